Context: an optimization exercise on an open-source flow, tuned for small area and a short achievable clock period. The choices shown serve that exercise and are no tape-out recipe.
Only simulation tests tie the RTL to the original design; equivalence was not proved.
Runs are listed by start time; runs that overlapped did not see each other's results, and the first one shown may already differ from the original design.
Some runs may be left out. An edit can pass the tests and still lose a function that they never use.
Power and IR drop assume default switching activity.

[flow/constraint.sdc]
create_clock -name core_clock -period 9.0 [get_ports {clk}]
set_input_delay 1.8000 -clock core_clock [delete_from_list [all_inputs] [get_ports {clk}]]
set_output_delay 1.8000 -clock core_clock [all_outputs]
set_load 0.01 [all_outputs]
[flow/config.mk]
export PLATFORM = sky130hd
export DESIGN_NAME = cps_core
export DESIGN_NICKNAME = cps_core
export VERILOG_FILES = /design/flow/design.v
export SDC_FILE = /design/flow/constraint.sdc
export NUM_CORES = 4
export LEC_CHECK = 0
export CAP_MARGIN = 20
export CORE_MARGIN = 2
export CORE_UTILIZATION = 40
export SLEW_MARGIN = 20
[flow/run.sh]
#!/bin/bash
# synth_recipe.tcl (not shown) runs the flow's synth.tcl, then flattens the netlist and writes it again
# the make line also repeats each setting of config.mk as NAME=value (left out here)
make -C /OpenROAD-flow-scripts/flow DESIGN_CONFIG=/design/flow/config.mk WORK_HOME=/design/flow/orfs CLKGATE_MAP_FILE= SYNTH_SCRIPT=/design/flow/synth_recipe.tcl finish
[flow/design.v]
module cps_hd (
    input  wire [60:0] id_l,
    input  wire [60:0] ex_l,
    input  wire [60:0] mem_l,
    input  wire [60:0] wb_l,
    input  wire        fwd_en,
    output wire        hz_stall,
    output reg  [1:0]  fwd_sel1,
    output reg  [1:0]  fwd_sel2
);
    localparam K_INSTR = 2'd1;
    localparam OP_ADD = 3'd0, OP_SUB = 3'd1, OP_LOAD = 3'd2, OP_STORE = 3'd3,
               OP_BEQ = 3'd4, OP_BNE = 3'd5;
    wire [1:0] id_kind = id_l[60:59];
    wire [2:0] id_op   = id_l[58:56];
    wire       id_is   = (id_kind == K_INSTR);
    wire       uses1   = id_is && (id_op == OP_ADD || id_op == OP_SUB || id_op == OP_LOAD ||
                                   id_op == OP_STORE || id_op == OP_BEQ || id_op == OP_BNE);
    wire       uses2   = id_is && (id_op == OP_ADD || id_op == OP_SUB || id_op == OP_STORE ||
                                   id_op == OP_BEQ || id_op == OP_BNE);
    wire       src1_v  = uses1 && id_l[49];
    wire       src2_v  = uses2 && id_l[43];
    wire [4:0] src1    = id_l[48:44];
    wire [4:0] src2    = id_l[42:38];
    wire ex_prod  = (ex_l[60:59]  == K_INSTR) && (ex_l[58:56]  == OP_ADD || ex_l[58:56]  == OP_SUB || ex_l[58:56]  == OP_LOAD) && ex_l[55];
    wire mem_prod = (mem_l[60:59] == K_INSTR) && (mem_l[58:56] == OP_ADD || mem_l[58:56] == OP_SUB || mem_l[58:56] == OP_LOAD) && mem_l[55];
    wire wb_prod  = (wb_l[60:59]  == K_INSTR) && (wb_l[58:56]  == OP_ADD || wb_l[58:56]  == OP_SUB || wb_l[58:56]  == OP_LOAD) && wb_l[55];
    wire [4:0] ex_rd  = ex_l[54:50];
    wire [4:0] mem_rd = mem_l[54:50];
    wire [4:0] wb_rd  = wb_l[54:50];
    wire ex_hit  = ex_prod  && ((src1_v && ex_rd  == src1) || (src2_v && ex_rd  == src2));
    wire mem_hit = mem_prod && ((src1_v && mem_rd == src1) || (src2_v && mem_rd == src2));
    wire wb_hit  = wb_prod  && ((src1_v && wb_rd  == src1) || (src2_v && wb_rd  == src2));
    assign hz_stall = fwd_en ? (ex_hit && ex_l[58:56] == OP_LOAD)
                             : (ex_hit || mem_hit || wb_hit);
    always @(*) begin
        if (!fwd_en || !src1_v)                 fwd_sel1 = 2'd0;
        else if (ex_prod  && ex_rd  == src1)    fwd_sel1 = 2'd1;
        else if (mem_prod && mem_rd == src1)    fwd_sel1 = 2'd2;
        else if (wb_prod  && wb_rd  == src1)    fwd_sel1 = 2'd3;
        else                                    fwd_sel1 = 2'd0;
        if (!fwd_en || !src2_v)                 fwd_sel2 = 2'd0;
        else if (ex_prod  && ex_rd  == src2)    fwd_sel2 = 2'd1;
        else if (mem_prod && mem_rd == src2)    fwd_sel2 = 2'd2;
        else if (wb_prod  && wb_rd  == src2)    fwd_sel2 = 2'd3;
        else                                    fwd_sel2 = 2'd0;
    end
endmodule
module cps_bpu #(
    parameter PA_W  = 6,
    parameter CNT_W = 32
) (
    input  wire             clk,
    input  wire             bp_rst,
    input  wire [2:0]       kind,
    input  wire             pred_req,
    input  wire [PA_W-1:0]  pred_pc,
    output reg              pred_taken,
    input  wire             upd_req,
    input  wire [PA_W-1:0]  upd_pc,
    input  wire             upd_taken,
    output reg  [CNT_W-1:0] bp_calls,
    output reg  [CNT_W-1:0] t_calls1,
    output reg  [CNT_W-1:0] t_calls2
);
    localparam NENT = 1 << PA_W;
    localparam K_STATIC_NT = 3'd0, K_STATIC_T = 3'd1, K_ONE_BIT = 3'd2,
               K_TWO_BIT = 3'd3, K_TOURNAMENT = 3'd4;
    reg [NENT-1:0]   ob;
    reg [2*NENT-1:0] tb;
    reg [NENT-1:0]   t_ob;
    reg [2*NENT-1:0] t_tb;
    reg [2*NENT-1:0] t_ch;
    reg [NENT-1:0]   t_lp1;
    reg [NENT-1:0]   t_lp2;
    wire       p_ob   = ob[pred_pc];
    wire [1:0] p_tb   = tb[pred_pc*2 +: 2];
    wire       p1     = t_ob[pred_pc];
    wire       p2     = t_tb[pred_pc*2 + 1];
    wire       p_sel2 = t_ch[pred_pc*2 + 1];
    always @(*) begin
        case (kind)
            K_STATIC_NT:  pred_taken = 1'b0;
            K_STATIC_T:   pred_taken = 1'b1;
            K_ONE_BIT:    pred_taken = p_ob;
            K_TWO_BIT:    pred_taken = p_tb[1];
            K_TOURNAMENT: pred_taken = p_sel2 ? p2 : p1;
            default:      pred_taken = 1'b0;
        endcase
    end
    wire       same_pc = pred_req && (pred_pc == upd_pc);
    wire       q1      = same_pc ? p1 : t_lp1[upd_pc];
    wire       q2      = same_pc ? p2 : t_lp2[upd_pc];
    wire [1:0] u_tb    = tb[upd_pc*2 +: 2];
    wire [1:0] u_ttb   = t_tb[upd_pc*2 +: 2];
    wire [1:0] u_ch    = t_ch[upd_pc*2 +: 2];
    wire [1:0] u_tb_n  = upd_taken ? ((u_tb  == 2'd3) ? 2'd3 : u_tb  + 2'd1)
                                   : ((u_tb  == 2'd0) ? 2'd0 : u_tb  - 2'd1);
    wire [1:0] u_ttb_n = upd_taken ? ((u_ttb == 2'd3) ? 2'd3 : u_ttb + 2'd1)
                                   : ((u_ttb == 2'd0) ? 2'd0 : u_ttb - 2'd1);
    reg  [1:0] u_ch_n;
    always @(*) begin
        u_ch_n = u_ch;
        if (q1 != q2) begin
            if (q2 == upd_taken) u_ch_n = (u_ch == 2'd3) ? 2'd3 : u_ch + 2'd1;
            else                 u_ch_n = (u_ch == 2'd0) ? 2'd0 : u_ch - 2'd1;
        end
    end
    always @(posedge clk) begin
        if (bp_rst) begin
            ob       <= {NENT{1'b0}};
            tb       <= {NENT{2'b01}};
            t_ob     <= {NENT{1'b0}};
            t_tb     <= {NENT{2'b01}};
            t_ch     <= {NENT{2'b01}};
            t_lp1    <= {NENT{1'b0}};
            t_lp2    <= {NENT{1'b0}};
            bp_calls <= {CNT_W{1'b0}};
            t_calls1 <= {CNT_W{1'b0}};
            t_calls2 <= {CNT_W{1'b0}};
        end else begin
            if (pred_req) begin
                bp_calls <= bp_calls + 1'b1;
                if (kind == K_TOURNAMENT) begin
                    t_lp1[pred_pc] <= p1;
                    t_lp2[pred_pc] <= p2;
                    t_calls1       <= t_calls1 + 1'b1;
                    t_calls2       <= t_calls2 + 1'b1;
                end
            end
            if (upd_req) begin
                case (kind)
                    K_ONE_BIT: ob[upd_pc] <= upd_taken;
                    K_TWO_BIT: tb[upd_pc*2 +: 2] <= u_tb_n;
                    K_TOURNAMENT: begin
                        t_ob[upd_pc]        <= upd_taken;
                        t_tb[upd_pc*2 +: 2] <= u_ttb_n;
                        t_ch[upd_pc*2 +: 2] <= u_ch_n;
                    end
                    default: ;
                endcase
            end
        end
    end
endmodule
module cps_core #(
    parameter PA_W  = 6,
    parameter CNT_W = 32
) (
    input  wire             clk,
    input  wire             rst,
    input  wire             bp_rst,
    input  wire             cfg_fwd_en,
    input  wire             cfg_bp_en,
    input  wire [2:0]       cfg_bp_kind,
    input  wire [PA_W:0]    cfg_prog_len,
    output wire [PA_W-1:0]  rom_addr,
    output wire             rom_en,
    input  wire [63:0]      rom_data,
    output wire             running,
    output wire             halted,
    output wire [CNT_W-1:0] m_cycles,
    output wire [CNT_W-1:0] m_retired,
    output wire [CNT_W-1:0] m_raw_stalls,
    output wire [CNT_W-1:0] m_control_stalls,
    output wire [CNT_W-1:0] m_bp_predictions,
    output wire [CNT_W-1:0] m_bp_mispredictions,
    output wire [CNT_W-1:0] bp_calls,
    output wire [CNT_W-1:0] t_calls1,
    output wire [CNT_W-1:0] t_calls2,
    output wire             rec_valid,
    output wire [20:0]      rec_if,
    output wire [20:0]      rec_id,
    output wire [20:0]      rec_ex,
    output wire [20:0]      rec_mem,
    output wire [20:0]      rec_wb,
    output wire             hz_stall,
    output wire [1:0]       fwd_sel1,
    output wire [1:0]       fwd_sel2
);
    localparam K_EMPTY = 2'd0, K_INSTR = 2'd1, K_STALL = 2'd2, K_FLUSH = 2'd3;
    localparam OP_BEQ = 3'd4, OP_BNE = 3'd5, OP_NOP = 3'd6, OP_HALT = 3'd7;
    localparam PC_W = 32;
    localparam [60:0] BUBBLE_EMPTY = {K_EMPTY, 59'd0};
    localparam [60:0] BUBBLE_STALL = {K_STALL, 59'd0};
    localparam [60:0] BUBBLE_FLUSH = {K_FLUSH, 59'd0};
    reg [60:0]           ifid, idex, exmem, memwb;
    reg                  idex_pred_v, idex_pred_t;
    reg signed [PC_W-1:0] pc;
    reg                  halted_q;
    reg [1:0]            flush;
    reg [CNT_W-1:0]      cyc_q, ret_q, raw_q, ctl_q, bpp_q, bpm_q;
    reg [20:0]           wb_rec;
    reg                  rec_valid_q;
    wire [1:0]  ifid_kind  = ifid[60:59];
    wire [2:0]  ifid_op    = ifid[58:56];
    wire [15:0] ifid_imm   = ifid[37:22];
    wire [PA_W-1:0] ifid_pos = ifid[5:0];
    wire [1:0]  idex_kind  = idex[60:59];
    wire [2:0]  idex_op    = idex[58:56];
    wire [15:0] idex_imm   = idex[37:22];
    wire [PA_W-1:0] idex_pos = idex[5:0];
    wire [1:0]  memwb_kind = memwb[60:59];
    wire [2:0]  memwb_op   = memwb[58:56];
    wire exec = !rst && !halted_q;      
    wire hz;
    cps_hd u_hd (
        .id_l(ifid), .ex_l(idex), .mem_l(exmem), .wb_l(memwb),
        .fwd_en(cfg_fwd_en),
        .hz_stall(hz), .fwd_sel1(fwd_sel1), .fwd_sel2(fwd_sel2)
    );
    reg              pred_req;
    wire             pred_taken;
    reg              upd_req;
    reg              upd_taken;
    cps_bpu #(.PA_W(PA_W), .CNT_W(CNT_W)) u_bpu (
        .clk(clk), .bp_rst(bp_rst), .kind(cfg_bp_kind),
        .pred_req(pred_req), .pred_pc(ifid_pos), .pred_taken(pred_taken),
        .upd_req(upd_req), .upd_pc(idex_pos), .upd_taken(upd_taken),
        .bp_calls(bp_calls), .t_calls1(t_calls1), .t_calls2(t_calls2)
    );
    reg [60:0]            n_ifid, n_idex, n_exmem, n_memwb;
    reg                   n_pred_v, n_pred_t;
    reg signed [PC_W-1:0] n_pc;
    reg                   n_halted;
    reg [1:0]             n_flush;
    reg                   inc_ret, inc_raw, inc_ctl, inc_bpp, inc_bpm;
    reg                   suppress;
    reg signed [PC_W-1:0] faddr;
    reg                   fetch_ok;
    reg                   act, pred;
    wire signed [PC_W-1:0] ifid_target = $signed({{(PC_W-PA_W){1'b0}}, ifid_pos}) + 1 +
                                         $signed({{(PC_W-16){ifid_imm[15]}}, ifid_imm});
    wire signed [PC_W-1:0] ifid_fall   = $signed({{(PC_W-PA_W){1'b0}}, ifid_pos}) + 1;
    wire signed [PC_W-1:0] idex_target = $signed({{(PC_W-PA_W){1'b0}}, idex_pos}) + 1 +
                                         $signed({{(PC_W-16){idex_imm[15]}}, idex_imm});
    wire signed [PC_W-1:0] idex_fall   = $signed({{(PC_W-PA_W){1'b0}}, idex_pos}) + 1;
    wire signed [PC_W-1:0] prog_len    = $signed({{(PC_W-PA_W-1){1'b0}}, cfg_prog_len});
    wire ifid_branch = (ifid_kind == K_INSTR) && (ifid_op == OP_BEQ || ifid_op == OP_BNE);
    wire idex_branch = (idex_kind == K_INSTR) && (idex_op == OP_BEQ || idex_op == OP_BNE);
    wire [60:0] fetched = {K_INSTR, rom_data[2:0], rom_data[11], rom_data[10:6],
                           rom_data[17], rom_data[16:12], rom_data[23], rom_data[22:18],
                           rom_data[47:32], rom_data[63:48], faddr[PA_W-1:0]};
    always @(*) begin
        n_halted = 1'b0;
        inc_ret  = 1'b0;
        if (memwb_kind == K_INSTR && memwb_op == OP_HALT)
            n_halted = 1'b1;
        else if (memwb_kind == K_INSTR && memwb_op != OP_NOP)
            inc_ret = 1'b1;
        n_memwb  = exmem;
        n_exmem  = idex;
        n_idex   = ifid;
        n_pred_v = 1'b0;
        n_pred_t = 1'b0;
        n_ifid   = ifid;
        n_pc     = pc;
        n_flush  = flush;
        inc_raw  = 1'b0;
        inc_ctl  = 1'b0;
        inc_bpp  = 1'b0;
        inc_bpm  = 1'b0;
        pred_req = 1'b0;
        upd_req  = 1'b0;
        upd_taken = 1'b0;
        faddr    = pc;
        fetch_ok = 1'b0;
        act      = 1'b0;
        pred     = 1'b0;
        if (flush != 2'd0) begin
            n_idex   = BUBBLE_FLUSH;
            suppress = 1'b1;
            n_flush  = flush - 2'd1;
            inc_ctl  = 1'b1;
        end else if (hz) begin
            n_idex   = BUBBLE_STALL;
            suppress = 1'b1;
            inc_raw  = 1'b1;
        end else begin
            suppress = 1'b0;
            if (ifid_branch && cfg_bp_en) begin
                pred_req = exec;
                n_pred_v = 1'b1;
                n_pred_t = pred_taken;
                faddr    = pred_taken ? ifid_target : ifid_fall;
            end
        end
        if (!suppress) begin
            if (faddr >= 0 && faddr < prog_len && !n_halted) begin
                fetch_ok = 1'b1;
                n_ifid   = fetched;
                n_pc     = faddr + 1;
            end else begin
                n_ifid   = BUBBLE_EMPTY;
            end
        end
        if (idex_branch) begin
            act     = idex_imm[15];
            pred    = idex_pred_v ? idex_pred_t : 1'b0;
            inc_bpp = 1'b1;
            if (pred != act) begin
                inc_bpm = 1'b1;
                n_flush = 2'd2;
                n_pc    = act ? idex_target : idex_fall;
                n_ifid  = BUBBLE_FLUSH;
            end
            if (cfg_bp_en) begin
                upd_req   = exec;
                upd_taken = act;
            end
        end
    end
    assign rom_en   = exec && fetch_ok;
    assign rom_addr = faddr[PA_W-1:0];
    always @(posedge clk) begin
        if (rst) begin
            ifid        <= BUBBLE_EMPTY;
            idex        <= BUBBLE_EMPTY;
            idex_pred_v <= 1'b0;
            idex_pred_t <= 1'b0;
            exmem       <= BUBBLE_EMPTY;
            memwb       <= BUBBLE_EMPTY;
            pc          <= {PC_W{1'b0}};
            halted_q    <= 1'b0;
            flush       <= 2'd0;
            cyc_q       <= {CNT_W{1'b0}};
            ret_q       <= {CNT_W{1'b0}};
            raw_q       <= {CNT_W{1'b0}};
            ctl_q       <= {CNT_W{1'b0}};
            bpp_q       <= {CNT_W{1'b0}};
            bpm_q       <= {CNT_W{1'b0}};
            rec_valid_q <= 1'b0;
        end else if (!halted_q) begin
            ifid        <= n_ifid;
            idex        <= n_idex;
            idex_pred_v <= n_pred_v;
            idex_pred_t <= n_pred_t;
            exmem       <= n_exmem;
            memwb       <= n_memwb;
            pc          <= n_pc;
            halted_q    <= n_halted;
            flush       <= n_flush;
            cyc_q       <= cyc_q + 1'b1;
            if (inc_ret) ret_q <= ret_q + 1'b1;
            if (inc_raw) raw_q <= raw_q + 1'b1;
            if (inc_ctl) ctl_q <= ctl_q + 1'b1;
            if (inc_bpp) bpp_q <= bpp_q + 1'b1;
            if (inc_bpm) bpm_q <= bpm_q + 1'b1;
            rec_valid_q <= 1'b1;
        end else begin
            rec_valid_q <= 1'b0;
        end
    end
    always @(posedge clk) begin
        if (exec)
            wb_rec <= {memwb[60:56], memwb[21:6]};
    end
    assign halted  = halted_q;
    assign running = !halted_q;
    assign m_cycles            = cyc_q;
    assign m_retired           = ret_q;
    assign m_raw_stalls        = raw_q;
    assign m_control_stalls    = ctl_q;
    assign m_bp_predictions    = bpp_q;
    assign m_bp_mispredictions = bpm_q;
    assign rec_valid = rec_valid_q;
    assign rec_if    = {ifid[60:56],  ifid[21:6]};
    assign rec_id    = {idex[60:56],  idex[21:6]};
    assign rec_ex    = {exmem[60:56], exmem[21:6]};
    assign rec_mem   = {memwb[60:56], memwb[21:6]};
    assign rec_wb    = wb_rec;
    assign hz_stall = hz;
endmodule
==> results of run 1 <==
routing by layer:
metal	GRT usage, %	vias to the layer above	wire length [µm]
li1	-	21200	-
met4	10.8	4	7150
met1	33.1	22100	73700
met2	39.8	1912	81400
met5	0	-	27
met3	5.01	366	14100
cell type report:
class	count	area (µm²)	area share, %
Tap cell	1755	2200	3.46
Inverter	86	323	0.508
Clock inverter	42	536	0.843
Sequential cell	1151	23300	36.7
Clock buffer	198	3970	6.25
Timing Repair Buffer	567	5600	8.81
Antenna cell	7	17.5	0.0276
Multi-Input combinational cell	4138	27600	43.5
state kept, by name, indices dropped and copies added (netlist names), 49 cells and up:
name,count
u_bpu.t_lp2,64
u_bpu.t_ch,128
u_bpu.t_lp1,64
u_bpu.t_tb,128
u_bpu.t_ob,64
idex,49
ifid,61
u_bpu.ob,64
u_bpu.tb,128
through the flow:
step / hold WS (ps) / area [µm²] / util, % / total power [mW] / cells
floorplan: 423 / 53100 / - / 5.86 / 5827
CTS: 445 / 63400 / 48.1 / 11.7 / 7930
finish: 445 / 63500 / 48.3 / 11.6 / 7944
detailed placement: 436 / 58800 / 44.7 / 6.18 / 7689
global placement: 432 / 58800 / 44.7 / 6.17 / 7689
global route: 462 / 63500 / 48.2 / 12.0 / 7943
where the power goes:
group	internal, mW	switching [mW]
sequential	5.16	0.0709
clock	3.29	2.25
combinational	0.306	0.565
total	8.76	2.89
kinds of logic (layout without fill, tap and decap cells):
| kind of cell | Yosys count | after routing | share of synthesized area (%) |
|---|---|---|---|
| DFF | 1151 | 1151 | 43.8 |
| xor gates and xnor gates | 301 | 301 | 4.96 |
| buffers and inverters | 538 | 893 | 4.52 |
| muxes | 391 | 391 | 13.2 |
| adders and majority gates | 48 | 48 | 1.14 |
| AOI/OAI and AO/OA | 1247 | 1247 | 14.3 |
| other | 0 | 7 | 0 |
| and+or+nand+nor | 2151 | 2151 | 18.1 |
worst min-delay path by stage:
stage	from	endpoint	slack, ps	depth (start not counted)
floorplan	idex_pred_v	idex_pred_v	420	2
global placement	idex_pred_v	idex_pred_v	430	2
detailed placement	idex_pred_v	idex_pred_v	440	2
CTS	idex_pred_v	idex_pred_v	440	2
global route	idex_pred_v	idex_pred_v	460	2
finish	idex_pred_v	idex_pred_v	440	2
cell usage in the layout, fill, tap and decap left out, types with 18 or more instances in the layout:
| cell | synthesis | routed |
|---|---|---|
| a211o_1 | 83 | 83 |
| a211oi_1 | 55 | 55 |
| a21oi_1 | 437 | 437 |
| a22o_1 | 110 | 110 |
| a22oi_1 | 69 | 69 |
| a311oi_1 | 18 | 18 |
| and2_1 | 30 | 30 |
| and3_1 | 74 | 74 |
| and4_1 | 27 | 27 |
| buf_4 | 92 | 82 |
| clkbuf_1 | 283 | 31 |
| clkbuf_16 | 0 | 138 |
| clkbuf_8 | 0 | 29 |
| clkdlybuf4s50_1 | 0 | 473 |
| dfxtp_1 | 1130 | 1122 |
| edfxtp_1 | 21 | 21 |
| ha_1 | 42 | 42 |
| inv_1 | 80 | 80 |
| mux2i_1 | 137 | 137 |
| mux4_2 | 247 | 247 |
| nand2_1 | 657 | 657 |
| nand2b_1 | 57 | 57 |
| nand3_1 | 222 | 222 |
| nand4_1 | 54 | 54 |
| nor2_1 | 756 | 751 |
| nor2b_1 | 19 | 19 |
| nor3_1 | 128 | 121 |
| nor4_1 | 27 | 25 |
| o21ai_0 | 383 | 382 |
| or3_1 | 67 | 67 |
| xnor2_1 | 117 | 116 |
| xor2_1 | 184 | 183 |
what timing repair did:
action	in CTS	in global routing
resized for setup	0	3
setup buffers	1	7
setup endpoints to repair	1	1
pin swaps	0	0
hold endpoints to repair	0	0
worst register-to-register path, delay by kind of cell, from the launching register on:
kind | cells | cell delay [ps]
AO/OA/AOI/OAI | 6 | 1490
adder cells (fa/ha/maj) | 1 | 240
flip-flops | 1 | 390
multiplexers | 3 | 1360
buffers and inverters | 4 | 1180
AND/OR/NAND/NOR | 6 | 2050
==> impl_results.md, run 1 <==
* Initial Util at between 40 and 50%
* Final worst path period need at 8780 ps
* First-pass detailed-route iteration total at 7
* RSZ-0062 raised after global routing: false
* Die X at 369 µm
* Synth unique cells at 80
* Hold buffer count at cts at 0
* Total GRT Usage at between 20% and 30%
* First-pass GRT wire length at about 270 mm
* Sequential area share after synthesis at 43.8%
* Mapped cell area at between 0.05 and 0.06 mm²
* Crit path max fanout at 13
* CP Data Required Time at 7200 ps
* # port buffers at 475
* Pwr per Cell Area at 183 mW/mm²
* Status: timing/DRC/antenna clean
* Post-synth top area share at 42.6%
* CP Class: register to primary output
* Critical Path, Cell by Cell: buf_12 -> buf_4 -> mux4_2 -> mux4_2 -> and3_1 -> a41o_1 -> or4_4 -> a31o_2 -> mux2_2 -> o21ai_1 -> inv_1 -> ha_1 -> nor4b_2 -> a311o_1 -> nand4_1 -> o21a_1 -> or3_4 -> nor2_1 -> clkdlybuf4s50_1
* Slew headroom at between 10% and 20%
* H-tree levels at 4
* GPL Wtd Cong at 0.924
* DIE HEIGHT at 369 µm
* Slowest stage delay, CP at around 650 ps
* Grt total ovfl at 0
* Core area at 0.132 mm²
* I/O pins at 487
* Antenna violations before repair at 11
* FFs w/ async S/R, synth at 0%
* Final period util at between 90% and 100%
* DR iter-0 viols at 4790
* Static leakage at 20.6 nW
* Synth top area cells: dfxtp_1 43%, mux4_2 10%, nor2_1 5.3%
* Final setup vio count at 0
* Mapped Cells at 5827
* R2R Setup Slk at 2240 ps
* Top-count cell post-synth: dfxtp_1
* Clock Skews at ~35 ps
* Root Buffer: clkbuf_16
* Avg WL per Cell at approximately 22 µm
* Reg2reg start: ifid[0]
* CTS tree: built
* R2R depth at 20
* Area leader, netlist: dfxtp_1
* R2r endpoint: ifid[9]
* HPWL after DPL at 120 mm
* Setup crit start: ifid[0]
* CP Depth at 19
* Final WL at 176 mm
* Filler instances at 12200
* Drt via density at 5.73
* Fin worst setup slack at 222 ps
* Synth Register Bits at 1151
* CP arrival at 6980 ps
* Hold crit path type: register to register
* P&R area growth vs syn at 19.5%
* Crit. End Element: primary output
* Worst path bufs/invs at 4
* Max VDD drop at between 0.15 and 0.2 mV
* Share of cells above drive strength 1 at 9.84%
* Most frequent CP cell: mux4_2
* Top FF cell, synth: dfxtp_1
* Num rows at between 100 and 150
* Worst-path clk slew at 60 ps
* Final ANT Viol Nets at 0
* Via Count at roughly 46000
* Synth top cells by count: 1130 x dfxtp_1, 756 x nor2_1, 657 x nand2_1, 437 x a21oi_1, 383 x o21ai_0
* Synth warnings at 3
* Slowest CP cell: clkdlybuf4s50_1
* Post-Syn Area per Cell at 9.12 µm²
* Longest Clk Path Bufs at 3
* Pin count of the biggest net entering global routing at 217
* Startpoint Class: register
* Final hold vios at 0
* Worst setup endpoint: rom_en
* Vias in the first global route at 42200
* Max-Cap Viols at 0
* Worst-skew pair later-pin latency at 780 ps
* Final Max Slew Viols at 0
* Worst Max-Slew Pin Slew at 1250 ps
* Number of synthesized flops with an enable pin at 21
* Final #Nets at about 6200
* # clock sinks at 1151
* F_max at 114 MHz
* Die area at ~0.14 mm²
* Crit path max-delay family: simple AND/OR/NAND/NOR gates
* TritonCTS buffer count at 132
* DRC at 0
* DP Worst Slack at roughly 410 ps
* Fin Setup TNS at 0 ps
==> run 2, diff against run 1 <==
==> flow/design.v (replaced) <==
module cps_hd (
    input  wire [63:0] w,
    input  wire        a_prod,
    input  wire [4:0]  a_rd,
    input  wire        b_prod,
    input  wire [4:0]  b_rd,
    input  wire        c_prod,
    input  wire [4:0]  c_rd,
    output wire [5:0]  m
);
    wire [2:0] op    = w[2:0];
    wire       s1_v  = (op <= 3'd5) && w[17];
    wire       s2_v  = (op <= 3'd5) && (op != 3'd2) && w[23];
    wire [4:0] s1    = w[16:12];
    wire [4:0] s2    = w[22:18];
    assign m[0] = s1_v && a_prod && (a_rd == s1);
    assign m[1] = s1_v && b_prod && (b_rd == s1);
    assign m[2] = s1_v && c_prod && (c_rd == s1);
    assign m[3] = s2_v && a_prod && (a_rd == s2);
    assign m[4] = s2_v && b_prod && (b_rd == s2);
    assign m[5] = s2_v && c_prod && (c_rd == s2);
endmodule
module cps_bpu #(
    parameter PA_W = 6
) (
    input  wire            clk,
    input  wire            bp_rst,
    input  wire            we,
    input  wire [PA_W-1:0] wa,
    input  wire [4:0]      wd,
    input  wire [PA_W-1:0] ra,
    output wire [4:0]      rd
);
    localparam NENT = 1 << PA_W;
    localparam [4:0] E_RST = 5'b01_01_0;
    reg [4:0] tab [0:NENT-1];
    genvar i;
    generate
        for (i = 0; i < NENT; i = i + 1) begin : g_ent
            always @(posedge clk) begin
                if (bp_rst)
                    tab[i] <= E_RST;
                else if (we && wa == i)
                    tab[i] <= wd;
            end
        end
    endgenerate
    assign rd = tab[ra];
endmodule
module cps_core #(
    parameter PA_W  = 6,
    parameter CNT_W = 32
) (
    input  wire             clk,
    input  wire             rst,
    input  wire             bp_rst,
    input  wire             cfg_fwd_en,
    input  wire             cfg_bp_en,
    input  wire [2:0]       cfg_bp_kind,
    input  wire [PA_W:0]    cfg_prog_len,
    output wire [PA_W-1:0]  rom_addr,
    output wire             rom_en,
    input  wire [63:0]      rom_data,
    output wire             running,
    output wire             halted,
    output wire [CNT_W-1:0] m_cycles,
    output wire [CNT_W-1:0] m_retired,
    output wire [CNT_W-1:0] m_raw_stalls,
    output wire [CNT_W-1:0] m_control_stalls,
    output wire [CNT_W-1:0] m_bp_predictions,
    output wire [CNT_W-1:0] m_bp_mispredictions,
    output wire [CNT_W-1:0] bp_calls,
    output wire [CNT_W-1:0] t_calls1,
    output wire [CNT_W-1:0] t_calls2,
    output wire             rec_valid,
    output wire [20:0]      rec_if,
    output wire [20:0]      rec_id,
    output wire [20:0]      rec_ex,
    output wire [20:0]      rec_mem,
    output wire [20:0]      rec_wb,
    output wire             hz_stall,
    output wire [1:0]       fwd_sel1,
    output wire [1:0]       fwd_sel2
);
    localparam K_EMPTY = 2'd0, K_INSTR = 2'd1, K_STALL = 2'd2, K_FLUSH = 2'd3;
    localparam OP_LOAD = 3'd2, OP_BEQ = 3'd4, OP_BNE = 3'd5, OP_NOP = 3'd6, OP_HALT = 3'd7;
    reg          fwd_q, bpen_q, k1_q, k2_q, k3_q, k4_q;
    reg [PA_W:0] len_q;
    always @(posedge clk) begin
        fwd_q  <= cfg_fwd_en;
        bpen_q <= cfg_bp_en;
        k1_q   <= (cfg_bp_kind == 3'd1);
        k2_q   <= (cfg_bp_kind == 3'd2);
        k3_q   <= (cfg_bp_kind == 3'd3);
        k4_q   <= (cfg_bp_kind == 3'd4);
        len_q  <= cfg_prog_len;
    end
    reg             halted_q, running_q, recv_q;
    reg [1:0]       flush_q;
    reg [PA_W-1:0]  pc_q;           
    reg             pcok_q;         
    reg [PA_W-1:0]  ra_q;           
    reg             re_q;           
    reg             hz_q;
    reg [1:0]       fs1_q, fs2_q;
    reg [1:0]  if_kind;  reg [2:0] if_op;  reg [15:0] if_id;
    reg        if_prod;  reg [4:0] if_rd;  reg        if_ld;
    reg        if_br;    reg       if_act;
    reg [PA_W-1:0] if_tgt;  reg    if_tok;   
    reg [PA_W-1:0] if_pos;
    reg [4:0]  if_e;                          
    reg [5:0]  if_m;                          
    reg [1:0]  id_kind;  reg [2:0] id_op;  reg [15:0] id_id;
    reg        id_prod;  reg [4:0] id_rd;
    reg        id_br;    reg       id_misp;  reg id_act;
    reg [PA_W-1:0] id_corr; reg    id_cok;    
    reg [PA_W-1:0] id_pos;
    reg [4:0]  id_e;                          
    reg        id_q1, id_q2;                  
    reg [1:0]  ex_kind;  reg [2:0] ex_op;  reg [15:0] ex_id;
    reg        ex_prod;  reg [4:0] ex_rd;
    reg [1:0]  mw_kind;  reg [2:0] mw_op;  reg [15:0] mw_id;
    reg [1:0]  wb_kind;  reg [2:0] wb_op;  reg [15:0] wb_id;
    reg [CNT_W-1:0] cyc_q, ret_q, raw_q, ctl_q, bpp_q, bpm_q, calls_q;
    wire exec     = !rst && !halted_q;
    wire flushing = (flush_q != 2'd0);
    wire suppress = flushing || hz_q;
    wire fetched  = re_q;
    wire misp     = id_misp;
    wire mw_halt = (mw_kind == K_INSTR) && (mw_op == OP_HALT);
    wire mw_ret  = (mw_kind == K_INSTR) && (mw_op != OP_HALT) && (mw_op != OP_NOP);
    wire ex_halt = (ex_kind == K_INSTR) && (ex_op == OP_HALT);
    function pred_of(input [4:0] e, input k1, input k2, input k3, input k4);
        pred_of = k1 | (k2 & e[0]) | (k3 & e[2]) | (k4 & (e[4] ? e[2] : e[0]));
    endfunction
    wire pred_req = !suppress && if_br && bpen_q;
    wire upd      = id_br && bpen_q;
    wire same     = pred_req && (if_pos == id_pos);
    wire q1       = same ? if_e[0] : id_q1;
    wire q2       = same ? if_e[2] : id_q2;
    wire [1:0] tb = id_e[2:1];
    wire [1:0] ch = id_e[4:3];
    wire [1:0] tb_n = id_act ? ((tb == 2'd3) ? 2'd3 : tb + 2'd1)
                             : ((tb == 2'd0) ? 2'd0 : tb - 2'd1);
    wire [1:0] ch_n = (q1 == q2) ? ch :
                      (q2 == id_act) ? ((ch == 2'd3) ? 2'd3 : ch + 2'd1)
                                     : ((ch == 2'd0) ? 2'd0 : ch - 2'd1);
    wire [4:0] e_new = {k4_q ? ch_n : ch, (k3_q | k4_q) ? tb_n : tb,
                        (k2_q | k4_q) ? id_act : id_e[0]};
    wire [4:0] e_f;
    cps_bpu #(.PA_W(PA_W)) u_bpu (
        .clk(clk), .bp_rst(bp_rst), .we(exec && upd), .wa(id_pos), .wd(e_new),
        .ra(ra_q), .rd(e_f)
    );
    wire [4:0] if_e_fix = (upd && id_pos == if_pos) ? e_new : if_e;
    wire [4:0] e_f_fix  = (upd && id_pos == ra_q)   ? e_new : e_f;
    wire [2:0]  w_op   = rom_data[2:0];
    wire        w_prod = (w_op <= OP_LOAD) && rom_data[11];
    wire        w_ld   = (w_op == OP_LOAD) && rom_data[11];
    wire        w_br   = (w_op == OP_BEQ) || (w_op == OP_BNE);
    wire [15:0] w_imm  = rom_data[47:32];
    wire [PA_W:0]   f1    = {1'b0, ra_q} + 1'b1;           
    wire            f1_ok = (f1 < len_q);
    wire [PA_W-1:0] w_tgt = f1[PA_W-1:0] + w_imm[PA_W-1:0];
    wire signed [16:0] w_immx = {w_imm[15], w_imm};
    wire signed [16:0] lo     = -$signed({10'd0, f1});
    wire signed [16:0] hi     = $signed({10'd0, len_q}) - $signed({10'd0, f1});
    wire            w_tok = (w_immx >= lo) && (w_immx < hi);
    wire            w_pt  = w_br && bpen_q && pred_of(e_f_fix, k1_q, k2_q, k3_q, k4_q);
    wire [5:0] w_m;
    cps_hd u_hd (
        .w(rom_data),
        .a_prod(if_prod), .a_rd(if_rd),
        .b_prod(id_prod), .b_rd(id_rd),
        .c_prod(ex_prod), .c_rd(ex_rd),
        .m(w_m)
    );
    reg [5:0] n_m;
    always @(*) begin
        if (misp)          n_m = 6'd0;
        else if (fetched)  n_m = w_m;
        else if (suppress) n_m = {if_m[4:3], 1'b0, if_m[1:0], 1'b0};
        else               n_m = 6'd0;
    end
    wire n_hz = fwd_q ? ((n_m[0] | n_m[3]) & if_ld) : (|n_m);
    wire [1:0] n_fs1 = !fwd_q ? 2'd0 : n_m[0] ? 2'd1 : n_m[1] ? 2'd2 : n_m[2] ? 2'd3 : 2'd0;
    wire [1:0] n_fs2 = !fwd_q ? 2'd0 : n_m[3] ? 2'd1 : n_m[4] ? 2'd2 : n_m[5] ? 2'd3 : 2'd0;
    wire if_pt  = if_br && bpen_q && pred_of(if_e_fix, k1_q, k2_q, k3_q, k4_q);
    wire hold_t = suppress && if_pt;
    wire [PA_W-1:0] n_ra = fetched ? (w_pt ? w_tgt : f1[PA_W-1:0])
                                   : (hold_t ? if_tgt : pc_q);
    wire n_aok = fetched ? (w_pt ? w_tok : f1_ok) : (hold_t ? if_tok : pcok_q);
    wire n_re  = !misp && (flush_q != 2'd2) && !n_hz && n_aok && !ex_halt && !mw_halt;
    wire if_pred  = bpen_q && pred_of(if_e, k1_q, k2_q, k3_q, k4_q);
    wire n_misp   = if_br && (if_pred != if_act);
    always @(posedge clk) begin
        if (rst) begin
            halted_q  <= 1'b0;
            running_q <= 1'b1;
            recv_q    <= 1'b0;
            flush_q   <= 2'd0;
            pc_q      <= {PA_W{1'b0}};
            pcok_q    <= (cfg_prog_len != 0);
            ra_q      <= {PA_W{1'b0}};
            re_q      <= (cfg_prog_len != 0);
            hz_q      <= 1'b0;
            fs1_q     <= 2'd0;
            fs2_q     <= 2'd0;
            if_kind   <= K_EMPTY;
            if_prod   <= 1'b0;
            if_ld     <= 1'b0;
            if_br     <= 1'b0;
            if_m      <= 6'd0;
            id_kind   <= K_EMPTY;
            id_prod   <= 1'b0;
            id_br     <= 1'b0;
            id_misp   <= 1'b0;
            ex_kind   <= K_EMPTY;
            ex_prod   <= 1'b0;
            mw_kind   <= K_EMPTY;
            cyc_q     <= {CNT_W{1'b0}};
            ret_q     <= {CNT_W{1'b0}};
            raw_q     <= {CNT_W{1'b0}};
            ctl_q     <= {CNT_W{1'b0}};
            bpp_q     <= {CNT_W{1'b0}};
            bpm_q     <= {CNT_W{1'b0}};
        end else if (!halted_q) begin
            recv_q    <= 1'b1;
            halted_q  <= mw_halt;
            running_q <= !mw_halt;
            flush_q   <= misp ? 2'd2 : flushing ? flush_q - 2'd1 : 2'd0;
            if (misp) begin
                pc_q   <= id_corr;
                pcok_q <= id_cok;
            end else if (fetched) begin
                pc_q   <= f1[PA_W-1:0];
                pcok_q <= f1_ok;
            end
            ra_q  <= n_ra;
            re_q  <= n_re;
            hz_q  <= n_hz;
            fs1_q <= n_fs1;
            fs2_q <= n_fs2;
            if (fetched) begin
                if_op  <= w_op;
                if_id  <= rom_data[63:48];
                if_rd  <= rom_data[10:6];
                if_act <= w_imm[15];
                if_tgt <= w_tgt;
                if_tok <= w_tok;
                if_pos <= ra_q;
            end
            if_e <= fetched ? e_f_fix : if_e_fix;
            if_m <= n_m;
            if (misp) begin
                if_kind <= K_FLUSH;
                if_prod <= 1'b0;
                if_ld   <= 1'b0;
                if_br   <= 1'b0;
            end else if (fetched) begin
                if_kind <= K_INSTR;
                if_prod <= w_prod;
                if_ld   <= w_ld;
                if_br   <= w_br;
            end else if (!suppress) begin
                if_kind <= K_EMPTY;
                if_prod <= 1'b0;
                if_ld   <= 1'b0;
                if_br   <= 1'b0;
            end
            id_kind <= flushing ? K_FLUSH : hz_q ? K_STALL : if_kind;
            id_prod <= !suppress && if_prod;
            id_br   <= !suppress && if_br;
            id_misp <= !suppress && n_misp;
            id_op   <= if_op;
            id_id   <= if_id;
            id_rd   <= if_rd;
            id_act  <= if_act;
            id_corr <= if_act ? if_tgt : pc_q;
            id_cok  <= if_act ? if_tok : pcok_q;
            id_pos  <= if_pos;
            id_e    <= if_e_fix;
            id_q1   <= if_e[0];
            id_q2   <= if_e[2];
            ex_kind <= id_kind;  ex_op <= id_op;  ex_id <= id_id;
            ex_prod <= id_prod;  ex_rd <= id_rd;
            mw_kind <= ex_kind;  mw_op <= ex_op;  mw_id <= ex_id;
            wb_kind <= mw_kind;  wb_op <= mw_op;  wb_id <= mw_id;
            cyc_q <= cyc_q + 1'b1;
            if (mw_ret)              ret_q <= ret_q + 1'b1;
            if (!flushing && hz_q)   raw_q <= raw_q + 1'b1;
            if (flushing)            ctl_q <= ctl_q + 1'b1;
            if (id_br)               bpp_q <= bpp_q + 1'b1;
            if (misp)                bpm_q <= bpm_q + 1'b1;
        end else begin
            recv_q <= 1'b0;
        end
    end
    always @(posedge clk) begin
        if (bp_rst)
            calls_q <= {CNT_W{1'b0}};
        else if (exec && pred_req)
            calls_q <= calls_q + 1'b1;
    end
    assign rom_addr = ra_q;
    assign rom_en   = re_q;
    assign halted   = halted_q;
    assign running  = running_q;
    assign m_cycles            = cyc_q;
    assign m_retired           = ret_q;
    assign m_raw_stalls        = raw_q;
    assign m_control_stalls    = ctl_q;
    assign m_bp_predictions    = bpp_q;
    assign m_bp_mispredictions = bpm_q;
    assign bp_calls            = calls_q;
    assign t_calls1            = k4_q ? calls_q : {CNT_W{1'b0}};
    assign t_calls2            = t_calls1;
    assign rec_valid = recv_q;
    assign rec_if    = {if_kind, if_op, if_id};
    assign rec_id    = {id_kind, id_op, id_id};
    assign rec_ex    = {ex_kind, ex_op, ex_id};
    assign rec_mem   = {mw_kind, mw_op, mw_id};
    assign rec_wb    = {wb_kind, wb_op, wb_id};
    assign hz_stall = hz_q;
    assign fwd_sel1 = fs1_q;
    assign fwd_sel2 = fs2_q;
endmodule
==> impl_results.md, run 2 <==
* Crit path max fanout at 12 (was 13)
* Hold crit path type: register to register (unchanged)
* Switching Power at 2.16 mW (was 2.89 mW)
* Crit. End Element: register (was primary output)
* Die area at 0.0877 mm² (was 0.136 mm²)
* Synth Register Bits at 752 (was 1151)
* Largest Register: u_bpu.tab
* Mapped Cells at 3803 (was 5827)
* Finished layout cell area at 0.0426 mm² (was 0.0635 mm²)
* Clock Skews at 30.3 ps (was 35.3 ps)
* CP Data Required Time at 9500 ps (was 7200 ps)
* Max FFs per register at 320
* # port buffers at 475 (unchanged)
* Sw Ratio at 26.8% (was 24.8%)
* Post-CTS sizing at 0 (unchanged)
* Most frequent cells in the layout: 674 x nor2_1, 594 x dfxtp_1, 473 x clkdlybuf4s50_1, 310 x nand2_1, 274 x a21oi_1 (was 1122 x dfxtp_1, 751 x nor2_1, 657 x nand2_1, 473 x clkdlybuf4s50_1, 437 x a21oi_1)
* Slew headroom at 20.5% (was 16.5%)
* R2R Setup Slk at 3260 ps (was 2240 ps)
* Number of synthesized flops with an enable pin at 154 (was 21)
* First-pass GRT wire length at 172 mm (was 265 mm)
* Final WL at 116 mm (was 176 mm)
* Synth top cells by count: 678 x nor2_1, 598 x dfxtp_1, 310 x nand2_1, 274 x a21oi_1, 207 x nand3_1 (was 1130 x dfxtp_1, 756 x nor2_1, 657 x nand2_1, 437 x a21oi_1, 383 x o21ai_0)
* CP Class: register to register (was register to primary output)
* Antenna violations before repair at 3 (was 11)
* Pwr per Cell Area at 189 mW/mm² (was 183 mW/mm²)
* F_max at 174 MHz (was 114 MHz)
* Synth top area cells: dfxtp_1 35%, edfxtp_1 14%, nor2_1 7.5% (was dfxtp_1 43%, mux4_2 10%, nor2_1 5.3%)
* DP Worst Slack at 3200 ps (was 407 ps)
* Flop pwr share at 44.6% (was 44.9%)
* Final hold vios at 0 (unchanged)
* Top FF cell, synth: dfxtp_1 (unchanged)
* Worst setup endpoint: re_q (was rom_en)
* Drt via density at 5.57 (was 5.73)
* Sequential area share after synthesis at 48.6% (was 43.8%)
* Top-count cell post-synth: nor2_1 (was dfxtp_1)
* Hold buffer count at cts at 0 (unchanged)
* Via Count at 29900 (was 45600)
* Worst-skew pair later-pin latency at 660 ps (was 780 ps)
* Area leader, netlist: dfxtp_1 (unchanged)
* Initial Util at 40.2% (was 40.4%)
* H-tree levels at 3 (was 4)
* R2r endpoint: re_q (was ifid[9])
* Synth unique cells at 89 (was 80)
* Commonest non-fill, non-tap cell in the layout: nor2_1 (was dfxtp_1)
* Final worst path period need at 5740 ps (was 8780 ps)
* Core area at 0.0849 mm² (was 0.132 mm²)
* Setup crit start: ra_q[0] (was ifid[0])
* Post-Syn Area per Cell at 8.97 µm² (was 9.12 µm²)
* Num rows at 107 (was 133)
* Share of cells above drive strength 1 at 6.09% (was 9.84%)
* Vias in the first global route at 27300 (was 42200)
* HPWL after DPL at 78.7 mm (was 120 mm)
* DRC at 0 (unchanged)
* Static leakage at 15.2 nW (was 20.6 nW)
* Pin count of the biggest net entering global routing at 185 (was 217)
* CTS tree: built (unchanged)
* I/O pins at 487 (unchanged)
* Fin Setup TNS at 0 ps (unchanged)
* Status: timing/DRC/antenna clean (unchanged)
* CP arrival at 6240 ps (was 6980 ps)
* Worst Max-Slew Pin Slew at 1190 ps (was 1250 ps)
* RSZ-0062 raised after global routing: false (unchanged)
* Int Pwr at 5.90 mW (was 8.76 mW)
* Reg2reg start: ra_q[0] (was ifid[0])
* Clock share of power at 44.3% (was 47.6%)
* Synth warnings at 3 (unchanged)
* Final ANT Viol Nets at 0 (unchanged)
* Die X at 296 µm (was 369 µm)
* Avg WL per Cell at 21.6 µm (was 22.2 µm)
* Comb power frac at 11.1% (was 7.5%)
* P&R area growth vs syn at 24.7% (was 19.5%)
* Longest Clk Path Bufs at 3 (unchanged)
* TritonCTS buffer count at 85 (was 132)
* Final Max Slew Viols at 0 (unchanged)
* Fin worst setup slack at 3260 ps (was 222 ps)
* Final #Nets at 4284 (was 6199)
* Max VDD drop at 0.149 mV (was 0.197 mV)
* DIE HEIGHT at 296 µm (was 369 µm)
* GPL Wtd Cong at 0.975 (was 0.924)
* Max-Cap Viols at 0 (unchanged)
* R2R depth at 17 (was 20)
* Postcts setup bufs at 0 (was 1)
* Area after DPL at 0.0396 mm² (was 0.0588 mm²)
* Startpoint Class: register (unchanged)
* First-pass detailed-route iteration total at 7 (unchanged)
* Final period util at 63.8% (was 97.5%)
* Post-synth top area share at 35.1% (was 42.6%)
* Mapped cell area at 0.0341 mm² (was 0.0531 mm²)
* Final setup vio count at 0 (unchanged)
* Total GRT Usage at 25.4% (was 25.0%)
* Grt total ovfl at 0 (unchanged)
* Root Buffer: clkbuf_16 (unchanged)
* # clock sinks at 752 (was 1151)
* DR iter-0 viols at 2997 (was 4790)
* FFs w/ async S/R, synth at 0% (unchanged)
* Worst-path clk slew at 60 ps (about the same)
-- run 2: changes by cell type after synthesis, moves of 54 or more --
cell,previous run,this run
nor3_1,128,40
edfxtp_1,21,154
buf_4,92,38
mux2i_1,137,35
o21ai_0,383,84
a22o_1,110,20
nor2_1,756,678
nand2_1,657,310
a21oi_1,437,274
clkbuf_1,283,172
dfxtp_1,1130,598
mux4_2,247,0
-- run 2: power by group through the flow --
| stage | clock, mW | combinational, mW | sequential, mW |
|---|---|---|---|
| after floorplan | 0 | 0.509 | 3.65 |
| after global placement | 0 | 0.872 | 3.66 |
| after detailed placement | 0 | 0.875 | 3.66 |
| after CTS | 3.63 | 0.879 | 3.59 |
| after global routing | 3.77 | 0.949 | 3.60 |
| final | 3.57 | 0.897 | 3.59 |
-- run 2: logic make-up after synthesis --
| group | synth area share, % |
|---|---|
| AND/OR/NAND/NOR | 22.6 |
| flip-flops | 48.6 |
| AO/OA/AOI/OAI | 14.2 |
| buffers and inverters | 3.98 |
| XOR/XNOR | 6.52 |
| multiplexers | 1.85 |
| adder cells (fa/ha/maj) | 2.21 |
-- run 2: per-layer routing --
layer	wire, µm	part of all wire [%]	GRT usage, %
met4	5320	4.6	11.5
met2	53200	46	40.8
met5	20	0.017	0
met3	9800	8.4	5.13
met1	47700	41	33.0
-- run 2: area by class of cell --
class,instances,area (µm²)
Multi-Input combinational cell,2739,16300
Sequential cell,752,16600
Clock inverter,41,468
Tap cell,1144,1430
Clock buffer,116,2420
Inverter,52,198
Fill cell,8070,42300
Antenna cell,1,2.50
Timing Repair Buffer,519,5140
-- run 2: critical path, stage by stage (launching register included) --
cell      delay, ps
dfxtp_1         720
inv_1           320
ha_1            450
inv_1           210
ha_1            280
a21o_1          180
a21o_1          190
maj3_1          350
a22o_1          240
maj3_1          350
a21o_1          300
ha_1            340
a21o_1          190
a2111o_1        430
o41ai_1         410
and3_1          290
nor3_1           80
o31ai_2         240
-- run 2: stage by stage --
| stage | total power, mW | instances | hold slack [ps] | util [%] |
|---|---|---|---|---|
| floorplan | 4.16 | 3803 | 424 | - |
| global placement | 4.53 | 5205 | 427 | 46.7 |
| detailed placement | 4.54 | 5205 | 431 | 46.7 |
| CTS | 8.10 | 5362 | 443 | 50.1 |
| global route | 8.32 | 5363 | 450 | 50.1 |
| finish | 8.05 | 5364 | 442 | 50.1 |
-- run 2: how the worst min path moves through the flow --
stage / startpoint / endpoint / cells after the start / slack [ps]
final: ex_id[10] / mw_id[10] / 0 / 440
after global routing: mw_id[14] / wb_id[14] / 0 / 450
after CTS: ex_id[6] / mw_id[6] / 0 / 440
after detailed placement: if_id[12] / id_id[12] / 0 / 430
after global placement: id_id[2] / ex_id[2] / 0 / 430
after floorplan: if_act / id_act / 0 / 420
==> run 3, diff against run 2 <==
--- a/flow/design.v
+++ b/flow/design.v
@@ -21,4 +21,42 @@
     assign m[5] = s2_v && c_prod && (c_rd == s2);
 endmodule
+module cps_add6 (
+    input  wire [5:0] a,
+    input  wire [5:0] b,
+    output wire [5:0] s
+);
+    wire [5:0] g = a & b;
+    wire [5:0] p = a ^ b;
+    wire g10 = g[1] | (p[1] & g[0]);
+    wire g32 = g[3] | (p[3] & g[2]);
+    wire p32 = p[3] & p[2];
+    wire g20 = g[2] | (p[2] & g10);
+    wire g30 = g32 | (p32 & g10);
+    wire g40 = g[4] | (p[4] & g30);
+    wire [5:0] c = {g40, g30, g20, g10, g[0], 1'b0};
+    assign s = p ^ c;
+endmodule
+module cps_lt8 (
+    input  wire [7:0] a,
+    input  wire [7:0] b,
+    output wire       lt
+);
+    wire [7:0] ua = {~a[7], a[6:0]};
+    wire [7:0] ub = {~b[7], b[6:0]};
+    wire [7:0] l1 = ~ua & ub;
+    wire [7:0] e1 = ~(ua ^ ub);
+    wire [3:0] l2, e2;
+    genvar i;
+    generate
+        for (i = 0; i < 4; i = i + 1) begin : g2
+            assign l2[i] = l1[2*i+1] | (e1[2*i+1] & l1[2*i]);
+            assign e2[i] = e1[2*i+1] & e1[2*i];
+        end
+    endgenerate
+    wire l3a = l2[3] | (e2[3] & l2[2]);
+    wire e3a = e2[3] & e2[2];
+    wire l3b = l2[1] | (e2[1] & l2[0]);
+    assign lt = l3a | (e3a & l3b);
+endmodule
 module cps_bpu #(
     parameter PA_W = 6
@@ -29,10 +67,16 @@
     input  wire [PA_W-1:0] wa,
     input  wire [4:0]      wd,
+    input  wire            k1,
+    input  wire            k2,
+    input  wire            k3,
+    input  wire            k4,
     input  wire [PA_W-1:0] ra,
-    output wire [4:0]      rd
+    output wire [4:0]      rd,
+    output wire            rp       
 );
     localparam NENT = 1 << PA_W;
     localparam [4:0] E_RST = 5'b01_01_0;
     reg [4:0] tab [0:NENT-1];
+    wire [NENT-1:0] pt;
     genvar i;
     generate
@@ -44,7 +88,10 @@
                     tab[i] <= wd;
             end
+            assign pt[i] = k1 | (k2 & tab[i][0]) | (k3 & tab[i][2]) |
+                           (k4 & (tab[i][4] ? tab[i][2] : tab[i][0]));
         end
     endgenerate
     assign rd = tab[ra];
+    assign rp = pt[ra];
 endmodule
 module cps_core #(
@@ -102,4 +149,7 @@
     reg [PA_W-1:0]  ra_q;           
     reg             re_q;           
+    reg [PA_W-1:0]  ra_o;           
+    reg             re_o;           
+    reg             hz_o, halted_o;
     reg             hz_q;
     reg [1:0]       fs1_q, fs2_q;
@@ -131,4 +181,20 @@
     wire mw_ret  = (mw_kind == K_INSTR) && (mw_op != OP_HALT) && (mw_op != OP_NOP);
     wire ex_halt = (ex_kind == K_INSTR) && (ex_op == OP_HALT);
+    function [31:0] inc32(input [31:0] q);
+        integer i;
+        reg [7:0]  g;       
+        reg [8:0]  gp;      
+        reg [31:0] c;
+        begin
+            for (i = 0; i < 8; i = i + 1) g[i] = &q[4*i +: 4];
+            gp[0] = 1'b1;
+            for (i = 0; i < 8; i = i + 1) gp[i+1] = gp[i] & g[i];
+            for (i = 0; i < 32; i = i + 1)
+                c[i] = gp[i/4] & ((i % 4 == 0) ? 1'b1 :
+                                  (i % 4 == 1) ? q[4*(i/4)] :
+                                  (i % 4 == 2) ? &q[4*(i/4) +: 2] : &q[4*(i/4) +: 3]);
+            inc32 = q ^ c;
+        end
+    endfunction
     function pred_of(input [4:0] e, input k1, input k2, input k3, input k4);
         pred_of = k1 | (k2 & e[0]) | (k3 & e[2]) | (k4 & (e[4] ? e[2] : e[0]));
@@ -151,5 +217,6 @@
     cps_bpu #(.PA_W(PA_W)) u_bpu (
         .clk(clk), .bp_rst(bp_rst), .we(exec && upd), .wa(id_pos), .wd(e_new),
-        .ra(ra_q), .rd(e_f)
+        .k1(k1_q), .k2(k2_q), .k3(k3_q), .k4(k4_q),
+        .ra(ra_q), .rd(e_f), .rp(p_f)
     );
     wire [4:0] if_e_fix = (upd && id_pos == if_pos) ? e_new : if_e;
@@ -162,10 +229,17 @@
     wire [PA_W:0]   f1    = {1'b0, ra_q} + 1'b1;           
     wire            f1_ok = (f1 < len_q);
-    wire [PA_W-1:0] w_tgt = f1[PA_W-1:0] + w_imm[PA_W-1:0];
-    wire signed [16:0] w_immx = {w_imm[15], w_imm};
-    wire signed [16:0] lo     = -$signed({10'd0, f1});
-    wire signed [16:0] hi     = $signed({10'd0, len_q}) - $signed({10'd0, f1});
-    wire            w_tok = (w_immx >= lo) && (w_immx < hi);
-    wire            w_pt  = w_br && bpen_q && pred_of(e_f_fix, k1_q, k2_q, k3_q, k4_q);
+    wire [PA_W-1:0] w_tgt;
+    cps_add6 u_tgt (.a(f1[PA_W-1:0]), .b(w_imm[PA_W-1:0]), .s(w_tgt));
+    wire [7:0] lo8 = {2'b11, ~ra_q};                  
+    wire [7:0] hi8 = {1'b0, len_q} + {2'b11, ~ra_q};  
+    wire       imm_small = (w_imm[15:7] == 9'd0) || (w_imm[15:7] == 9'h1ff);
+    wire       ge_lo_n, lt_hi;
+    cps_lt8 u_lo (.a(w_imm[7:0]), .b(lo8), .lt(ge_lo_n));
+    cps_lt8 u_hi (.a(w_imm[7:0]), .b(hi8), .lt(lt_hi));
+    wire       ge_lo = !ge_lo_n;
+    wire            w_tok = imm_small && ge_lo && lt_hi;
+    wire            p_f;
+    wire            p_f_fix = (upd && id_pos == ra_q) ? pred_of(e_new, k1_q, k2_q, k3_q, k4_q) : p_f;
+    wire            w_pt  = w_br && bpen_q && p_f_fix;
     wire [5:0] w_m;
     cps_hd u_hd (
@@ -204,4 +278,8 @@
             ra_q      <= {PA_W{1'b0}};
             re_q      <= (cfg_prog_len != 0);
+            ra_o      <= {PA_W{1'b0}};
+            re_o      <= (cfg_prog_len != 0);
+            hz_o      <= 1'b0;
+            halted_o  <= 1'b0;
             hz_q      <= 1'b0;
             fs1_q     <= 2'd0;
@@ -228,4 +306,5 @@
             recv_q    <= 1'b1;
             halted_q  <= mw_halt;
+            halted_o  <= mw_halt;
             running_q <= !mw_halt;
             flush_q   <= misp ? 2'd2 : flushing ? flush_q - 2'd1 : 2'd0;
@@ -239,4 +318,7 @@
             ra_q  <= n_ra;
             re_q  <= n_re;
+            ra_o  <= n_ra;
+            re_o  <= n_re;
+            hz_o  <= n_hz;
             hz_q  <= n_hz;
             fs1_q <= n_fs1;
@@ -287,10 +369,10 @@
             mw_kind <= ex_kind;  mw_op <= ex_op;  mw_id <= ex_id;
             wb_kind <= mw_kind;  wb_op <= mw_op;  wb_id <= mw_id;
-            cyc_q <= cyc_q + 1'b1;
-            if (mw_ret)              ret_q <= ret_q + 1'b1;
-            if (!flushing && hz_q)   raw_q <= raw_q + 1'b1;
-            if (flushing)            ctl_q <= ctl_q + 1'b1;
-            if (id_br)               bpp_q <= bpp_q + 1'b1;
-            if (misp)                bpm_q <= bpm_q + 1'b1;
+            cyc_q <= inc32(cyc_q);
+            if (mw_ret)              ret_q <= inc32(ret_q);
+            if (!flushing && hz_q)   raw_q <= inc32(raw_q);
+            if (flushing)            ctl_q <= inc32(ctl_q);
+            if (id_br)               bpp_q <= inc32(bpp_q);
+            if (misp)                bpm_q <= inc32(bpm_q);
         end else begin
             recv_q <= 1'b0;
@@ -301,9 +383,9 @@
             calls_q <= {CNT_W{1'b0}};
         else if (exec && pred_req)
-            calls_q <= calls_q + 1'b1;
+            calls_q <= inc32(calls_q);
     end
-    assign rom_addr = ra_q;
-    assign rom_en   = re_q;
-    assign halted   = halted_q;
+    assign rom_addr = ra_o;
+    assign rom_en   = re_o;
+    assign halted   = halted_o;
     assign running  = running_q;
     assign m_cycles            = cyc_q;
@@ -322,5 +404,5 @@
     assign rec_mem   = {mw_kind, mw_op, mw_id};
     assign rec_wb    = {wb_kind, wb_op, wb_id};
-    assign hz_stall = hz_q;
+    assign hz_stall = hz_o;
     assign fwd_sel1 = fs1_q;
     assign fwd_sel2 = fs2_q;
==> impl_results.md, run 3 <==
* Status: timing/DRC/antenna clean (unchanged)
* Drt via density at 5.74 (was 5.57)
* Area leader, netlist: dfxtp_1 (unchanged)
* Placed insts at 5540 (was 5205)
* # port buffers at 475 (unchanged)
* Slew headroom at 12.7% (was 20.5%)
* Post-CTS sizing at 0 (unchanged)
* Sequential area share after synthesis at 46.8% (was 48.6%)
* DIE HEIGHT at 302 µm (was 296 µm)
* Die X at 302 µm (was 296 µm)
* Largest Register: u_bpu.tab (unchanged)
* Synth top area cells: dfxtp_1 34%, edfxtp_1 13%, nor2_1 7.8% (was dfxtp_1 35%, edfxtp_1 14%, nor2_1 7.5%)
* Crit path max fanout at 35 (was 12)
* Core area at 0.0881 mm² (was 0.0849 mm²)
* Share of cells above drive strength 1 at 5.58% (was 6.09%)
* DRC at 0 (unchanged)
* TritonCTS buffer count at 86 (was 85)
* Filler instances at 8405 (was 8070)
* Pin count of the biggest net entering global routing at 107 (was 185)
* CP Class: register to register (unchanged)
* Commonest non-fill, non-tap cell in the layout: nor2_1 (unchanged)
* Postcts setup bufs at 0 (unchanged)
* HPWL after DPL at 99.4 mm (was 78.7 mm)
* RSZ-0062 raised after global routing: false (unchanged)
* Slowest stage delay, CP at 840 ps (was 720 ps)
* Mapped Cells at 4108 (was 3803)
* Static leakage at 16.3 nW (was 15.2 nW)
* Final hold vios at 0 (unchanged)
* Antenna violations before repair at 6 (was 3)
* First-pass GRT wire length at 204 mm (was 172 mm)
* Synth unique cells at 86 (was 89)
* F_max at 197 MHz (was 174 MHz)
* Clock Skews at 29.3 ps (was 30.3 ps)
* Top FF cell, synth: dfxtp_1 (unchanged)
* FFs w/ async S/R, synth at 0% (unchanged)
* Final period util at 56.5% (was 63.8%)
* Die area at 0.0911 mm² (was 0.0877 mm²)
* Post-synth top area share at 33.8% (was 35.1%)
* Worst-skew pair later-pin latency at 670 ps (was 660 ps)
* Startpoint Class: register (unchanged)
* Max-Cap Viols at 0 (unchanged)
* Synth top cells by count: 734 x nor2_1, 599 x dfxtp_1, 524 x nand2_1, 364 x a21oi_1, 204 x clkbuf_1 (was 678 x nor2_1, 598 x dfxtp_1, 310 x nand2_1, 274 x a21oi_1, 207 x nand3_1)
* Num rows at 109 (was 107)
* H-tree levels at 3 (unchanged)
* Post-Syn Area per Cell at 8.64 µm² (was 8.97 µm²)
* Final non-filler cell total at 5704 (was 5364)
* FF/Latch Area at 0.0166 mm² (about the same)
* # clock sinks at 753 (was 752)
* Final ANT Viol Nets at 0 (unchanged)
* Synth Register Bits at 753 (was 752)
* Root Buffer: clkbuf_16 (unchanged)
* Hold crit path type: register to register (unchanged)
* Worst-path clk slew at 60 ps (about the same)
* Longest Clk Path Bufs at 3 (unchanged)
* Final Max Slew Viols at 0 (unchanged)
* Hold buffer count at cts at 0 (unchanged)
* CP arrival at 5630 ps (was 6240 ps)
* Top-count cell post-synth: nor2_1 (unchanged)
* Final worst path period need at 5080 ps (was 5740 ps)
* Grt total ovfl at 0 (unchanged)
* CTS tree: built (unchanged)
* Crit. End Element: register (unchanged)
* Most frequent cells in the layout: 730 x nor2_1, 593 x dfxtp_1, 524 x nand2_1, 473 x clkdlybuf4s50_1, 364 x a21oi_1 (was 674 x nor2_1, 594 x dfxtp_1, 473 x clkdlybuf4s50_1, 310 x nand2_1, 274 x a21oi_1)
* Via Count at 32700 (was 29900)
* CP Data Required Time at 9540 ps (was 9500 ps)
* Number of synthesized flops with an enable pin at 154 (unchanged)
* GPL Wtd Cong at 1.07 (was 0.975)
* P&R area growth vs syn at 24.1% (was 24.7%)
* Initial Util at 40.3% (was 40.2%)
* Multi-input gate area at 0.0176 mm² (was 0.0163 mm²)
* Final #Nets at 4642 (was 4284)
* Final WL at 142 mm (was 116 mm)
* Fin Setup TNS at 0 ps (unchanged)
* Avg WL per Cell at 24.8 µm (was 21.6 µm)
* Final setup vio count at 0 (unchanged)
* Mapped cell area at 0.0355 mm² (was 0.0341 mm²)
* DR iter-0 viols at 3660 (was 2997)
* Max FFs per register at 320 (unchanged)
* Pwr per Cell Area at 185 mW/mm² (was 189 mW/mm²)
* Synth warnings at 3 (unchanged)
* I/O pins at 487 (unchanged)
* Total GRT Usage at 30.0% (was 25.4%)
* First-pass detailed-route iteration total at 6 (was 7)
* Max VDD drop at 0.129 mV (was 0.149 mV)
* Worst Max-Slew Pin Slew at 1300 ps (was 1190 ps)
* Critical Path, Cell by Cell: inv_1 -> buf_4 -> o21ai_0 -> a221oi_1 -> a211o_1 -> a311oi_1 -> a32oi_1 -> nand3_1 -> nand2_1 -> mux2_2 -> a221o_1 (was inv_1 -> ha_1 -> inv_1 -> ha_1 -> a21o_1 -> a21o_1 -> maj3_1 -> a22o_1 -> maj3_1 -> a21o_1 -> ha_1 -> a21o_1 -> a2111o_1 -> o41ai_1 -> and3_1 -> nor3_1 -> o31ai_2)
* Slowest CP cell: inv_1 (was dfxtp_1)
* Vias in the first global route at 29900 (was 27300)
==> run 3: cells by family after synthesis <==
kind of cell,after synthesis,synth area share (%)
compound gates,918,17.1
flops,753,46.8
fa+ha+maj,102,3.67
simple gates,1732,21.4
xor+xnor,214,5.28
buf+inv,326,3.83
mux,63,1.93
==> run 3: report_power, final <==
| part | internal [mW] | switching, mW |
|---|---|---|
| registers | 3.53 | 0.0628 |
| clock network | 2.13 | 1.50 |
| logic | 0.278 | 0.636 |
==> run 3: cell type report <==
cell class / count / share of cell area, %
repair buffers: 529 / 11.7
well taps: 1165 / 3.31
multi-input cells: 3029 / 40.0
inverters: 64 / 0.551
clock inverters: 32 / 0.881
clock buffers: 129 / 5.74
flip-flops and latches: 753 / 37.8
diodes: 3 / 0.0170
==> run 3: critical path, delay by kind of cell (launching register included) <==
family / cells / cell delay (ps)
AO/OA/AOI/OAI: 6 / 2050
buffers and inverters: 2 / 1340
AND/OR/NAND/NOR: 2 / 720
flip-flops: 1 / 440
multiplexers: 1 / 370
==> run 3: per-stage QoR <==
step / instance area [µm²] / hold slack (ps) / setup slack (ps) / utilization (%) / power, mW
2_1_floorplan: 35500 / 424 / 2880 / - / 4.13
3_3_place_gp: 41100 / 428 / 3720 / 46.7 / 4.55
3_5_place_dp: 41100 / 430 / 3730 / 46.7 / 4.56
4_1_cts: 44000 / 432 / 4130 / 50.0 / 8.18
5_1_grt: 44000 / 437 / 3910 / 50.0 / 8.38
6_report: 44000 / 430 / 3920 / 50.0 / 8.13
==> run 3: path summary, 6_finish.rpt <==
| kind | slack (ps) | from | to | cells past startpoint |
|---|---|---|---|---|
| worst max-delay path | 3920 | k4_q | ra_q[3] | 11 |
| worst min register to register | 430 | if_id[0] | id_id[0] | 0 |
| worst max register to register | 3920 | k4_q | ra_q[3] | 11 |
| worst min-delay path | 430 | if_id[0] | id_id[0] | 0 |
==> run 3: metal layers <==
layer  GRT usage, %  wire length, µm  part of all wire [%]
met1           37.9            56900                    40
met2           47.3            62900                    44
met5              0               18                 0.013
met4           17.8             9820                   6.9
met3           6.39            12000                   8.5
==> run 4, diff against run 3 <==
--- a/flow/config.mk
+++ b/flow/config.mk
@@ -9,3 +9,4 @@
 export CORE_MARGIN = 2
 export CORE_UTILIZATION = 40
+export SETUP_SLACK_MARGIN = 5
 export SLEW_MARGIN = 20
==> impl_results.md, run 4 <==
* Status: timing/DRC/antenna clean (unchanged)
* Top-count cell post-synth: nor2_1 (unchanged)
* I/O pins at 487 (unchanged)
* Final worst path period need at 4250 ps (was 5080 ps)
* Worst Max-Slew Pin Slew at 1280 ps (was 1300 ps)
* Synth unique cells at 86 (unchanged)
* HPWL after DPL at 94.2 mm (was 99.4 mm)
* Worst-skew pair later-pin latency at 670 ps (about the same)
* Filler instances at 8337 (was 8405)
* Static leakage at 16.7 nW (was 16.3 nW)
* Final non-filler cell total at 5730 (was 5704)
* Clock Skews at 34.0 ps (was 29.3 ps)
* Worst-path clk slew at 60 ps (about the same)
* Pin count of the biggest net entering global routing at 92 (was 107)
* First-pass detailed-route iteration total at 7 (was 6)
* DRC at 0 (unchanged)
* CP arrival at 4800 ps (was 5630 ps)
* Final ANT Viol Nets at 0 (unchanged)
* Longest Clk Path Bufs at 3 (unchanged)
* DIE HEIGHT at 302 µm (unchanged)
* Worst setup endpoint: ra_q[1] (was ra_q[3])
* Post-synth top area share at 33.8% (unchanged)
* Max FFs per register at 320 (unchanged)
* Post-Syn Area per Cell at 8.64 µm² (unchanged)
* Num rows at 109 (unchanged)
* # port buffers at 475 (unchanged)
* Multi-input gate area at 0.0179 mm² (was 0.0176 mm²)
* Crit. End Element: register (unchanged)
* Sequential area share after synthesis at 46.8% (unchanged)
* Most frequent cells in the layout: 726 x nor2_1, 592 x dfxtp_1, 505 x nand2_1, 472 x clkdlybuf4s50_1, 364 x a21oi_1 (was 730 x nor2_1, 593 x dfxtp_1, 524 x nand2_1, 473 x clkdlybuf4s50_1, 364 x a21oi_1)
* Core area at 0.0881 mm² (unchanged)
* R2R depth at 11 (unchanged)
* CP Data Required Time at 9540 ps (about the same)
* Max-Cap Viols at 0 (unchanged)
* Final Max Slew Viols at 0 (unchanged)
* GPL Wtd Cong at 1.08 (was 1.07)
* Placed insts at 5537 (was 5540)
* RSZ-0062 raised after global routing: true (was false)
* Vias in the first global route at 30000 (was 29900)
* Via Count at 32800 (was 32700)
* Slew headroom at 14.1% (was 12.7%)
* Max VDD drop at 0.169 mV (was 0.129 mV)
* Hold crit path type: register to register (unchanged)
* Die X at 302 µm (unchanged)
* Final setup vio count at 0 (unchanged)
* Antenna violations before repair at 4 (was 6)
* Share of cells above drive strength 1 at 7.76% (was 5.58%)
* Largest Register: u_bpu.tab (unchanged)
* Final #Nets at 4670 (was 4642)
* FF/Latch Area at 0.0166 mm² (about the same)
* Pwr per Cell Area at 184 mW/mm² (was 185 mW/mm²)
* Root Buffer: clkbuf_16 (unchanged)
* Total GRT Usage at 28.8% (was 30.0%)
* Grt total ovfl at 0 (unchanged)
* Final hold vios at 0 (unchanged)
* Number of synthesized flops with an enable pin at 154 (unchanged)
* H-tree levels at 3 (unchanged)
* R2r endpoint: ra_q[1] (was ra_q[3])
* Top FF cell, synth: dfxtp_1 (unchanged)
* Reg2reg start: ra_q[0] (was k4_q)
* P&R area growth vs syn at 26.4% (was 24.1%)
* CTS tree: built (unchanged)
* Avg WL per Cell at 24.0 µm (was 24.8 µm)
* Initial Util at 40.3% (unchanged)
* Area leader, netlist: dfxtp_1 (unchanged)
* Synth top area cells: dfxtp_1 34%, edfxtp_1 13%, nor2_1 7.8% (unchanged)
* F_max at 235 MHz (was 197 MHz)
* DR iter-0 viols at 3946 (was 3660)
* Commonest non-fill, non-tap cell in the layout: nor2_1 (unchanged)
* Synth Register Bits at 753 (unchanged)
* CP Class: register to register (unchanged)
* Drt via density at 5.72 (was 5.74)
* # clock sinks at 753 (unchanged)
* Final WL at 137 mm (was 142 mm)
* Final period util at 47.2% (was 56.5%)
* Mapped cell area at 0.0355 mm² (unchanged)
* R2R Setup Slk at 4750 ps (was 3920 ps)
* Die area at 0.0911 mm² (unchanged)
* Synth top cells by count: 734 x nor2_1, 599 x dfxtp_1, 524 x nand2_1, 364 x a21oi_1, 204 x clkbuf_1 (unchanged)
* FFs w/ async S/R, synth at 0% (unchanged)
* TritonCTS buffer count at 85 (was 86)
* Mapped Cells at 4108 (unchanged)
* Fin Setup TNS at 0 ps (unchanged)
* Crit path max fanout at 6 (was 35)
* Synth warnings at 3 (unchanged)
* First-pass GRT wire length at 198 mm (was 204 mm)
* Startpoint Class: register (unchanged)
* Setup crit start: ra_q[0] (was k4_q)
## run 4: logic make-up (layout without fill, tap and decap cells)
kind of cell / Yosys count / count (layout) / share of synthesized area, %
AND/OR/NAND/NOR: 1732 / 1733 / 21.4
AO/OA/AOI/OAI: 918 / 918 / 17.1
flip-flops: 753 / 753 / 46.8
buffers and inverters: 326 / 779 / 3.83
XOR/XNOR: 214 / 214 / 5.28
adder cells (fa/ha/maj): 102 / 102 / 3.67
multiplexers: 63 / 63 / 1.93
other: 0 / 3 / 0
## run 4: per-stage QoR
stage               worst slack [ps]  hold slack, ps  instance area [µm²]  utilization, %  power (mW)
finish                          4750             430                44800            50.9        8.26
global route                    4910             438                44800            50.9        8.49
CTS                             4900             428                44400            50.4        8.26
detailed placement              3760             431                41200            46.7        4.54
global placement                3740             428                41200            46.7        4.53
floorplan                       4320             424                35600               -        4.13
## run 4: cell type report
| type | instances | share of cell area [%] |
|---|---|---|
| Tap cell | 1165 | 3.25 |
| Clock buffer | 110 | 5.31 |
| Antenna cell | 3 | 0.0167 |
| Inverter | 64 | 0.564 |
| Clock inverter | 48 | 1.43 |
| Multi-Input combinational cell | 3030 | 40.0 |
| Timing Repair Buffer | 556 | 12.4 |
| Timing Repair inverter | 1 | 0.0112 |
| Sequential cell | 753 | 37.1 |
## run 4: per-layer routing
layer / GRT usage [%] / share of wire, % / routed length, µm / vias to the layer above
li1: - / - / - / 15200
met3: 7.99 / 10 / 14200 / 493
met2: 45.0 / 44 / 60900 / 1709
met5: 0 / 0.021 / 29 / -
met1: 35.5 / 39 / 53200 / 15400
met4: 17.4 / 6.6 / 9110 / 4
## run 4: how the worst min path moves through the flow
stage | startpoint | endpoint | slack (ps) | cells after the start
after global placement | mw_id[9] | wb_id[9] | 430 | 0
after global routing | id_op[0] | ex_op[0] | 440 | 0
after CTS | id_op[0] | ex_op[0] | 430 | 0
after detailed placement | if_op[2] | id_op[2] | 430 | 0
after floorplan | if_act | id_act | 420 | 0
final | id_op[0] | ex_op[0] | 430 | 0
## run 4: critical path, cell delays in order (launching register included)
cell,delay [ps]
dfxtp_2,380
buf_12,150
buf_4,190
nor2_1,840
nand2_1,430
o21ai_0,450
nor4_1,140
a311oi_1,380
nand3_2,250
nand2_2,230
mux2_2,350
a221o_1,320
## run 4: what timing repair did
| action | in CTS | in global routing |
|---|---|---|
| cloned | 2 | 2 |
| pin swaps | 2 | 6 |
| setup endpoints to repair | 181 | 69 |
| setup buffers | 5 | 23 |
| hold buffers | 0 | 0 |
| resized for setup | 38 | 27 |
## run 4: where the power goes
group | switching, mW | internal [mW] | total, mW
sequential | 0.0554 | 3.53 | 3.58
clock | 1.53 | 2.19 | 3.71
combinational | 0.659 | 0.304 | 0.963
total | 2.24 | 6.02 | 8.26
==> run 5, diff against run 4 <==
--- a/flow/design.v
+++ b/flow/design.v
@@ -181,5 +181,5 @@
     wire mw_ret  = (mw_kind == K_INSTR) && (mw_op != OP_HALT) && (mw_op != OP_NOP);
     wire ex_halt = (ex_kind == K_INSTR) && (ex_op == OP_HALT);
-    function [31:0] inc32(input [31:0] q);
+    function [31:0] inc32(input [31:0] q, input en);
         integer i;
         reg [7:0]  g;       
@@ -188,5 +188,5 @@
         begin
             for (i = 0; i < 8; i = i + 1) g[i] = &q[4*i +: 4];
-            gp[0] = 1'b1;
+            gp[0] = en;
             for (i = 0; i < 8; i = i + 1) gp[i+1] = gp[i] & g[i];
             for (i = 0; i < 32; i = i + 1)
@@ -269,18 +269,37 @@
     wire n_misp   = if_br && (if_pred != if_act);
     always @(posedge clk) begin
+        if (fetched) begin
+            if_op  <= w_op;
+            if_id  <= rom_data[63:48];
+            if_rd  <= rom_data[10:6];
+            if_act <= w_imm[15];
+            if_tgt <= w_tgt;
+            if_tok <= w_tok;
+            if_pos <= ra_q;
+        end
+        if_e    <= fetched ? e_f_fix : if_e_fix;
+        id_op   <= if_op;
+        id_id   <= if_id;
+        id_rd   <= if_rd;
+        id_act  <= if_act;
+        id_corr <= if_act ? if_tgt : pc_q;
+        id_cok  <= if_act ? if_tok : pcok_q;
+        id_pos  <= if_pos;
+        id_e    <= if_e_fix;
+        id_q1   <= if_e[0];
+        id_q2   <= if_e[2];
+        ex_op <= id_op;  ex_id <= id_id;  ex_rd <= id_rd;
+        mw_op <= ex_op;  mw_id <= ex_id;
+        wb_kind <= mw_kind;  wb_op <= mw_op;  wb_id <= mw_id;
+    end
+    always @(posedge clk) begin
         if (rst) begin
-            halted_q  <= 1'b0;
-            running_q <= 1'b1;
-            recv_q    <= 1'b0;
             flush_q   <= 2'd0;
             pc_q      <= {PA_W{1'b0}};
             pcok_q    <= (cfg_prog_len != 0);
             ra_q      <= {PA_W{1'b0}};
-            re_q      <= (cfg_prog_len != 0);
             ra_o      <= {PA_W{1'b0}};
-            re_o      <= (cfg_prog_len != 0);
-            hz_o      <= 1'b0;
-            halted_o  <= 1'b0;
             hz_q      <= 1'b0;
+            hz_o      <= 1'b0;
             fs1_q     <= 2'd0;
             fs2_q     <= 2'd0;
@@ -297,15 +316,5 @@
             ex_prod   <= 1'b0;
             mw_kind   <= K_EMPTY;
-            cyc_q     <= {CNT_W{1'b0}};
-            ret_q     <= {CNT_W{1'b0}};
-            raw_q     <= {CNT_W{1'b0}};
-            ctl_q     <= {CNT_W{1'b0}};
-            bpp_q     <= {CNT_W{1'b0}};
-            bpm_q     <= {CNT_W{1'b0}};
-        end else if (!halted_q) begin
-            recv_q    <= 1'b1;
-            halted_q  <= mw_halt;
-            halted_o  <= mw_halt;
-            running_q <= !mw_halt;
+        end else begin
             flush_q   <= misp ? 2'd2 : flushing ? flush_q - 2'd1 : 2'd0;
             if (misp) begin
@@ -317,21 +326,9 @@
             end
             ra_q  <= n_ra;
-            re_q  <= n_re;
             ra_o  <= n_ra;
-            re_o  <= n_re;
-            hz_o  <= n_hz;
             hz_q  <= n_hz;
+            hz_o  <= n_hz;
             fs1_q <= n_fs1;
             fs2_q <= n_fs2;
-            if (fetched) begin
-                if_op  <= w_op;
-                if_id  <= rom_data[63:48];
-                if_rd  <= rom_data[10:6];
-                if_act <= w_imm[15];
-                if_tgt <= w_tgt;
-                if_tok <= w_tok;
-                if_pos <= ra_q;
-            end
-            if_e <= fetched ? e_f_fix : if_e_fix;
             if_m <= n_m;
             if (misp) begin
@@ -355,26 +352,37 @@
             id_br   <= !suppress && if_br;
             id_misp <= !suppress && n_misp;
-            id_op   <= if_op;
-            id_id   <= if_id;
-            id_rd   <= if_rd;
-            id_act  <= if_act;
-            id_corr <= if_act ? if_tgt : pc_q;
-            id_cok  <= if_act ? if_tok : pcok_q;
-            id_pos  <= if_pos;
-            id_e    <= if_e_fix;
-            id_q1   <= if_e[0];
-            id_q2   <= if_e[2];
-            ex_kind <= id_kind;  ex_op <= id_op;  ex_id <= id_id;
-            ex_prod <= id_prod;  ex_rd <= id_rd;
-            mw_kind <= ex_kind;  mw_op <= ex_op;  mw_id <= ex_id;
-            wb_kind <= mw_kind;  wb_op <= mw_op;  wb_id <= mw_id;
-            cyc_q <= inc32(cyc_q);
-            if (mw_ret)              ret_q <= inc32(ret_q);
-            if (!flushing && hz_q)   raw_q <= inc32(raw_q);
-            if (flushing)            ctl_q <= inc32(ctl_q);
-            if (id_br)               bpp_q <= inc32(bpp_q);
-            if (misp)                bpm_q <= inc32(bpm_q);
+            ex_kind <= id_kind;
+            ex_prod <= id_prod;
+            mw_kind <= ex_kind;
+        end
+    end
+    wire run = !halted_q;
+    always @(posedge clk) begin
+        if (rst) begin
+            halted_q  <= 1'b0;
+            halted_o  <= 1'b0;
+            running_q <= 1'b1;
+            recv_q    <= 1'b0;
+            re_q      <= (cfg_prog_len != 0);
+            re_o      <= (cfg_prog_len != 0);
+            cyc_q     <= {CNT_W{1'b0}};
+            ret_q     <= {CNT_W{1'b0}};
+            raw_q     <= {CNT_W{1'b0}};
+            ctl_q     <= {CNT_W{1'b0}};
+            bpp_q     <= {CNT_W{1'b0}};
+            bpm_q     <= {CNT_W{1'b0}};
         end else begin
-            recv_q <= 1'b0;
+            halted_q  <= halted_q | mw_halt;
+            halted_o  <= halted_q | mw_halt;
+            running_q <= !(halted_q | mw_halt);
+            recv_q    <= run;
+            re_q      <= run && n_re;
+            re_o      <= run && n_re;
+            cyc_q <= inc32(cyc_q, run);
+            ret_q <= inc32(ret_q, run && mw_ret);
+            raw_q <= inc32(raw_q, run && !flushing && hz_q);
+            ctl_q <= inc32(ctl_q, run && flushing);
+            bpp_q <= inc32(bpp_q, run && id_br);
+            bpm_q <= inc32(bpm_q, run && misp);
         end
     end
@@ -383,5 +391,5 @@
             calls_q <= {CNT_W{1'b0}};
         else if (exec && pred_req)
-            calls_q <= inc32(calls_q);
+            calls_q <= inc32(calls_q, 1'b1);
     end
     assign rom_addr = ra_o;
==> impl_results.md, run 5 <==
* Worst Max-Slew Pin Slew at 1130 ps (was 1280 ps)
* Worst-skew pair later-pin latency at 650 ps (was 670 ps)
* Commonest non-fill, non-tap cell in the layout: nor2_1 (unchanged)
* Compound-Gate Fraction of Synth Area at 16.3% (was 17.1%)
* H-tree levels at 3 (unchanged)
* Core area at 0.0834 mm² (was 0.0881 mm²)
* Startpoint Class: register (unchanged)
* Final Max Slew Viols at 0 (unchanged)
* Max VDD drop at 0.152 mV (was 0.169 mV)
* Fraction of synthesized cell area in xor and xnor cells at 5.52% (was 5.28%)
* Largest Register: u_bpu.tab (unchanged)
* FFs w/ async S/R, synth at 0% (unchanged)
* Final WL at 131 mm (was 137 mm)
* Grt total ovfl at 0 (unchanged)
* Crit path max fanout at 32 (was 6)
* First-pass GRT wire length at 190 mm (was 198 mm)
* Synth top cells by count: 797 x nor2_1, 713 x dfxtp_1, 305 x a21oi_1, 281 x nand2_1, 151 x clkbuf_1 (was 734 x nor2_1, 599 x dfxtp_1, 524 x nand2_1, 364 x a21oi_1, 204 x clkbuf_1)
* Post-synth top area share at 42.5% (was 33.8%)
* Mapped Cells at 3895 (was 4108)
* Pwr Total at 8.46 mW (was 8.26 mW)
* Synth Register Bits at 752 (was 753)
* Grt met2 use at 45.5% (was 45.0%)
* HPWL after DPL at 91.4 mm (was 94.2 mm)
* Pin count of the biggest net entering global routing at 101 (was 92)
* # port buffers at 475 (unchanged)
* Combinational family with the most area after synthesis: simple AND/OR/NAND/NOR gates (unchanged)
* Static leakage at 16.0 nW (was 16.7 nW)
* First-pass detailed-route iteration total at 7 (unchanged)
* Hold crit path type: register to register (unchanged)
* Pwr per Cell Area at 200 mW/mm² (was 184 mW/mm²)
* DIE HEIGHT at 294 µm (was 302 µm)
* Final ANT Viol Nets at 0 (unchanged)
* Initial Util at 40.3% (about the same)
* RSZ-0062 raised after global routing: true (unchanged)
* # clock sinks at 752 (was 753)
* Crit. End Element: register (unchanged)
* Final period util at 45.7% (was 47.2%)
* Gr busiest metal: met2 (unchanged)
* Via Count at 30700 (was 32800)
* Final hold vios at 0 (unchanged)
* Share of cells above drive strength 1 at 6.72% (was 7.76%)
* CTS tree: built (unchanged)
* Top-count cell post-synth: nor2_1 (unchanged)
* Placed insts at 5257 (was 5537)
* Top FF cell, synth: dfxtp_1 (unchanged)
* Vias in the first global route at 28100 (was 30000)
* Slew headroom at 25.0% (was 14.1%)
* Hold_ws at 335 ps (was 430 ps)
* Met3 Usage GRT at 7.35% (was 7.99%)
* I/O pins at 487 (unchanged)
* Final non-filler cell total at 5428 (was 5730)
* F_max at 243 MHz (was 235 MHz)
* Sequential area share after synthesis at 45.9% (was 46.8%)
* Simple-Gate Fraction of Synth Area at 22.8% (was 21.4%)
* DR iter-0 viols at 3232 (was 3946)
* CP arrival at 4630 ps (was 4800 ps)
* M1 GR Usage at 37.4% (was 35.5%)
* Max FFs per register at 320 (unchanged)
* Final worst path period need at 4110 ps (was 4250 ps)
* Hold buffer count at cts at 0 (unchanged)
* GPL Wtd Cong at 1.07 (was 1.08)
* Clock Skews at 35.3 ps (was 34.0 ps)
* Post-synthesis mux area share at 1.45% (was 1.93%)
* Final Util at 50.6% (was 50.9%)
* Synth warnings at 3 (unchanged)
* CP Class: register to register (unchanged)
* P&R area growth vs syn at 25.7% (was 26.4%)
* Area leader, netlist: dfxtp_1 (unchanged)
* Die X at 294 µm (was 302 µm)
* Root Buffer: clkbuf_16 (unchanged)
* Status: timing/DRC/antenna clean (unchanged)
* Synth top area cells: dfxtp_1 42%, nor2_1 8.9%, a21oi_1 4.5% (was dfxtp_1 34%, edfxtp_1 13%, nor2_1 7.8%)
* Max-Cap Viols at 0 (unchanged)
* Adder-Cell Fraction of Synth Area at 3.62% (was 3.67%)
* Final setup vio count at 0 (unchanged)
* Avg WL per Cell at 24.1 µm (was 24.0 µm)
* Fin Setup TNS at 0 ps (unchanged)
* Filler instances at 7858 (was 8337)
* CP Data Required Time at 9510 ps (was 9540 ps)
* Most frequent cells in the layout: 791 x nor2_1, 706 x dfxtp_1, 473 x clkdlybuf4s50_1, 305 x a21oi_1, 279 x nand2_1 (was 726 x nor2_1, 592 x dfxtp_1, 505 x nand2_1, 472 x clkdlybuf4s50_1, 364 x a21oi_1)
* Mapped cell area at 0.0336 mm² (was 0.0355 mm²)
* Number of synthesized flops with an enable pin at 39 (was 154)
* Drt via density at 5.66 (was 5.72)
* TritonCTS buffer count at 85 (unchanged)
* Longest Clk Path Bufs at 3 (unchanged)
* DRC at 0 (unchanged)
* Num rows at 106 (was 109)
* Synth unique cells at 90 (was 86)
* Die area at 0.0864 mm² (was 0.0911 mm²)
* Total GRT Usage at 29.3% (was 28.8%)
* Antenna violations before repair at 6 (was 4)
* Worst-path clk slew at 60 ps (about the same)
* Final #Nets at 4449 (was 4670)
* Post-Syn Area per Cell at 8.63 µm² (was 8.64 µm²)
## run 5: changes by cell type in the layout (fill, tap and decap cells not counted), moves of 28 or more
cell | previous run | this run
nor2b_1 | 39 | 130
a21oi_1 | 364 | 305
edfxtp_1 | 154 | 39
nand2_1 | 505 | 279
xnor2_1 | 59 | 132
xor2_1 | 154 | 78
inv_1 | 58 | 86
dfxtp_1 | 592 | 706
nor2_1 | 726 | 791
## run 5: worst paths after layout
| path | endpoint | depth (start not counted) | startpoint | slack, ps |
|---|---|---|---|---|
| setup reg to reg | if_e[3] | 12 | ra_q[3] | 4890 |
| setup / recovery | if_e[3] | 12 | ra_q[3] | 4890 |
| hold / removal | mw_id[0] | 0 | ex_id[0] | 340 |
| hold reg to reg | mw_id[0] | 0 | ex_id[0] | 340 |
## run 5: critical path, stage by stage (launching register included)
cell       delay [ps]
dfxtp_2           480
buf_6             350
or2_4             390
nor3_1            120
buf_2             220
a22o_1            260
a221oi_1          360
nand3_1           320
nor2_1            280
o311ai_0          170
a2111oi_1         630
mux2_2            300
a21oi_1            70
## run 5: cells by family (layout without fill, tap and decap cells)
kind of cell	after synthesis	after routing
XOR/XNOR	211	211
multiplexers	44	45
other	0	3
AO/OA/AOI/OAI	829	829
AND/OR/NAND/NOR	1627	1627
flip-flops	752	752
adder cells (fa/ha/maj)	95	95
buffers and inverters	337	786
## run 5: layer usage
| layer | share of wire (%) | vias up |
|---|---|---|
| li1 | - | 14200 |
| met1 | 40 | 14400 |
| met2 | 44 | 1631 |
| met3 | 10 | 474 |
| met4 | 6.3 | 2 |
| met5 | 0.010 | - |
## run 5: layout make-up
cell class	count	area [µm²]	share of cell area [%]
Sequential cell	752	15500	36.6
Clock buffer	129	2510	5.94
Antenna cell	3	7.51	0.0178
Clock inverter	27	332	0.785
Inverter	93	362	0.856
Tap cell	1080	1350	3.20
Multi-Input combinational cell	2807	16900	40.1
Timing Repair Buffer	537	5300	12.5
## run 5: per-stage QoR
step | setup slack [ps] | instance area, µm²
2_1_floorplan | 5410 | 33600
3_3_place_gp | 4090 | 39100
3_5_place_dp | 4120 | 39100
4_1_cts | 4860 | 42100
5_1_grt | 4920 | 42200
6_report | 4890 | 42200
## run 5: repair_timing
action / 4_1_cts / 5_1_grt
setup buffers: 5 / 6
gates cloned: 1 / 0
pin swaps: 0 / 1
endpoints found under the setup margin: 76 / 160
resized for setup: 17 / 22
## run 5: power by group
group	internal, mW	switching [mW]
clock network	2.10	1.44
registers	3.48	0.100
logic	0.409	0.931
==> run 6, diff against run 5 <==
--- a/flow/design.v
+++ b/flow/design.v
@@ -72,4 +72,6 @@
     input  wire            k4,
     input  wire [PA_W-1:0] ra,
+    input  wire [7:0]      ra_lo,   
+    input  wire [7:0]      ra_hi,   
     output wire [4:0]      rd,
     output wire            rp       
@@ -78,4 +80,12 @@
     localparam [4:0] E_RST = 5'b01_01_0;
     reg [4:0] tab [0:NENT-1];
+    reg            we_q;
+    reg [PA_W-1:0] wa_q;
+    reg [4:0]      wd_q;
+    always @(posedge clk) begin
+        we_q <= we;
+        wa_q <= wa;
+        wd_q <= wd;
+    end
     wire [NENT-1:0] pt;
     genvar i;
@@ -85,6 +95,6 @@
                 if (bp_rst)
                     tab[i] <= E_RST;
-                else if (we && wa == i)
-                    tab[i] <= wd;
+                else if (we_q && wa_q == i)
+                    tab[i] <= wd_q;
             end
             assign pt[i] = k1 | (k2 & tab[i][0]) | (k3 & tab[i][2]) |
@@ -92,6 +102,25 @@
         end
     endgenerate
-    assign rd = tab[ra];
-    assign rp = pt[ra];
+    wire hit = we_q && (wa_q == ra);
+    reg [5:0] grp [0:7];
+    reg [4:0] rd_t;
+    reg       rp_t;
+    integer h, l;
+    always @(*) begin
+        for (h = 0; h < 8; h = h + 1) begin
+            grp[h] = 6'd0;
+            for (l = 0; l < 8; l = l + 1)
+                grp[h] = grp[h] | ({6{ra_lo[l]}} & {pt[8*h+l], tab[8*h+l]});
+        end
+        rd_t = 5'd0;
+        rp_t = 1'b0;
+        for (h = 0; h < 8; h = h + 1) begin
+            rd_t = rd_t | ({5{ra_hi[h]}} & grp[h][4:0]);
+            rp_t = rp_t | (ra_hi[h] & grp[h][5]);
+        end
+    end
+    assign rd = hit ? wd_q : rd_t;
+    assign rp = hit ? (k1 | (k2 & wd_q[0]) | (k3 & wd_q[2]) | (k4 & (wd_q[4] ? wd_q[2] : wd_q[0])))
+                    : rp_t;
 endmodule
 module cps_core #(
@@ -134,4 +163,7 @@
     reg          fwd_q, bpen_q, k1_q, k2_q, k3_q, k4_q;
     reg [PA_W:0] len_q;
+    reg          k4t_q;   
+    always @(posedge clk)
+        if (rst) k4t_q <= (cfg_bp_kind == 3'd4);
     always @(posedge clk) begin
         fwd_q  <= cfg_fwd_en;
@@ -148,4 +180,5 @@
     reg             pcok_q;         
     reg [PA_W-1:0]  ra_q;           
+    reg [7:0]       ra_lo, ra_hi;   
     reg             re_q;           
     reg [PA_W-1:0]  ra_o;           
@@ -218,5 +251,5 @@
         .clk(clk), .bp_rst(bp_rst), .we(exec && upd), .wa(id_pos), .wd(e_new),
         .k1(k1_q), .k2(k2_q), .k3(k3_q), .k4(k4_q),
-        .ra(ra_q), .rd(e_f), .rp(p_f)
+        .ra(ra_q), .ra_lo(ra_lo), .ra_hi(ra_hi), .rd(e_f), .rp(p_f)
     );
     wire [4:0] if_e_fix = (upd && id_pos == if_pos) ? e_new : if_e;
@@ -299,5 +332,8 @@
             pcok_q    <= (cfg_prog_len != 0);
             ra_q      <= {PA_W{1'b0}};
+            ra_lo     <= 8'd1;
+            ra_hi     <= 8'd1;
             ra_o      <= {PA_W{1'b0}};
+            re_q      <= (cfg_prog_len != 0);
             hz_q      <= 1'b0;
             hz_o      <= 1'b0;
@@ -326,7 +362,12 @@
             end
             ra_q  <= n_ra;
-            ra_o  <= n_ra;
+            ra_lo <= 8'd1 << n_ra[2:0];
+            ra_hi <= 8'd1 << n_ra[5:3];
             hz_q  <= n_hz;
-            hz_o  <= n_hz;
+            re_q  <= n_re;
+            if (!halted_q) begin
+                ra_o <= n_ra;
+                hz_o <= n_hz;
+            end
             fs1_q <= n_fs1;
             fs2_q <= n_fs2;
@@ -364,5 +405,4 @@
             running_q <= 1'b1;
             recv_q    <= 1'b0;
-            re_q      <= (cfg_prog_len != 0);
             re_o      <= (cfg_prog_len != 0);
             cyc_q     <= {CNT_W{1'b0}};
@@ -374,8 +414,7 @@
         end else begin
             halted_q  <= halted_q | mw_halt;
-            halted_o  <= halted_q | mw_halt;
-            running_q <= !(halted_q | mw_halt);
+            halted_o  <= halted_o | mw_halt;
+            running_q <= running_q & !mw_halt;
             recv_q    <= run;
-            re_q      <= run && n_re;
             re_o      <= run && n_re;
             cyc_q <= inc32(cyc_q, run);
@@ -390,6 +429,6 @@
         if (bp_rst)
             calls_q <= {CNT_W{1'b0}};
-        else if (exec && pred_req)
-            calls_q <= inc32(calls_q, 1'b1);
+        else if (!rst)
+            calls_q <= inc32(calls_q, !halted_q && pred_req);
     end
     assign rom_addr = ra_o;
@@ -404,5 +443,5 @@
     assign m_bp_mispredictions = bpm_q;
     assign bp_calls            = calls_q;
-    assign t_calls1            = k4_q ? calls_q : {CNT_W{1'b0}};
+    assign t_calls1            = k4t_q ? calls_q : {CNT_W{1'b0}};
     assign t_calls2            = t_calls1;
     assign rec_valid = recv_q;
==> flow/flow/run.sh (new file) <==
#!/bin/bash
set -o pipefail
export BUFFER_PORTS_ARGS="-buffer_cell sky130_fd_sc_hd__buf_2"
bash standard.sh SETUP_SLACK_MARGIN=6 finish > standard.log 2>&1
==> flow/standard.sh (new file) <==
#!/bin/bash
# synth_recipe.tcl (not shown) runs the flow's synth.tcl, then flattens the netlist and writes it again
# the make line also repeats each setting of config.mk as NAME=value (left out here)
make -C /OpenROAD-flow-scripts/flow DESIGN_CONFIG=/design/flow/config.mk WORK_HOME=/design/flow/orfs CLKGATE_MAP_FILE= SYNTH_SCRIPT=/design/flow/synth_recipe.tcl "${@:-finish}"
--- a/flow/config.mk
+++ b/flow/config.mk
@@ -8,5 +8,4 @@
 export CAP_MARGIN = 20
 export CORE_MARGIN = 2
-export CORE_UTILIZATION = 40
-export SETUP_SLACK_MARGIN = 5
+export CORE_UTILIZATION = 60
 export SLEW_MARGIN = 20
removed: flow/run.sh
==> impl_results.md, run 6 <==
* Worst-path clk slew at 70 ps (was 60 ps)
* First-pass GRT wire length at 160 mm (was 190 mm)
* Clock Skews at 22.2 ps (was 35.3 ps)
* Max FFs per register at 320 (unchanged)
* Final non-filler cell total at 5131 (was 5428)
* FFs w/ async S/R, synth at 0% (unchanged)
* Drt via density at 5.98 (was 5.66)
* Synth top cells by count: 750 x dfxtp_1, 343 x nand2_1, 336 x nor2_1, 249 x a21oi_1, 244 x nand3_1 (was 797 x nor2_1, 713 x dfxtp_1, 305 x a21oi_1, 281 x nand2_1, 151 x clkbuf_1)
* Vias in the first global route at 28400 (was 28100)
* Critical Path, Cell by Cell: buf_16 -> a21o_1 -> a221o_1 -> a2111oi_4 -> a41oi_2 -> or4_4 -> o31a_4 -> a31o_4 -> o22ai_4 -> and4b_1 (was buf_6 -> or2_4 -> nor3_1 -> buf_2 -> a22o_1 -> a221oi_1 -> nand3_1 -> nor2_1 -> o311ai_0 -> a2111oi_1 -> mux2_2 -> a21oi_1)
* Top FF cell, synth: dfxtp_1 (unchanged)
* Share of cells above drive strength 1 at 25.8% (was 6.72%)
* Num rows at 88 (was 106)
* Mapped Cells at 3889 (was 3895)
* Placed insts at 4863 (was 5257)
* Hold crit path type: register to register (unchanged)
* Most frequent cells in the layout: 594 x dfxtp_1, 404 x buf_2, 336 x nand2_1, 331 x nor2_1 (was 791 x nor2_1, 706 x dfxtp_1, 473 x clkdlybuf4s50_1, 305 x a21oi_1, 279 x nand2_1)
* Mapped cell area at 0.0349 mm² (was 0.0336 mm²)
* Avg WL per Cell at 20.8 µm (was 24.1 µm)
* Via Count at 30700 (about the same)
* GPL Wtd Cong at 0.900 (was 1.07)
* Pin count of the biggest net entering global routing at 219 (was 101)
* Max VDD drop at 0.185 mV (was 0.152 mV)
* Pwr per Cell Area at 191 mW/mm² (was 200 mW/mm²)
* Top-count cell post-synth: dfxtp_1 (was nor2_1)
* F_max at 276 MHz (was 243 MHz)
* Number of synthesized flops with an enable pin at 40 (was 39)
* CP arrival at 4150 ps (was 4630 ps)
* Fin Setup TNS at 0 ps (unchanged)
* Synth top area cells: dfxtp_1 43%, xnor2_1 4.1%, a22oi_1 3.9% (was dfxtp_1 42%, nor2_1 8.9%, a21oi_1 4.5%)
* Static leakage at 17.6 nW (was 16.0 nW)
* Final period util at 40.3% (was 45.7%)
* Startpoint Class: register (unchanged)
* Synth unique cells at 83 (was 90)
* TritonCTS buffer count at 82 (was 85)
* Max-Cap Viols at 0 (unchanged)
* Synth Register Bits at 790 (was 752)
* Grt total ovfl at 0 (unchanged)
* Commonest non-fill, non-tap cell in the layout: dfxtp_1 (was nor2_1)
* Sequential area share after synthesis at 46.4% (was 45.9%)
* Synth warnings at 4 (was 3)
* CP Class: register to register (unchanged)
* Total GRT Usage at 33.3% (was 29.3%)
* # clock sinks at 790 (was 752)
* # port buffers at 475 (unchanged)
* Slowest stage delay, CP at 620 ps (was 630 ps)
* Slew headroom at 30.2% (was 25.0%)
* First-pass detailed-route iteration total at 6 (was 7)
* Post-Syn Area per Cell at 8.98 µm² (was 8.63 µm²)
* CP Data Required Time at 9520 ps (was 9510 ps)
* Fin worst setup slack at 5370 ps (was 4890 ps)
* Antenna violations before repair at 3 (was 6)
* Final ANT Viol Nets at 0 (unchanged)
* Final Max Slew Viols at 0 (unchanged)
* Pwr Total at 8.20 mW (was 8.46 mW)
* CTS tree: built (unchanged)
* DIE HEIGHT at 245 µm (was 294 µm)
* Area leader, netlist: dfxtp_1 (unchanged)
* HPWL after DPL at 63.5 mm (was 91.4 mm)
* Worst Max-Slew Pin Slew at 1050 ps (was 1130 ps)
* Final worst path period need at 3630 ps (was 4110 ps)
* RSZ-0062 raised after global routing: true (unchanged)
* Largest Register: u_bpu.tab (unchanged)
* I/O pins at 487 (unchanged)
* P&R area growth vs syn at 23.1% (was 25.7%)
* Core area at 0.0576 mm² (was 0.0834 mm²)
* Longest Clk Path Bufs at 3 (unchanged)
* DR iter-0 viols at 3228 (was 3232)
* Worst-skew pair later-pin latency at 630 ps (was 650 ps)
* Initial Util at 60.6% (was 40.3%)
* Status: timing/DRC/antenna clean (unchanged)
* DRC at 0 (unchanged)
* Final hold vios at 0 (unchanged)
* DP Worst Slack at 4500 ps (was 4120 ps)
* Die area at 0.0602 mm² (was 0.0864 mm²)
* Die X at 245 µm (was 294 µm)
* Final #Nets at 4467 (was 4449)
* Crit path max fanout at 17 (was 32)
* Hold buffer count at cts at 0 (unchanged)
* H-tree levels at 3 (unchanged)
* Root Buffer: clkbuf_16 (unchanged)
* Filler instances at 4261 (was 7858)
* Slowest CP cell: or4_4 (was a2111oi_1)
* Final setup vio count at 0 (unchanged)
* Final WL at 107 mm (was 131 mm)
* Crit. End Element: register (unchanged)
* Post-synth top area share at 43.0% (was 42.5%)
-- run 6: final cells by class --
type                       instances  area [µm²]  area share, %
inverter                         115         447           1.04
antenna                            1        2.50        0.00582
timing repair buffer             627        4280           9.97
clock buffer                     116        2410           5.62
multi-input combinational       2682       18000           41.8
clock inverter                    35         443           1.03
sequential                       790       16500           38.3
tap                              765         957           2.23
-- run 6: layer usage --
metal,vias to the layer above,global-route usage [%],wire [µm]
li1,14400,-,-
met1,14700,44.2,43800
met2,1334,52.6,49300
met3,284,7.39,8940
met4,4,13.6,4710
met5,-,0,27
-- run 6: worst paths after layout --
check	slack, ps	startpoint	endpoint	depth (start not counted)
hold / removal	340	ex_id[3]	mw_id[3]	0
hold reg to reg	340	ex_id[3]	mw_id[3]	0
setup reg to reg	5370	k3_q	ra_lo[2]	10
setup / recovery	5370	k3_q	ra_lo[2]	10
-- run 6: report_power, final --
group	switching [mW]	leakage [nW]	internal, mW
Combinational	0.547	9.61	0.289
Clock	1.45	1.40	2.11
Sequential	0.157	6.59	3.64
Total	2.16	17.6	6.04
-- run 6: critical path: cells and delay by family, from the launching register on --
family                 cells  cell delay (ps)
AOI/OAI and AO/OA          7             2040
and+or+nand+nor            2              850
DFF                        1              410
buffers and inverters      1              190
-- run 6: logic make-up (layout without fill, tap and decap cells) --
group / Yosys count / after routing / synth area share, %
and+or+nand+nor: 1478 / 1478 / 21.5
AOI/OAI and AO/OA: 793 / 795 / 15.4
DFF: 790 / 790 / 46.4
buffers and inverters: 419 / 893 / 5.02
xor gates and xnor gates: 223 / 223 / 5.59
muxes: 96 / 96 / 2.81
adders and majority gates: 90 / 90 / 3.31
other: 0 / 1 / 0
-- run 6: repair_timing --
| action | in CTS | in global routing |
|---|---|---|
| pin swaps | 50 | 65 |
| endpoints found under the hold margin | 0 | 0 |
| gates resized for setup | 174 | 257 |
| cloned | 6 | 3 |
| setup buffers | 55 | 52 |
| endpoints found under the setup margin | 259 | 321 |
-- run 6: stage by stage --
stage | instance area [µm²] | util [%] | hold WS, ps
floorplan | 35100 | - | 329
global placement | 37500 | 65.2 | 327
detailed placement | 37500 | 65.2 | 330
CTS | 41600 | 72.2 | 343
global route | 43000 | 74.6 | 349
finish | 43000 | 74.6 | 343
==> run 7, diff against run 6 <==
--- a/flow/design.v
+++ b/flow/design.v
@@ -67,26 +67,19 @@
     input  wire [PA_W-1:0] wa,
     input  wire [4:0]      wd,
-    input  wire            k1,
-    input  wire            k2,
-    input  wire            k3,
-    input  wire            k4,
-    input  wire [PA_W-1:0] ra,
     input  wire [7:0]      ra_lo,   
     input  wire [7:0]      ra_hi,   
-    output wire [4:0]      rd,
-    output wire            rp       
+    output reg  [4:0]      rd,      
+    output reg             pend,
+    output reg  [PA_W-1:0] pend_a,
+    output reg  [4:0]      pend_d
 );
     localparam NENT = 1 << PA_W;
     localparam [4:0] E_RST = 5'b01_01_0;
     reg [4:0] tab [0:NENT-1];
-    reg            we_q;
-    reg [PA_W-1:0] wa_q;
-    reg [4:0]      wd_q;
     always @(posedge clk) begin
-        we_q <= we;
-        wa_q <= wa;
-        wd_q <= wd;
+        pend   <= we;
+        pend_a <= wa;
+        pend_d <= wd;
     end
-    wire [NENT-1:0] pt;
     genvar i;
     generate
@@ -95,32 +88,21 @@
                 if (bp_rst)
                     tab[i] <= E_RST;
-                else if (we_q && wa_q == i)
-                    tab[i] <= wd_q;
+                else if (pend && pend_a == i)
+                    tab[i] <= pend_d;
             end
-            assign pt[i] = k1 | (k2 & tab[i][0]) | (k3 & tab[i][2]) |
-                           (k4 & (tab[i][4] ? tab[i][2] : tab[i][0]));
         end
     endgenerate
-    wire hit = we_q && (wa_q == ra);
-    reg [5:0] grp [0:7];
-    reg [4:0] rd_t;
-    reg       rp_t;
+    reg [4:0] grp [0:7];
     integer h, l;
     always @(*) begin
         for (h = 0; h < 8; h = h + 1) begin
-            grp[h] = 6'd0;
+            grp[h] = 5'd0;
             for (l = 0; l < 8; l = l + 1)
-                grp[h] = grp[h] | ({6{ra_lo[l]}} & {pt[8*h+l], tab[8*h+l]});
-        end
-        rd_t = 5'd0;
-        rp_t = 1'b0;
-        for (h = 0; h < 8; h = h + 1) begin
-            rd_t = rd_t | ({5{ra_hi[h]}} & grp[h][4:0]);
-            rp_t = rp_t | (ra_hi[h] & grp[h][5]);
+                grp[h] = grp[h] | ({5{ra_lo[l]}} & tab[8*h+l]);
         end
+        rd = 5'd0;
+        for (h = 0; h < 8; h = h + 1)
+            rd = rd | ({5{ra_hi[h]}} & grp[h]);
     end
-    assign rd = hit ? wd_q : rd_t;
-    assign rp = hit ? (k1 | (k2 & wd_q[0]) | (k3 & wd_q[2]) | (k4 & (wd_q[4] ? wd_q[2] : wd_q[0])))
-                    : rp_t;
 endmodule
 module cps_core #(
@@ -163,7 +145,4 @@
     reg          fwd_q, bpen_q, k1_q, k2_q, k3_q, k4_q;
     reg [PA_W:0] len_q;
-    reg          k4t_q;   
-    always @(posedge clk)
-        if (rst) k4t_q <= (cfg_bp_kind == 3'd4);
     always @(posedge clk) begin
         fwd_q  <= cfg_fwd_en;
@@ -206,4 +185,5 @@
     reg [1:0]  wb_kind;  reg [2:0] wb_op;  reg [15:0] wb_id;
     reg [CNT_W-1:0] cyc_q, ret_q, raw_q, ctl_q, bpp_q, bpm_q, calls_q;
+    reg [CNT_W-1:0] tc_q;    
     wire exec     = !rst && !halted_q;
     wire flushing = (flush_q != 2'd0);
@@ -247,12 +227,17 @@
     wire [4:0] e_new = {k4_q ? ch_n : ch, (k3_q | k4_q) ? tb_n : tb,
                         (k2_q | k4_q) ? id_act : id_e[0]};
-    wire [4:0] e_f;
+    wire [4:0]      e_t;
+    wire            pend;
+    wire [PA_W-1:0] pend_a;
+    wire [4:0]      pend_d;
     cps_bpu #(.PA_W(PA_W)) u_bpu (
         .clk(clk), .bp_rst(bp_rst), .we(exec && upd), .wa(id_pos), .wd(e_new),
-        .k1(k1_q), .k2(k2_q), .k3(k3_q), .k4(k4_q),
-        .ra(ra_q), .ra_lo(ra_lo), .ra_hi(ra_hi), .rd(e_f), .rp(p_f)
+        .ra_lo(ra_lo), .ra_hi(ra_hi), .rd(e_t),
+        .pend(pend), .pend_a(pend_a), .pend_d(pend_d)
     );
+    wire fix_f = upd && (id_pos == ra_q);
+    wire hit_f = pend && (pend_a == ra_q);
+    wire [4:0] e_f_fix = fix_f ? e_new : hit_f ? pend_d : e_t;
     wire [4:0] if_e_fix = (upd && id_pos == if_pos) ? e_new : if_e;
-    wire [4:0] e_f_fix  = (upd && id_pos == ra_q)   ? e_new : e_f;
     wire [2:0]  w_op   = rom_data[2:0];
     wire        w_prod = (w_op <= OP_LOAD) && rom_data[11];
@@ -272,6 +257,7 @@
     wire       ge_lo = !ge_lo_n;
     wire            w_tok = imm_small && ge_lo && lt_hi;
-    wire            p_f;
-    wire            p_f_fix = (upd && id_pos == ra_q) ? pred_of(e_new, k1_q, k2_q, k3_q, k4_q) : p_f;
+    wire            p_f_fix = fix_f ? pred_of(e_new, k1_q, k2_q, k3_q, k4_q) :
+                              hit_f ? pred_of(pend_d, k1_q, k2_q, k3_q, k4_q) :
+                                      pred_of(e_t, k1_q, k2_q, k3_q, k4_q);
     wire            w_pt  = w_br && bpen_q && p_f_fix;
     wire [5:0] w_m;
@@ -295,6 +281,10 @@
     wire if_pt  = if_br && bpen_q && pred_of(if_e_fix, k1_q, k2_q, k3_q, k4_q);
     wire hold_t = suppress && if_pt;
-    wire [PA_W-1:0] n_ra = fetched ? (w_pt ? w_tgt : f1[PA_W-1:0])
-                                   : (hold_t ? if_tgt : pc_q);
+    wire [PA_W-1:0] n_ra_c = hold_t ? if_tgt : pc_q;
+    wire [PA_W-1:0] n_ra = fetched ? (w_pt ? w_tgt : f1[PA_W-1:0]) : n_ra_c;
+    wire [7:0] n_lo = fetched ? (w_pt ? (8'd1 << w_tgt[2:0]) : (8'd1 << f1[2:0]))
+                              : (8'd1 << n_ra_c[2:0]);
+    wire [7:0] n_hi = fetched ? (w_pt ? (8'd1 << w_tgt[5:3]) : (8'd1 << f1[5:3]))
+                              : (8'd1 << n_ra_c[5:3]);
     wire n_aok = fetched ? (w_pt ? w_tok : f1_ok) : (hold_t ? if_tok : pcok_q);
     wire n_re  = !misp && (flush_q != 2'd2) && !n_hz && n_aok && !ex_halt && !mw_halt;
@@ -362,6 +352,6 @@
             end
             ra_q  <= n_ra;
-            ra_lo <= 8'd1 << n_ra[2:0];
-            ra_hi <= 8'd1 << n_ra[5:3];
+            ra_lo <= n_lo;
+            ra_hi <= n_hi;
             hz_q  <= n_hz;
             re_q  <= n_re;
@@ -427,8 +417,11 @@
     end
     always @(posedge clk) begin
-        if (bp_rst)
+        if (bp_rst) begin
             calls_q <= {CNT_W{1'b0}};
-        else if (!rst)
+            tc_q    <= {CNT_W{1'b0}};
+        end else if (!rst) begin
             calls_q <= inc32(calls_q, !halted_q && pred_req);
+            tc_q    <= inc32(calls_q, !halted_q && pred_req) & {CNT_W{k4_q}};
+        end
     end
     assign rom_addr = ra_o;
@@ -443,5 +436,5 @@
     assign m_bp_mispredictions = bpm_q;
     assign bp_calls            = calls_q;
-    assign t_calls1            = k4t_q ? calls_q : {CNT_W{1'b0}};
+    assign t_calls1            = tc_q;
     assign t_calls2            = t_calls1;
     assign rec_valid = recv_q;
==> flow/flow/run.sh (replaced) <==
#!/bin/bash
set -o pipefail
export BUFFER_PORTS_ARGS="-buffer_cell sky130_fd_sc_hd__buf_1"
bash standard.sh SETUP_SLACK_MARGIN=6 finish > standard.log 2>&1
==> impl_results.md, run 7 <==
* Compound-Gate Fraction of Synth Area at 12.8% (was 15.4%)
* Hold buffer count at cts at 0 (unchanged)
* Final setup vio count at 0 (unchanged)
* Largest Register: u_bpu.tab (unchanged)
* Antenna violations before repair at 3 (unchanged)
* Slowest CP cell: or4_4 (unchanged)
* Total GRT Usage at 32.1% (was 33.3%)
* DRC at 0 (unchanged)
* Crit path max fanout at 5 (was 17)
* Worst-path clk slew at 60 ps (was 70 ps)
* Pin count of the biggest net entering global routing at 130 (was 219)
* Top-count cell post-synth: dfxtp_1 (unchanged)
* Most frequent CP cell: fa_2
* GPL Wtd Cong at 0.917 (was 0.900)
* Vias in the first global route at 28000 (was 28400)
* Via Count at 30100 (was 30700)
* Commonest non-fill, non-tap cell in the layout: dfxtp_1 (unchanged)
* P&R area growth vs syn at 23.6% (was 23.1%)
* CP Data Required Time at 9550 ps (was 9520 ps)
* Fin worst setup slack at 5460 ps (was 5370 ps)
* Final Max Slew Viols at 0 (unchanged)
* Mapped cell area at 0.0340 mm² (was 0.0349 mm²)
* CTS tree: built (unchanged)
* FFs w/ async S/R, synth at 0% (unchanged)
* Reg2reg start: if_pos[4] (was k3_q)
* Slew headroom at 29.1% (was 30.2%)
* Adder-Cell Fraction of Synth Area at 3.43% (was 3.31%)
* R2R Setup Slk at 5560 ps (was 5370 ps)
* Number of synthesized flops with an enable pin at 39 (was 40)
* Final WL at 106 mm (was 107 mm)
* Final worst path period need at 3540 ps (was 3630 ps)
* Fraction of synthesized cell area in xor and xnor cells at 6.14% (was 5.59%)
* Startpoint Class: input port (was register)
* Worst-skew pair later-pin latency at 640 ps (was 630 ps)
* Pwr per Cell Area at 204 mW/mm² (was 191 mW/mm²)
* Beginning of the worst hold path: ex_id[9] (was ex_id[3])
* Hold path depth at 0 (unchanged)
* I/O pins at 487 (unchanged)
* F_max at 282 MHz (was 276 MHz)
* Grt total ovfl at 0 (unchanged)
* Filler instances at 4026 (was 4261)
* Post-Syn Area per Cell at 9.23 µm² (was 8.98 µm²)
* Synth warnings at 4 (unchanged)
* Worst Max-Slew Pin Slew at 1060 ps (was 1050 ps)
* Fin Setup TNS at 0 ps (unchanged)
* Slowest stage delay, CP at 570 ps (was 620 ps)
* Combinational family with the most area after synthesis: simple AND/OR/NAND/NOR gates (unchanged)
* R2R depth at 13 (was 10)
* H-tree levels at 3 (unchanged)
* Die area at 0.0587 mm² (was 0.0602 mm²)
* Post-synthesis mux area share at 2.28% (was 2.81%)
* DR iter-0 viols at 3409 (was 3228)
* Critical Path, Cell by Cell: buf_8 -> ha_4 -> fa_2 -> a21o_1 -> a21oi_2 -> fa_2 -> xor2_4 -> o311a_4 -> or4_4 -> nor3_2 (was buf_16 -> a21o_1 -> a221o_1 -> a2111oi_4 -> a41oi_2 -> or4_4 -> o31a_4 -> a31o_4 -> o22ai_4 -> and4b_1)
* Final #Nets at 4315 (was 4467)
* Top FF cell, synth: dfxtp_1 (unchanged)
* Longest Clk Path Bufs at 3 (unchanged)
* Root Buffer: clkbuf_16 (unchanged)
* Sequential area share after synthesis at 49.4% (was 46.4%)
* Num rows at 87 (was 88)
* WHS Endpoint: mw_id[9] (was mw_id[3])
* Static leakage at 16.5 nW (was 17.6 nW)
* Initial Util at 60.5% (was 60.6%)
* Synth top cells by count: 782 x dfxtp_1, 374 x nor2_1, 337 x nand2_1, 229 x nand3_1, 211 x a22oi_1 (was 750 x dfxtp_1, 343 x nand2_1, 336 x nor2_1, 249 x a21oi_1, 244 x nand3_1)
* Max VDD drop at 0.228 mV (was 0.185 mV)
* Max-Cap Viols at 0 (unchanged)
* Drt via density at 6.05 (was 5.98)
* Synth unique cells at 92 (was 83)
* First-pass GRT wire length at 153 mm (was 160 mm)
* R2r endpoint: ra_lo[3] (was ra_lo[2])
* HPWL after DPL at 63.0 mm (was 63.5 mm)
* Final hold vios at 0 (unchanged)
* # clock sinks at 821 (was 790)
* Avg WL per Cell at 21.4 µm (was 20.8 µm)
* Core area at 0.0563 mm² (was 0.0576 mm²)
* DP Worst Slack at 4540 ps (was 4500 ps)
* Hold_ws at 346 ps (was 343 ps)
* Share of cells above drive strength 1 at 22.2% (was 25.8%)
* Area leader, netlist: dfxtp_1 (unchanged)
* CP Class: input port to register (was register to register)
* Status: timing/DRC/antenna clean (unchanged)
* Synth top area cells: dfxtp_1 46%, a22oi_1 4.7%, xnor2_1 4.3% (was dfxtp_1 43%, xnor2_1 4.1%, a22oi_1 3.9%)
* Final ANT Viol Nets at 0 (unchanged)
* CP arrival at 4090 ps (was 4150 ps)
* DIE HEIGHT at 242 µm (was 245 µm)
* Max FFs per register at 320 (unchanged)
* Post-synth top area share at 46.0% (was 43.0%)
* # port buffers at 475 (unchanged)
* Crit. End Element: register (unchanged)
* RSZ-0062 raised after global routing: true (unchanged)
* Clock Skews at 23.1 ps (was 22.2 ps)
* Synth Register Bits at 821 (was 790)
* Mapped Cells at 3687 (was 3889)
* Simple-Gate Fraction of Synth Area at 21.5% (about the same)
* Hold crit path type: register to register (unchanged)
* TritonCTS buffer count at 83 (was 82)
* First-pass detailed-route iteration total at 7 (was 6)
* Die X at 242 µm (was 245 µm)
* Final period util at 39.4% (was 40.3%)
* Most frequent cells in the layout: 608 x dfxtp_1, 367 x nor2_1, 334 x nand2_1, 225 x nand3_1, 211 x buf_1 (was 594 x dfxtp_1, 404 x buf_2, 336 x nand2_1, 331 x nor2_1)
run 7: worst max path at each step:
stage,startpoint,endpoint,cells after the start
global route,rom_data[32],ra_hi[7],10
floorplan,rom_data[32],ra_hi[4],9
CTS,rom_data[32],ra_hi[7],10
global placement,rom_data[33],ra_hi[4],9
detailed placement,rom_data[33],ra_hi[5],9
finish,rom_data[32],ra_hi[5],10
run 7: metrics by stage:
stage | instances | utilization [%] | power [mW] | cell area (µm²)
after floorplan | 3687 | - | 4.49 | 34200
after global placement | 4689 | 64.2 | 4.79 | 36100
after detailed placement | 4689 | 64.2 | 4.81 | 36100
after CTS | 4899 | 71.9 | 8.41 | 40500
after global routing | 4973 | 74.8 | 8.80 | 42100
final | 4973 | 74.8 | 8.58 | 42100
run 7: layout make-up:
| type | count | area (µm²) | area share (%) |
|---|---|---|---|
| sequential | 821 | 17100 | 40.7 |
| multi-input combinational | 2506 | 16800 | 40.0 |
| timing repair buffer | 641 | 3980 | 9.46 |
| clock buffer | 130 | 2550 | 6.06 |
| tap | 756 | 946 | 2.25 |
| inverter | 93 | 367 | 0.871 |
| clock inverter | 23 | 280 | 0.666 |
| antenna | 3 | 7.51 | 0.0178 |
run 7: worst max-delay path, delay by kind of cell:
family / cells / cell delay [ps]
fa+ha+maj: 3 / 760
xor+xnor: 1 / 80
buf+inv: 1 / 100
simple gates: 2 / 700
compound gates: 3 / 650
run 7: metal layers:
metal / GRT usage, % / wire (µm) / vias to the layer above
met4: 15.0 / 6000 / 0
met5: 0 / 0 / -
met3: 5.61 / 9290 / 374
met1: 40.9 / 41200 / 14500
met2: 53.3 / 49800 / 1444
li1: - / - / 13800
run 7: repair_timing:
item | CTS | global route
resized for setup | 408 | 315
endpoints found under the setup margin | 452 | 276
pin swaps | 67 | 85
setup buffers | 56 | 57
cloned | 1 | 14
run 7: logic make-up (layout without fill, tap and decap cells):
| family | count (synthesis) | after routing |
|---|---|---|
| flip-flops | 821 | 821 |
| XOR/XNOR | 237 | 237 |
| other | 0 | 3 |
| buffers and inverters | 361 | 887 |
| AO/OA/AOI/OAI | 636 | 637 |
| AND/OR/NAND/NOR | 1464 | 1464 |
| adder cells (fa/ha/maj) | 91 | 91 |
| multiplexers | 77 | 77 |
run 7: report_power, final:
| group | total, mW | switching (mW) | internal [mW] |
|---|---|---|---|
| clock | 3.55 | 1.46 | 2.10 |
| combinational | 1.02 | 0.648 | 0.375 |
| sequential | 4.00 | 0.216 | 3.78 |
| total | 8.58 | 2.32 | 6.26 |
==> run 8, diff against run 7 <==
--- a/flow/config.mk
+++ b/flow/config.mk
@@ -9,3 +9,5 @@
 export CORE_MARGIN = 2
 export CORE_UTILIZATION = 60
+export CTS_CLUSTER_DIAMETER = 80
+export CTS_CLUSTER_SIZE = 24
 export SLEW_MARGIN = 20
==> impl_results.md, run 8 <==
* Fin worst setup slack at 5410 ps (was 5460 ps)
* R2R depth at 10 (was 13)
* DR top layer: met4 (unchanged)
* Post-Syn Area per Cell at 9.23 µm² (unchanged)
* # clock sinks at 821 (unchanged)
* Max VDD drop at 0.161 mV (was 0.228 mV)
* P&R area growth vs syn at 18.3% (was 23.6%)
* F_max at 278 MHz (was 282 MHz)
* Simple-Gate Fraction of Synth Area at 21.5% (unchanged)
* I/O pins at 487 (unchanged)
* HPWL after DPL at 63.0 mm (unchanged)
* CP Data Required Time at 9530 ps (was 9550 ps)
* Most frequent cells in the layout: 617 x dfxtp_1, 365 x nor2_1, 333 x nand2_1, 308 x buf_1, 224 x nand3_1 (was 608 x dfxtp_1, 367 x nor2_1, 334 x nand2_1, 225 x nand3_1, 211 x buf_1)
* Filler instances at 4273 (was 4026)
* Hold crit path type: register to register (unchanged)
* DR iter-0 viols at 3242 (was 3409)
* Final worst path period need at 3590 ps (was 3540 ps)
* CTS tree: built (unchanged)
* Pin count of the biggest net entering global routing at 130 (unchanged)
* Final setup vio count at 0 (unchanged)
* Status: timing/DRC/antenna clean (unchanged)
* Met1 wire length at 41.4 mm (was 41.2 mm)
* Root Buffer: clkbuf_16 (unchanged)
* Worst Max-Slew Pin Slew at 1050 ps (was 1060 ps)
* Grt total ovfl at 0 (unchanged)
* Post-synthesis mux area share at 2.28% (unchanged)
* Fin Setup TNS at 0 ps (unchanged)
* Longest Clk Path Bufs at 3 (unchanged)
* Antenna violations before repair at 3 (unchanged)
* Hold buffer count at cts at 0 (unchanged)
* Avg WL per Cell at 21.3 µm (was 21.4 µm)
* TritonCTS buffer count at 41 (was 83)
* Static leakage at 15.3 nW (was 16.5 nW)
* Final period util at 39.9% (was 39.4%)
* H-tree levels at 2 (was 3)
* Final ANT Viol Nets at 0 (unchanged)
* Post-synth top area share at 46.0% (unchanged)
* Synth top area cells: dfxtp_1 46%, a22oi_1 4.7%, xnor2_1 4.3% (unchanged)
* First-pass detailed-route iteration total at 7 (unchanged)
* Beginning of the worst hold path: id_id[2] (was ex_id[9])
* Combinational family with the most area after synthesis: simple AND/OR/NAND/NOR gates (unchanged)
* Die area at 0.0587 mm² (unchanged)
* CP Class: input port to register (unchanged)
* Startpoint Class: input port (unchanged)
* WHS Endpoint: ex_id[2] (was mw_id[9])
* Final Max Slew Viols at 0 (unchanged)
* Initial Util at 60.5% (unchanged)
* Die X at 242 µm (unchanged)
* Mapped cell area at 0.0340 mm² (unchanged)
* R2r endpoint: ra_hi[4] (was ra_lo[3])
* DP Worst Slack at 4540 ps (unchanged)
* Synth top cells by count: 782 x dfxtp_1, 374 x nor2_1, 337 x nand2_1, 229 x nand3_1, 211 x a22oi_1 (unchanged)
* R2R Setup Slk at 5600 ps (was 5560 ps)
* First-pass GRT wire length at 149 mm (was 153 mm)
* CP arrival at 4130 ps (was 4090 ps)
* Final hold vios at 0 (unchanged)
* Final WL at 104 mm (was 106 mm)
* Hold_ws at 346 ps (about the same)
* # port buffers at 475 (unchanged)
* Synth warnings at 4 (unchanged)
* Met3 Routed Length at 8.91 mm (was 9.29 mm)
* Largest Register: u_bpu.tab (unchanged)
* Number of synthesized flops with an enable pin at 39 (unchanged)
* Core area at 0.0563 mm² (unchanged)
* Clock share of power at 28.7% (was 41.4%)
* Max FFs per register at 320 (unchanged)
* Total GRT Usage at 31.2% (was 32.1%)
* Share of cells above drive strength 1 at 18.7% (was 22.2%)
* Top-count cell post-synth: dfxtp_1 (unchanged)
* Switching Power at 2.05 mW (was 2.32 mW)
* Slew headroom at 30.1% (was 29.1%)
* Crit path max fanout at 5 (unchanged)
* Adder-Cell Fraction of Synth Area at 3.43% (unchanged)
* Fraction of synthesized cell area in xor and xnor cells at 6.14% (unchanged)
* Pwr per Cell Area at 175 mW/mm² (was 204 mW/mm²)
* Drt via density at 6.08 (was 6.05)
* Comb power frac at 14.8% (was 11.9%)
* Num rows at 87 (unchanged)
* DRC at 0 (unchanged)
* Reg2reg start: k4_q (was if_pos[4])
* Commonest non-fill, non-tap cell in the layout: dfxtp_1 (unchanged)
* Worst-path clk slew at 90 ps (was 60 ps)
* Met2 WL at 49.1 mm (was 49.8 mm)
* Final #Nets at 4282 (was 4315)
* Compound-Gate Fraction of Synth Area at 12.8% (unchanged)
* Top FF cell, synth: dfxtp_1 (unchanged)
* Int Pwr at 5.01 mW (was 6.26 mW)
* Max-Cap Viols at 0 (unchanged)
* Sequential area share after synthesis at 49.4% (unchanged)
* DIE HEIGHT at 242 µm (unchanged)
* Area after DPL at 0.0361 mm² (unchanged)
* Finished layout cell area at 0.0403 mm² (was 0.0421 mm²)
* Clock Skews at 27.7 ps (was 23.1 ps)
* Crit. End Element: register (unchanged)
* Mapped Cells at 3687 (unchanged)
* Flop pwr share at 56.5% (was 46.6%)
* Vias in the first global route at 27300 (was 28000)
* RSZ-0062 raised after global routing: true (unchanged)
* Area leader, netlist: dfxtp_1 (unchanged)
* Synth Register Bits at 821 (unchanged)
* Hold path depth at 0 (unchanged)
* Setup crit start: rom_data[32] (unchanged)
* Worst-skew pair later-pin latency at 620 ps (was 640 ps)
* Sw Ratio at 29.0% (was 27.1%)
* Via Count at 29700 (was 30100)
* Synth unique cells at 92 (unchanged)
* GPL Wtd Cong at 0.917 (unchanged)
* FFs w/ async S/R, synth at 0% (unchanged)
[run 8: cell counts after synthesis]
No cell type changed its count.
[run 8: metal layers]
layer / GRT usage, % / vias to the layer above
li1: - / 13700
met2: 52.4 / 1420
met4: 12.5 / 0
met5: 0 / -
met1: 40.7 / 14300
met3: 4.55 / 319
[run 8: repair_timing]
action / 4_1_cts / 5_1_grt
setup endpoints to repair: 415 / 231
cloned: 1 / 11
resized for setup: 322 / 301
setup buffers: 53 / 72
pin swaps: 53 / 80
[run 8: through the flow]
stage                     power, mW  utilization (%)  std cells
after floorplan                4.49                -       3687
after global placement         4.79             64.2       4689
after detailed placement       4.81             64.2       4689
after CTS                      6.87             68.5       4801
after global routing           7.27             71.6       4887
final                          7.07             71.6       4887
[run 8: cell type report]
class                      count  area (µm²)  area share (%)
sequential                   821       17100            42.4
multi-input combinational   2506       16900            42.0
timing repair buffer         650        3810            9.46
clock buffer                  50        1060            2.63
tap                          756         946            2.35
inverter                      93         368           0.913
clock inverter                 8        55.1           0.137
antenna                        3        7.51          0.0186
[run 8: power groups by stage]
stage,sequential (mW),combinational (mW),clock [mW]
after CTS,3.99,0.822,2.06
after floorplan,3.94,0.549,0
final,3.99,1.05,2.03
after global routing,4.00,1.09,2.18
after global placement,4.06,0.724,0
after detailed placement,4.07,0.739,0
[run 8: worst max-delay path, cell delays in order]
cell and delay, ps:
buf_8 100, ha_4 140, fa_2 340, a21o_1 170
a21oi_2 150, fa_2 270, xor2_4 90, o311a_4 310
or4_4 580, nor3_2 160
[run 8: logic make-up (layout without fill, tap and decap cells)]
kind of cell	Yosys count	count (layout)
other	0	3
and+or+nand+nor	1464	1464
buffers and inverters	361	801
adders and majority gates	91	91
AOI/OAI and AO/OA	636	637
DFF	821	821
xor gates and xnor gates	237	237
muxes	77	77
[run 8: worst max path at each step]
stage               end  slack [ps]  cells after the start
6_report       ra_hi[4]        5410                     10
5_1_grt        ra_hi[3]        5330                     12
4_1_cts        ra_hi[7]        5420                     10
3_5_place_dp   ra_hi[5]        4540                      9
3_3_place_gp   ra_hi[4]        4570                      9
2_1_floorplan  ra_hi[4]        4970                      9
==> run 9, diff against run 8 <==
--- a/flow/design.v
+++ b/flow/design.v
@@ -21,19 +21,23 @@
     assign m[5] = s2_v && c_prod && (c_rd == s2);
 endmodule
-module cps_add6 (
+module cps_tgt (
     input  wire [5:0] a,
     input  wire [5:0] b,
-    output wire [5:0] s
+    output wire [5:0] s,
+    output wire [7:0] s_lo,     
+    output wire [7:0] s_hi      
 );
-    wire [5:0] g = a & b;
-    wire [5:0] p = a ^ b;
-    wire g10 = g[1] | (p[1] & g[0]);
-    wire g32 = g[3] | (p[3] & g[2]);
-    wire p32 = p[3] & p[2];
-    wire g20 = g[2] | (p[2] & g10);
-    wire g30 = g32 | (p32 & g10);
-    wire g40 = g[4] | (p[4] & g30);
-    wire [5:0] c = {g40, g30, g20, g10, g[0], 1'b0};
-    assign s = p ^ c;
+    wire [3:0] lo = {1'b0, a[2:0]} + {1'b0, b[2:0]};
+    wire       c3 = lo[3];
+    wire [2:0] hi0 = a[5:3] + b[5:3];
+    wire [2:0] hi1 = a[5:3] + b[5:3] + 3'd1;
+    assign s = {c3 ? hi1 : hi0, lo[2:0]};
+    wire [7:0]  bl = 8'd1 << b[2:0];
+    wire [7:0]  bh = 8'd1 << b[5:3];
+    wire [15:0] rl = {bl, bl} << a[2:0];
+    wire [15:0] rh = {bh, bh} << a[5:3];
+    wire [7:0]  h0 = rh[15:8];
+    assign s_lo = rl[15:8];
+    assign s_hi = c3 ? {h0[6:0], h0[7]} : h0;
 endmodule
 module cps_lt8 (
@@ -59,4 +63,31 @@
     assign lt = l3a | (e3a & l3b);
 endmodule
+module cps_inc32 (
+    input  wire [31:0] q,
+    input  wire        en,
+    output wire [31:0] s
+);
+    wire [7:0] g = {&q[31:28], &q[27:24], &q[23:20], &q[19:16],
+                    &q[15:12], &q[11:8],  &q[7:4],   &q[3:0]};
+    wire [7:0] gp;
+    assign gp[0] = en;
+    assign gp[1] = gp[0] & g[0];
+    assign gp[2] = gp[1] & g[1];
+    assign gp[3] = gp[2] & g[2];
+    assign gp[4] = gp[3] & g[3];
+    assign gp[5] = gp[4] & g[4];
+    assign gp[6] = gp[5] & g[5];
+    assign gp[7] = gp[6] & g[6];
+    wire [31:0] in_g = {&q[30:28], &q[29:28], q[28], 1'b1,
+                        &q[26:24], &q[25:24], q[24], 1'b1,
+                        &q[22:20], &q[21:20], q[20], 1'b1,
+                        &q[18:16], &q[17:16], q[16], 1'b1,
+                        &q[14:12], &q[13:12], q[12], 1'b1,
+                        &q[10:8],  &q[9:8],   q[8],  1'b1,
+                        &q[6:4],   &q[5:4],   q[4],  1'b1,
+                        &q[2:0],   &q[1:0],   q[0],  1'b1};
+    assign s = q ^ (in_g & {{4{gp[7]}}, {4{gp[6]}}, {4{gp[5]}}, {4{gp[4]}},
+                            {4{gp[3]}}, {4{gp[2]}}, {4{gp[1]}}, {4{gp[0]}}});
+endmodule
 module cps_bpu #(
     parameter PA_W = 6
@@ -69,5 +100,5 @@
     input  wire [7:0]      ra_lo,   
     input  wire [7:0]      ra_hi,   
-    output reg  [4:0]      rd,      
+    output wire [4:0]      rd,      
     output reg             pend,
     output reg  [PA_W-1:0] pend_a,
@@ -76,5 +107,5 @@
     localparam NENT = 1 << PA_W;
     localparam [4:0] E_RST = 5'b01_01_0;
-    reg [4:0] tab [0:NENT-1];
+    reg [5*NENT-1:0] tabv;    
     always @(posedge clk) begin
         pend   <= we;
@@ -82,27 +113,26 @@
         pend_d <= wd;
     end
-    genvar i;
+    always @(posedge clk) begin
+        if (bp_rst)
+            tabv <= {NENT{E_RST}};
+        else if (pend)
+            tabv[5*pend_a +: 5] <= pend_d;
+    end
+    wire [39:0] grp;
+    genvar h, l;
     generate
-        for (i = 0; i < NENT; i = i + 1) begin : g_ent
-            always @(posedge clk) begin
-                if (bp_rst)
-                    tab[i] <= E_RST;
-                else if (pend && pend_a == i)
-                    tab[i] <= pend_d;
+        for (h = 0; h < 8; h = h + 1) begin : g_grp
+            wire [39:0] sel;
+            for (l = 0; l < 8; l = l + 1) begin : g_sel
+                assign sel[5*l +: 5] = {5{ra_lo[l]}} & tabv[5*(8*h+l) +: 5];
             end
+            assign grp[5*h +: 5] = sel[4:0] | sel[9:5] | sel[14:10] | sel[19:15] |
+                                   sel[24:20] | sel[29:25] | sel[34:30] | sel[39:35];
         end
     endgenerate
-    reg [4:0] grp [0:7];
-    integer h, l;
-    always @(*) begin
-        for (h = 0; h < 8; h = h + 1) begin
-            grp[h] = 5'd0;
-            for (l = 0; l < 8; l = l + 1)
-                grp[h] = grp[h] | ({5{ra_lo[l]}} & tab[8*h+l]);
-        end
-        rd = 5'd0;
-        for (h = 0; h < 8; h = h + 1)
-            rd = rd | ({5{ra_hi[h]}} & grp[h]);
-    end
+    wire [39:0] gsel = {{5{ra_hi[7]}}, {5{ra_hi[6]}}, {5{ra_hi[5]}}, {5{ra_hi[4]}},
+                        {5{ra_hi[3]}}, {5{ra_hi[2]}}, {5{ra_hi[1]}}, {5{ra_hi[0]}}} & grp;
+    assign rd = gsel[4:0] | gsel[9:5] | gsel[14:10] | gsel[19:15] |
+                gsel[24:20] | gsel[29:25] | gsel[34:30] | gsel[39:35];
 endmodule
 module cps_core #(
@@ -194,20 +224,4 @@
     wire mw_ret  = (mw_kind == K_INSTR) && (mw_op != OP_HALT) && (mw_op != OP_NOP);
     wire ex_halt = (ex_kind == K_INSTR) && (ex_op == OP_HALT);
-    function [31:0] inc32(input [31:0] q, input en);
-        integer i;
-        reg [7:0]  g;       
-        reg [8:0]  gp;      
-        reg [31:0] c;
-        begin
-            for (i = 0; i < 8; i = i + 1) g[i] = &q[4*i +: 4];
-            gp[0] = en;
-            for (i = 0; i < 8; i = i + 1) gp[i+1] = gp[i] & g[i];
-            for (i = 0; i < 32; i = i + 1)
-                c[i] = gp[i/4] & ((i % 4 == 0) ? 1'b1 :
-                                  (i % 4 == 1) ? q[4*(i/4)] :
-                                  (i % 4 == 2) ? &q[4*(i/4) +: 2] : &q[4*(i/4) +: 3]);
-            inc32 = q ^ c;
-        end
-    endfunction
     function pred_of(input [4:0] e, input k1, input k2, input k3, input k4);
         pred_of = k1 | (k2 & e[0]) | (k3 & e[2]) | (k4 & (e[4] ? e[2] : e[0]));
@@ -248,5 +262,7 @@
     wire            f1_ok = (f1 < len_q);
     wire [PA_W-1:0] w_tgt;
-    cps_add6 u_tgt (.a(f1[PA_W-1:0]), .b(w_imm[PA_W-1:0]), .s(w_tgt));
+    wire [7:0]      w_tgt_lo, w_tgt_hi;
+    cps_tgt u_tgt (.a(f1[PA_W-1:0]), .b(w_imm[PA_W-1:0]), .s(w_tgt),
+                   .s_lo(w_tgt_lo), .s_hi(w_tgt_hi));
     wire [7:0] lo8 = {2'b11, ~ra_q};                  
     wire [7:0] hi8 = {1'b0, len_q} + {2'b11, ~ra_q};  
@@ -283,7 +299,7 @@
     wire [PA_W-1:0] n_ra_c = hold_t ? if_tgt : pc_q;
     wire [PA_W-1:0] n_ra = fetched ? (w_pt ? w_tgt : f1[PA_W-1:0]) : n_ra_c;
-    wire [7:0] n_lo = fetched ? (w_pt ? (8'd1 << w_tgt[2:0]) : (8'd1 << f1[2:0]))
+    wire [7:0] n_lo = fetched ? (w_pt ? w_tgt_lo : (8'd1 << f1[2:0]))
                               : (8'd1 << n_ra_c[2:0]);
-    wire [7:0] n_hi = fetched ? (w_pt ? (8'd1 << w_tgt[5:3]) : (8'd1 << f1[5:3]))
+    wire [7:0] n_hi = fetched ? (w_pt ? w_tgt_hi : (8'd1 << f1[5:3]))
                               : (8'd1 << n_ra_c[5:3]);
     wire n_aok = fetched ? (w_pt ? w_tok : f1_ok) : (hold_t ? if_tok : pcok_q);
@@ -388,4 +404,18 @@
         end
     end
+    wire [CNT_W-1:0] cyc_q_inc;
+    cps_inc32 u_cyc_inc (.q(cyc_q), .en(!halted_q), .s(cyc_q_inc));
+    wire [CNT_W-1:0] ret_q_inc;
+    cps_inc32 u_ret_inc (.q(ret_q), .en(!halted_q && mw_ret), .s(ret_q_inc));
+    wire [CNT_W-1:0] raw_q_inc;
+    cps_inc32 u_raw_inc (.q(raw_q), .en(!halted_q && !flushing && hz_q), .s(raw_q_inc));
+    wire [CNT_W-1:0] ctl_q_inc;
+    cps_inc32 u_ctl_inc (.q(ctl_q), .en(!halted_q && flushing), .s(ctl_q_inc));
+    wire [CNT_W-1:0] bpp_q_inc;
+    cps_inc32 u_bpp_inc (.q(bpp_q), .en(!halted_q && id_br), .s(bpp_q_inc));
+    wire [CNT_W-1:0] bpm_q_inc;
+    cps_inc32 u_bpm_inc (.q(bpm_q), .en(!halted_q && misp), .s(bpm_q_inc));
+    wire [CNT_W-1:0] calls_q_inc;
+    cps_inc32 u_calls_inc (.q(calls_q), .en(!halted_q && pred_req), .s(calls_q_inc));
     wire run = !halted_q;
     always @(posedge clk) begin
@@ -408,10 +438,10 @@
             recv_q    <= run;
             re_o      <= run && n_re;
-            cyc_q <= inc32(cyc_q, run);
-            ret_q <= inc32(ret_q, run && mw_ret);
-            raw_q <= inc32(raw_q, run && !flushing && hz_q);
-            ctl_q <= inc32(ctl_q, run && flushing);
-            bpp_q <= inc32(bpp_q, run && id_br);
-            bpm_q <= inc32(bpm_q, run && misp);
+            cyc_q <= cyc_q_inc;
+            ret_q <= ret_q_inc;
+            raw_q <= raw_q_inc;
+            ctl_q <= ctl_q_inc;
+            bpp_q <= bpp_q_inc;
+            bpm_q <= bpm_q_inc;
         end
     end
@@ -421,6 +451,6 @@
             tc_q    <= {CNT_W{1'b0}};
         end else if (!rst) begin
-            calls_q <= inc32(calls_q, !halted_q && pred_req);
-            tc_q    <= inc32(calls_q, !halted_q && pred_req) & {CNT_W{k4_q}};
+            calls_q <= calls_q_inc;
+            tc_q    <= calls_q_inc & {CNT_W{k4_q}};
         end
     end
==> impl_results.md, run 9 <==
* Root Buffer: clkbuf_16 (unchanged)
* Clock share of power at 30.1% (was 28.7%)
* Top FF cell, synth: dfxtp_1 (unchanged)
* Area leader, netlist: dfxtp_1 (unchanged)
* Total GRT Usage at 35.3% (was 31.2%)
* Pwr per Cell Area at 170 mW/mm² (was 175 mW/mm²)
* HPWL after DPL at 71.7 mm (was 63.0 mm)
* RSZ-0062 raised after global routing: true (unchanged)
* Initial Util at 60.4% (was 60.5%)
* Placed insts at 4735 (was 4689)
* TritonCTS buffer count at 42 (was 41)
* Mapped cell area at 0.0346 mm² (was 0.0340 mm²)
* Avg WL per Cell at 22.7 µm (was 21.3 µm)
* CP Class: input port to register (unchanged)
* Switching Power at 2.03 mW (was 2.05 mW)
* Hold path depth at 0 (unchanged)
* CP Data Required Time at 9500 ps (was 9530 ps)
* Hold buffer count at cts at 0 (unchanged)
* Post-synth top area share at 45.2% (was 46.0%)
* WHS Endpoint: wb_id[13] (was ex_id[2])
* Mapped Cells at 3711 (was 3687)
* Final period util at 36.9% (was 39.9%)
* # port buffers at 475 (unchanged)
* CP arrival at 3820 ps (was 4130 ps)
* Top-count cell post-synth: dfxtp_1 (unchanged)
* Synth top area cells: dfxtp_1 45%, nor2_1 6.1%, a22oi_1 5.6% (was dfxtp_1 46%, a22oi_1 4.7%, xnor2_1 4.3%)
* Flop pwr share at 54.7% (was 56.5%)
* Crit path max-delay family: compound AO/OA/AOI/OAI gates (was adder cells)
* Hold crit path type: register to register (unchanged)
* Clock Skews at 31.8 ps (was 27.7 ps)
* Worst-skew pair later-pin latency at 630 ps (was 620 ps)
* Pin count of the biggest net entering global routing at 104 (was 130)
* Synth unique cells at 92 (unchanged)
* Post-Syn Area per Cell at 9.33 µm² (was 9.23 µm²)
* Slowest stage delay, CP at 380 ps (was 580 ps)
* Longest Clk Path Bufs at 3 (unchanged)
* Number of synthesized flops with an enable pin at 39 (unchanged)
* Antenna cells at 0 (was 3)
* H-tree levels at 2 (unchanged)
* Worst-path clk slew at 100 ps (was 90 ps)
* Slew headroom at 26.6% (was 30.1%)
* Largest Register: u_bpu.tabv (was u_bpu.tab)
* GPL Wtd Cong at 0.986 (was 0.917)
* Commonest non-fill, non-tap cell in the layout: dfxtp_1 (unchanged)
* Final hold vios at 0 (unchanged)
* Final Max Slew Viols at 0 (unchanged)
* Synth top cells by count: 782 x dfxtp_1, 562 x nor2_1, 264 x nand2_1, 259 x a22oi_1, 194 x clkbuf_1 (was 782 x dfxtp_1, 374 x nor2_1, 337 x nand2_1, 229 x nand3_1, 211 x a22oi_1)
* Final worst path period need at 3320 ps (was 3590 ps)
* Status: timing/DRC/antenna clean (unchanged)
* R2R depth at 12 (was 10)
* Crit. End Element: register (unchanged)
* R2R Setup Slk at 5760 ps (was 5600 ps)
* Sequential area share after synthesis at 48.6% (was 49.4%)
* Antenna violations before repair at 0 (was 3)
* I/O pins at 487 (unchanged)
* Setup crit start: rom_data[33] (was rom_data[32])
* Die area at 0.0597 mm² (was 0.0587 mm²)
* Max FFs per register at 320 (unchanged)
* P&R area growth vs syn at 20.2% (was 18.3%)
* Reg2reg start: ra_lo[0] (was k4_q)
* R2r endpoint: ra_o[5] (was ra_hi[4])
* Int Pwr at 5.04 mW (was 5.01 mW)
* Static leakage at 16.2 nW (was 15.3 nW)
* DRC at 0 (unchanged)
* Final setup vio count at 0 (unchanged)
* Comb power frac at 15.1% (was 14.8%)
* Synth warnings at 2 (was 4)
* First-pass GRT wire length at 167 mm (was 149 mm)
* Critical Path, Cell by Cell: buf_12 -> buf_6 -> buf_8 -> ha_4 -> a21o_1 -> a21oi_4 -> xnor2_2 -> o21a_1 -> o21ai_1 -> o21ai_2 -> o211ai_1 -> a311o_1 (was buf_8 -> ha_4 -> fa_2 -> a21o_1 -> a21oi_2 -> fa_2 -> xor2_4 -> o311a_4 -> or4_4 -> nor3_2)
* Synth Register Bits at 821 (unchanged)
* Startpoint Class: input port (unchanged)
* Grt total ovfl at 0 (unchanged)
* Crit path max fanout at 3 (was 5)
* DIE HEIGHT at 244 µm (was 242 µm)
* Fin Setup TNS at 0 ps (unchanged)
* Share of cells above drive strength 1 at 20.8% (was 18.7%)
* Final WL at 112 mm (was 104 mm)
* Core area at 0.0574 mm² (was 0.0563 mm²)
* Final non-filler cell total at 4965 (was 4887)
* Most frequent cells in the layout: 606 x dfxtp_1, 546 x nor2_1, 281 x buf_1, 257 x nand2_1, 229 x a22oi_1 (was 617 x dfxtp_1, 365 x nor2_1, 333 x nand2_1, 308 x buf_1, 224 x nand3_1)
* Worst Max-Slew Pin Slew at 1100 ps (was 1050 ps)
* Via Count at 31100 (was 29700)
* Die X at 244 µm (was 242 µm)
* Worst path bufs/invs at 3 (was 1)
* Vias in the first global route at 29300 (was 27300)
* F_max at 301 MHz (was 278 MHz)
* First-pass detailed-route iteration total at 6 (was 7)
* Num rows at 88 (was 87)
* Max VDD drop at 0.212 mV (was 0.161 mV)
* CTS tree: built (unchanged)
* Drt via density at 6.26 (was 6.08)
* Slowest CP cell: a311o_1 (was or4_4)
* Sw Ratio at 28.7% (was 29.0%)
* # clock sinks at 821 (unchanged)
* DR iter-0 viols at 3571 (was 3242)
* Beginning of the worst hold path: mw_id[13] (was id_id[2])
* FFs w/ async S/R, synth at 0% (unchanged)
* Max-Cap Viols at 0 (unchanged)
* Final ANT Viol Nets at 0 (unchanged)
* Final #Nets at 4355 (was 4282)
-- run 9: metrics by stage --
step                      instance area (µm²)  util, %  power (mW)  hold slack, ps  worst slack, ps
after floorplan                         34900        -        4.45             369             5230
after global placement                  36800     64.1        4.72             332             4320
after detailed placement                36800     64.1        4.74             336             4200
after CTS                               40400     70.4        6.97             347             5590
after global routing                    41600     72.5        7.28             355             5600
final                                   41600     72.5        7.07             353             5680
-- run 9: cell type report --
cell class	count	area (µm²)
well taps	765	957
repair buffers	674	4200
flip-flops and latches	821	17100
multi-input cells	2542	17700
clock inverters	13	115
clock buffers	54	1110
inverters	96	382
fillers	4334	15800
-- run 9: worst max path at each step --
stage / slack, ps / end / depth (start not counted)
floorplan: 5230 / re_q / 12
global placement: 4320 / re_q / 12
detailed placement: 4200 / re_q / 12
CTS: 5590 / re_q / 13
global route: 5600 / re_q / 13
finish: 5680 / ra_hi[0] / 12
-- run 9: power groups by stage --
stage               clock network [mW]  registers (mW)  logic [mW]
global placement                     0            3.94       0.776
global route                      2.28            3.88        1.12
finish                            2.13            3.87        1.07
CTS                               2.15            3.87       0.947
detailed placement                   0            3.95       0.791
floorplan                            0            3.93       0.517
-- run 9: repair_timing --
action / 4_1_cts / 5_1_grt
endpoints found under the setup margin: 758 / 479
setup buffers: 92 / 53
pin swaps: 79 / 82
resized for setup: 533 / 213
cloned: 14 / 4
-- run 9: cells by family (layout without fill, tap and decap cells) --
kind of cell               after synthesis  after routing  share of synthesized area [%]
and+or+nand+nor                       1348           1354                           18.5
DFF                                    821            821                           48.6
AOI/OAI and AO/OA                      751            752                           16.0
buffers and inverters                  355            837                           4.27
xor gates and xnor gates               254            254                           6.46
adders and majority gates              100            100                           3.67
muxes                                   82             82                           2.48
-- run 9: worst reg2reg max path, delay by kind of cell, from the launching register on --
kind | cells | cell delay (ps)
DFF | 1 | 420
and+or+nand+nor | 3 | 970
muxes | 1 | 270
AOI/OAI and AO/OA | 5 | 920
buffers and inverters | 3 | 520
-- run 9: per-layer routing --
layer  vias to the layer above  part of all wire (%)  track usage, %
li1                      14100                     -               -
met1                     14900                    39            45.3
met2                      1650                    47            57.8
met3                       390                   9.1            6.16
met4                         0                   5.2            16.5
met5                         -                     0               0
==> run 10, diff against run 9 <==
==> flow/flow/run.sh (replaced) <==
#!/bin/bash
set -o pipefail
export BUFFER_PORTS_ARGS="-buffer_cell sky130_fd_sc_hd__buf_1"
bash standard.sh SETUP_SLACK_MARGIN=6.5 finish > standard.log 2>&1
==> impl_results.md, run 10 <==
* HPWL after DPL at 73.5 mm (was 71.7 mm)
* Number of synthesized flops with an enable pin at 39 (unchanged)
* Fraction of synthesized cell area in xor and xnor cells at 6.46% (unchanged)
* Num rows at 88 (unchanged)
* Status: aborted with a tool error (was timing/DRC/antenna clean)
* H-tree levels at 2 (unchanged)
* Worst endpoint after global-route timing repair: re_q$_DFF_P_/D
* FFs w/ async S/R, synth at 0% (unchanged)
* Mapped Cells at 3711 (unchanged)
* Synth unique cells at 92 (unchanged)
* Run Error: [ERROR GRT-0232] Routing congestion too high. Check the congestion heatmap in the GUI.
* Longest Clk Path Bufs at 3 (unchanged)
* # clock sinks at 821 (unchanged)
* GPL Wtd Cong at 0.998 (was 0.986)
* Worst EP kind: register data pin
* I/O pins at 487 (unchanged)
* Initial Util at 60.4% (unchanged)
* Adder-Cell Fraction of Synth Area at 3.67% (unchanged)
* DP Worst Slack at 4250 ps (was 4200 ps)
* Compound-Gate Fraction of Synth Area at 16.0% (unchanged)
* Simple-Gate Fraction of Synth Area at 18.5% (unchanged)
* Combinational family with the most area after synthesis: simple AND/OR/NAND/NOR gates (unchanged)
* Area leader, netlist: dfxtp_1 (unchanged)
* Post-synthesis mux area share at 2.48% (unchanged)
* Root Buffer: clkbuf_16 (unchanged)
* Grt total ovfl at 78
* Sequential area share after synthesis at 48.6% (unchanged)
* Mapped cell area at 0.0346 mm² (unchanged)
* Top-count cell post-synth: dfxtp_1 (unchanged)
* Total GRT Usage at 71.5%
* DIE HEIGHT at 244 µm (unchanged)
* Top FF cell, synth: dfxtp_1 (unchanged)
* Synth Register Bits at 821 (unchanged)
* Die X at 244 µm (unchanged)
* Post-synth top area share at 45.2% (unchanged)
* Synth top area cells: dfxtp_1 45%, nor2_1 6.1%, a22oi_1 5.6% (unchanged)
* # port buffers at 475 (unchanged)
* Post-Syn Area per Cell at 9.33 µm² (unchanged)
* TritonCTS buffer count at 42 (unchanged)
* Synth warnings at 2 (unchanged)
* Synth top cells by count: 782 x dfxtp_1, 562 x nor2_1, 264 x nand2_1, 259 x a22oi_1, 194 x clkbuf_1 (unchanged)
* Fail Step: 5_1_grt
* Pin count of the biggest net entering global routing at between 90 and 100
==> run 10: cell counts after synthesis <==
No cell type changed its count.
==> run 10: logic make-up after synthesis <==
logic type | Yosys count
and+or+nand+nor | 1348
DFF | 821
AOI/OAI and AO/OA | 751
buffers and inverters | 355
xor gates and xnor gates | 254
adders and majority gates | 100
muxes | 82
==> run 10: worst max-delay path by stage <==
stage                       from   end  cells past startpoint
floorplan           rom_data[33]  re_q                     12
global placement    rom_data[33]  re_q                     12
detailed placement  rom_data[33]  re_q                     12
CTS                 rom_data[33]  re_q                     13
==> run 10: power by group through the flow <==
stage          clock network [mW]  registers [mW]  logic (mW)
2_1_floorplan                   0            3.93       0.547
3_3_place_gp                    0            3.95       0.789
3_5_place_dp                    0            3.95       0.807
4_1_cts                      2.21            3.87        1.07
==> run 10: what timing repair did <==
action | 4_1_cts
hold buffers | 0
gates cloned | 20
setup buffers | 416
pin swaps | 178
setup endpoints to repair | 1005
resized for setup | 1694
==> run 10: layer usage <==
metal / global-route usage, % / overflow
met5: 22.9 / 0
met2: 91.7 / 32
met1: 70.0 / 0
met4: 74.4 / 43
met3: 52.1 / 3
==> run 10: through the flow <==
stage | power (mW) | std cells | hold slack [ps] | cell area, µm² | utilization, %
3_5_place_dp | 4.76 | 4735 | 333 | 37200 | 64.8
4_1_cts | 7.15 | 5239 | 362 | 47400 | 82.5
2_1_floorplan | 4.48 | 3711 | 369 | 35700 | -
3_3_place_gp | 4.73 | 4734 | 334 | 37200 | 64.8
==> run 11, diff against run 10 <==
--- a/flow/design.v
+++ b/flow/design.v
@@ -28,5 +28,5 @@
     output wire [7:0] s_hi      
 );
-    wire [3:0] lo = {1'b0, a[2:0]} + {1'b0, b[2:0]};
+    wire [3:0] lo = {1'b0, a[2:0]} + {1'b0, b[2:0]} + 4'd1;
     wire       c3 = lo[3];
     wire [2:0] hi0 = a[5:3] + b[5:3];
@@ -35,5 +35,5 @@
     wire [7:0]  bl = 8'd1 << b[2:0];
     wire [7:0]  bh = 8'd1 << b[5:3];
-    wire [15:0] rl = {bl, bl} << a[2:0];
+    wire [15:0] rl = {bl[6:0], bl[7], bl[6:0], bl[7]} << a[2:0];
     wire [15:0] rh = {bh, bh} << a[5:3];
     wire [7:0]  h0 = rh[15:8];
@@ -263,5 +263,5 @@
     wire [PA_W-1:0] w_tgt;
     wire [7:0]      w_tgt_lo, w_tgt_hi;
-    cps_tgt u_tgt (.a(f1[PA_W-1:0]), .b(w_imm[PA_W-1:0]), .s(w_tgt),
+    cps_tgt u_tgt (.a(ra_q), .b(w_imm[PA_W-1:0]), .s(w_tgt),
                    .s_lo(w_tgt_lo), .s_hi(w_tgt_hi));
     wire [7:0] lo8 = {2'b11, ~ra_q};                  
@@ -299,7 +299,9 @@
     wire [PA_W-1:0] n_ra_c = hold_t ? if_tgt : pc_q;
     wire [PA_W-1:0] n_ra = fetched ? (w_pt ? w_tgt : f1[PA_W-1:0]) : n_ra_c;
-    wire [7:0] n_lo = fetched ? (w_pt ? w_tgt_lo : (8'd1 << f1[2:0]))
+    wire [7:0] f1_lo = {ra_lo[6:0], ra_lo[7]};
+    wire [7:0] f1_hi = ra_lo[7] ? {ra_hi[6:0], ra_hi[7]} : ra_hi;
+    wire [7:0] n_lo = fetched ? (w_pt ? w_tgt_lo : f1_lo)
                               : (8'd1 << n_ra_c[2:0]);
-    wire [7:0] n_hi = fetched ? (w_pt ? w_tgt_hi : (8'd1 << f1[5:3]))
+    wire [7:0] n_hi = fetched ? (w_pt ? w_tgt_hi : f1_hi)
                               : (8'd1 << n_ra_c[5:3]);
     wire n_aok = fetched ? (w_pt ? w_tok : f1_ok) : (hold_t ? if_tok : pcok_q);
==> flow/flow/run.sh (replaced) <==
#!/bin/bash
set -o pipefail
export BUFFER_PORTS_ARGS="-buffer_cell sky130_fd_sc_hd__buf_1"
bash standard.sh SETUP_SLACK_MARGIN=6 finish > standard.log 2>&1
==> impl_results.md, run 11 <==
* R2R Setup Slk at 5760 ps
* Core area at between 0.05 and 0.06 mm²
* Max VDD drop at 0.165 mV
* Final Max Slew Viols at 0
* # clock sinks at 821 (unchanged)
* GPL Wtd Cong at 0.941 (was 0.998)
* Via Count at 30400
* Total GRT Usage at between 30% and 40%
* Slowest stage delay, CP at ~400 ps
* WHS Endpoint: ex_id[12]
* Num rows at 88 (unchanged)
* Max-Cap Viols at 0
* Sequential area share after synthesis at 48.5% (was 48.6%)
* DRC at 0
* Compound-Gate Fraction of Synth Area at 16.3% (was 16.0%)
* Die X at 244 µm (about the same)
* Synth top cells by count: 782 x dfxtp_1, 587 x nor2_1, 270 x a22oi_1, 210 x nand2_1, 160 x clkbuf_1 (was 782 x dfxtp_1, 562 x nor2_1, 264 x nand2_1, 259 x a22oi_1, 194 x clkbuf_1)
* HPWL after DPL at 74.5 mm (was 73.5 mm)
* Antenna violations before repair at 0
* Clock Skews at 30.9 ps
* Slew headroom at between 10 and 15%
* Synth unique cells at 90 (was 92)
* Final hold vios at 0
* CP Class: input port to register
* TritonCTS buffer count at 41 (was 42)
* Fraction of synthesized cell area in xor and xnor cells at 6.39% (was 6.46%)
* # port buffers at 475 (unchanged)
* FFs w/ async S/R, synth at 0% (unchanged)
* Top FF cell, synth: dfxtp_1 (unchanged)
* Vias in the first global route at 28400
* Crit path max fanout at 6
* Mapped Cells at 3655 (was 3711)
* F_max at 293 MHz
* Final worst path period need at between 3000 and 4000 ps
* Post-synth top area share at 45.2% (about the same)
* DR iter-0 viols at 3135
* Mapped cell area at 0.0347 mm² (was 0.0346 mm²)
* Top-count cell post-synth: dfxtp_1 (unchanged)
* Static leakage at roughly 16 nW
* Finished layout cell area at 0.0408 mm²
* Final #Nets at 4228
* Placed insts at 4662 (was 4735)
* Worst-path clk slew at 100 ps
* CP Data Required Time at 9530 ps
* Final ANT Viol Nets at 0
* Reg2reg start: ra_lo[2]
* Combinational family with the most area after synthesis: simple AND/OR/NAND/NOR gates (unchanged)
* Fin Setup TNS at 0 ps
* Adder-Cell Fraction of Synth Area at 3.55% (was 3.67%)
* Most frequent cells in the layout: 599 x dfxtp_1, 548 x nor2_1, 254 x a22oi_1, 239 x buf_1, 202 x nand2_1
* Simple-Gate Fraction of Synth Area at 18.0% (was 18.5%)
* Final WL at 115 mm
* H-tree levels at 2 (unchanged)
* R2r endpoint: ra_lo[2]
* Area leader, netlist: dfxtp_1 (unchanged)
* Critical Path, Cell by Cell: buf_12 -> inv_6 -> ha_4 -> nor2b_1 -> o21a_1 -> or3_4 -> buf_6 -> or3_4 -> o22ai_2 -> nand3_1 -> a311oi_1
* Area after DPL at 0.0366 mm² (was 0.0372 mm²)
* Synth Register Bits at 821 (unchanged)
* Final non-filler cell total at 4838
* Worst-skew pair later-pin latency at 630 ps
* Startpoint Class: input port
* Final period util at 37.9%
* Pwr per Cell Area at 170 mW/mm²
* Drt via density at 6.29
* Share of cells above drive strength 1 at approximately a fifth
* First-pass detailed-route iteration total at 6
* Synth top area cells: dfxtp_1 45%, nor2_1 6.4%, a22oi_1 5.8% (was dfxtp_1 45%, nor2_1 6.1%, a22oi_1 5.6%)
* Hold path depth at 0
* Hold crit path type: register to register
* CP arrival at 3940 ps
* Most frequent CP cell: or3_4
* Synth warnings at 2 (unchanged)
* Avg WL per Cell at approximately 24 µm
* Commonest non-fill, non-tap cell in the layout: dfxtp_1
* Post-synthesis mux area share at 2.74% (was 2.48%)
* Root Buffer: clkbuf_16 (unchanged)
* Beginning of the worst hold path: id_id[12]
* Number of synthesized flops with an enable pin at 39 (unchanged)
* Status: timing/DRC/antenna clean (was aborted with a tool error)
* Final setup vio count at 0
* Slowest CP cell: or3_4
* Die area at 0.0597 mm²
* Max FFs per register at between 300 and 400
* Initial Util at 60.4% (about the same)
* Post-Syn Area per Cell at 9.49 µm² (was 9.33 µm²)
* Pin count of the biggest net entering global routing at 239
* I/O pins at 487 (unchanged)
* DIE HEIGHT at 244 µm (about the same)
* Worst Max-Slew Pin Slew at 1280 ps
* Filler instances at 4412
* Largest Register: u_bpu.tabv
* Final Util at 71.1%
* RSZ-0062 raised after global routing: true
* R2R depth at 14
* Crit. End Element: register
* Grt total ovfl at 0
* First-pass GRT wire length at about 170 mm
* P&R area growth vs syn at 17.6%
* Antenna cells at 0
* CTS tree: built
* Longest Clk Path Bufs at 3 (unchanged)
==> run 11: cell types whose count changed after synthesis, moves of 11 or more <==
cell      delta
nor2_1      +25
o21ai_0     -22
nand4_1     -16
a221o_1     +21
o211ai_1    -29
nand2_1     -54
buf_2       +22
a41oi_1     +13
clkbuf_1    -34
a32oi_1     -18
and3_1      -22
a22oi_1     +11
mux2i_1     +11
==> run 11: logic make-up (layout without fill, tap and decap cells) <==
family          Yosys count  count (layout)
compound gates          744             745
fa+ha+maj                97              97
xor+xnor                253             253
simple gates           1289            1294
buf+inv                 360             772
flops                   821             821
mux                      91              91
==> run 11: timing repair <==
item,4_1_cts,5_1_grt
setup endpoints to repair,752,455
cloned,13,2
resized for setup,511,228
endpoints found under the hold margin,0,0
hold buffers,0,0
setup buffers,50,48
pin swaps,46,69
==> run 11: layout make-up <==
cell class | instances | area (µm²) | share of cell area (%)
well taps | 765 | 957 | 2.35
inverters | 95 | 372 | 0.911
repair buffers | 615 | 3790 | 9.30
clock buffers | 56 | 1130 | 2.78
multi-input cells | 2480 | 17300 | 42.5
flip-flops and latches | 821 | 17100 | 42.0
clock inverters | 6 | 60.1 | 0.147
==> run 11: metal layers <==
layer	vias to the layer above	track usage [%]	routed length [µm]
li1	13800	-	-
met1	14700	46.8	45700
met2	1581	59.9	53600
met3	350	5.77	9650
met4	0	17.8	6120
met5	-	0	0
==> run 11: worst max-delay path by stage <==
stage,start,to,slack [ps],cells after the start
final,rom_data[33],ra_hi[6],5590,11
after global routing,rom_data[15],re_o,5560,10
after CTS,rom_data[33],re_o,5660,12
after detailed placement,rom_data[33],ra_hi[4],4310,12
after global placement,rom_data[33],ra_hi[4],4350,12
after floorplan,rom_data[33],ra_hi[7],5080,13
==> run 11: per-stage QoR <==
stage               worst slack, ps  power (mW)  hold WS (ps)
global route                   5560        7.12           354
global placement               4350        4.69           333
floorplan                      5080        4.41           329
CTS                            5660        6.85           350
detailed placement             4310        4.71           337
finish                         5590        6.93           343
==> run 11: critical path: cells and delay by family <==
kind | cells | cell delay (ps)
AOI/OAI and AO/OA | 3 | 690
adders and majority gates | 1 | 190
buffers and inverters | 3 | 300
and+or+nand+nor | 4 | 980
==> run 11: power by group <==
group          internal (mW)  switching, mW  total, mW
Clock                  0.900           1.22       2.12
Sequential              3.76          0.115       3.87
Combinational          0.299          0.641      0.940
==> run 12, diff against run 11 <==
--- a/flow/config.mk
+++ b/flow/config.mk
@@ -8,5 +8,5 @@
 export CAP_MARGIN = 20
 export CORE_MARGIN = 2
-export CORE_UTILIZATION = 60
+export CORE_UTILIZATION = 68
 export CTS_CLUSTER_DIAMETER = 80
 export CTS_CLUSTER_SIZE = 24
==> impl_results.md, run 12 <==
* Post-Syn Area per Cell at 9.49 µm² (unchanged)
* I/O pins at 487 (unchanged)
* Pwr per Cell Area at 169 mW/mm² (was 170 mW/mm²)
* Num rows at 82 (was 88)
* Status: timing/DRC/antenna clean (unchanged)
* Final period util at 38.7% (was 37.9%)
* First-pass detailed-route iteration total at 7 (was 6)
* DRC at 0 (unchanged)
* Synth unique cells at 90 (unchanged)
* Crit path max-delay family: compound AO/OA/AOI/OAI gates (was simple AND/OR/NAND/NOR gates)
* Antenna violations before repair at 1 (was 0)
* P&R area growth vs syn at 18.0% (was 17.6%)
* TritonCTS buffer count at 41 (unchanged)
* Grt total ovfl at 0 (unchanged)
* Worst-path clk slew at 90 ps (was 100 ps)
* Clock share of power at 30.1% (was 30.6%)
* H-tree levels at 2 (unchanged)
* Fin Setup TNS at 0 ps (unchanged)
* R2r endpoint: ra_lo[2] (unchanged)
* Final worst path period need at 3480 ps (was 3410 ps)
* Largest Register: u_bpu.tabv (unchanged)
* Initial Util at 69.0% (was 60.4%)
* Hold crit path type: register to register (unchanged)
* Pwr Total at 6.94 mW (was 6.93 mW)
* Vias in the first global route at 29500 (was 28400)
* Top-count cell post-synth: dfxtp_1 (unchanged)
* Static leakage at 15.9 nW (about the same)
* Crit. End Element: register (unchanged)
* DIE HEIGHT at 230 µm (was 244 µm)
* # clock sinks at 821 (unchanged)
* Core area at 0.0503 mm² (was 0.0574 mm²)
* Root Buffer: clkbuf_16 (unchanged)
* CP Data Required Time at 9530 ps (about the same)
* R2R Setup Slk at 5660 ps (was 5760 ps)
* Area after DPL at 0.0365 mm² (was 0.0366 mm²)
* Hold_ws at 344 ps (was 343 ps)
* RSZ-0062 raised after global routing: true (unchanged)
* Hold path depth at 0 (unchanged)
* Worst path bufs/invs at 3 (unchanged)
* Synth top cells by count: 782 x dfxtp_1, 587 x nor2_1, 270 x a22oi_1, 210 x nand2_1, 160 x clkbuf_1 (unchanged)
* Number of synthesized flops with an enable pin at 39 (unchanged)
* GPL Wtd Cong at 0.957 (was 0.941)
* Flop pwr share at 55.8% (was 55.9%)
* Max FFs per register at 320 (unchanged)
* Worst-skew pair later-pin latency at 640 ps (was 630 ps)
* Switching Power at 1.99 mW (was 1.97 mW)
* Final Util at 81.4% (was 71.1%)
* Slew headroom at 15.6% (was 14.8%)
* Longest Clk Path Bufs at 3 (unchanged)
* CP arrival at 4010 ps (was 3940 ps)
* Final #Nets at 4247 (was 4228)
* Final Max Slew Viols at 0 (unchanged)
* Final WL at 118 mm (was 115 mm)
* Mapped Cells at 3655 (unchanged)
* Total GRT Usage at 40.6% (was 36.4%)
* Die X at 230 µm (was 244 µm)
* Top FF cell, synth: dfxtp_1 (unchanged)
* Final setup vio count at 0 (unchanged)
* Via Count at 31600 (was 30400)
* Finished layout cell area at 0.0409 mm² (was 0.0408 mm²)
* Share of cells above drive strength 1 at 21.6% (was 20.5%)
* Post-synth top area share at 45.2% (unchanged)
* F_max at 287 MHz (was 293 MHz)
* Critical Path, Cell by Cell: buf_12 -> inv_8 -> ha_4 -> nor2b_4 -> o21a_1 -> or3_4 -> buf_4 -> o32a_1 -> mux2i_2 -> nand3_1 -> a311oi_2 (was buf_12 -> inv_6 -> ha_4 -> nor2b_1 -> o21a_1 -> or3_4 -> buf_6 -> or3_4 -> o22ai_2 -> nand3_1 -> a311oi_1)
* WHS Endpoint: mw_id[11] (was ex_id[12])
* Final ANT Viol Nets at 0 (unchanged)
* Commonest non-fill, non-tap cell in the layout: dfxtp_1 (unchanged)
* Area leader, netlist: dfxtp_1 (unchanged)
* Startpoint Class: input port (unchanged)
* # port buffers at 475 (unchanged)
* Beginning of the worst hold path: ex_id[11] (was id_id[12])
* First-pass GRT wire length at 169 mm (was 170 mm)
* Synth warnings at 2 (unchanged)
* Comb power frac at 14.1% (was 13.6%)
* Crit path max fanout at 7 (was 6)
* Die area at 0.0528 mm² (was 0.0597 mm²)
* Reg2reg start: ra_lo[4] (was ra_lo[2])
* Synth top area cells: dfxtp_1 45%, nor2_1 6.4%, a22oi_1 5.8% (unchanged)
* Synth Register Bits at 821 (unchanged)
* HPWL after DPL at 74.3 mm (was 74.5 mm)
* Max-Cap Viols at 0 (unchanged)
* Sequential area share after synthesis at 48.5% (unchanged)
* Sw Ratio at 28.6% (was 28.5%)
* Worst Max-Slew Pin Slew at 1260 ps (was 1280 ps)
* Pin count of the biggest net entering global routing at 120 (was 239)
* Clock Skews at 40.7 ps (was 30.9 ps)
* Slowest stage delay, CP at 390 ps (about the same)
* CP Class: input port to register (unchanged)
* Int Pwr at 4.95 mW (about the same)
* Antenna cells at 0 (unchanged)
* Mapped cell area at 0.0347 mm² (unchanged)
* Avg WL per Cell at 24.9 µm (was 23.8 µm)
* Slowest CP cell: or3_4 (unchanged)
* Final hold vios at 0 (unchanged)
* Drt via density at 6.65 (was 6.29)
* Hold buffer count at cts at 0 (unchanged)
* R2R depth at 12 (was 14)
* CTS tree: built (unchanged)
* FFs w/ async S/R, synth at 0% (unchanged)
* DR iter-0 viols at 4546 (was 3135)
* Max VDD drop at 0.199 mV (was 0.165 mV)
* Most frequent cells in the layout: 598 x dfxtp_1, 549 x nor2_1, 252 x a22oi_1, 239 x buf_1, 202 x nand2_1 (was 599 x dfxtp_1, 548 x nor2_1, 254 x a22oi_1, 239 x buf_1, 202 x nand2_1)
## run 12: layout make-up
type                    instances  area [µm²]
repair buffers                627        3820
inverters                      95         369
clock inverters                 4        57.6
flip-flops and latches        821       17100
well taps                     672         841
fillers                      3092        9350
clock buffers                  54        1130
multi-input cells            2487       17600
## run 12: worst max path at each step
stage,end,start,depth (start not counted)
after detailed placement,ra_hi[4],rom_data[33],12
after global routing,ra_hi[7],rom_data[33],12
final,ra_hi[4],rom_data[33],11
after floorplan,ra_hi[7],rom_data[33],13
after global placement,ra_hi[4],rom_data[33],12
after CTS,ra_hi[7],rom_data[33],12
## run 12: timing repair
action,4_1_cts,5_1_grt
pin swaps,69,87
hold endpoints to repair,0,0
setup endpoints to repair,770,501
setup buffers,65,50
gates resized for setup,498,295
gates cloned,14,7
## run 12: kinds of logic (layout without fill, tap and decap cells)
family / Yosys count / count (layout) / synth area share, %
compound gates: 744 / 745 / 16.3
xor+xnor: 253 / 253 / 6.39
fa+ha+maj: 97 / 97 / 3.55
buf+inv: 360 / 780 / 4.48
flops: 821 / 821 / 48.5
mux: 91 / 91 / 2.74
simple gates: 1289 / 1301 / 18.0
## run 12: power groups by stage
stage                     clock (mW)  sequential, mW  combinational, mW
final                           2.09            3.87              0.976
after global routing            2.22            3.88               1.00
after CTS                       2.09            3.86              0.853
after detailed placement           0            3.95              0.759
after floorplan                    0            3.92              0.494
after global placement             0            3.94              0.739
## run 12: metal layers
layer / up-vias / track usage (%) / wire length [µm]
met2: 2133 / 65.2 / 53500
met5: - / 0 / 0
li1: 13800 / - / -
met4: 0 / 23.4 / 8610
met3: 595 / 8.95 / 13300
met1: 15100 / 50.7 / 42900
## run 12: stage by stage
stage	worst slack [ps]	instances
3_5_place_dp	4140	4566
6_report	5520	4760
5_1_grt	5470	4760
2_1_floorplan	5080	3655
4_1_cts	5560	4703
3_3_place_gp	4210	4566
==> run 13, diff against run 12 <==
--- a/flow/config.mk
+++ b/flow/config.mk
@@ -8,6 +8,7 @@
 export CAP_MARGIN = 20
 export CORE_MARGIN = 2
-export CORE_UTILIZATION = 68
+export CORE_UTILIZATION = 60
 export CTS_CLUSTER_DIAMETER = 80
 export CTS_CLUSTER_SIZE = 24
 export SLEW_MARGIN = 20
+export SYNTH_HIERARCHICAL = 1
==> impl_results.md, run 13 <==
* Final hold vios at 0 (unchanged)
* Clock Skews at 30.1 ps (was 40.7 ps)
* Root Buffer: clkbuf_16 (unchanged)
* Core area at 0.0588 mm² (was 0.0503 mm²)
* WHS Endpoint: wb_id[13] (was mw_id[11])
* Num rows at 89 (was 82)
* Static leakage at 16.6 nW (was 15.9 nW)
* TritonCTS buffer count at 43 (was 41)
* Max-Cap Viols at 0 (unchanged)
* H-tree levels at 2 (unchanged)
* DRC at 0 (unchanged)
* Top FF cell, synth: dfxtp_1 (unchanged)
* Commonest non-fill, non-tap cell in the layout: dfxtp_1 (unchanged)
* Hold path depth at 0 (unchanged)
* Pin count of the biggest net entering global routing at 112 (was 120)
* Sequential area share after synthesis at 47.3% (was 48.5%)
* Die X at 247 µm (was 230 µm)
* Worst Max-Slew Pin Slew at 1050 ps (was 1260 ps)
* Startpoint Class: register (was input port)
* Pwr per Cell Area at 170 mW/mm² (was 169 mW/mm²)
* Max VDD drop at 0.213 mV (was 0.199 mV)
* CP Data Required Time at 9520 ps (was 9530 ps)
* Area leader, netlist: dfxtp_1 (unchanged)
* Status: timing/DRC/antenna clean (unchanged)
* Worst-skew pair later-pin latency at 620 ps (was 640 ps)
* Fin worst setup slack at 5610 ps (was 5520 ps)
* Simple-Gate Fraction of Synth Area at 18.6% (was 18.0%)
* Total GRT Usage at 33.8% (was 40.6%)
* Adder-Cell Fraction of Synth Area at 3.23% (was 3.55%)
* Beginning of the worst hold path: mw_id[13] (was ex_id[11])
* Most frequent cells in the layout: 579 x dfxtp_1, 254 x nor2b_1, 250 x nor2_1, 229 x buf_1, 195 x a22oi_1 (was 598 x dfxtp_1, 549 x nor2_1, 252 x a22oi_1, 239 x buf_1, 202 x nand2_1)
* Synth Register Bits at 821 (unchanged)
* Combinational family with the most area after synthesis: simple AND/OR/NAND/NOR gates (unchanged)
* Grt total ovfl at 0 (unchanged)
* Final non-filler cell total at 4783 (was 4760)
* CTS tree: built (unchanged)
* Final ANT Viol Nets at 0 (unchanged)
* FFs w/ async S/R, synth at 0% (unchanged)
* First-pass GRT wire length at 163 mm (was 169 mm)
* Fraction of synthesized cell area in xor and xnor cells at 6.17% (was 6.39%)
* Initial Util at 60.4% (was 69.0%)
* Final period util at 37.6% (was 38.7%)
* Synth unique cells at 98 (was 90)
* Mapped Cells at 3605 (was 3655)
* R2R Setup Slk at 5610 ps (was 5660 ps)
* Compound-Gate Fraction of Synth Area at 16.8% (was 16.3%)
* # clock sinks at 821 (unchanged)
* Finished layout cell area at 0.0417 mm² (was 0.0409 mm²)
* Post-Syn Area per Cell at 9.86 µm² (was 9.49 µm²)
* Pwr Total at 7.08 mW (was 6.94 mW)
* Final worst path period need at 3390 ps (was 3480 ps)
* DP Worst Slack at 4130 ps (was 4140 ps)
* Reg2reg start: len_q[0] (was ra_lo[4])
* Antenna violations before repair at 1 (unchanged)
* R2R depth at 17 (was 12)
* Via Count at 29900 (was 31600)
* Crit. End Element: register (unchanged)
* Longest Clk Path Bufs at 3 (unchanged)
* Final Max Slew Viols at 0 (unchanged)
* Top-count cell post-synth: dfxtp_1 (unchanged)
* R2r endpoint: re_o (was ra_lo[2])
* P&R area growth vs syn at 17.3% (was 18.0%)
* Final Util at 70.9% (was 81.4%)
* DIE HEIGHT at 247 µm (was 230 µm)
* Hold_ws at 347 ps (was 344 ps)
* Synth warnings at 8 (was 2)
* CP arrival at 3900 ps (was 4010 ps)
* HPWL after DPL at 72.3 mm (was 74.3 mm)
* Antenna cells at 0 (unchanged)
* Mapped cell area at 0.0355 mm² (was 0.0347 mm²)
* Largest Register: u_bpu.tabv (unchanged)
* # port buffers at 475 (unchanged)
* Area after DPL at 0.0376 mm² (was 0.0365 mm²)
* CP Class: register to register (was input port to register)
* Synth top cells by count: 782 x dfxtp_1, 276 x nor2_1, 257 x nor2b_1, 218 x a22oi_1, 176 x clkbuf_1 (was 782 x dfxtp_1, 587 x nor2_1, 270 x a22oi_1, 210 x nand2_1, 160 x clkbuf_1)
* Share of cells above drive strength 1 at 22.4% (was 21.6%)
* Die area at 0.0612 mm² (was 0.0528 mm²)
* DR iter-0 viols at 2935 (was 4546)
* Number of synthesized flops with an enable pin at 39 (unchanged)
* Drt via density at 6.25 (was 6.65)
* Post-synth top area share at 44.1% (was 45.2%)
* Final setup vio count at 0 (unchanged)
* Final #Nets at 4155 (was 4247)
* RSZ-0062 raised after global routing: true (unchanged)
* Worst-path clk slew at 100 ps (was 90 ps)
* GPL Wtd Cong at 0.913 (was 0.957)
* Hold crit path type: register to register (unchanged)
* F_max at 295 MHz (was 287 MHz)
* Crit path max fanout at 2 (was 7)
* Slew headroom at 29.8% (was 15.6%)
* Post-synthesis mux area share at 3.28% (was 2.74%)
* Fin Setup TNS at 0 ps (unchanged)
* I/O pins at 487 (unchanged)
* Avg WL per Cell at 22.7 µm (was 24.9 µm)
* First-pass detailed-route iteration total at 8 (was 7)
* Final WL at 109 mm (was 118 mm)
* Max FFs per register at 320 (unchanged)
* Placed insts at 4619 (was 4566)
* Synth top area cells: dfxtp_1 44%, a22oi_1 4.6%, nor2b_1 4.5% (was dfxtp_1 45%, nor2_1 6.4%, a22oi_1 5.8%)
* Vias in the first global route at 28400 (was 29500)
run 13: final cells by class:
type | instances | area [µm²]
Multi-Input combinational cell | 2424 | 18100
Sequential cell | 821 | 17200
Fill cell | 4521 | 17100
Timing Repair Buffer | 605 | 3730
Clock buffer | 56 | 1130
Tap cell | 773 | 967
Inverter | 92 | 367
Clock inverter | 12 | 144
run 13: modules after synthesis, one instance, submodules excluded, excerpt:
module | flops+latches | copies in the design
cps_lt8 | 0 | 2
cps_hd | 0 | 1
cps_inc32 | 0 | 7
cps_tgt | 0 | 1
cps_core | 489 | 1
run 13: routing by layer:
metal	up-vias	part of all wire (%)	track usage, %
met5	-	0.010	0
met4	2	4.7	14.6
met3	310	8.4	6.56
met2	1413	47	55.8
met1	14500	40	43.1
li1	13700	-	-
run 13: worst max path at each step:
stage | start | end | slack, ps | depth (start not counted)
floorplan | rom_data[37] | re_o | 5540 | 10
global placement | bp_rst | u_bpu.tabv[167] | 4140 | 5
detailed placement | bp_rst | u_bpu.tabv[167] | 4130 | 5
CTS | ra_q[0] | re_o | 5660 | 18
global route | ra_q[0] | re_o | 5410 | 18
finish | len_q[0] | re_o | 5610 | 17
run 13: kinds of logic (layout without fill, tap and decap cells):
kind of cell / after synthesis / count (layout)
AO/OA/AOI/OAI: 776 / 778
XOR/XNOR: 246 / 246
adder cells (fa/ha/maj): 90 / 90
buffers and inverters: 363 / 765
flip-flops: 821 / 821
multiplexers: 114 / 114
other: 1 / 2
AND/OR/NAND/NOR: 1194 / 1194
run 13: where the power goes:
group          internal, mW  leakage, nW  switching (mW)
clock network         0.945        0.616            1.23
registers              3.76         6.87           0.139
logic                 0.355         9.12           0.646
total                  5.06         16.6            2.02
run 13: worst max-delay path: stages (launching register included):
cell and delay, ps:
dfxtp_1 380, ha_4 190, fa_2 350, a21oi_2 130, nor2_1 50, nor2_1 140, o21bai_1 90, a21oi_1 180
xnor2_1 90, ha_1 300, nand4_1 140, a211oi_2 160, or3_1 140, nor3b_4 230, nand2b_4 160, mux2i_1 80
a211o_1 300, o31ai_2 190
run 13: repair_timing:
action,in CTS,in global routing
gates cloned,10,0
hold buffers,0,0
endpoints found under the setup margin,816,440
resized for setup,565,189
pin swaps,40,26
setup buffers,59,27
==> run 14, diff against run 13 <==
--- a/flow/design.v
+++ b/flow/design.v
@@ -28,5 +28,5 @@
     output wire [7:0] s_hi      
 );
-    wire [3:0] lo = {1'b0, a[2:0]} + {1'b0, b[2:0]} + 4'd1;
+    wire [3:0] lo = {1'b0, a[2:0]} + {1'b0, b[2:0]};
     wire       c3 = lo[3];
     wire [2:0] hi0 = a[5:3] + b[5:3];
@@ -35,5 +35,5 @@
     wire [7:0]  bl = 8'd1 << b[2:0];
     wire [7:0]  bh = 8'd1 << b[5:3];
-    wire [15:0] rl = {bl[6:0], bl[7], bl[6:0], bl[7]} << a[2:0];
+    wire [15:0] rl = {bl, bl} << a[2:0];
     wire [15:0] rh = {bh, bh} << a[5:3];
     wire [7:0]  h0 = rh[15:8];
@@ -263,5 +263,5 @@
     wire [PA_W-1:0] w_tgt;
     wire [7:0]      w_tgt_lo, w_tgt_hi;
-    cps_tgt u_tgt (.a(ra_q), .b(w_imm[PA_W-1:0]), .s(w_tgt),
+    cps_tgt u_tgt (.a(f1[PA_W-1:0]), .b(w_imm[PA_W-1:0]), .s(w_tgt),
                    .s_lo(w_tgt_lo), .s_hi(w_tgt_hi));
     wire [7:0] lo8 = {2'b11, ~ra_q};                  
@@ -299,9 +299,7 @@
     wire [PA_W-1:0] n_ra_c = hold_t ? if_tgt : pc_q;
     wire [PA_W-1:0] n_ra = fetched ? (w_pt ? w_tgt : f1[PA_W-1:0]) : n_ra_c;
-    wire [7:0] f1_lo = {ra_lo[6:0], ra_lo[7]};
-    wire [7:0] f1_hi = ra_lo[7] ? {ra_hi[6:0], ra_hi[7]} : ra_hi;
-    wire [7:0] n_lo = fetched ? (w_pt ? w_tgt_lo : f1_lo)
+    wire [7:0] n_lo = fetched ? (w_pt ? w_tgt_lo : (8'd1 << f1[2:0]))
                               : (8'd1 << n_ra_c[2:0]);
-    wire [7:0] n_hi = fetched ? (w_pt ? w_tgt_hi : f1_hi)
+    wire [7:0] n_hi = fetched ? (w_pt ? w_tgt_hi : (8'd1 << f1[5:3]))
                               : (8'd1 << n_ra_c[5:3]);
     wire n_aok = fetched ? (w_pt ? w_tok : f1_ok) : (hold_t ? if_tok : pcok_q);
==> flow/flow/run.sh (replaced) <==
#!/bin/bash
set -o pipefail
export BUFFER_PORTS_ARGS="-buffer_cell sky130_fd_sc_hd__buf_1"
bash standard.sh SETUP_SLACK_MARGIN=5.5 finish > standard.log 2>&1
--- a/flow/config.mk
+++ b/flow/config.mk
@@ -12,3 +12,2 @@
 export CTS_CLUSTER_SIZE = 24
 export SLEW_MARGIN = 20
-export SYNTH_HIERARCHICAL = 1
==> impl_results.md, run 14 <==
* Status: timing/DRC/antenna clean (unchanged)
* Pin count of the biggest net entering global routing at 190 (was 112)
* Met3 Routed Length at 8.48 mm (was 9.13 mm)
* Final worst path period need at 3450 ps (was 3390 ps)
* Core area at 0.0574 mm² (was 0.0588 mm²)
* Grt total ovfl at 0 (unchanged)
* Die area at 0.0597 mm² (was 0.0612 mm²)
* CP Class: register to register (unchanged)
* Beginning of the worst hold path: id_op[0] (was mw_id[13])
* Synth unique cells at 92 (was 98)
* HPWL after DPL at 70.4 mm (was 72.3 mm)
* DR top layer: met4 (was met5)
* Antenna violations before repair at 1 (unchanged)
* Largest Register: u_bpu.tabv (unchanged)
* Placed insts at 4738 (was 4619)
* Pwr per Cell Area at 179 mW/mm² (was 170 mW/mm²)
* Pwr Total at 6.91 mW (was 7.08 mW)
* Final ANT Viol Nets at 0 (unchanged)
* Slew headroom at 25.8% (was 29.8%)
* Worst path bufs/invs at 3 (was 0)
* Max FFs per register at 320 (unchanged)
* R2r endpoint: ra_hi[5] (was re_o)
* Initial Util at 60.4% (about the same)
* Final setup vio count at 0 (unchanged)
* Worst-skew pair later-pin latency at 630 ps (was 620 ps)
* Synth top cells by count: 782 x dfxtp_1, 562 x nor2_1, 264 x nand2_1, 259 x a22oi_1, 194 x clkbuf_1 (was 782 x dfxtp_1, 276 x nor2_1, 257 x nor2b_1, 218 x a22oi_1, 176 x clkbuf_1)
* Final hold vios at 0 (unchanged)
* Static leakage at 14.2 nW (was 16.6 nW)
* FFs w/ async S/R, synth at 0% (unchanged)
* Met1 wire length at 42.2 mm (was 43.1 mm)
* Startpoint Class: register (unchanged)
* Die X at 244 µm (was 247 µm)
* Post-synth top area share at 45.2% (was 44.1%)
* Post-Syn Area per Cell at 9.33 µm² (was 9.86 µm²)
* Met2 WL at 47.6 mm (was 51.3 mm)
* FF/Latch Area at 0.0168 mm² (was 0.0172 mm²)
* Max-Cap Viols at 0 (unchanged)
* DIE HEIGHT at 244 µm (was 247 µm)
* Final WL at 103 mm (was 109 mm)
* Fin worst setup slack at 5550 ps (was 5610 ps)
* CP Data Required Time at 9510 ps (was 9520 ps)
* Via Count at 29800 (was 29900)
* Crit. End Element: register (unchanged)
* Slowest CP cell: a22oi_1 (was dfxtp_1)
* R2R depth at 12 (was 17)
* Number of synthesized flops with an enable pin at 39 (unchanged)
* F_max at 290 MHz (was 295 MHz)
* Vias in the first global route at 28300 (was 28400)
* Area leader, netlist: dfxtp_1 (unchanged)
* Drt via density at 6.17 (was 6.25)
* # port buffers at 475 (unchanged)
* Total GRT Usage at 33.3% (was 33.8%)
* Longest Clk Path Bufs at 3 (unchanged)
* WHS Endpoint: ex_op[0] (was wb_id[13])
* First-pass GRT wire length at 159 mm (was 163 mm)
* Hold crit path type: register to register (unchanged)
* Commonest non-fill, non-tap cell in the layout: dfxtp_1 (unchanged)
* Fin Setup TNS at 0 ps (unchanged)
* Synth warnings at 2 (was 8)
* Mapped cell area at 0.0346 mm² (was 0.0355 mm²)
* Sequential area share after synthesis at 48.6% (was 47.3%)
* Top-count cell post-synth: dfxtp_1 (unchanged)
* Filler instances at 4737 (was 4521)
* Worst-path clk slew at 100 ps (about the same)
* DP Worst Slack at 4240 ps (was 4130 ps)
* Multi-input gate area at 0.0167 mm² (was 0.0181 mm²)
* Slowest stage delay, CP at 410 ps (was 380 ps)
* First-pass detailed-route iteration total at 6 (was 8)
* Final Max Slew Viols at 0 (unchanged)
* Mapped Cells at 3711 (was 3605)
* Final non-filler cell total at 4835 (was 4783)
* Final Util at 67.2% (was 70.9%)
* Synth Register Bits at 821 (unchanged)
* I/O pins at 487 (unchanged)
* CTS tree: built (unchanged)
* Synth top area cells: dfxtp_1 45%, nor2_1 6.1%, a22oi_1 5.6% (was dfxtp_1 44%, a22oi_1 4.6%, nor2b_1 4.5%)
* Reg2reg start: ra_lo[4] (was len_q[0])
* Crit path max-delay family: compound AO/OA/AOI/OAI gates (unchanged)
* R2R Setup Slk at 5550 ps (was 5610 ps)
* CP arrival at 3960 ps (was 3900 ps)
* Critical Path, Cell by Cell: buf_4 -> a22oi_1 -> nand4_1 -> a22oi_1 -> and4_1 -> mux2i_1 -> a211oi_2 -> buf_4 -> nor2_4 -> buf_12 -> mux2_2 -> o32ai_1 (was ha_4 -> fa_2 -> a21oi_2 -> nor2_1 -> nor2_1 -> o21bai_1 -> a21oi_1 -> xnor2_1 -> ha_1 -> nand4_1 -> a211oi_2 -> or3_1 -> nor3b_4 -> nand2b_4 -> mux2i_1 -> a211o_1 -> o31ai_2)
* Crit path max fanout at 40 (was 2)
* DRC at 0 (unchanged)
* Clock Skews at 32.2 ps (was 30.1 ps)
* Num rows at 88 (was 89)
* Most frequent cells in the layout: 774 x dfxtp_1, 560 x nor2_1, 468 x buf_1, 263 x nand2_1, 257 x a22oi_1 (was 579 x dfxtp_1, 254 x nor2b_1, 250 x nor2_1, 229 x buf_1, 195 x a22oi_1)
* GPL Wtd Cong at 0.969 (was 0.913)
* Antenna cells at 0 (unchanged)
* Final #Nets at 4222 (was 4155)
* H-tree levels at 2 (unchanged)
* Root Buffer: clkbuf_16 (unchanged)
* Worst Max-Slew Pin Slew at 1110 ps (was 1050 ps)
* # clock sinks at 821 (unchanged)
* Share of cells above drive strength 1 at 5.92% (was 22.4%)
* Avg WL per Cell at 21.3 µm (was 22.7 µm)
* Hold path depth at 0 (unchanged)
* P&R area growth vs syn at 11.3% (was 17.3%)
* Hold buffer count at cts at 0 (unchanged)
* Final period util at 38.4% (was 37.6%)
* Top FF cell, synth: dfxtp_1 (unchanged)
* Max VDD drop at 0.144 mV (was 0.213 mV)
* DR iter-0 viols at 2983 (was 2935)
* TritonCTS buffer count at 43 (unchanged)
* RSZ-0062 raised after global routing: true (unchanged)
## run 14: through the flow
| stage | instance area [µm²] | hold WS (ps) |
|---|---|---|
| finish | 38500 | 349 |
| global route | 38500 | 360 |
| CTS | 38200 | 354 |
| detailed placement | 36700 | 337 |
| global placement | 36700 | 332 |
| floorplan | 34700 | 369 |
## run 14: what timing repair did
action                                 in CTS  in global routing
endpoints found under the hold margin       0                  0
pin swaps                                   4                  9
gates cloned                                1                  1
setup endpoints to repair                 198                214
setup buffers                               6                 17
gates resized for setup                    29                 38
## run 14: cell families (layout without fill, tap and decap cells)
kind of cell,Yosys count,in the layout,synth area share [%]
buffers and inverters,355,712,4.27
flip-flops,821,821,48.6
AO/OA/AOI/OAI,751,751,16.0
adder cells (fa/ha/maj),100,100,3.67
XOR/XNOR,254,254,6.46
AND/OR/NAND/NOR,1348,1350,18.5
multiplexers,82,82,2.48
## run 14: layout make-up
| class | instances | share of cell area [%] |
|---|---|---|
| Timing Repair Buffer | 545 | 6.20 |
| Sequential cell | 821 | 43.7 |
| Inverter | 96 | 0.964 |
| Clock inverter | 15 | 0.435 |
| Clock buffer | 56 | 2.94 |
| Tap cell | 765 | 2.48 |
| Multi-Input combinational cell | 2537 | 43.3 |
## run 14: how the worst max path moves through the flow
stage / to / depth (start not counted) / start
after floorplan: re_q / 12 / rom_data[33]
after global placement: re_q / 12 / rom_data[33]
after detailed placement: re_q / 12 / rom_data[33]
after CTS: u_bpu.tabv[210] / 9 / u_bpu.pend_a[0]
after global routing: re_q / 12 / rom_data[34]
final: ra_hi[5] / 12 / ra_lo[4]
## run 14: power by group
part | leakage [nW] | total, mW | switching, mW | internal (mW)
logic | 6.85 | 0.843 | 0.595 | 0.248
clock network | 0.628 | 2.20 | 1.25 | 0.951
registers | 6.76 | 3.86 | 0.0975 | 3.77
total | 14.2 | 6.91 | 1.94 | 4.97
## run 14: metal layers
metal  global-route usage (%)  vias to the layer above
li1                         -                    13800
met1                     44.1                    14400
met2                     53.8                     1406
met3                     4.77                      294
met4                     15.7                        0
met5                        0                        -
==> run 15, diff against run 14 <==
--- a/flow/design.v
+++ b/flow/design.v
@@ -26,14 +26,16 @@
     output wire [5:0] s,
     output wire [7:0] s_lo,     
-    output wire [7:0] s_hi      
+    output wire [7:0] s_hi,     
+    output wire       c6        
 );
-    wire [3:0] lo = {1'b0, a[2:0]} + {1'b0, b[2:0]};
+    wire [3:0] lo = {1'b0, a[2:0]} + {1'b0, b[2:0]} + 4'd1;
     wire       c3 = lo[3];
-    wire [2:0] hi0 = a[5:3] + b[5:3];
-    wire [2:0] hi1 = a[5:3] + b[5:3] + 3'd1;
-    assign s = {c3 ? hi1 : hi0, lo[2:0]};
+    wire [3:0] hi0 = {1'b0, a[5:3]} + {1'b0, b[5:3]};
+    wire [3:0] hi1 = {1'b0, a[5:3]} + {1'b0, b[5:3]} + 4'd1;
+    assign s  = {c3 ? hi1[2:0] : hi0[2:0], lo[2:0]};
+    assign c6 = c3 ? hi1[3] : hi0[3];
     wire [7:0]  bl = 8'd1 << b[2:0];
     wire [7:0]  bh = 8'd1 << b[5:3];
-    wire [15:0] rl = {bl, bl} << a[2:0];
+    wire [15:0] rl = {bl[6:0], bl[7], bl[6:0], bl[7]} << a[2:0];
     wire [15:0] rh = {bh, bh} << a[5:3];
     wire [7:0]  h0 = rh[15:8];
@@ -41,26 +43,4 @@
     assign s_hi = c3 ? {h0[6:0], h0[7]} : h0;
 endmodule
-module cps_lt8 (
-    input  wire [7:0] a,
-    input  wire [7:0] b,
-    output wire       lt
-);
-    wire [7:0] ua = {~a[7], a[6:0]};
-    wire [7:0] ub = {~b[7], b[6:0]};
-    wire [7:0] l1 = ~ua & ub;
-    wire [7:0] e1 = ~(ua ^ ub);
-    wire [3:0] l2, e2;
-    genvar i;
-    generate
-        for (i = 0; i < 4; i = i + 1) begin : g2
-            assign l2[i] = l1[2*i+1] | (e1[2*i+1] & l1[2*i]);
-            assign e2[i] = e1[2*i+1] & e1[2*i];
-        end
-    endgenerate
-    wire l3a = l2[3] | (e2[3] & l2[2]);
-    wire e3a = e2[3] & e2[2];
-    wire l3b = l2[1] | (e2[1] & l2[0]);
-    assign lt = l3a | (e3a & l3b);
-endmodule
 module cps_inc32 (
     input  wire [31:0] q,
@@ -263,14 +243,17 @@
     wire [PA_W-1:0] w_tgt;
     wire [7:0]      w_tgt_lo, w_tgt_hi;
-    cps_tgt u_tgt (.a(f1[PA_W-1:0]), .b(w_imm[PA_W-1:0]), .s(w_tgt),
-                   .s_lo(w_tgt_lo), .s_hi(w_tgt_hi));
-    wire [7:0] lo8 = {2'b11, ~ra_q};                  
-    wire [7:0] hi8 = {1'b0, len_q} + {2'b11, ~ra_q};  
-    wire       imm_small = (w_imm[15:7] == 9'd0) || (w_imm[15:7] == 9'h1ff);
-    wire       ge_lo_n, lt_hi;
-    cps_lt8 u_lo (.a(w_imm[7:0]), .b(lo8), .lt(ge_lo_n));
-    cps_lt8 u_hi (.a(w_imm[7:0]), .b(hi8), .lt(lt_hi));
-    wire       ge_lo = !ge_lo_n;
-    wire            w_tok = imm_small && ge_lo && lt_hi;
+    wire            w_c6;
+    cps_tgt u_tgt (.a(ra_q), .b(w_imm[PA_W-1:0]), .s(w_tgt),
+                   .s_lo(w_tgt_lo), .s_hi(w_tgt_hi), .c6(w_c6));
+    wire       imm_z = (w_imm[15:6] == 10'd0);
+    wire       imm_o = (w_imm[15:6] == 10'h3ff);
+    wire       in_64 = w_c6 ? imm_o : imm_z;
+    wire [7:0] n_hi_lt = (8'd1 << len_q[5:3]) - 8'd1;      
+    wire [7:0] n_hi_eq = (8'd1 << len_q[5:3]);
+    wire [7:0] n_lo_lt = (8'd1 << len_q[2:0]) - 8'd1;      
+    wire       t_lt_n  = len_q[6] ||
+                         (|(w_tgt_hi & n_hi_lt)) ||
+                         ((|(w_tgt_hi & n_hi_eq)) && (|(w_tgt_lo & n_lo_lt)));
+    wire            w_tok = in_64 && t_lt_n;
     wire            p_f_fix = fix_f ? pred_of(e_new, k1_q, k2_q, k3_q, k4_q) :
                               hit_f ? pred_of(pend_d, k1_q, k2_q, k3_q, k4_q) :
@@ -299,7 +282,9 @@
     wire [PA_W-1:0] n_ra_c = hold_t ? if_tgt : pc_q;
     wire [PA_W-1:0] n_ra = fetched ? (w_pt ? w_tgt : f1[PA_W-1:0]) : n_ra_c;
-    wire [7:0] n_lo = fetched ? (w_pt ? w_tgt_lo : (8'd1 << f1[2:0]))
+    wire [7:0] f1_lo = {ra_lo[6:0], ra_lo[7]};
+    wire [7:0] f1_hi = ra_lo[7] ? {ra_hi[6:0], ra_hi[7]} : ra_hi;
+    wire [7:0] n_lo = fetched ? (w_pt ? w_tgt_lo : f1_lo)
                               : (8'd1 << n_ra_c[2:0]);
-    wire [7:0] n_hi = fetched ? (w_pt ? w_tgt_hi : (8'd1 << f1[5:3]))
+    wire [7:0] n_hi = fetched ? (w_pt ? w_tgt_hi : f1_hi)
                               : (8'd1 << n_ra_c[5:3]);
     wire n_aok = fetched ? (w_pt ? w_tok : f1_ok) : (hold_t ? if_tok : pcok_q);
==> flow/flow/run.sh (replaced) <==
#!/bin/bash
set -o pipefail
export BUFFER_PORTS_ARGS="-buffer_cell sky130_fd_sc_hd__buf_1"
bash standard.sh SETUP_SLACK_MARGIN=6 finish > standard.log 2>&1
==> impl_results.md, run 15 <==
* RSZ-0062 raised after global routing: true (unchanged)
* Final worst path period need at 4010 ps (was 3450 ps)
* Synth Register Bits at 821 (unchanged)
* Max FFs per register at 320 (unchanged)
* Final ANT Viol Nets at 0 (unchanged)
* Die area at 0.0594 mm² (was 0.0597 mm²)
* HPWL after DPL at 66.9 mm (was 70.4 mm)
* Synth top cells by count: 782 x dfxtp_1, 516 x nor2_1, 195 x a22oi_1, 184 x clkbuf_1, 177 x nand2_1 (was 782 x dfxtp_1, 562 x nor2_1, 264 x nand2_1, 259 x a22oi_1, 194 x clkbuf_1)
* Final hold vios at 0 (unchanged)
* Core area at 0.0566 mm² (was 0.0574 mm²)
* Antenna violations before repair at 2 (was 1)
* Commonest non-fill, non-tap cell in the layout: dfxtp_1 (unchanged)
* CP arrival at 4490 ps (was 3960 ps)
* CTS tree: built (unchanged)
* First-pass detailed-route iteration total at 8 (was 6)
* Root Buffer: clkbuf_16 (unchanged)
* Sequential area share after synthesis at 48.8% (was 48.6%)
* GPL Wtd Cong at 0.899 (was 0.969)
* Status: timing/DRC/antenna clean (unchanged)
* Startpoint Class: input port (was register)
* Die X at 244 µm (about the same)
* Final Max Slew Viols at 0 (unchanged)
* Fin Setup TNS at 0 ps (unchanged)
* Static leakage at 15.4 nW (was 14.2 nW)
* Area after DPL at 0.0366 mm² (was 0.0367 mm²)
* Finished layout cell area at 0.0403 mm² (was 0.0385 mm²)
* DIE HEIGHT at 244 µm (about the same)
* Worst Max-Slew Pin Slew at 1090 ps (was 1110 ps)
* Hold buffer count at cts at 0 (unchanged)
* DRC at 0 (unchanged)
* Worst-path clk slew at 100 ps (about the same)
* # port buffers at 475 (unchanged)
* Final WL at 105 mm (was 103 mm)
* Largest Register: u_bpu.tabv (unchanged)
* Area leader, netlist: dfxtp_1 (unchanged)
* Final setup vio count at 0 (unchanged)
* FFs w/ async S/R, synth at 0% (unchanged)
* Longest Clk Path Bufs at 3 (unchanged)
* Pin count of the biggest net entering global routing at 207 (was 190)
* Final #Nets at 4135 (was 4222)
* Grt total ovfl at 0 (unchanged)
* Synth unique cells at 92 (unchanged)
* P&R area growth vs syn at 17.0% (was 11.3%)
* CP Data Required Time at 9480 ps (was 9510 ps)
* TritonCTS buffer count at 40 (was 43)
* Vias in the first global route at 28400 (was 28300)
* I/O pins at 487 (unchanged)
* Total GRT Usage at 33.5% (was 33.3%)
* Pwr per Cell Area at 166 mW/mm² (was 179 mW/mm²)
* Clock Skews at 23.9 ps (was 32.2 ps)
* H-tree levels at 2 (unchanged)
* Clock share of power at 30.3% (was 31.9%)
* Via Count at 30200 (was 29800)
* CP Class: input port to register (was register to register)
* Num rows at 87 (was 88)
* Flop pwr share at 57.6% (was 55.9%)
* Share of cells above drive strength 1 at 18.7% (was 5.92%)
* Top FF cell, synth: dfxtp_1 (unchanged)
* Final period util at 44.5% (was 38.4%)
* Sw Ratio at 27.4% (was 28.1%)
* Number of synthesized flops with an enable pin at 39 (unchanged)
* Fin worst setup slack at 4990 ps (was 5550 ps)
* Drt via density at 6.34 (was 6.17)
* Mapped Cells at 3583 (was 3711)
* Comb power frac at 12.1% (was 12.2%)
* Slew headroom at 27.0% (was 25.8%)
* Synth top area cells: dfxtp_1 45%, nor2_1 5.6%, a22oi_1 4.2% (was dfxtp_1 45%, nor2_1 6.1%, a22oi_1 5.6%)
* Max-Cap Viols at 0 (unchanged)
* Synth warnings at 2 (unchanged)
* Post-synth top area share at 45.4% (was 45.2%)
* DP Worst Slack at 3850 ps (was 4240 ps)
* Hold crit path type: register to register (unchanged)
* # clock sinks at 821 (unchanged)
* Most frequent cells in the layout: 635 x dfxtp_1, 497 x nor2_1, 300 x buf_1, 193 x a22oi_1, 174 x nand2_1 (was 774 x dfxtp_1, 560 x nor2_1, 468 x buf_1, 263 x nand2_1, 257 x a22oi_1)
* Crit. End Element: register (unchanged)
* DR iter-0 viols at 2838 (was 2983)
* F_max at 249 MHz (was 290 MHz)
* Crit path max fanout at 7 (was 40)
* First-pass GRT wire length at 160 mm (was 159 mm)
* Top-count cell post-synth: dfxtp_1 (unchanged)
* Int Pwr at 4.87 mW (was 4.97 mW)
* Mapped cell area at 0.0345 mm² (was 0.0346 mm²)
* Post-Syn Area per Cell at 9.62 µm² (was 9.33 µm²)
* Worst-skew pair later-pin latency at 620 ps (was 630 ps)
* Avg WL per Cell at 22.2 µm (was 21.3 µm)
* Initial Util at 60.9% (was 60.4%)
* Switching Power at 1.84 mW (was 1.94 mW)
* Max VDD drop at 0.210 mV (was 0.144 mV)
[run 15: power groups by stage]
stage                     sequential (mW)  clock [mW]  combinational (mW)
after CTS                            3.86        2.07               0.746
after detailed placement             3.95           0               0.688
after floorplan                      3.92           0               0.455
after global routing                 3.88        2.19               0.853
final                                3.87        2.03               0.809
after global placement               3.94           0               0.674
[run 15: metal layers]
metal	part of all wire [%]	up-vias	global-route usage [%]	routed length, µm
li1	-	13700	-	-
met4	3.6	2	12.6	3840
met1	41	14700	44.6	43300
met2	47	1486	54.8	49500
met3	8.4	239	5.24	8840
met5	0.013	-	0	14
[run 15: final timing paths]
| check | from | endpoint | slack, ps | cells after the start |
|---|---|---|---|---|
| hold / removal | id_id[8] | ex_id[8] | 350 | 0 |
| hold reg to reg | id_id[8] | ex_id[8] | 350 | 0 |
| setup reg to reg | ra_lo[0] | ra_hi[4] | 5170 | 13 |
| setup / recovery | rom_data[34] | re_o | 4990 | 12 |
[run 15: cells by family (layout without fill, tap and decap cells)]
group	count (synthesis)	after routing	share of synthesized area (%)
muxes	99	99	2.95
DFF	821	821	48.8
buffers and inverters	356	768	4.80
xor gates and xnor gates	249	249	6.33
adders and majority gates	77	77	2.84
other	0	2	0
AOI/OAI and AO/OA	733	733	16.6
and+or+nand+nor	1248	1250	17.7
[run 15: worst max-delay path, stage by stage]
cell and delay [ps]:
buf_8 100, ha_4 270, o21a_1 170, a21boi_4 300, a21oi_2 60, a311o_1 310, a22o_1 270, a221oi_2 280
o221ai_2 150, a2111oi_4 420, o221a_2 280, o41ai_2 80
[run 15: cell type report]
type / instances / area (µm²)
diodes: 2 / 5.00
clock buffers: 56 / 1090
clock inverters: 4 / 36.3
fillers: 4329 / 16300
inverters: 78 / 299
multi-input cells: 2408 / 17300
flip-flops and latches: 821 / 17100
well taps: 756 / 946
repair buffers: 630 / 3590
[run 15: stage by stage]
step | std cells | utilization (%) | hold WS (ps) | total power, mW
6_report | 4755 | 71.3 | 348 | 6.71
5_1_grt | 4754 | 71.3 | 354 | 6.92
4_1_cts | 4708 | 69.5 | 349 | 6.67
3_5_place_dp | 4576 | 64.6 | 333 | 4.64
3_3_place_gp | 4575 | 64.6 | 332 | 4.62
2_1_floorplan | 3583 | - | 346 | 4.38
[run 15: what timing repair did]
action | 4_1_cts | 5_1_grt
gates cloned | 7 | 2
resized for setup | 362 | 225
setup endpoints to repair | 626 | 523
hold endpoints to repair | 0 | 0
setup buffers | 65 | 43
pin swaps | 55 | 52
==> run 16, diff against run 15 <==
==> flow/design.v: back to that of run 9 <==
==> flow/flow/run.sh (replaced) <==
#!/bin/bash
set -o pipefail
export BUFFER_PORTS_ARGS="-buffer_cell sky130_fd_sc_hd__buf_1"
bash standard.sh SETUP_SLACK_MARGIN=5.2 finish > standard.log 2>&1
==> impl_results.md, run 16 <==
* Status: timing/DRC/antenna clean (unchanged)
* TritonCTS buffer count at 43 (was 40)
* Post-synth top area share at 45.2% (was 45.4%)
* Final period util at 42.1% (was 44.5%)
* Longest Clk Path Bufs at 3 (unchanged)
* Worst path bufs/invs at 2 (was 1)
* Final #Nets at 4205 (was 4135)
* Combinational family with the most area after synthesis: simple AND/OR/NAND/NOR gates (unchanged)
* Number of synthesized flops with an enable pin at 39 (unchanged)
* I/O pins at 487 (unchanged)
* Initial Util at 60.4% (was 60.9%)
* Grt total ovfl at 0 (unchanged)
* Crit path max-delay family: simple AND/OR/NAND/NOR gates (was compound AO/OA/AOI/OAI gates)
* Final worst path period need at 3790 ps (was 4010 ps)
* Static leakage at 14.1 nW (was 15.4 nW)
* CTS tree: built (unchanged)
* Area leader, netlist: dfxtp_1 (unchanged)
* Fraction of synthesized cell area in xor and xnor cells at 6.46% (was 6.33%)
* Final setup vio count at 0 (unchanged)
* DR iter-0 viols at 3242 (was 2838)
* Num rows at 88 (was 87)
* Final hold vios at 0 (unchanged)
* Max VDD drop at 0.183 mV (was 0.210 mV)
* Hold crit path type: register to register (unchanged)
* Adder-Cell Fraction of Synth Area at 3.67% (was 2.84%)
* Root Buffer: clkbuf_16 (unchanged)
* First-pass GRT wire length at 158 mm (was 160 mm)
* Slew headroom at 27.1% (was 27.0%)
* # port buffers at 475 (unchanged)
* Compound-Gate Fraction of Synth Area at 16.0% (was 16.6%)
* Simple-Gate Fraction of Synth Area at 18.5% (was 17.7%)
* Max FFs per register at 320 (unchanged)
* # clock sinks at 821 (unchanged)
* Synth unique cells at 92 (unchanged)
* First-pass detailed-route iteration total at 8 (unchanged)
* Die area at 0.0597 mm² (was 0.0594 mm²)
* CP Class: register to register (was input port to register)
* Die X at 244 µm (about the same)
* Final WL at 103 mm (was 105 mm)
* Critical Path, Cell by Cell: inv_1 -> ha_1 -> nor3b_1 -> xnor2_1 -> and3_1 -> buf_4 -> nand3_1 -> a221o_1 (was buf_8 -> ha_4 -> o21a_1 -> a21boi_4 -> a21oi_2 -> a311o_1 -> a22o_1 -> a221oi_2 -> o221ai_2 -> a2111oi_4 -> o221a_2 -> o41ai_2)
* Antenna cells at 0 (was 2)
* R2R Setup Slk at 5210 ps (was 5170 ps)
* Slowest CP cell: xnor2_1 (was a2111oi_4)
* Crit path max fanout at 45 (was 7)
* GPL Wtd Cong at 0.941 (was 0.899)
* Pin count of the biggest net entering global routing at 102 (was 207)
* Share of cells above drive strength 1 at 4.96% (was 18.7%)
* Most frequent cells in the layout: 776 x dfxtp_1, 559 x nor2_1, 471 x buf_1, 264 x nand2_1, 259 x a22oi_1 (was 635 x dfxtp_1, 497 x nor2_1, 300 x buf_1, 193 x a22oi_1, 174 x nand2_1)
* Placed insts at 4736 (was 4576)
* F_max at 264 MHz (was 249 MHz)
* Worst-path clk slew at 100 ps (about the same)
* Worst Max-Slew Pin Slew at 1090 ps (about the same)
* Clock Skews at 24.6 ps (was 23.9 ps)
* Top-count cell post-synth: dfxtp_1 (unchanged)
* Total GRT Usage at 33.3% (was 33.5%)
* FFs w/ async S/R, synth at 0% (unchanged)
* Post-Syn Area per Cell at 9.33 µm² (was 9.62 µm²)
* Crit. End Element: register (unchanged)
* Final ANT Viol Nets at 0 (unchanged)
* Vias in the first global route at 28200 (was 28400)
* Slowest stage delay, CP at 710 ps (was 420 ps)
* Post-synthesis mux area share at 2.48% (was 2.95%)
* Startpoint Class: register (was input port)
* CP Data Required Time at 9510 ps (was 9480 ps)
* Commonest non-fill, non-tap cell in the layout: dfxtp_1 (unchanged)
* Avg WL per Cell at 21.5 µm (was 22.2 µm)
* Max-Cap Viols at 0 (unchanged)
* Top FF cell, synth: dfxtp_1 (unchanged)
* Core area at 0.0574 mm² (was 0.0566 mm²)
* Final Max Slew Viols at 0 (unchanged)
* Final non-filler cell total at 4816 (was 4755)
* RSZ-0062 raised after global routing: true (unchanged)
* Synth warnings at 2 (unchanged)
* Antenna violations before repair at 0 (was 2)
* DIE HEIGHT at 244 µm (about the same)
* DRC at 0 (unchanged)
* Mapped cell area at 0.0346 mm² (was 0.0345 mm²)
* Synth top area cells: dfxtp_1 45%, nor2_1 6.1%, a22oi_1 5.6% (was dfxtp_1 45%, nor2_1 5.6%, a22oi_1 4.2%)
* Largest Register: u_bpu.tabv (unchanged)
* Worst-skew pair later-pin latency at 630 ps (was 620 ps)
* Hold buffer count at cts at 0 (unchanged)
* Via Count at 29800 (was 30200)
* Drt via density at 6.18 (was 6.34)
* Synth Register Bits at 821 (unchanged)
* HPWL after DPL at 70.7 mm (was 66.9 mm)
* Mapped Cells at 3711 (was 3583)
* Sequential area share after synthesis at 48.6% (was 48.8%)
* Synth top cells by count: 782 x dfxtp_1, 562 x nor2_1, 264 x nand2_1, 259 x a22oi_1, 194 x clkbuf_1 (was 782 x dfxtp_1, 516 x nor2_1, 195 x a22oi_1, 184 x clkbuf_1, 177 x nand2_1)
* H-tree levels at 2 (unchanged)
* CP arrival at 4300 ps (was 4490 ps)
* Fin Setup TNS at 0 ps (unchanged)
* Pwr per Cell Area at 180 mW/mm² (was 166 mW/mm²)
* P&R area growth vs syn at 10.2% (was 17.0%)
==> run 16: path summary, 6_finish.rpt <==
check,from,end,cells after the start
worst max-delay path,u_bpu.pend_a[0],u_bpu.tabv[71],8
worst min-delay path,ex_id[11],mw_id[11],0
worst max register to register,u_bpu.pend_a[0],u_bpu.tabv[71],8
worst min register to register,ex_id[11],mw_id[11],0
==> run 16: cell families after synthesis <==
logic type	count (synthesis)
simple gates	1348
flops	821
compound gates	751
buf+inv	355
xor+xnor	254
fa+ha+maj	100
mux	82
==> run 16: area by class of cell <==
type	instances	area, µm²
fillers	4794	19200
flip-flops and latches	821	16800
multi-input cells	2536	16500
repair buffers	529	2220
clock buffers	56	1130
well taps	765	957
inverters	96	363
clock inverters	13	161
==> run 16: stage by stage <==
step	instance area, µm²	power (mW)	hold slack [ps]	util (%)	setup WS, ps
after global placement	36600	4.71	333	63.9	4370
after global routing	38200	7.09	355	66.5	5060
final	38200	6.87	351	66.5	5210
after CTS	38000	6.86	352	66.2	5210
after detailed placement	36600	4.73	333	63.9	4300
after floorplan	34700	4.43	369	-	5220
==> run 16: report_power, final <==
| part | leakage, nW | total [mW] | switching [mW] | internal (mW) |
|---|---|---|---|---|
| clock | 0.628 | 2.19 | 1.24 | 0.949 |
| sequential | 6.76 | 3.86 | 0.0918 | 3.77 |
| combinational | 6.68 | 0.822 | 0.587 | 0.235 |
| total | 14.1 | 6.87 | 1.92 | 4.95 |
==> run 16: routing by layer <==
metal | up-vias | track usage [%] | share of wire, %
li1 | 13800 | - | -
met3 | 255 | 4.97 | 8.6
met1 | 14300 | 43.6 | 41
met2 | 1431 | 55.2 | 47
met4 | 0 | 13.7 | 4.1
met5 | - | 0 | 0
==> run 16: what timing repair did <==
item                       CTS  global route
gates resized for setup     10            18
setup endpoints to repair   30           154
gates cloned                 0             1
setup buffers                0             9
pin swaps                    1             2
==> run 17, diff against run 16 <==
--- a/flow/design.v
+++ b/flow/design.v
@@ -28,5 +28,5 @@
     output wire [7:0] s_hi      
 );
-    wire [3:0] lo = {1'b0, a[2:0]} + {1'b0, b[2:0]};
+    wire [3:0] lo = {1'b0, a[2:0]} + {1'b0, b[2:0]} + 4'd1;
     wire       c3 = lo[3];
     wire [2:0] hi0 = a[5:3] + b[5:3];
@@ -35,5 +35,5 @@
     wire [7:0]  bl = 8'd1 << b[2:0];
     wire [7:0]  bh = 8'd1 << b[5:3];
-    wire [15:0] rl = {bl, bl} << a[2:0];
+    wire [15:0] rl = {bl[6:0], bl[7], bl[6:0], bl[7]} << a[2:0];
     wire [15:0] rh = {bh, bh} << a[5:3];
     wire [7:0]  h0 = rh[15:8];
@@ -263,5 +263,5 @@
     wire [PA_W-1:0] w_tgt;
     wire [7:0]      w_tgt_lo, w_tgt_hi;
-    cps_tgt u_tgt (.a(f1[PA_W-1:0]), .b(w_imm[PA_W-1:0]), .s(w_tgt),
+    cps_tgt u_tgt (.a(ra_q), .b(w_imm[PA_W-1:0]), .s(w_tgt),
                    .s_lo(w_tgt_lo), .s_hi(w_tgt_hi));
     wire [7:0] lo8 = {2'b11, ~ra_q};                  
@@ -299,7 +299,9 @@
     wire [PA_W-1:0] n_ra_c = hold_t ? if_tgt : pc_q;
     wire [PA_W-1:0] n_ra = fetched ? (w_pt ? w_tgt : f1[PA_W-1:0]) : n_ra_c;
-    wire [7:0] n_lo = fetched ? (w_pt ? w_tgt_lo : (8'd1 << f1[2:0]))
+    wire [7:0] f1_lo = {ra_lo[6:0], ra_lo[7]};
+    wire [7:0] f1_hi = ra_lo[7] ? {ra_hi[6:0], ra_hi[7]} : ra_hi;
+    wire [7:0] n_lo = fetched ? (w_pt ? w_tgt_lo : f1_lo)
                               : (8'd1 << n_ra_c[2:0]);
-    wire [7:0] n_hi = fetched ? (w_pt ? w_tgt_hi : (8'd1 << f1[5:3]))
+    wire [7:0] n_hi = fetched ? (w_pt ? w_tgt_hi : f1_hi)
                               : (8'd1 << n_ra_c[5:3]);
     wire n_aok = fetched ? (w_pt ? w_tok : f1_ok) : (hold_t ? if_tok : pcok_q);
==> flow/flow/run.sh (replaced) <==
#!/bin/bash
set -o pipefail
export BUFFER_PORTS_ARGS="-buffer_cell sky130_fd_sc_hd__buf_1"
bash standard.sh SETUP_SLACK_MARGIN=5.5 finish > standard.log 2>&1
==> impl_results.md, run 17 <==
* Status: timing/DRC/antenna clean (unchanged)
* Fraction of synthesized cell area in xor and xnor cells at 6.39% (was 6.46%)
* CP Depth at 8 (unchanged)
* Num rows at 88 (unchanged)
* Avg WL per Cell at 22.6 µm (was 21.5 µm)
* Hold_ws at 353 ps (was 351 ps)
* GPL Wtd Cong at 0.940 (was 0.941)
* Pwr Total at 6.81 mW (was 6.87 mW)
* Adder-Cell Fraction of Synth Area at 3.55% (was 3.67%)
* Final WL at 107 mm (was 103 mm)
* Critical Path, Cell by Cell: inv_1 -> ha_1 -> nand2_1 -> xor2_1 -> nand2_1 -> nor2_4 -> nand3_1 -> a211o_1 (was inv_1 -> ha_1 -> nor3b_1 -> xnor2_1 -> and3_1 -> buf_4 -> nand3_1 -> a221o_1)
* Die X at 244 µm (about the same)
* TritonCTS buffer count at 41 (was 43)
* Most frequent CP cell: nand2_1
* Fin worst setup slack at 5400 ps (was 5210 ps)
* Combinational family with the most area after synthesis: simple AND/OR/NAND/NOR gates (unchanged)
* # port buffers at 475 (unchanged)
* H-tree levels at 2 (unchanged)
* Synth Register Bits at 821 (unchanged)
* I/O pins at 487 (unchanged)
* Max VDD drop at 0.198 mV (was 0.183 mV)
* Filler instances at 4824 (was 4794)
* Post-synth top area share at 45.2% (about the same)
* First-pass detailed-route iteration total at 7 (was 8)
* Root Buffer: clkbuf_16 (unchanged)
* Post-synthesis mux area share at 2.74% (was 2.48%)
* Final hold vios at 0 (unchanged)
* Max FFs per register at 320 (unchanged)
* Drt via density at 6.20 (was 6.18)
* Antenna violations before repair at 1 (was 0)
* Startpoint Class: register (unchanged)
* Synth top cells by count: 782 x dfxtp_1, 587 x nor2_1, 270 x a22oi_1, 210 x nand2_1, 160 x clkbuf_1 (was 782 x dfxtp_1, 562 x nor2_1, 264 x nand2_1, 259 x a22oi_1, 194 x clkbuf_1)
* Simple-Gate Fraction of Synth Area at 18.0% (was 18.5%)
* Via Count at 29500 (was 29800)
* Final setup vio count at 0 (unchanged)
* Initial Util at 60.4% (about the same)
* Grt total ovfl at 0 (unchanged)
* CP Data Required Time at 9510 ps (about the same)
* Final #Nets at 4138 (was 4205)
* CP Class: register to register (unchanged)
* Sequential area share after synthesis at 48.5% (was 48.6%)
* Worst Max-Slew Pin Slew at 1260 ps (was 1090 ps)
* Worst-skew pair later-pin latency at 620 ps (was 630 ps)
* Final Util at 66.8% (was 66.5%)
* Final period util at 40.0% (was 42.1%)
* # clock sinks at 821 (unchanged)
* Gr busiest metal: met2 (unchanged)
* Number of synthesized flops with an enable pin at 39 (unchanged)
* Mapped Cells at 3655 (was 3711)
* HPWL after DPL at 74.4 mm (was 70.7 mm)
* DIE HEIGHT at 244 µm (about the same)
* Slowest stage delay, CP at 760 ps (was 710 ps)
* Hold path depth at 0 (unchanged)
* Crit. End Element: register (unchanged)
* First-pass GRT wire length at 161 mm (was 158 mm)
* Post-Syn Area per Cell at 9.49 µm² (was 9.33 µm²)
* Crit path max-delay family: simple AND/OR/NAND/NOR gates (unchanged)
* Pin count of the biggest net entering global routing at 234 (was 102)
* Slew headroom at 15.7% (was 27.1%)
* Area leader, netlist: dfxtp_1 (unchanged)
* Mapped cell area at 0.0347 mm² (was 0.0346 mm²)
* Area after DPL at 0.0366 mm² (about the same)
* Placed insts at 4663 (was 4736)
* Vias in the first global route at 27500 (was 28200)
* Hold crit path type: register to register (unchanged)
* Grt met2 use at 56.6% (was 55.2%)
* Fin Setup TNS at 0 ps (unchanged)
* Synth warnings at 2 (unchanged)
* Final worst path period need at 3600 ps (was 3790 ps)
* Most frequent cells in the layout: 776 x dfxtp_1, 574 x nor2_1, 466 x buf_1, 268 x a22oi_1, 209 x nand2_1 (was 776 x dfxtp_1, 559 x nor2_1, 471 x buf_1, 264 x nand2_1, 259 x a22oi_1)
* Top FF cell, synth: dfxtp_1 (unchanged)
* CP arrival at 4110 ps (was 4300 ps)
* Max-Cap Viols at 0 (unchanged)
* Final non-filler cell total at 4749 (was 4816)
* F_max at 278 MHz (was 264 MHz)
* Clock Skews at 24.0 ps (was 24.6 ps)
* Largest Register: u_bpu.tabv (unchanged)
* Total GRT Usage at 34.2% (was 33.3%)
* Compound-Gate Fraction of Synth Area at 16.3% (was 16.0%)
* Final ANT Viol Nets at 0 (unchanged)
* R2R depth at 8 (unchanged)
* Worst path bufs/invs at 1 (was 2)
* Longest Clk Path Bufs at 3 (unchanged)
* Commonest non-fill, non-tap cell in the layout: dfxtp_1 (unchanged)
* P&R area growth vs syn at 10.5% (was 10.2%)
* Crit path max fanout at 39 (was 45)
* Pwr per Cell Area at 178 mW/mm² (was 180 mW/mm²)
* Synth top area cells: dfxtp_1 45%, nor2_1 6.4%, a22oi_1 5.8% (was dfxtp_1 45%, nor2_1 6.1%, a22oi_1 5.6%)
* Die area at 0.0597 mm² (about the same)
* DP Worst Slack at 4300 ps (about the same)
* Finished layout cell area at 0.0383 mm² (was 0.0382 mm²)
* DR iter-0 viols at 2761 (was 3242)
* Synth unique cells at 90 (was 92)
* Met3 Usage GRT at 5.53% (was 4.97%)
* RSZ-0062 raised after global routing: true (unchanged)
* Final Max Slew Viols at 0 (unchanged)
* DRC at 0 (unchanged)
* CTS tree: built (unchanged)
* Slowest CP cell: nor2_4 (was xnor2_1)
* Worst-path clk slew at 100 ps (about the same)
* Core area at 0.0574 mm² (unchanged)
* Top-count cell post-synth: dfxtp_1 (unchanged)
* Static leakage at 14.1 nW (about the same)
* Share of cells above drive strength 1 at 6.13% (was 4.96%)
* R2R Setup Slk at 5400 ps (was 5210 ps)
* FFs w/ async S/R, synth at 0% (unchanged)
* M1 GR Usage at 44.2% (was 43.6%)
run 17: changes by cell type after synthesis, sizes merged, moves of 14 or more:
cell,change
clkbuf,-33
o211ai,-30
nor2,+24
a41oi,+14
a32oi,-18
and3,-22
buf,+39
nand2,-52
o21ai,-24
a221o,+21
run 17: worst paths after layout:
kind / startpoint / endpoint
setup / recovery: u_bpu.pend_a[0] / u_bpu.tabv[183]
hold / removal: mw_id[9] / wb_id[9]
hold reg to reg: mw_id[9] / wb_id[9]
setup reg to reg: u_bpu.pend_a[0] / u_bpu.tabv[183]
run 17: metal layers:
metal	vias to the layer above	wire length (µm)	share of wire (%)
met5	-	0	0
met1	14300	43100	40
met2	1294	51000	48
li1	13600	-	-
met3	274	8390	7.8
met4	0	4610	4.3
run 17: where the power goes:
part	internal (mW)	switching, mW
clock	0.928	1.20
combinational	0.231	0.586
sequential	3.76	0.103
total	4.92	1.89
run 17: timing repair:
item,in CTS,in global routing
pin swaps,4,10
hold buffers,0,0
resized for setup,22,58
endpoints found under the setup margin,173,170
gates cloned,1,1
setup buffers,6,14
run 17: cell type report:
class	instances	area, µm²	area share, %
flip-flops and latches	821	16800	44.0
multi-input cells	2476	16600	43.4
repair buffers	529	2290	5.98
clock buffers	51	1080	2.83
well taps	765	957	2.50
inverters	95	365	0.954
clock inverters	11	143	0.372
diodes	1	2.50	0.00653
run 17: kinds of logic (layout without fill, tap and decap cells):
| logic type | count (synthesis) | after routing |
|---|---|---|
| AOI/OAI and AO/OA | 744 | 744 |
| other | 0 | 1 |
| muxes | 91 | 91 |
| DFF | 821 | 821 |
| xor gates and xnor gates | 253 | 253 |
| buffers and inverters | 360 | 686 |
| adders and majority gates | 97 | 97 |
| and+or+nand+nor | 1289 | 1291 |
==> run 18, diff against run 17 <==
--- a/flow/design.v
+++ b/flow/design.v
@@ -28,5 +28,5 @@
     output wire [7:0] s_hi      
 );
-    wire [3:0] lo = {1'b0, a[2:0]} + {1'b0, b[2:0]} + 4'd1;
+    wire [3:0] lo = {1'b0, a[2:0]} + {1'b0, b[2:0]};
     wire       c3 = lo[3];
     wire [2:0] hi0 = a[5:3] + b[5:3];
@@ -35,5 +35,5 @@
     wire [7:0]  bl = 8'd1 << b[2:0];
     wire [7:0]  bh = 8'd1 << b[5:3];
-    wire [15:0] rl = {bl[6:0], bl[7], bl[6:0], bl[7]} << a[2:0];
+    wire [15:0] rl = {bl, bl} << a[2:0];
     wire [15:0] rh = {bh, bh} << a[5:3];
     wire [7:0]  h0 = rh[15:8];
@@ -263,5 +263,5 @@
     wire [PA_W-1:0] w_tgt;
     wire [7:0]      w_tgt_lo, w_tgt_hi;
-    cps_tgt u_tgt (.a(ra_q), .b(w_imm[PA_W-1:0]), .s(w_tgt),
+    cps_tgt u_tgt (.a(f1[PA_W-1:0]), .b(w_imm[PA_W-1:0]), .s(w_tgt),
                    .s_lo(w_tgt_lo), .s_hi(w_tgt_hi));
     wire [7:0] lo8 = {2'b11, ~ra_q};                  
@@ -299,9 +299,7 @@
     wire [PA_W-1:0] n_ra_c = hold_t ? if_tgt : pc_q;
     wire [PA_W-1:0] n_ra = fetched ? (w_pt ? w_tgt : f1[PA_W-1:0]) : n_ra_c;
-    wire [7:0] f1_lo = {ra_lo[6:0], ra_lo[7]};
-    wire [7:0] f1_hi = ra_lo[7] ? {ra_hi[6:0], ra_hi[7]} : ra_hi;
-    wire [7:0] n_lo = fetched ? (w_pt ? w_tgt_lo : f1_lo)
+    wire [7:0] n_lo = fetched ? (w_pt ? w_tgt_lo : (8'd1 << f1[2:0]))
                               : (8'd1 << n_ra_c[2:0]);
-    wire [7:0] n_hi = fetched ? (w_pt ? w_tgt_hi : f1_hi)
+    wire [7:0] n_hi = fetched ? (w_pt ? w_tgt_hi : (8'd1 << f1[5:3]))
                               : (8'd1 << n_ra_c[5:3]);
     wire n_aok = fetched ? (w_pt ? w_tok : f1_ok) : (hold_t ? if_tok : pcok_q);
==> flow/flow/run.sh (replaced) <==
#!/bin/bash
set -o pipefail
export BUFFER_PORTS_ARGS="-buffer_cell sky130_fd_sc_hd__buf_1"
bash standard.sh SETUP_SLACK_MARGIN=5.6 finish > standard.log 2>&1
==> impl_results.md, run 18 <==
* HPWL after DPL at 71.5 mm (was 74.4 mm)
* Slew headroom at 23.7% (was 15.7%)
* Synth top cells by count: 782 x dfxtp_1, 562 x nor2_1, 264 x nand2_1, 259 x a22oi_1, 194 x clkbuf_1 (was 782 x dfxtp_1, 587 x nor2_1, 270 x a22oi_1, 210 x nand2_1, 160 x clkbuf_1)
* First-pass detailed-route iteration total at 8 (was 7)
* Hold crit path type: register to register (unchanged)
* P&R area growth vs syn at 12.6% (was 10.5%)
* CP arrival at 3930 ps (was 4110 ps)
* M1 GR Usage at 43.9% (was 44.2%)
* Gr busiest metal: met2 (unchanged)
* R2r endpoint: re_q (was u_bpu.tabv[183])
* Synth unique cells at 92 (was 90)
* Final setup vio count at 0 (unchanged)
* Avg WL per Cell at 21.6 µm (was 22.6 µm)
* Most frequent cells in the layout: 774 x dfxtp_1, 556 x nor2_1, 468 x buf_1, 264 x nand2_1, 255 x a22oi_1 (was 776 x dfxtp_1, 574 x nor2_1, 466 x buf_1, 268 x a22oi_1, 209 x nand2_1)
* Filler instances at 4639 (was 4824)
* Mapped Cells at 3711 (was 3655)
* Worst-skew pair later-pin latency at 620 ps (about the same)
* Max FFs per register at 320 (unchanged)
* I/O pins at 487 (unchanged)
* # port buffers at 475 (unchanged)
* Commonest non-fill, non-tap cell in the layout: dfxtp_1 (unchanged)
* Startpoint Class: input port (was register)
* DP Worst Slack at 4230 ps (was 4300 ps)
* CP Class: input port to register (was register to register)
* F_max at 292 MHz (was 278 MHz)
* Core area at 0.0574 mm² (unchanged)
* Final Max Slew Viols at 0 (unchanged)
* Initial Util at 60.4% (about the same)
* CTS tree: built (unchanged)
* DR iter-0 viols at 3270 (was 2761)
* Met3 Usage GRT at 5.47% (was 5.53%)
* Root Buffer: clkbuf_16 (unchanged)
* Final period util at 38.0% (was 40.0%)
* Max-Cap Viols at 0 (unchanged)
* Crit path max fanout at 10 (was 39)
* Via Count at 30100 (was 29500)
* Static leakage at 14.5 nW (was 14.1 nW)
* CP Data Required Time at 9510 ps (about the same)
* Hold_ws at 353 ps (about the same)
* Sequential area share after synthesis at 48.6% (was 48.5%)
* Grt total ovfl at 0 (unchanged)
* R2R depth at 14 (was 8)
* Synth Register Bits at 821 (unchanged)
* Final worst path period need at 3420 ps (was 3600 ps)
* Die area at 0.0597 mm² (about the same)
* Beginning of the worst hold path: mw_id[1] (was mw_id[9])
* Grt met2 use at 56.0% (was 56.6%)
* DRC at 0 (unchanged)
* Worst Max-Slew Pin Slew at 1140 ps (was 1260 ps)
* Fin Setup TNS at 0 ps (unchanged)
* Reg2reg start: ra_q[0] (was u_bpu.pend_a[0])
* GPL Wtd Cong at 0.956 (was 0.940)
* # clock sinks at 821 (unchanged)
* Largest Register: u_bpu.tabv (unchanged)
* Antenna cells at 0 (was 1)
* Final ANT Viol Nets at 0 (unchanged)
* Share of cells above drive strength 1 at 7.11% (was 6.13%)
* H-tree levels at 2 (unchanged)
* Crit. End Element: register (unchanged)
* Max VDD drop at 0.168 mV (was 0.198 mV)
* Pin count of the biggest net entering global routing at 109 (was 234)
* Status: timing/DRC/antenna clean (unchanged)
* FFs w/ async S/R, synth at 0% (unchanged)
* Num rows at 88 (unchanged)
* Pwr per Cell Area at 180 mW/mm² (was 178 mW/mm²)
* Post-Syn Area per Cell at 9.33 µm² (was 9.49 µm²)
* Vias in the first global route at 28800 (was 27500)
* DIE HEIGHT at 244 µm (about the same)
* Longest Clk Path Bufs at 3 (unchanged)
* Fin worst setup slack at 5580 ps (was 5400 ps)
* First-pass GRT wire length at 161 mm (about the same)
* Area leader, netlist: dfxtp_1 (unchanged)
* R2R Setup Slk at 5620 ps (was 5400 ps)
* Number of synthesized flops with an enable pin at 39 (unchanged)
* Top FF cell, synth: dfxtp_1 (unchanged)
* WHS Endpoint: wb_id[1] (was wb_id[9])
* Total GRT Usage at 33.8% (was 34.2%)
* Final #Nets at 4247 (was 4138)
* Final WL at 105 mm (was 107 mm)
* Drt via density at 6.19 (was 6.20)
* Final Util at 68.0% (was 66.8%)
* Final hold vios at 0 (unchanged)
* RSZ-0062 raised after global routing: true (unchanged)
* TritonCTS buffer count at 43 (was 41)
* Antenna violations before repair at 0 (was 1)
* Die X at 244 µm (about the same)
* Worst-path clk slew at 90 ps (was 100 ps)
* Post-synth top area share at 45.2% (about the same)
* Synth warnings at 2 (unchanged)
* Synth top area cells: dfxtp_1 45%, nor2_1 6.1%, a22oi_1 5.6% (was dfxtp_1 45%, nor2_1 6.4%, a22oi_1 5.8%)
* Top-count cell post-synth: dfxtp_1 (unchanged)
* Clock Skews at 23.5 ps (was 24.0 ps)
* Mapped cell area at 0.0346 mm² (was 0.0347 mm²)
* Hold path depth at 0 (unchanged)
## run 18: cell types whose count changed after synthesis, sizes merged, moves of 18 or more
cell,previous run,this run
a221o,32,11
a32oi,80,98
and3,37,59
buf,104,65
clkbuf,161,194
nand2,212,264
nor2,589,565
o211ai,31,61
o21ai,33,57
## run 18: cell families after synthesis
logic type,count (synthesis),share of synthesized area [%]
compound gates,751,16.0
xor+xnor,254,6.46
buf+inv,355,4.27
flops,821,48.6
simple gates,1348,18.5
fa+ha+maj,100,3.67
mux,82,2.48
## run 18: worst max path at each step
| stage | start | end | slack [ps] | cells past startpoint |
|---|---|---|---|---|
| 5_1_grt | ra_q[0] | re_o | 5490 | 17 |
| 6_report | rom_data[33] | re_q | 5580 | 13 |
| 3_5_place_dp | rom_data[33] | re_q | 4230 | 12 |
| 4_1_cts | flush_q[0] | ra_lo[3] | 5600 | 11 |
| 2_1_floorplan | rom_data[33] | re_q | 5230 | 12 |
| 3_3_place_gp | rom_data[33] | re_q | 4270 | 12 |
## run 18: cell type report
type	instances	area (µm²)	area share, %
Clock buffer	56	1170	2.99
Multi-Input combinational cell	2536	16800	43.1
Inverter	96	374	0.959
Clock inverter	15	233	0.597
Tap cell	765	957	2.45
Sequential cell	821	16800	43.2
Timing Repair Buffer	571	2620	6.73
## run 18: per-layer routing
metal / vias up / wire, µm
met2: 1524 / 49400
met1: 14400 / 42000
met3: 272 / 8900
met5: - / 0
li1: 13800 / -
met4: 0 / 4510
## run 18: through the flow
stage	total power, mW	instance area, µm²	std cells
detailed placement	4.74	36700	4738
global route	7.23	39000	4860
global placement	4.72	36700	4738
finish	7.02	39000	4860
CTS	6.99	38500	4829
floorplan	4.44	34700	3711
## run 18: repair_timing
action / in CTS / in global routing
hold buffers: 0 / 0
endpoints found under the setup margin: 253 / 179
resized for setup: 51 / 54
setup buffers: 19 / 30
pin swaps: 9 / 18
cloned: 1 / 0
## run 18: critical path: stages
cell and delay [ps]:
buf_8 130, inv_6 60, ha_4 180, a21o_1 180, a21o_1 160, a21o_1 160, a21o_1 180, a2111oi_4 280
a31oi_1 100, a221oi_2 200, buf_4 190, o41ai_4 70, o41ai_1 240
## run 18: power breakdown
| part | switching, mW | internal, mW |
|---|---|---|
| logic | 0.604 | 0.260 |
| registers | 0.0960 | 3.77 |
| clock network | 1.24 | 1.06 |
| total | 1.94 | 5.08 |
==> run 19, diff against run 18 <==
==> flow/flow/run.sh (replaced) <==
#!/bin/bash
set -o pipefail
export BUFFER_PORTS_ARGS="-buffer_cell sky130_fd_sc_hd__buf_1"
bash standard.sh SETUP_SLACK_MARGIN=5.4 finish > standard.log 2>&1
==> impl_results.md, run 19 <==
* Status: timing/DRC/antenna clean (unchanged)
* Commonest non-fill, non-tap cell in the layout: dfxtp_1 (unchanged)
* Filler instances at 4779 (was 4639)
* Num rows at 88 (unchanged)
* DRC at 0 (unchanged)
* Root Buffer: clkbuf_16 (unchanged)
* Post-Syn Area per Cell at 9.33 µm² (unchanged)
* Static leakage at 14.1 nW (was 14.5 nW)
* Crit path max fanout at 40 (was 10)
* Hold path depth at 0 (unchanged)
* Final WL at 104 mm (was 105 mm)
* Final Util at 66.7% (was 68.0%)
* Worst-skew pair later-pin latency at 630 ps (was 620 ps)
* Final setup vio count at 0 (unchanged)
* Fin worst setup slack at 5370 ps (was 5580 ps)
* Share of cells above drive strength 1 at 5.28% (was 7.11%)
* H-tree levels at 2 (unchanged)
* RSZ-0062 raised after global routing: true (unchanged)
* Die area at 0.0597 mm² (unchanged)
* Post-synth top area share at 45.2% (unchanged)
* Total GRT Usage at 33.8% (about the same)
* Pin count of the biggest net entering global routing at 108 (was 109)
* Area leader, netlist: dfxtp_1 (unchanged)
* Number of synthesized flops with an enable pin at 39 (unchanged)
* Via Count at 29800 (was 30100)
* Hold crit path type: register to register (unchanged)
* DR iter-0 viols at 3117 (was 3270)
* Initial Util at 60.4% (unchanged)
* Final ANT Viol Nets at 0 (unchanged)
* DIE HEIGHT at 244 µm (unchanged)
* Fin Setup TNS at 0 ps (unchanged)
* Synth top area cells: dfxtp_1 45%, nor2_1 6.1%, a22oi_1 5.6% (unchanged)
* WHS Endpoint: ex_id[13] (was wb_id[1])
* Clock Skews at 28.3 ps (was 23.5 ps)
* Max-Cap Viols at 0 (unchanged)
* R2R depth at 10 (was 14)
* Antenna cells at 0 (unchanged)
* Setup crit start: ra_lo[0] (was rom_data[33])
* Synth unique cells at 92 (unchanged)
* Antenna violations before repair at 0 (unchanged)
* Area after DPL at 0.0367 mm² (about the same)
* Max VDD drop at 0.190 mV (was 0.168 mV)
* Slew headroom at 16.5% (was 23.7%)
* Core area at 0.0574 mm² (unchanged)
* Hold buffer count at cts at 0 (unchanged)
* R2R Setup Slk at 5370 ps (was 5620 ps)
* Worst-path clk slew at 90 ps (about the same)
* Most frequent cells in the layout: 775 x dfxtp_1, 560 x nor2_1, 469 x buf_1, 264 x nand2_1, 259 x a22oi_1 (was 774 x dfxtp_1, 556 x nor2_1, 468 x buf_1, 264 x nand2_1, 255 x a22oi_1)
* FFs w/ async S/R, synth at 0% (unchanged)
* Sequential area share after synthesis at 48.6% (unchanged)
* Final #Nets at 4207 (was 4247)
* First-pass detailed-route iteration total at 7 (was 8)
* Max FFs per register at 320 (unchanged)
* Die X at 244 µm (unchanged)
* Final worst path period need at 3630 ps (was 3420 ps)
* Pwr Total at 6.84 mW (was 7.02 mW)
* I/O pins at 487 (unchanged)
* Beginning of the worst hold path: id_id[13] (was mw_id[1])
* Vias in the first global route at 28600 (was 28800)
* Largest Register: u_bpu.tabv (unchanged)
* HPWL after DPL at 71.3 mm (was 71.5 mm)
* Reg2reg start: ra_lo[0] (was ra_q[0])
* CP Data Required Time at 9460 ps (was 9510 ps)
* Top-count cell post-synth: dfxtp_1 (unchanged)
* Final Max Slew Viols at 0 (unchanged)
* # clock sinks at 821 (unchanged)
* Synth top cells by count: 782 x dfxtp_1, 562 x nor2_1, 264 x nand2_1, 259 x a22oi_1, 194 x clkbuf_1 (unchanged)
* Startpoint Class: register (was input port)
* R2r endpoint: ra_q[2] (was re_q)
* GPL Wtd Cong at 0.953 (was 0.956)
* Final hold vios at 0 (unchanged)
* First-pass GRT wire length at 161 mm (about the same)
* Crit. End Element: register (unchanged)
* Mapped Cells at 3711 (unchanged)
* Drt via density at 6.18 (was 6.19)
* CP arrival at 4080 ps (was 3930 ps)
* Longest Clk Path Bufs at 3 (unchanged)
* Top FF cell, synth: dfxtp_1 (unchanged)
* Placed insts at 4735 (was 4738)
* Worst Max-Slew Pin Slew at 1250 ps (was 1140 ps)
* Avg WL per Cell at 21.6 µm (about the same)
* Pwr per Cell Area at 179 mW/mm² (was 180 mW/mm²)
* TritonCTS buffer count at 42 (was 43)
* F_max at 276 MHz (was 292 MHz)
* CP Class: register to register (was input port to register)
* Grt total ovfl at 0 (unchanged)
* Mapped cell area at 0.0346 mm² (unchanged)
* DP Worst Slack at 4330 ps (was 4230 ps)
* Final non-filler cell total at 4817 (was 4860)
* Hold_ws at 354 ps (was 353 ps)
* P&R area growth vs syn at 10.5% (was 12.6%)
* CTS tree: built (unchanged)
* Synth Register Bits at 821 (unchanged)
* Synth warnings at 2 (unchanged)
* Final period util at 40.3% (was 38.0%)
* # port buffers at 475 (unchanged)
* Finished layout cell area at 0.0383 mm² (was 0.0390 mm²)
run 19: cell count changes in the layout (fill, tap and decap cells not counted), sizes merged:
cell | previous run | this run
buf | 568 | 527
bufinv | 4 | 1
clkbuf | 59 | 58
clkinv | 6 | 7
inv | 99 | 100
run 19: worst max-delay path by stage:
stage,to,cells past startpoint,slack [ps]
floorplan,re_q,12,5230
global placement,re_q,12,4360
detailed placement,re_q,12,4330
CTS,ra_hi[1],9,5400
global route,re_q,10,5260
finish,ra_q[2],10,5370
run 19: repair_timing:
| item | CTS | global route |
|---|---|---|
| gates resized for setup | 20 | 27 |
| gates cloned | 1 | 0 |
| setup buffers | 3 | 10 |
| setup endpoints to repair | 80 | 176 |
| pin swaps | 2 | 4 |
run 19: worst max-delay path: stages, from the launching register on:
cell	delay, ps
dfxtp_1	310
buf_4	310
a22oi_1	320
nand4_1	260
a22oi_1	360
and4_1	380
mux2i_1	240
a211oi_2	90
buf_4	240
o311ai_0	710
a21oi_1	220
run 19: layout make-up:
cell class                      count  area [µm²]  share of cell area [%]
Sequential cell                   821       16800                    44.0
Multi-Input combinational cell   2536       16600                    43.4
Timing Repair Buffer              532        2240                    5.84
Clock buffer                       53        1110                    2.91
Tap cell                          765         957                    2.50
Inverter                           96         368                   0.961
Clock inverter                     14         141                   0.369
run 19: per-layer routing:
metal  share of wire [%]  vias up  global-route usage, %
met4                 4.0        0                   13.1
met2                  47     1444                   55.8
met1                  41    14300                   44.5
met3                 8.5      263                   5.66
li1                    -    13800                      -
met5                   0        -                      0
run 19: kinds of logic (layout without fill, tap and decap cells):
kind of cell	count (synthesis)	count (layout)	synth area share, %
simple gates	1348	1349	18.5
flops	821	821	48.6
compound gates	751	751	16.0
buf+inv	355	695	4.27
xor+xnor	254	254	6.46
fa+ha+maj	100	100	3.67
mux	82	82	2.48
run 19: where the power goes:
group	switching, mW	leakage (nW)	internal, mW	total (mW)
combinational	0.589	6.76	0.240	0.829
sequential	0.0985	6.76	3.77	3.86
clock	1.22	0.607	0.927	2.15

==> re-timing with driven ports <==
The results above use ideal ports. As a check the final layouts listed here were re-extracted and re-timed, cells and wires unchanged.
Step 1 sets driving cells, clkbuf_16 on the clock port and buf_2 on the other inputs (assumed; they add their load-dependent delay and slew).
Step 2 adds t to the input delays and takes it off the output delays; t is the mean of the earliest and latest rising clock arrival at the registers after step 1. Input paths then give back, and output paths get back, about the clock's delay inside the block.
Three values: ideal ports, drivers, drivers and shift; two values: the first two.
run	t (ns)	setup WS [ns]	hold slack, ns	cell pins on the clock port's net
run 1	0.851	0.222 / 0.132 / 0.242	0.445 / 0.445 / 0.445	1
run 2	0.722	3.256 / 3.256 / 3.256	0.442 / 0.442 / 0.442	1
run 3	0.728	3.919 / 3.919 / 3.801	0.430 / 0.430 / 0.430	1
run 4	0.721	4.748 / 4.748 / 4.429	0.430 / 0.430 / 0.430	1
run 5	0.700	4.886 / 4.886 / 4.493	0.335 / 0.335 / 0.335	1
run 6	0.688	5.372 / 5.372 / 4.794	0.343 / 0.343 / 0.343	1
run 7	0.690	5.458 / 5.467 / 4.778	0.346 / 0.346 / 0.346	1
run 8	0.663	5.408 / 5.412 / 4.749	0.346 / 0.346 / 0.346	1
run 9	0.683	5.680 / 5.697 / 5.014	0.353 / 0.353 / 0.353	1
run 11	0.685	5.586 / 5.563 / 4.877	0.343 / 0.343 / 0.343	1
run 12	0.677	5.519 / 5.516 / 4.839	0.344 / 0.344 / 0.344	1
run 13	0.663	5.612 / 5.612 / 4.997	0.347 / 0.347 / 0.347	1
run 14	0.686	5.547 / 5.547 / 4.892	0.349 / 0.349 / 0.349	1
run 15	0.669	4.992 / 4.982 / 4.313	0.348 / 0.348 / 0.348	1
run 16	0.678	5.214 / 5.214 / 4.689	0.351 / 0.351 / 0.351	1
run 17	0.673	5.397 / 5.397 / 4.819	0.353 / 0.353 / 0.353	1
run 18	0.673	5.580 / 5.587 / 4.914	0.353 / 0.353 / 0.353	1
run 19	0.680	5.374 / 5.374 / 4.853	0.354 / 0.354 / 0.354	1
After both steps every run listed still meets setup and hold. The setup slack of run 11, which loses most, moves by -0.023 ns with the drivers and by -0.709 ns with both steps.
